Background: an optimization exercise with open tools, aiming at small area. Do not read the settings as production practice.
Function was checked by simulation only, so behaviour that the tests miss may differ from the original.
The runs stand in the order in which they began. Some may have run side by side, so a run need not build on the results above it, and the first need not be the original design.
Some runs may be left out. An edit can pass the tests and still lose a function that they never use.
The flow treats the clock pin as an ideal source, which a real chip does not have.
Power figures rest on the tool's default switching activity, not on a simulated workload.

[flow/design.v]
module drc_tx_engine #(
    parameter P_TXMAX   = 16,                  
    parameter HALT_PMAX = 8                    
) (
    input  wire        clk,
    input  wire        rst,                    
    input  wire        enable,                 
    input  wire        cfg_we,                 
    input  wire [4:0]  cfg_addr,
    input  wire [31:0] cfg_wdata,
    input  wire        send,                   
    input  wire        force_stop,             
    input  wire [1:0]  flag_clr,               
    output wire        tx_valid,
    output wire [7:0]  tx_data,
    input  wire        tx_ready,
    output wire        host_busy,              
    output reg         host_done,              
    output wire        halt_busy,              
    output reg         abort,
    output reg         fstop_drop
);
    localparam [7:0] SOP   = 8'h8D;
    localparam [7:0] EOP   = 8'hD8;
    localparam [7:0] ESC   = 8'hAB;
    localparam [7:0] XMASK = 8'h88;
    localparam HOST_CMAX = 7 + P_TXMAX + 1;    
    localparam HALT_CMAX = 7 + HALT_PMAX + 1;  
    localparam [1:0] K_IDLE = 2'd0;
    localparam [1:0] K_HOST = 2'd1;
    localparam [1:0] K_HALT = 2'd2;
    localparam [1:0] P_SOP  = 2'd0;
    localparam [1:0] P_BODY = 2'd1;
    localparam [1:0] P_EOP  = 2'd2;
    reg [31:0] tx_hdr;
    reg [23:0] tx_aux;
    reg [4:0]  tx_plen;
    reg [7:0]  tx_param [0:P_TXMAX-1];
    reg [31:0] halt_hdr;
    reg [23:0] halt_aux;
    reg [3:0]  halt_plen;
    reg        halt_armed;
    reg [7:0]  halt_param [0:HALT_PMAX-1];
    integer i;
    always @(posedge clk) begin
        if (rst) begin
            tx_hdr     <= 32'd0;
            tx_aux     <= 24'd0;
            tx_plen    <= 5'd0;
            halt_hdr   <= 32'd0;
            halt_aux   <= 24'd0;
            halt_plen  <= 4'd0;
            halt_armed <= 1'b0;
            for (i = 0; i < P_TXMAX; i = i + 1)   tx_param[i]   <= 8'd0;
            for (i = 0; i < HALT_PMAX; i = i + 1) halt_param[i] <= 8'd0;
        end else if (cfg_we) begin
            case (cfg_addr)
                5'd0: tx_hdr  <= cfg_wdata;
                5'd1: tx_aux  <= cfg_wdata[23:0];
                5'd2: tx_plen <= (cfg_wdata[8:0] > P_TXMAX) ? P_TXMAX[4:0] : cfg_wdata[4:0];
                5'd3: halt_hdr <= cfg_wdata;
                5'd4: halt_aux <= cfg_wdata[23:0];
                5'd5: begin
                    halt_plen  <= (cfg_wdata[3:0] > HALT_PMAX) ? HALT_PMAX[3:0] : cfg_wdata[3:0];
                    halt_armed <= cfg_wdata[31];
                end
                default: begin
                    if (cfg_addr >= 5'd8 && cfg_addr < 5'd8 + HALT_PMAX)
                        halt_param[cfg_addr - 5'd8] <= cfg_wdata[7:0];
                    if (cfg_addr >= 5'd16)
                        tx_param[cfg_addr - 5'd16] <= cfg_wdata[7:0];
                end
            endcase
        end
    end
    reg [7:0] host_c [0:HOST_CMAX-1];
    reg [4:0] host_clen;
    reg [7:0] halt_c [0:HALT_CMAX-1];
    reg [4:0] halt_clen;
    reg [7:0] hb_hdr [0:6];
    reg [2:0] hb_hlen;
    reg [7:0] hb_sum;
    integer k;
    always @* begin
        for (k = 0; k < 7; k = k + 1) hb_hdr[k] = 8'd0;
        hb_hlen = 3'd0;
        hb_hdr[hb_hlen] = tx_hdr[7:0];    hb_hlen = hb_hlen + 3'd1;
        if (tx_hdr[4]) begin hb_hdr[hb_hlen] = tx_aux[7:0];   hb_hlen = hb_hlen + 3'd1; end
        if (tx_hdr[5]) begin hb_hdr[hb_hlen] = tx_aux[15:8];  hb_hlen = hb_hlen + 3'd1; end
        hb_hdr[hb_hlen] = tx_hdr[15:8];   hb_hlen = hb_hlen + 3'd1;
        hb_hdr[hb_hlen] = tx_hdr[23:16];  hb_hlen = hb_hlen + 3'd1;
        hb_hdr[hb_hlen] = tx_hdr[31:24];  hb_hlen = hb_hlen + 3'd1;
        if (tx_hdr[0]) begin hb_hdr[hb_hlen] = tx_aux[23:16]; hb_hlen = hb_hlen + 3'd1; end
        hb_sum = 8'd0;
        for (k = 0; k < 7; k = k + 1)
            if (k < hb_hlen) hb_sum = hb_sum + hb_hdr[k];
        for (k = 0; k < P_TXMAX; k = k + 1)
            if (k < tx_plen) hb_sum = hb_sum + tx_param[k];
        for (k = 0; k < HOST_CMAX; k = k + 1) begin
            if (k < hb_hlen)
                host_c[k] = hb_hdr[k];
            else if (k - hb_hlen < tx_plen)
                host_c[k] = tx_param[k - hb_hlen];
            else if (k - hb_hlen == tx_plen)
                host_c[k] = ~hb_sum;
            else
                host_c[k] = 8'd0;
        end
        host_clen = hb_hlen + tx_plen + 5'd1;
    end
    reg [7:0] lb_hdr [0:6];
    reg [2:0] lb_hlen;
    reg [7:0] lb_sum;
    always @* begin
        for (k = 0; k < 7; k = k + 1) lb_hdr[k] = 8'd0;
        lb_hlen = 3'd0;
        lb_hdr[lb_hlen] = halt_hdr[7:0];    lb_hlen = lb_hlen + 3'd1;
        if (halt_hdr[4]) begin lb_hdr[lb_hlen] = halt_aux[7:0];   lb_hlen = lb_hlen + 3'd1; end
        if (halt_hdr[5]) begin lb_hdr[lb_hlen] = halt_aux[15:8];  lb_hlen = lb_hlen + 3'd1; end
        lb_hdr[lb_hlen] = halt_hdr[15:8];   lb_hlen = lb_hlen + 3'd1;
        lb_hdr[lb_hlen] = halt_hdr[23:16];  lb_hlen = lb_hlen + 3'd1;
        lb_hdr[lb_hlen] = halt_hdr[31:24];  lb_hlen = lb_hlen + 3'd1;
        if (halt_hdr[0]) begin lb_hdr[lb_hlen] = halt_aux[23:16]; lb_hlen = lb_hlen + 3'd1; end
        lb_sum = 8'd0;
        for (k = 0; k < 7; k = k + 1)
            if (k < lb_hlen) lb_sum = lb_sum + lb_hdr[k];
        for (k = 0; k < HALT_PMAX; k = k + 1)
            if (k < halt_plen) lb_sum = lb_sum + halt_param[k];
        for (k = 0; k < HALT_CMAX; k = k + 1) begin
            if (k < lb_hlen)
                halt_c[k] = lb_hdr[k];
            else if (k - lb_hlen < halt_plen)
                halt_c[k] = halt_param[k - lb_hlen];
            else if (k - lb_hlen == halt_plen)
                halt_c[k] = ~lb_sum;
            else
                halt_c[k] = 8'd0;
        end
        halt_clen = lb_hlen + halt_plen + 5'd1;
    end
    reg       hq_valid;
    reg [7:0] hq [0:HOST_CMAX-1];
    reg [4:0] hq_len;
    reg       lq_valid;
    reg [7:0] lq [0:HALT_CMAX-1];
    reg [4:0] lq_len;
    reg [1:0] cur_kind;
    reg [1:0] phase;
    reg [7:0] cur [0:HOST_CMAX-1];
    reg [4:0] cur_len;
    reg [4:0] pos;
    reg       esc_2nd;                         
    reg       fs_q;                            
    wire [7:0] cur_b    = cur[pos];
    wire       cur_spec = (cur_b == SOP) || (cur_b == EOP) || (cur_b == ESC);
    assign tx_valid = enable && (cur_kind != K_IDLE || hq_valid || lq_valid);
    assign tx_data  = (cur_kind == K_IDLE) ? SOP :
                      (phase == P_EOP)     ? EOP :
                      esc_2nd              ? (cur_b ^ XMASK) :
                      cur_spec             ? ESC : cur_b;
    wire xfer      = tx_valid && tx_ready;
    wire start     = xfer && (cur_kind == K_IDLE);
    wire start_lq  = start && lq_valid;
    wire start_hq  = start && !lq_valid;
    wire fin       = xfer && (cur_kind != K_IDLE) && (phase == P_EOP);
    assign host_busy = hq_valid || (cur_kind == K_HOST);
    assign halt_busy = lq_valid || (cur_kind == K_HALT);
    wire admit     = send && enable && !host_busy;
    wire fs_edge   = force_stop && !fs_q;
    wire halt_go   = fs_edge && enable && halt_armed;
    always @(posedge clk)
        fs_q <= force_stop;
    always @(posedge clk) begin
        if (rst) begin
            hq_valid   <= 1'b0;
            hq_len     <= 5'd0;
            lq_valid   <= 1'b0;
            lq_len     <= 5'd0;
            cur_kind   <= K_IDLE;
            phase      <= P_SOP;
            cur_len    <= 5'd0;
            pos        <= 5'd0;
            esc_2nd    <= 1'b0;
            host_done  <= 1'b0;
            abort      <= 1'b0;
            fstop_drop <= 1'b0;
        end else begin
            host_done <= 1'b0;
            if (flag_clr[0]) abort      <= 1'b0;
            if (flag_clr[1]) fstop_drop <= 1'b0;
            if (fs_edge) begin
                abort <= 1'b1;
                if (!halt_go) fstop_drop <= 1'b1;
            end
            if (start_hq) hq_valid <= 1'b0;
            if (admit) begin
                hq_valid <= 1'b1;
                hq_len   <= host_clen;
            end
            if (start_lq) lq_valid <= 1'b0;
            if (halt_go && !lq_valid) begin
                lq_valid <= 1'b1;
                lq_len   <= halt_clen;
            end
            if (start) begin
                cur_kind <= lq_valid ? K_HALT : K_HOST;
                cur_len  <= lq_valid ? lq_len : hq_len;
                phase    <= P_BODY;
                pos      <= 5'd0;
                esc_2nd  <= 1'b0;
            end else if (xfer && phase == P_BODY) begin
                if (cur_spec && !esc_2nd) begin
                    esc_2nd <= 1'b1;
                end else begin
                    esc_2nd <= 1'b0;
                    pos     <= pos + 5'd1;
                    if (pos == cur_len - 5'd1)
                        phase <= P_EOP;
                end
            end else if (fin) begin
                if (cur_kind == K_HOST) host_done <= 1'b1;
                cur_kind <= K_IDLE;
                phase    <= P_SOP;
                pos      <= 5'd0;
            end
        end
    end
    integer m;
    always @(posedge clk) begin
        if (!rst) begin
            if (admit)
                for (m = 0; m < HOST_CMAX; m = m + 1) hq[m] <= host_c[m];
            if (halt_go && !lq_valid)
                for (m = 0; m < HALT_CMAX; m = m + 1) lq[m] <= halt_c[m];
            if (start) begin
                for (m = 0; m < HOST_CMAX; m = m + 1)
                    cur[m] <= lq_valid ? ((m < HALT_CMAX) ? lq[m] : 8'd0) : hq[m];
            end
        end
    end
endmodule
[flow/constraint.sdc]
create_clock -name core_clock -period 40.0 [get_ports {clk}]
set_input_delay 8.0000 -clock core_clock [delete_from_list [all_inputs] [get_ports {clk}]]
set_output_delay 8.0000 -clock core_clock [all_outputs]
set_load 0.01 [all_outputs]
[flow/config.mk]
export PLATFORM = sky130hd
export DESIGN_NAME = drc_tx_engine
export DESIGN_NICKNAME = drc_tx_engine
export VERILOG_FILES = /design/flow/design.v
export SDC_FILE = /design/flow/constraint.sdc
export NUM_CORES = 4
export LEC_CHECK = 0
export CAP_MARGIN = 20
export CORE_MARGIN = 2
export CORE_UTILIZATION = 40
export SLEW_MARGIN = 20
[flow/run.sh]
#!/bin/bash
# synth_recipe.tcl (not shown) runs the flow's synth.tcl, then flattens the netlist and writes it again
# the make line also repeats each setting of config.mk as NAME=value (left out here)
make -C /OpenROAD-flow-scripts/flow DESIGN_CONFIG=/design/flow/config.mk WORK_HOME=/design/flow/orfs CLKGATE_MAP_FILE= SYNTH_SCRIPT=/design/flow/synth_recipe.tcl finish
==> impl_results.md, run 1 <==
* Fin. Hold Viols at 0
* Crit Path Max Fanout at 27
* Die H at 404.1 um
* Worst slew margin at 11.33%
* Avg WL per Cell at 31.00 um
* PwrDens at 34.42 mW/mm^2
* GRT Util Overall at 32.84%
* Worst-Skew Late Latency at 0.75 ns
* First-pass GRT wire length at 384.6 mm
* Power Total at 2415 uW
* Worst hold-check path type: reg -> reg
* Layout net count at 7215
* Sequential fraction of the synthesis area at 37.80%
* Max H-tree Level at 3
* WHS at 0.4593 ns
* I/O pin count at 60
* Post-synth EDFFs at 704
* Worst setup SP type: flip-flop
* Least-Margin Pin Slew at 1.316 ns
* Final min period at 28.09 ns
* Die ar. at 0.1633 sq mm
* Mapped Nets at 7326
* CTS Hold Bufs at 0
* Final Setup Violations at 0
* Postcts setup bufs at 0
* Post-CTS resize count at 0
* Post-route ant nets at 0
* CTS Buffer Depth at 3
* Slowest-stage cell, CP: ha_1
* Worst-path clk slew at 0.06 ns
* Crit Path Class: reg -> reg
* Final wirelength at 277.0 mm
* FFs w/ async S/R, synth at 0%
* Critical Path Max Stage Delay at 0.67 ns
* Number of global-route vias before repair at 51680
* Leading area contributor after synthesis: edfxtp_1
* Post-synth top area share at 33.01%
* Outcome: no timing/DRC/antenna violations
* FP Rows at 146
* Synth cell types at 123
* Vias/cell at 6.339
* Iteration count of the initial detailed-routing pass at 7
* Root Driver: clkbuf_16
* CP required at 40.45 ns
* Gate Count Post-Synth at 6881
* Fin crit share at 70.22%
* Grt total ovfl at 0
* CTS sink cnt at 857
* Setup_tns at 0 ns
* Post-DP HPWL at 214.4 mm
* Initial core utilization at 40.34%
* Core area at 0.1587 sq mm
* Area grow syn2layout at 9.557%
* Most used cell, CP: ha_1
* Synth Warn # at 8
* Residual DRC at 0
* Synth top area cells: edfxtp_1, mux2i_1, ha_1
* Setup Skew at 0.07224 ns
* Final Core Density at 44.19%
* Slew Viols, Final at 0
* RSZ-0062 raised after global routing: no
* Die width at 404.1 um
* VDD IR max at 33.70 uV
* DRT iter0 DRCs at 8466
* Vias at 56620
* Antenna violations before repair at 33
* Ys flop type: edfxtp_1
* CTS tree: done
* Largest net degree at the start of global routing at 191
* F_max at 35.60 MHz
* Yosys reg bits at 857
* CP endpoint kind: flip-flop
* Port Buffers at 59
* Mapped Area at 0.06403 sq mm
* Worst Path Arrival at 28.54 ns
* Placer congestion estimate at 1.065
* Max Cap Viol at 0
* P_leak at 0.02881 uW
* Layout cell share with drive strength beyond 1 at 8.887%
* Syn avg cell area at 9.306 sq um
* TritonCTS buffer count at 96
state kept, by name, summed over array words and instances, names as in the netlist, 24 cells and up:
name and flops:
tx_hdr 32, lq 128, hq 192, halt_aux 24, cur 192, tx_aux 24, tx_param 128, halt_hdr 32
halt_param 64
worst paths after layout:
path,from,end,slack (ns),depth (start not counted)
setup / recovery,tx_hdr[4],hq[6][7],11.91,118
hold / removal,halt_aux[0],halt_aux[0],0.46,2
setup reg to reg,tx_hdr[4],hq[6][7],11.91,118
hold reg to reg,halt_aux[0],halt_aux[0],0.46,2
cell usage after synthesis, drive strengths merged, types with 16 or more instances:
cell,n
nor2,522
edfxtp,704
a21oi,485
mux2i,591
fa,37
a211oi,47
or3,24
and2,218
nor2b,126
buf,99
a221o,16
a22oi,98
nand4,23
a211o,25
a21boi,16
nor3b,28
or2,49
a222oi,19
clkbuf,304
o221ai,39
o21ai,350
nand2,830
o21a,54
a32o,54
mux2,169
dfxtp,153
a21o,121
nor4,23
xnor2,137
nor3,112
a31oi,46
nand3,133
and3,50
o21bai,35
ha,362
o22ai,116
o211ai,42
nand3b,16
inv,252
xor2,68
nand2b,38
a2111oi,19
o31ai,32
layout by cell type, fill, tap and decap left out, drive strengths merged, types with 46 or more instances in the layout:
cell	netlist	routed
o21a	54	54
mux2i	591	591
a31oi	46	46
mux2	169	169
nor2	522	522
nand3	133	133
nand2	830	830
a211oi	47	47
and2	218	218
nor3	112	112
a22oi	98	98
xnor2	137	137
edfxtp	704	704
o21ai	350	350
inv	252	261
clkdlybuf4s50	0	54
a21oi	485	485
clkbuf	304	118
dfxtp	153	153
ha	362	362
a21o	121	121
and3	50	50
or2	49	49
xor2	68	68
buf	99	140
a32o	54	54
o22ai	116	116
nor2b	126	126
cell families (layout without fill, tap and decap cells):
logic type               count (synthesis)  in the layout  synth area share, %
other                                    0              8                    0
AND/OR/NAND/NOR                       2249           2249                16.71
AO/OA/AOI/OAI                         1742           1742                17.89
buffers and inverters                  661            633                4.074
multiplexers                           760            760                12.21
adder cells (fa/ha/maj)                400            400                8.252
XOR/XNOR                               212            212                3.062
flip-flops                             857            857                37.80
layout make-up:
type | count | area (sq um)
antenna | 8 | 20.02
clock buffer | 118 | 2620
clock inverter | 63 | 785.8
fill | 15190 | 88590
inverter | 258 | 983.4
multi-input combinational | 5363 | 37340
sequential | 857 | 24210
tap | 2072 | 2592
timing repair buffer | 194 | 1598
through the flow:
| stage | cells | cell area [sq um] | setup WS (ns) |
|---|---|---|---|
| floorplan | 6881 | 64030 | 14.94 |
| global placement | 8742 | 66700 | 12.90 |
| detailed placement | 8742 | 66700 | 12.32 |
| CTS | 8923 | 70100 | 12.22 |
| global route | 8925 | 70130 | 9.865 |
| finish | 8933 | 70150 | 11.91 |
worst max-delay path, delay by kind of cell, from the launching register on:
family,cells,cell delay [ns]
adder cells (fa/ha/maj),25,8.64
AO/OA/AOI/OAI,30,6.01
flip-flops,1,0.45
multiplexers,5,1.37
buffers and inverters,7,1.51
XOR/XNOR,17,3.32
AND/OR/NAND/NOR,34,6.39
layer usage:
metal	part of all wire, %	GRT usage [%]
met2	42	47.55
met1	42	46.26
met3	12	8.643
met5	0.13	0.7434
met4	4.4	13.13
where the power goes:
part / switching [uW] / internal (uW)
Clock: 407 / 551
Sequential: 22.4 / 985
Combinational: 299 / 151
Total: 728 / 1690
==> inputs of run 2 (changes only) <==
==> flow/design.v (replaced) <==
module drc_tx_engine (
    input  wire        clk,
    input  wire        rst,
    input  wire        enable,
    input  wire        cfg_we,
    input  wire [4:0]  cfg_addr,
    input  wire [31:0] cfg_wdata,
    input  wire        send,
    input  wire        force_stop,
    input  wire [1:0]  flag_clr,
    output wire        tx_valid,
    output wire [7:0]  tx_data,
    input  wire        tx_ready,
    output wire        host_busy,
    output reg         host_done,
    output wire        halt_busy,
    output reg         abort,
    output reg         fstop_drop
);
    localparam [7:0] SOP   = 8'h8D;
    localparam [7:0] EOP   = 8'hD8;
    localparam [7:0] ESC   = 8'hAB;
    localparam [7:0] XMASK = 8'h88;
    localparam [4:0] F_CHK = 5'd30;
    localparam [4:0] F_EOP = 5'd31;
    reg [8*23-1:0] hd;           
    reg [4:0]      hd_last;      
    reg [8*15-1:0] ld;           
    reg [3:0]      ld_last;      
    reg            armed;
    wire [31:0] wd = cfg_wdata & {32{~rst}};
    wire [4:0]  h_lastw = rst ? 5'd6 : (cfg_wdata[8:0] > 9'd16) ? 5'd22 : cfg_wdata[4:0] + 5'd6;
    wire [3:0]  l_lastw = rst ? 4'd6 : (cfg_wdata[3:0] > 4'd8)  ? 4'd14 : cfg_wdata[3:0] + 4'd6;
    wire a0 = rst | (cfg_we & (cfg_addr == 5'd0));
    wire a1 = rst | (cfg_we & (cfg_addr == 5'd1));
    wire a2 = rst | (cfg_we & (cfg_addr == 5'd2));
    wire a3 = rst | (cfg_we & (cfg_addr == 5'd3));
    wire a4 = rst | (cfg_we & (cfg_addr == 5'd4));
    wire a5 = rst | (cfg_we & (cfg_addr == 5'd5));
    always @(posedge clk) begin
        if (a0) begin
            hd[0*8 +: 8] <= wd[7:0];
            hd[3*8 +: 8] <= wd[15:8];
            hd[4*8 +: 8] <= wd[23:16];
            hd[5*8 +: 8] <= wd[31:24];
        end
        if (a1) begin
            hd[1*8 +: 8] <= wd[7:0];
            hd[2*8 +: 8] <= wd[15:8];
            hd[6*8 +: 8] <= wd[23:16];
        end
        if (a2) hd_last <= h_lastw;
        if (a3) begin
            ld[0*8 +: 8] <= wd[7:0];
            ld[3*8 +: 8] <= wd[15:8];
            ld[4*8 +: 8] <= wd[23:16];
            ld[5*8 +: 8] <= wd[31:24];
        end
        if (a4) begin
            ld[1*8 +: 8] <= wd[7:0];
            ld[2*8 +: 8] <= wd[15:8];
            ld[6*8 +: 8] <= wd[23:16];
        end
        if (a5) begin
            ld_last <= l_lastw;
            armed   <= wd[31];
        end
    end
    genvar g;
    generate
        for (g = 0; g < 8; g = g + 1) begin : g_lp
            always @(posedge clk)
                if (rst | (cfg_we & (cfg_addr == 5'd8 + g)))
                    ld[(7+g)*8 +: 8] <= wd[7:0];
        end
        for (g = 0; g < 16; g = g + 1) begin : g_hp
            always @(posedge clk)
                if (rst | (cfg_we & (cfg_addr == 5'd16 + g)))
                    hd[(7+g)*8 +: 8] <= wd[7:0];
        end
    endgenerate
    reg            hq_valid, lq_valid;
    reg            act_h, act_l;       
    reg [8*23-1:0] hs;                 
    reg [4:0]      hs_last;
    reg [8*15-1:0] lq;                 
    reg [3:0]      lq_last;
    reg [8*15-1:0] ls;                 
    reg [3:0]      ls_last;
    reg [4:0] fld;                     
    reg       esc_2nd;
    reg [7:0] acc;                     
    reg       fs_q;
    wire idle = ~act_h & ~act_l;
    assign tx_valid  = enable & (act_h | act_l | hq_valid | lq_valid);
    assign host_busy = hq_valid | act_h;
    assign halt_busy = lq_valid | act_l;
    wire xfer     = tx_valid & tx_ready;
    wire start    = xfer & idle;
    wire start_lq = start & lq_valid;
    wire admit    = send & enable & ~host_busy;
    wire fs_edge  = force_stop & ~fs_q;
    wire halt_go  = fs_edge & enable & armed;
    wire lq_load  = halt_go & ~lq_valid;
    wire [7:0] hb = hs[fld*8 +: 8];
    wire [7:0] lb = ls[fld*8 +: 8];
    wire       is_eop = (fld == F_EOP);
    wire       is_chk = (fld == F_CHK);
    wire [7:0] cur_b  = is_chk ? ~acc : (act_l ? lb : hb);
    wire       cur_spec = (cur_b == SOP) || (cur_b == EOP) || (cur_b == ESC);
    assign tx_data = idle    ? SOP :
                     is_eop  ? EOP :
                     esc_2nd ? (cur_b ^ XMASK) :
                     cur_spec ? ESC : cur_b;
    wire [7:0] flags = act_l ? ls[7:0] : hs[7:0];
    wire [4:0] last  = act_l ? {1'b0, ls_last} : hs_last;
    reg [4:0] nfld;
    always @* begin
        case (fld)
            5'd0:    nfld = flags[4] ? 5'd1 : flags[5] ? 5'd2 : 5'd3;
            5'd1:    nfld = flags[5] ? 5'd2 : 5'd3;
            5'd5:    nfld = flags[0] ? 5'd6 : (last == 5'd6) ? F_CHK : 5'd7;
            F_CHK:   nfld = F_EOP;
            default: nfld = (fld >= 5'd6 && fld == last) ? F_CHK : fld + 5'd1;
        endcase
    end
    wire body    = xfer & ~idle & ~is_eop;
    wire advance = body & ~(cur_spec & ~esc_2nd);
    wire fin     = xfer & ~idle & is_eop;
    always @(posedge clk)
        fs_q <= force_stop;
    always @(posedge clk) begin
        if (rst) begin
            hq_valid   <= 1'b0;
            lq_valid   <= 1'b0;
            act_h      <= 1'b0;
            act_l      <= 1'b0;
            host_done  <= 1'b0;
            abort      <= 1'b0;
            fstop_drop <= 1'b0;
        end else begin
            host_done <= fin & act_h;
            if (flag_clr[0]) abort      <= 1'b0;
            if (flag_clr[1]) fstop_drop <= 1'b0;
            if (fs_edge) begin
                abort <= 1'b1;
                if (!halt_go) fstop_drop <= 1'b1;
            end
            if (start & ~lq_valid) hq_valid <= 1'b0;
            if (admit)             hq_valid <= 1'b1;
            if (start_lq)          lq_valid <= 1'b0;
            if (lq_load)           lq_valid <= 1'b1;
            if (start) begin
                act_h <= ~lq_valid;
                act_l <= lq_valid;
            end else if (fin) begin
                act_h <= 1'b0;
                act_l <= 1'b0;
            end
        end
    end
    always @(posedge clk) begin
        if (start) begin
            fld     <= 5'd0;
            esc_2nd <= 1'b0;
            acc     <= 8'd0;
        end else if (body) begin
            esc_2nd <= ~advance;
            if (advance) begin
                fld <= nfld;
                acc <= acc + cur_b;
            end
        end
    end
    always @(posedge clk) begin
        if (admit) begin
            hs      <= hd;
            hs_last <= hd_last;
        end
        if (lq_load) begin
            lq      <= ld;
            lq_last <= ld_last;
        end
        if (start_lq) begin
            ls      <= lq;
            ls_last <= lq_last;
        end
    end
endmodule
==> run 2 against run 1 <==
Total power shrank 26%; critical endpoint is now tx_valid; still clean on timing, DRC and antenna; cell area shrank 54%; critical path depth shrank 115; fmax grew 63%; routed wire length shrank 80%; largest cell class is now registers; worst setup slack gained 11 ns; clock skew shrank 0.054 ns; core utilization grew 2.6 points; via count shrank 77%; global-route usage shrank 17 points; hold slack lost 0.050 ns.
==> impl_results.md, run 2 <==
* FFs w/ async S/R, synth at 0% (unchanged)
* Worst-path clk slew at 0.06 ns (about the same)
* Filler Cell Count at 5695 (-63%)
* PwrDens at 55.41 mW/mm^2 (+61%)
* Commonest cells after routing, fill and taps aside: edfxtp_1, mux2i_1, clkbuf_16
* Die width at 268.2 um (-34%)
* Power Total at 1784 uW (-26%)
* Number of global-route vias before repair at 12830 (-75%)
* Top flop regs: hd: 184 flops, hs: 184 flops
* Slew Viols, Final at 0 (unchanged)
* WHS at 0.4091 ns (-0.05024 ns)
* Final Setup Violations at 0 (unchanged)
* TritonCTS buffer count at 78 (-19%)
* Setup Skew at 0.01811 ns (-0.05413 ns)
* Final wirelength at 54.93 mm (-80%)
* Post-CTS resize count at 0 (unchanged)
* Least-Margin Pin Slew at 1.054 ns (-0.2617 ns)
* DRT iter0 DRCs at 897 (-89%)
* CTS tree: done
* Worst setup SP type: primary input
* Final min period at 17.24 ns (-10.84 ns)
* Layout net count at 1567 (-78%)
* Crit Path Class: in -> out
* VDD IR max at 27.62 uV (-18%)
* Postcts setup bufs at 0 (unchanged)
* Placer congestion estimate at 0.8449 (-21%)
* Post-DP HPWL at 32.00 mm (-85%)
* Core area at 0.06883 sq mm (-57%)
* Synth top cells by count: edfxtp_1, mux2i_1, a21oi_1
* Vias/cell at 5.116 (-19%)
* Largest net degree at the start of global routing at 103 (-46%)
* Synth top area cells: edfxtp_1, mux2i_1, mux4_2
* FP Rows at 96 (-34%)
* CP endpoint kind: primary output
* Synth cell types at 76 (-38%)
* Synth Warn # at 1 (-7)
* I/O pin count at 60 (unchanged)
* Setup_tns at 0 ns (unchanged)
* Post-synth EDFFs at 751 (+6.7%)
* Initial core utilization at 40.58% (+0.24 points)
* Commonest non-fill, non-tap cell in the layout: edfxtp_1
* Leading area contributor after synthesis: edfxtp_1
* Max H-tree Level at 3 (unchanged)
* Max Cap Viol at 0 (unchanged)
* CTS Hold Bufs at 0 (unchanged)
* Ys flop type: edfxtp_1
* P_leak at 0.01030 uW (-64%)
* Port Buffers at 59 (unchanged)
* Mapped Area at 0.02793 sq mm (-56%)
* Yosys reg bits at 773 (-9.8%)
* Die H at 268.2 um (-34%)
* Worst-Skew Late Latency at 0.63 ns (-0.12 ns)
* Syn avg cell area at 19.89 sq um (+110%)
* CTS sink cnt at 773 (-9.8%)
* Worst slew margin at 29.71% (+18 points)
* Avg WL per Cell at 21.96 um (-29%)
* Iteration count of the initial detailed-routing pass at 6 (-1)
* Gate Count Post-Synth at 1404 (-80%)
* Fin. Hold Viols at 0 (unchanged)
* Fin crit share at 43.11% (-27 points)
* Antenna violations before repair at 0 (-100%)
* First-pass GRT wire length at 81.25 mm (-79%)
* Outcome: no timing/DRC/antenna violations
* GRT Util Overall at 15.40% (-17 points)
* Grt total ovfl at 0 (unchanged)
* CP required at 32.00 ns (-8.45 ns)
* Post-route ant nets at 0 (unchanged)
* RSZ-0062 raised after global routing: no
* Sequential fraction of the synthesis area at 82.32% (+45 points)
* Most common cell in the synthesized netlist: edfxtp_1
* Mapped Nets at 1465 (-80%)
* Crit Path Max Fanout at 4 (-85%)
* Vias at 12800 (-77%)
* Worst Path Arrival at 9.24 ns (-19.30 ns)
* Worst hold-check path type: reg -> reg
* Residual DRC at 0 (unchanged)
* Area grow syn2layout at 15.29%
* Post-synth top area share at 80.74% (+48 points)
* F_max at 58.00 MHz (+63%)
* CTS Buffer Depth at 3 (unchanged)
* Die ar. at 0.07196 sq mm (-56%)
* Root Driver: clkbuf_16
* Antenna Cells at 0 (-8)
* Layout cell share with drive strength beyond 1 at 14.64% (+5.8 points)
-- run 2: path summary, 6_finish.rpt --
kind	start	to	depth (start not counted)	slack (ns)
setup / recovery	enable	tx_valid	3	22.76
hold / removal	lq[74]	ls[74]	0	0.41
setup reg to reg	act_l	acc[7]	19	34.59
hold reg to reg	lq[74]	ls[74]	0	0.41
-- run 2: cell type report --
cell class	count	area, sq um	area share, %
Inverter	21	86.33	0.2681
Clock inverter	52	653.1	2.028
Tap cell	931	1165	3.618
Timing Repair Buffer	77	730.7	2.269
Multi-Input combinational cell	555	4559	14.16
Sequential cell	773	23000	71.42
Clock buffer	93	2008	6.236
-- run 2: logic make-up (layout without fill, tap and decap cells) --
logic type      after synthesis  in the layout  synth area share (%)
flops                       773            773                 82.32
buf+inv                      76            243                 1.586
simple gates                219            219                 4.421
mux                         129            129                 5.909
compound gates              177            177                 4.596
xor+xnor                     15             15                0.4704
fa+ha+maj                    15             15                0.6988
-- run 2: metal layers --
layer / up-vias / routed length (um) / track usage (%)
met5: - / 0 / 0
met4: 0 / 1367 / 5.390
met3: 79 / 2587 / 2.657
met2: 332 / 27280 / 25.81
met1: 6588 / 23700 / 20.32
li1: 5801 / - / -
-- run 2: power breakdown --
| group | internal (uW) | total [uW] | switching, uW |
|---|---|---|---|
| combinational | 28.7 | 84.8 | 56.1 |
| sequential | 939 | 951 | 11.7 |
| clock | 446 | 749 | 302 |
-- run 2: critical path: stages --
cell             delay, ns
clkdlybuf4s50_1       0.52
o21a_1                0.18
clkdlybuf4s50_1       0.54
-- run 2: through the flow --
step                      cells  area, sq um  utilization (%)  setup slack, ns
after floorplan            1404        27930                -            22.68
after global placement     2357        29520            42.89            22.75
after detailed placement   2357        29530            42.91            22.77
after CTS                  2502        32190            46.78            22.76
after global routing       2502        32200            46.79            22.69
final                      2502        32200            46.79            22.76
==> inputs of run 3 (changes only) <==
--- a/flow/config.mk
+++ b/flow/config.mk
@@ -7,5 +7,7 @@
 export LEC_CHECK = 0
 export CAP_MARGIN = 20
 export CORE_MARGIN = 2
-export CORE_UTILIZATION = 40
+export CORE_UTILIZATION = 60
+export CTS_BUF_LIST = sky130_fd_sc_hd__clkbuf_8
+export CTS_CLUSTER_SIZE = 30
 export SLEW_MARGIN = 20
==> run 3 against run 2 <==
Still clean on timing, DRC and antenna; die area fell by 33%; register-to-register slack got worse by 0.49 ns; via count rose by 0.75%; largest power group unchanged.
==> impl_results.md, run 3 <==
* Mapped Area at 0.02793 sq mm (unchanged)
* Instance area at placement at 0.02913 sq mm (-1.4%)
* Final instance area at 0.03127 sq mm (-2.9%)
* CTS Buffer Depth at 3 (unchanged)
* Hold depth at 0 (unchanged)
* TritonCTS buffer count at 117 (+50%)
* Sequential fraction of the synthesis area at 82.32% (unchanged)
* Antenna violations before repair at 2 (+2)
* Antenna Cells at 0 (unchanged)
* Ys flop type: edfxtp_1
* Post-CTS resize count at 0 (unchanged)
* Max Cap Viol at 0 (unchanged)
* Max H-tree Level at 3 (unchanged)
* Hold Path Sink: hs[41]
* Leading area contributor after synthesis: edfxtp_1
* Layout cell share with drive strength beyond 1 at 15.68% (+1.0 points)
* Filler Cell Count at 3126 (-45%)
* PwrDens at 51.65 mW/mm^2 (-6.8%)
* Iteration count of the initial detailed-routing pass at 5 (-1)
* Slowest-stage cell, CP: clkdlybuf4s50_1
* Postcts setup bufs at 0 (unchanged)
* Sw frac at 21.80% (+1.1 points)
* GRT Util Overall at 23.29% (+7.9 points)
* Number of global-route vias before repair at 13210 (+3.0%)
* VDD IR max at 39.11 uV (+42%)
* Clock power share at 35.9% (-6.1 points)
* Fin. Hold Viols at 0 (unchanged)
* Synth top cells by count: edfxtp_1, mux2i_1, a21oi_1
* R2r endpoint: acc[7]
* Post-synth top area share at 80.74% (unchanged)
* Crit path buffers/inverters at 2 (unchanged)
* Initial core utilization at 60.38% (+20 points)
* Post-layout instance count excluding filler cells at 2246 (-10%)
* Residual DRC at 0 (unchanged)
* R2r startpoint: fld[0]
* Core area at 0.04626 sq mm (-33%)
* Mapped Nets at 1465 (unchanged)
* Top flop regs: hd: 184 flops, hs: 184 flops
* CP required at 32.00 ns (about the same)
* RSZ-0062 raised after global routing: no
* Die ar. at 0.04829 sq mm (-33%)
* Port Buffers at 59 (unchanged)
* Least-Margin Pin Slew at 1.131 ns (+0.07711 ns)
* Reg power frac at 58.9% (+5.6 points)
* Grt total ovfl at 0 (unchanged)
* First-pass GRT wire length at 79.93 mm (-1.6%)
* Critical Path, Cell by Cell: clkdlybuf4s50_1 -> o21a_1 -> clkdlybuf4s50_1
* Worst-Skew Late Latency at 0.72 ns (+0.09 ns)
* Worst slew margin at 24.41% (-5.3 points)
* Most common cell in the synthesized netlist: edfxtp_1
* Crit path max-delay family: buffers and inverters
* Critical Path Max Stage Delay at 0.54 ns (about the same)
* WP depth at 3 (unchanged)
* Flop2flop setup slack at 34.10 ns (-0.49 ns)
* DRT iter0 DRCs at 1190 (+33%)
* Fin crit share at 43.10% (about the same)
* CTS Hold Bufs at 0 (unchanged)
* Worst setup SP type: primary input
* I/O pin count at 60 (unchanged)
* Avg WL per Cell at 24.17 um (+10%)
* Die width at 219.8 um (-18%)
* Layout net count at 1608 (+2.6%)
* Die H at 219.8 um (-18%)
* Worst hold-check path type: reg -> reg
* Post-route ant nets at 0 (unchanged)
* F_max at 58.01 MHz (about the same)
* Cell Int Power at 1263 uW (-11%)
* FP Rows at 79 (-18%)
* Placer congestion estimate at 0.8281 (-2.0%)
* Synth Warn # at 1 (unchanged)
* Combinational Power Share at 5.2% (+0.4 points)
* Final wirelength at 54.29 mm (-1.2%)
* Vias at 12900 (+0.75%)
* Yosys reg bits at 773 (unchanged)
* Synth cell types at 76 (unchanged)
* WHS at 0.4053 ns (-0.003763 ns)
* Worst Path Arrival at 9.24 ns (about the same)
* Synth top area cells: edfxtp_1, mux2i_1, mux4_2
* Outcome: no timing/DRC/antenna violations
* Slew Viols, Final at 0 (unchanged)
* Post-DP HPWL at 31.48 mm (-1.6%)
* CP endpoint kind: primary output
* P_leak at 0.01027 uW (-0.29%)
* Area grow syn2layout at 11.94%
* Min-Delay Startpoint: hd[41]
* Most used cell, CP: clkdlybuf4s50_1
* Largest net degree at the start of global routing at 106 (+2.9%)
* Gate Count Post-Synth at 1404 (unchanged)
* FFs w/ async S/R, synth at 0% (unchanged)
* Worst-path clk slew at 0.06 ns (about the same)
* Setup Skew at 0.03700 ns (+0.01889 ns)
* Final min period at 17.24 ns (-0.003800 ns)
* Commonest cells after routing, fill and taps aside: edfxtp_1, clkbuf_8, mux2i_1
* Setup_tns at 0 ns (unchanged)
* NetSw at 352.1 uW (-4.9%)
* CTS tree: done
* CTS sink cnt at 773 (unchanged)
* Cell total after placement at 2035 (-14%)
* Vias/cell at 5.742 (+12%)
* Final Core Density at 67.59% (+21 points)
* Crit Path Class: in -> out
* Crit Path Max Fanout at 4 (unchanged)
* Syn avg cell area at 19.89 sq um (unchanged)
* Commonest non-fill, non-tap cell in the layout: edfxtp_1
* Root Driver: clkbuf_8
* R2R depth at 18 (-1)
* Post-synth EDFFs at 751 (unchanged)
* Final Setup Violations at 0 (unchanged)
run 3: cell types whose count changed in the layout (fill, tap and decap cells not counted), moves of 5 or more:
cell        previous run  this run
clkbuf_16             78         0
inv_1                 18        58
clkinv_1              15        35
clkbuf_1              15         0
clkinv_8               5         0
clkbuf_8               0       122
bufinv_16             13         2
clkinvlp_4             7         0
run 3: per-layer routing:
metal,global-route usage [%],vias up,share of wire (%),routed length [um]
met2,37.43,366,49,26760
met4,8.345,0,2.8,1511
met1,31.39,6566,42,22740
met5,0,-,0,0
met3,5.797,85,6.0,3279
li1,-,5879,-,-
run 3: cell type report:
class | instances | area (sq um) | share of cell area, %
sequential | 773 | 23000 | 73.56
multi-input combinational | 555 | 4561 | 14.59
clock buffer | 122 | 1679 | 5.370
tap | 607 | 759.5 | 2.429
timing repair buffer | 79 | 743.2 | 2.377
clock inverter | 89 | 436.7 | 1.397
inverter | 21 | 86.33 | 0.2761
run 3: power by group through the flow:
stage          sequential, uW  clock (uW)  combinational [uW]
2_1_floorplan             965           0                55.0
3_3_place_gp              965           0                83.7
3_5_place_dp              968           0                85.4
4_1_cts                   952         595                85.6
5_1_grt                   955         629                91.8
6_report                  951         579                84.7
run 3: how the worst max path moves through the flow:
| stage | to | start |
|---|---|---|
| CTS | tx_valid | enable |
| floorplan | lq[0] | force_stop |
| finish | tx_valid | enable |
| detailed placement | tx_valid | enable |
| global placement | tx_valid | enable |
| global route | tx_valid | enable |
run 3: kinds of logic (layout without fill, tap and decap cells):
logic type,after synthesis,in the layout,synth area share (%)
DFF,773,773,82.32
and+or+nand+nor,219,219,4.421
AOI/OAI and AO/OA,177,177,4.596
muxes,129,129,5.909
buffers and inverters,76,311,1.586
adders and majority gates,15,15,0.6988
xor gates and xnor gates,15,15,0.4704
run 3: stage by stage:
step | setup slack (ns) | power, uW
after global routing | 22.70 | 1675
final | 22.76 | 1615
after CTS | 22.76 | 1632
after floorplan | 22.68 | 1020
after global placement | 22.77 | 1049
after detailed placement | 22.76 | 1054
==> inputs of run 4 (changes only) <==
--- a/flow/config.mk
+++ b/flow/config.mk
@@ -8,6 +8,7 @@
 export CAP_MARGIN = 20
 export CORE_MARGIN = 2
 export CORE_UTILIZATION = 60
-export CTS_BUF_LIST = sky130_fd_sc_hd__clkbuf_8
-export CTS_CLUSTER_SIZE = 30
+export CTS_BUF_LIST = sky130_fd_sc_hd__clkbuf_4
+export CTS_CLUSTER_DIAMETER = 30
+export CTS_CLUSTER_SIZE = 10
 export SLEW_MARGIN = 20
==> run 4 against run 3 <==
First-iteration DRC count fell by 19%; via count increased by 1.9%; register-to-register slack worse by 0.02 ns; core utilization about the same; still clean.
==> impl_results.md, run 4 <==
* Outcome: no timing/DRC/antenna violations
* Fin crit share at 43.10% (unchanged)
* Die H at 219.8 um (unchanged)
* Iteration count of the initial detailed-routing pass at 7 (+2)
* Crit path buffers/inverters at 2 (unchanged)
* Instance area at placement at 0.02913 sq mm (unchanged)
* DRT iter0 DRCs at 969 (-19%)
* FP Rows at 79 (unchanged)
* Port Buffers at 59 (unchanged)
* P_leak at 0.01022 uW (-0.54%)
* Post-DP HPWL at 31.48 mm (unchanged)
* Crit Path Class: in -> out
* Post-synth top area share at 80.74% (unchanged)
* Residual DRC at 0 (unchanged)
* Worst slew margin at 27.32% (+2.9 points)
* Critical Path, Cell by Cell: clkdlybuf4s50_1 -> o21a_1 -> clkdlybuf4s50_1
* Worst Path Arrival at 9.24 ns (about the same)
* CTS tree: done
* Layout net count at 1629 (+1.3%)
* Most common cell in the synthesized netlist: edfxtp_1
* Slew Viols, Final at 0 (unchanged)
* Final instance area at 0.03126 sq mm (about the same)
* Postcts setup bufs at 0 (unchanged)
* Post-CTS resize count at 0 (unchanged)
* Die ar. at 0.04829 sq mm (unchanged)
* Synth top area cells: edfxtp_1, mux2i_1, mux4_2
* Commonest cells after routing, fill and taps aside: edfxtp_1, clkbuf_4, mux2i_1
* First-pass GRT wire length at 80.17 mm (+0.30%)
* Largest net degree at the start of global routing at 106 (unchanged)
* Number of global-route vias before repair at 13330 (+0.86%)
* Vias at 13140 (+1.9%)
* Mapped Nets at 1465 (unchanged)
* Synth Warn # at 1 (unchanged)
* Commonest non-fill, non-tap cell in the layout: edfxtp_1
* Synth top cells by count: edfxtp_1, mux2i_1, a21oi_1
* Worst-Skew Late Latency at 1.00 ns (+0.28 ns)
* CP required at 32.00 ns (about the same)
* TritonCTS buffer count at 137 (+17%)
* Most used cell, CP: clkdlybuf4s50_1
* Initial core utilization at 60.38% (unchanged)
* Core area at 0.04626 sq mm (unchanged)
* Filler Cell Count at 3159 (+1.1%)
* Worst setup SP type: primary input
* Critical Path Max Stage Delay at 0.54 ns (about the same)
* Sequential Area at 0.02300 sq mm (unchanged)
* Power Total at 1635 uW (+1.2%)
* Antenna violations before repair at 3 (+1)
* Slowest-stage cell, CP: clkdlybuf4s50_1
* Sequential fraction of the synthesis area at 82.32% (unchanged)
* Avg WL per Cell at 23.71 um (-1.9%)
* Least-Margin Pin Slew at 1.090 ns (-0.04128 ns)
* Top flop regs: hd: 184 flops, hs: 184 flops
* Fin. Hold Viols at 0 (unchanged)
* CTS Buffer Depth at 3 (unchanged)
* Crit path max-delay family: buffers and inverters
* F_max at 58.01 MHz (about the same)
* Ys flop type: edfxtp_1
* Final Setup Violations at 0 (unchanged)
* Syn avg cell area at 19.89 sq um (unchanged)
* CTS sink cnt at 773 (unchanged)
* Post-synth EDFFs at 751 (unchanged)
* Max H-tree Level at 4 (+1)
* Gate Count Post-Synth at 1404 (unchanged)
* PwrDens at 52.29 mW/mm^2 (+1.2%)
* Place WS at 22.76 ns (unchanged)
* Die width at 219.8 um (unchanged)
* Final min period at 17.24 ns (unchanged)
* Setup Skew at 0.05192 ns (+0.01492 ns)
* Max Cap Viol at 0 (unchanged)
* WHS at 0.3855 ns (-0.01987 ns)
* Crit Path Max Fanout at 4 (unchanged)
* Worst Slack Setup Final at 22.76 ns (unchanged)
* Multi-input gate area at 0.004557 sq mm (about the same)
* Vias/cell at 5.740 (about the same)
* I/O pin count at 60 (unchanged)
* Leading area contributor after synthesis: edfxtp_1
* VDD IR max at 42.72 uV (+9.2%)
* Post-route ant nets at 0 (unchanged)
* GRT Util Overall at 23.63% (+0.34 points)
* Final wirelength at 54.27 mm (about the same)
* Setup_tns at 0 ns (unchanged)
* CTS Hold Bufs at 0 (unchanged)
* Layout cell share with drive strength beyond 1 at 20.78% (+5.1 points)
* Placer congestion estimate at 0.8281 (unchanged)
* FFs w/ async S/R, synth at 0% (unchanged)
* Worst-path clk slew at 0.10 ns (+0.04 ns)
* Grt total ovfl at 0 (unchanged)
* Synth cell types at 76 (unchanged)
* Root Driver: clkbuf_4
* Mapped Area at 0.02793 sq mm (unchanged)
* CP endpoint kind: primary output
* Yosys reg bits at 773 (unchanged)
* Area grow syn2layout at 11.93% (about the same)
* RSZ-0062 raised after global routing: no
* Worst hold-check path type: reg -> reg
-- run 4: worst paths after layout --
path,from,end,slack (ns),depth (start not counted)
setup / recovery,enable,tx_valid,22.76,3
hold / removal,hd[93],hs[93],0.39,0
setup reg to reg,fld[0],acc[7],34.08,18
hold reg to reg,hd[93],hs[93],0.39,0
-- run 4: area by class of cell --
| class | count | area share, % |
|---|---|---|
| inverter | 21 | 0.2762 |
| antenna | 7 | 0.05603 |
| sequential | 773 | 73.57 |
| clock inverter | 83 | 2.774 |
| clock buffer | 163 | 3.914 |
| tap | 607 | 2.429 |
| multi-input combinational | 555 | 14.58 |
| timing repair buffer | 80 | 2.401 |
-- run 4: stage by stage --
stage                     std cells  util, %
after floorplan                1404        -
after global placement         2035    62.96
after detailed placement       2035    62.97
after CTS                      2281    67.49
after global routing           2289    67.58
final                          2289    67.58
-- run 4: power breakdown --
group	total [uW]	switching [uW]	internal, uW
clock network	601	288	313
registers	949	11.9	937
logic	84.6	55.9	28.7
total	1630	355	1280
-- run 4: logic make-up (layout without fill, tap and decap cells) --
group	Yosys count	after routing	share of synthesized area, %
flip-flops	773	773	82.32
AND/OR/NAND/NOR	219	219	4.421
AO/OA/AOI/OAI	177	177	4.596
multiplexers	129	129	5.909
buffers and inverters	76	347	1.586
adder cells (fa/ha/maj)	15	15	0.6988
XOR/XNOR	15	15	0.4704
other	0	7	0
-- run 4: worst reg2reg max path, stage by stage (launching register included) --
cell      delay, ns
dfxtp_4        0.62
buf_4          0.90
buf_4          0.90
mux4_2         0.47
o211ai_1       0.35
nand4_1        0.21
a21oi_1        0.39
inv_1          0.11
ha_1           0.23
a21o_1         0.18
a21oi_1        0.21
o21bai_1       0.09
a21oi_1        0.27
o21bai_1       0.10
a21oi_1        0.30
xnor2_1        0.16
nand3_1        0.09
a21oi_1        0.15
a21oi_1        0.08
-- run 4: metal layers --
| layer | track usage [%] | part of all wire [%] | up-vias |
|---|---|---|---|
| li1 | - | - | 6012 |
| met1 | 31.67 | 42 | 6621 |
| met2 | 37.57 | 49 | 427 |
| met3 | 6.294 | 6.1 | 79 |
| met4 | 9.038 | 2.3 | 0 |
| met5 | 0 | 0 | - |
==> inputs of run 5 (changes only) <==
==> flow/flow/run.sh (new file) <==
#!/bin/bash
# Standard synthesis and layout (standard.sh), with two changes to the clock
# tree and port buffers: no CTS dummy loads, small clock buffers, and the
# smallest buffer on each port. Each step's full output goes to its own log here.
set -euo pipefail
export CTS_ARGS="-sink_clustering_enable -repair_clock_nets -dont_use_dummy_load -buf_list sky130_fd_sc_hd__clkbuf_4 -sink_clustering_size 10 -sink_clustering_max_diameter 30"
export BUFFER_PORTS_ARGS="-buffer_cell sky130_fd_sc_hd__buf_1"
bash standard.sh synth > run_synth.log 2>&1
bash standard.sh > run_layout.log 2>&1
==> flow/standard.sh (new file) <==
#!/bin/bash
# synth_recipe.tcl (not shown) runs the flow's synth.tcl, then flattens the netlist and writes it again
# the make line also repeats each setting of config.mk as NAME=value (left out here)
make -C /OpenROAD-flow-scripts/flow DESIGN_CONFIG=/design/flow/config.mk WORK_HOME=/design/flow/orfs CLKGATE_MAP_FILE= SYNTH_SCRIPT=/design/flow/synth_recipe.tcl "${@:-finish}"
--- a/flow/config.mk
+++ b/flow/config.mk
@@ -8,7 +8,4 @@
 export CAP_MARGIN = 20
 export CORE_MARGIN = 2
 export CORE_UTILIZATION = 60
-export CTS_BUF_LIST = sky130_fd_sc_hd__clkbuf_4
-export CTS_CLUSTER_DIAMETER = 30
-export CTS_CLUSTER_SIZE = 10
 export SLEW_MARGIN = 20
removed: flow/run.sh
==> run 5 against run 4 <==
Still clean on timing, DRC and antenna; clock-buffer cell count decreased by 22; flip-flop and latch count unchanged; total power decreased by 12%; clock power decreased by 33%; fmax increased by 4.6%; critical path type unchanged.
==> impl_results.md, run 5 <==
* Initial core utilization at 60.38% (unchanged)
* Simple-Gate Fraction of Synth Area at 4.421% (unchanged)
* Sequential fraction of the synthesis area at 82.32% (unchanged)
* Synth cell types at 76 (unchanged)
* First-pass GRT wire length at 79.89 mm (-0.35%)
* Post-CTS resize count at 0 (unchanged)
* Post-DP HPWL at 31.37 mm (-0.35%)
* Combinational Power Share at 5.6% (+0.4 points)
* Vias at 12970 (-1.3%)
* Crit Path Class: in -> out
* Top flop regs: hd: 184 flops, hs: 184 flops
* Crit Path Max Fanout at 4 (unchanged)
* Slew Viols, Final at 0 (unchanged)
* Synth Warn # at 1 (unchanged)
* Root Driver: clkbuf_4
* Compound-Gate Fraction of Synth Area at 4.596% (unchanged)
* F_max at 60.67 MHz (+4.6%)
* Worst setup SP type: primary input
* VDD IR max at 36.68 uV (-14%)
* Clock power share at 28.1% (-8.7 points)
* Number of global-route vias before repair at 13040 (-2.2%)
* Syn avg cell area at 19.89 sq um (unchanged)
* Post-route ant nets at 0 (unchanged)
* Setup Skew at 0.1084 ns (+0.05646 ns)
* Die H at 219.8 um (unchanged)
* Layout cell share with drive strength beyond 1 at 16.57% (-4.2 points)
* Iteration count of the initial detailed-routing pass at 5 (-2)
* Final min period at 16.48 ns (-0.7564 ns)
* CP endpoint kind: primary output
* TritonCTS buffer count at 141 (+2.9%)
* Crit path max-delay family: buffers and inverters
* Hold depth at 0 (unchanged)
* Final Core Density at 64.52% (-3.1 points)
* Leading area contributor after synthesis: edfxtp_1
* Setup_tns at 0 ns (unchanged)
* Cell Int Power at 1124 uW (-12%)
* Slowest-stage cell, CP: o21a_1
* Final instance area at 0.02985 sq mm (-4.5%)
* R2r startpoint: act_l
* CTS Buffer Depth at 3 (unchanged)
* Cell total after placement at 2034 (-0.049%)
* Post-synth top area share at 80.74% (unchanged)
* Synth top cells by count: edfxtp_1, mux2i_1, a21oi_1
* Largest family of logic cells by synthesized area: multiplexers
* GRT Util Overall at 23.63% (about the same)
* Synth top area cells: edfxtp_1, mux2i_1, mux4_2
* Antenna violations before repair at 3 (unchanged)
* CTS sink cnt at 773 (unchanged)
* FFs w/ async S/R, synth at 0% (unchanged)
* Critical Path, Cell by Cell: buf_1 -> o21a_1 -> buf_1
* Most common cell in the synthesized netlist: edfxtp_1
* Layout net count at 1632 (+0.18%)
* Fin. Hold Viols at 0 (unchanged)
* Worst-path clk slew at 0.09 ns (about the same)
* Worst slew margin at 27.05% (-0.27 points)
* Vias/cell at 5.946 (+3.6%)
* Gate Count Post-Synth at 1404 (unchanged)
* Mapped Nets at 1465 (unchanged)
* Xor and xnor area share after synthesis at 0.4704% (unchanged)
* Die ar. at 0.04829 sq mm (unchanged)
* FP Rows at 79 (unchanged)
* WHS at 0.3752 ns (-0.01025 ns)
* DRT iter0 DRCs at 954 (-1.5%)
* Worst-Skew Late Latency at 0.99 ns (about the same)
* Hold Path Sink: hs[82]
* Core area at 0.04626 sq mm (unchanged)
* P_leak at 0.009520 uW (-6.8%)
* Flop2flop setup slack at 34.83 ns (+0.75 ns)
* CTS tree: done
* WP depth at 3 (unchanged)
* Min-Delay Startpoint: hd[82]
* Max Cap Viol at 0 (unchanged)
* Filler Cell Count at 3243 (+2.7%)
* NetSw at 310.1 uW (-13%)
* Critical Path Max Stage Delay at 0.17 ns (-0.37 ns)
* Reg power frac at 66.3% (+8.2 points)
* Worst hold-check path type: reg -> reg
* Least-Margin Pin Slew at 1.094 ns (+0.004075 ns)
* Yosys reg bits at 773 (unchanged)
* Fin crit share at 41.21% (-1.9 points)
* Portion of netlist area occupied by mux cells at 5.909% (unchanged)
* Post-layout instance count excluding filler cells at 2182 (-4.7%)
* Final Setup Violations at 0 (unchanged)
* Commonest cells after routing, fill and taps aside: edfxtp_1, clkbuf_4, mux2i_1
* Outcome: no timing/DRC/antenna violations
* Max H-tree Level at 4 (unchanged)
* Sw frac at 21.62% (-0.13 points)
* CP required at 32.00 ns (about the same)
* RSZ-0062 raised after global routing: no
* Crit path buffers/inverters at 2 (unchanged)
* Final wirelength at 54.57 mm (+0.56%)
* Instance area at placement at 0.02876 sq mm (-1.3%)
* Post-synthesis adder-cell area fraction at 0.6988% (unchanged)
* I/O pin count at 60 (unchanged)
* Mapped Area at 0.02793 sq mm (unchanged)
* R2R depth at 18 (unchanged)
* Grt total ovfl at 0 (unchanged)
* Area grow syn2layout at 6.863%
* PwrDens at 48.06 mW/mm^2 (-8.1%)
* Largest net degree at the start of global routing at 126 (+19%)
* Avg WL per Cell at 25.01 um (+5.5%)
* Residual DRC at 0 (unchanged)
* CTS Hold Bufs at 0 (unchanged)
* Postcts setup bufs at 0 (unchanged)
* R2r endpoint: acc[7]
* Ys flop type: edfxtp_1
* Die width at 219.8 um (unchanged)
* Most used cell, CP: buf_1
* Port Buffers at 59 (unchanged)
* Commonest non-fill, non-tap cell in the layout: edfxtp_1
* Placer congestion estimate at 0.8271 (-0.12%)
* Worst Path Arrival at 8.48 ns (-0.76 ns)
* Post-synth EDFFs at 751 (unchanged)
run 5: cell types whose count changed in the layout (fill, tap and decap cells not counted), moves of 3 or more:
cell,previous run,this run
buf_1,0,58
bufinv_16,17,0
clkbuf_4,164,142
clkdlybuf4s50_1,58,0
clkinv_1,19,1
clkinv_2,28,0
clkinv_4,6,0
clkinvlp_4,9,0
inv_2,4,1
run 5: power groups by stage:
stage               Combinational (uW)  Clock [uW]  Sequential (uW)
global placement                  79.4           0              966
global route                      86.7         453              955
CTS                               80.8         421              951
finish                            80.0         403              951
detailed placement                80.6           0              969
floorplan                         55.0           0              965
run 5: worst max-delay path by stage:
stage / end / startpoint
finish: tx_valid / enable
global route: tx_valid / enable
CTS: tx_valid / enable
detailed placement: tx_valid / enable
global placement: tx_valid / enable
floorplan: lq[0] / force_stop
run 5: kinds of logic after synthesis:
group,after synthesis
buffers and inverters,76
flip-flops,773
multiplexers,129
AO/OA/AOI/OAI,177
XOR/XNOR,15
adder cells (fa/ha/maj),15
AND/OR/NAND/NOR,219
run 5: cell type report:
class	instances	area, sq um	area share, %
Inverter	21	86.33	0.2892
Tap cell	607	759.5	2.545
Sequential cell	773	23000	77.06
Antenna cell	6	15.01	0.05030
Timing Repair Buffer	79	385.4	1.291
Multi-Input combinational cell	555	4542	15.22
Clock buffer	141	1059	3.546
run 5: per-stage QoR:
step / power (uW) / setup slack (ns)
after floorplan: 1020 / 22.68
after global placement: 1046 / 23.53
after detailed placement: 1050 / 23.53
after CTS: 1454 / 23.52
after global routing: 1495 / 23.48
final: 1434 / 23.52
run 5: metal layers:
metal	share of wire [%]	global-route usage, %	up-vias
met1	43	32.00	6561
met3	6.0	6.460	101
met4	2.9	9.508	2
met2	48	36.87	415
met5	0.022	0	-
li1	-	-	5895
==> inputs of run 6 (changes only) <==
==> flow/flow/run.sh (replaced) <==
#!/bin/bash
# Standard synthesis and layout (standard.sh), with two changes to the clock
# tree and port buffers: no CTS dummy loads, small clock buffers, and the
# smallest buffer on each port. Each step's full output goes to its own log here.
set -euo pipefail
export CTS_ARGS="-sink_clustering_enable -repair_clock_nets -dont_use_dummy_load -buf_list sky130_fd_sc_hd__clkbuf_8 -sink_clustering_size 20 -sink_clustering_max_diameter 60"
export BUFFER_PORTS_ARGS="-buffer_cell sky130_fd_sc_hd__buf_1"
bash standard.sh synth > run_synth.log 2>&1
bash standard.sh > run_layout.log 2>&1
==> run 6 against run 5 <==
Fmax did not move; sequential share of layout area is 1.1 points higher; clock power fell by 19%; flip-flop and latch count stayed put; clock skew down 0.038 ns; cell area fell by 1.4%; combinational power about the same; clock-buffer cell count fell by 93; highest routed layer is now met4.
==> impl_results.md, run 6 <==
* Mapped Nets at 1465 (unchanged)
* Yosys reg bits at 773 (unchanged)
* Least-Margin Pin Slew at 1.094 ns (-0.0005602 ns)
* I/O pin count at 60 (unchanged)
* GRT Util Overall at 22.75% (-0.88 points)
* Setup_tns at 0 ns (unchanged)
* Initial core utilization at 60.38% (unchanged)
* Final instance area at 0.02943 sq mm (-1.4%)
* Die ar. at 0.04829 sq mm (unchanged)
* Commonest cells after routing, fill and taps aside: edfxtp_1, mux2i_1, buf_1
* Max Cap Viol at 0 (unchanged)
* Instance area at placement at 0.02876 sq mm (unchanged)
* Fin. Hold Viols at 0 (unchanged)
* Vias/cell at 5.978 (+0.54%)
* Layout net count at 1539 (-5.7%)
* Worst-path clk slew at 0.11 ns (+0.02 ns)
* Largest family of logic cells by synthesized area: multiplexers
* Hold Path Sink: hs[68]
* Post-layout instance count excluding filler cells at 2083 (-4.5%)
* Avg WL per Cell at 25.65 um (+2.6%)
* Root Driver: clkbuf_8
* Postcts setup bufs at 0 (unchanged)
* FFs w/ async S/R, synth at 0% (unchanged)
* RSZ-0062 raised after global routing: no
* CTS Hold Bufs at 0 (unchanged)
* Synth top cells by count: edfxtp_1, mux2i_1, a21oi_1
* Critical Path, Cell by Cell: buf_1 -> o21a_1 -> buf_1
* CTS Buffer Depth at 3 (unchanged)
* Portion of netlist area occupied by mux cells at 5.909% (unchanged)
* Most used cell, CP: buf_1
* P_leak at 0.009217 uW (-3.2%)
* Worst Path Arrival at 8.48 ns (about the same)
* Worst setup SP type: primary input
* Number of global-route vias before repair at 12310 (-5.6%)
* CTS tree: done
* R2r endpoint: acc[7]
* Post-synth EDFFs at 751 (unchanged)
* Flop2flop setup slack at 34.87 ns (+0.04 ns)
* Vias at 12450 (-4.0%)
* Layout cell share with drive strength beyond 1 at 11.31% (-5.3 points)
* Die width at 219.8 um (unchanged)
* Fin crit share at 41.21% (unchanged)
* Final Setup Violations at 0 (unchanged)
* FP Rows at 79 (unchanged)
* Synth top area cells: edfxtp_1, mux2i_1, mux4_2
* Core area at 0.04626 sq mm (unchanged)
* Min-Delay Startpoint: hd[68]
* Synth cell types at 76 (unchanged)
* Syn avg cell area at 19.89 sq um (unchanged)
* Critical Path Max Stage Delay at 0.17 ns (about the same)
* Compound-Gate Fraction of Synth Area at 4.596% (unchanged)
* Area grow syn2layout at 5.385%
* CP required at 32.00 ns (about the same)
* Grt total ovfl at 0 (unchanged)
* Simple-Gate Fraction of Synth Area at 4.421% (unchanged)
* Xor and xnor area share after synthesis at 0.4704% (unchanged)
* Post-DP HPWL at 31.37 mm (unchanged)
* Final wirelength at 53.42 mm (-2.1%)
* F_max at 60.67 MHz (unchanged)
* Sequential fraction of the synthesis area at 82.32% (unchanged)
* CP endpoint kind: primary output
* Residual DRC at 0 (unchanged)
* Max H-tree Level at 2 (-2)
* Final min period at 16.48 ns (unchanged)
* Placer congestion estimate at 0.8271 (unchanged)
* Crit Path Class: in -> out
* Die H at 219.8 um (unchanged)
* Post-CTS resize count at 0 (unchanged)
* Outcome: no timing/DRC/antenna violations
* Iteration count of the initial detailed-routing pass at 5 (unchanged)
* Slowest-stage cell, CP: o21a_1
* Slew Viols, Final at 0 (unchanged)
* Antenna Cells at 0 (-6)
* Post-synthesis adder-cell area fraction at 0.6988% (unchanged)
* R2r startpoint: act_l
* Gate Count Post-Synth at 1404 (unchanged)
* Post-route ant nets at 0 (unchanged)
* Largest net degree at the start of global routing at 126 (unchanged)
* R2R depth at 18 (unchanged)
* Leading area contributor after synthesis: edfxtp_1
* Commonest non-fill, non-tap cell in the layout: edfxtp_1
* DRT iter0 DRCs at 1073 (+12%)
* Most common cell in the synthesized netlist: edfxtp_1
* Mapped Area at 0.02793 sq mm (unchanged)
* Top flop regs: hd: 184 flops, hs: 184 flops
* Setup Skew at 0.06991 ns (-0.03847 ns)
* CTS sink cnt at 773 (unchanged)
* Port Buffers at 59 (unchanged)
* Worst-Skew Late Latency at 0.68 ns (-0.31 ns)
* Hold depth at 0 (unchanged)
* PwrDens at 46.06 mW/mm^2 (-4.2%)
* Crit Path Max Fanout at 4 (unchanged)
* Worst slew margin at 27.09% (+0.037 points)
* Worst hold-check path type: reg -> reg
* VDD IR max at 37.26 uV (+1.6%)
* First-pass GRT wire length at 78.05 mm (-2.3%)
* Synth Warn # at 1 (unchanged)
* Ys flop type: edfxtp_1
* Cell total after placement at 2034 (unchanged)
* Antenna violations before repair at 0 (-3)
* Post-synth top area share at 80.74% (unchanged)
* TritonCTS buffer count at 48 (-66%)
## run 6: per-layer routing
layer | vias to the layer above | track usage [%] | wire (um)
li1 | 5636 | - | -
met1 | 6402 | 32.52 | 23250
met3 | 70 | 3.340 | 2819
met2 | 344 | 36.81 | 25990
met5 | - | 0 | 0
met4 | 0 | 7.136 | 1364
## run 6: stage by stage
step / setup WS, ns / total power [uW] / util [%] / hold slack, ns
5_1_grt: 23.48 / 1404 / 63.63 / 0.4145
6_report: 23.52 / 1356 / 63.63 / 0.3973
3_5_place_dp: 23.53 / 1050 / 62.18 / 0.4045
4_1_cts: 23.52 / 1370 / 63.60 / 0.3959
2_1_floorplan: 22.68 / 1020 / - / 0.4003
3_3_place_gp: 23.53 / 1046 / 62.17 / 0.4002
## run 6: area by class of cell
| type | count | area [sq um] |
|---|---|---|
| inverter | 21 | 86.33 |
| tap | 607 | 759.5 |
| multi-input combinational | 555 | 4542 |
| timing repair buffer | 79 | 385.4 |
| fill | 3221 | 16820 |
| clock buffer | 48 | 660.6 |
| sequential | 773 | 23000 |
## run 6: cells by family (layout without fill, tap and decap cells)
logic type                 Yosys count  in the layout
buffers and inverters               76            148
adders and majority gates           15             15
and+or+nand+nor                    219            219
xor gates and xnor gates            15             15
AOI/OAI and AO/OA                  177            177
DFF                                773            773
muxes                              129            129
## run 6: how the worst max path moves through the flow
stage / to / startpoint / slack, ns
2_1_floorplan: lq[0] / force_stop / 22.68
3_3_place_gp: tx_valid / enable / 23.53
3_5_place_dp: tx_valid / enable / 23.53
4_1_cts: tx_valid / enable / 23.52
5_1_grt: tx_valid / enable / 23.48
6_report: tx_valid / enable / 23.52
## run 6: critical path, delay by kind of cell
| kind | cells | cell delay, ns |
|---|---|---|
| AOI/OAI and AO/OA | 1 | 0.17 |
| buffers and inverters | 2 | 0.31 |
## run 6: where the power goes
group | internal [uW] | switching, uW
Sequential | 937 | 12.9
Combinational | 25.0 | 54.7
Clock | 108 | 217
==> inputs of run 7 (changes only) <==
--- a/flow/design.v
+++ b/flow/design.v
@@ -28,7 +28,7 @@
     reg [8*15-1:0] ld;           
     reg [3:0]      ld_last;      
     reg            armed;
-    wire [31:0] wd = cfg_wdata & {32{~rst}};
+    wire [31:0] wd = ~(cfg_wdata & {32{~rst}});
     wire [4:0]  h_lastw = rst ? 5'd6 : (cfg_wdata[8:0] > 9'd16) ? 5'd22 : cfg_wdata[4:0] + 5'd6;
     wire [3:0]  l_lastw = rst ? 4'd6 : (cfg_wdata[3:0] > 4'd8)  ? 4'd14 : cfg_wdata[3:0] + 4'd6;
     wire a0 = rst | (cfg_we & (cfg_addr == 5'd0));
@@ -63,7 +63,7 @@
         end
         if (a5) begin
             ld_last <= l_lastw;
-            armed   <= wd[31];
+            armed   <= ~wd[31];
         end
     end
     genvar g;
@@ -102,17 +102,40 @@
     wire fs_edge  = force_stop & ~fs_q;
     wire halt_go  = fs_edge & enable & armed;
     wire lq_load  = halt_go & ~lq_valid;
-    wire [7:0] hb = hs[fld*8 +: 8];
-    wire [7:0] lb = ls[fld*8 +: 8];
     wire       is_eop = (fld == F_EOP);
     wire       is_chk = (fld == F_CHK);
-    wire [7:0] cur_b  = is_chk ? ~acc : (act_l ? lb : hb);
+    wire [38:0]     rsel;
+    wire [39*8-1:0] rdat = {acc, ls, hs};           
+    genvar j, b;
+    generate
+        for (j = 0; j < 23; j = j + 1) begin : g_hsel
+            assign rsel[j] = ~act_l & (fld == j);
+        end
+        for (j = 0; j < 15; j = j + 1) begin : g_lsel
+            assign rsel[23+j] = act_l & (fld == j);
+        end
+    endgenerate
+    assign rsel[38] = is_chk;
+    wire [7:0] cur_b;
+    generate
+        for (b = 0; b < 8; b = b + 1) begin : g_rbit
+            wire [12:0] t;
+            for (j = 0; j < 13; j = j + 1) begin : g_ao
+                drc_ao222i u_ao (
+                    .a1(rdat[(3*j)*8+b]),   .a2(rsel[3*j]),
+                    .b1(rdat[(3*j+1)*8+b]), .b2(rsel[3*j+1]),
+                    .c1(rdat[(3*j+2)*8+b]), .c2(rsel[3*j+2]),
+                    .y(t[j]));
+            end
+            assign cur_b[b] = &t;
+        end
+    endgenerate
     wire       cur_spec = (cur_b == SOP) || (cur_b == EOP) || (cur_b == ESC);
     assign tx_data = idle    ? SOP :
                      is_eop  ? EOP :
                      esc_2nd ? (cur_b ^ XMASK) :
                      cur_spec ? ESC : cur_b;
-    wire [7:0] flags = act_l ? ls[7:0] : hs[7:0];
+    wire [7:0] flags = ~(act_l ? ls[7:0] : hs[7:0]);
     wire [4:0] last  = act_l ? {1'b0, ls_last} : hs_last;
     reg [4:0] nfld;
     always @* begin
@@ -124,6 +147,15 @@
             default: nfld = (fld >= 5'd6 && fld == last) ? F_CHK : fld + 5'd1;
         endcase
     end
+    wire [7:0] acc_sum;
+    wire [8:1] acc_c;
+    drc_ha u_ha (.a(acc[0]), .b(cur_b[0]), .s(acc_sum[0]), .co(acc_c[1]));
+    generate
+        for (b = 1; b < 8; b = b + 1) begin : g_add
+            drc_fa u_fa (.a(acc[b]), .b(cur_b[b]), .ci(acc_c[b]),
+                         .s(acc_sum[b]), .co(acc_c[b+1]));
+        end
+    endgenerate
     wire body    = xfer & ~idle & ~is_eop;
     wire advance = body & ~(cur_spec & ~esc_2nd);
     wire fin     = xfer & ~idle & is_eop;
@@ -168,7 +200,7 @@
             esc_2nd <= ~advance;
             if (advance) begin
                 fld <= nfld;
-                acc <= acc + cur_b;
+                acc <= acc_sum;
             end
         end
     end
@@ -187,3 +219,23 @@
         end
     end
 endmodule
+module drc_ao222i (
+    input  wire a1, a2, b1, b2, c1, c2,
+    output wire y
+);
+    assign y = ~((a1 & a2) | (b1 & b2) | (c1 & c2));
+endmodule
+module drc_fa (
+    input  wire a, b, ci,
+    output wire s, co
+);
+    assign s  = a ^ b ^ ci;
+    assign co = (a & b) | (ci & (a ^ b));
+endmodule
+module drc_ha (
+    input  wire a, b,
+    output wire s, co
+);
+    assign s  = a ^ b;
+    assign co = a & b;
+endmodule
==> flow/flow/run.sh (replaced) <==
#!/bin/bash
# Standard synthesis and layout (standard.sh), with two changes to the clock
# tree and port buffers: no CTS dummy loads, small clock buffers, and the
# smallest buffer on each port. Each step's full output goes to its own log here.
set -euo pipefail
export CTS_ARGS="-sink_clustering_enable -repair_clock_nets -dont_use_dummy_load -buf_list sky130_fd_sc_hd__clkbuf_16 -sink_clustering_size 32 -sink_clustering_max_diameter 60"
export BUFFER_PORTS_ARGS="-buffer_cell sky130_fd_sc_hd__buf_1"
bash standard.sh synth > run_synth.log 2>&1
bash standard.sh > run_layout.log 2>&1
--- a/flow/config.mk
+++ b/flow/config.mk
@@ -9,3 +9,5 @@
 export CORE_MARGIN = 2
 export CORE_UTILIZATION = 60
 export SLEW_MARGIN = 20
+export SYNTH_HIERARCHICAL = 1
+export SYNTH_MINIMUM_KEEP_SIZE = 0
==> run 7 against run 6 <==
Largest power group unchanged; critical path depth is the same; first-iteration DRC count rose by 40%; global-route usage increased by 1.0 points; register-to-register slack got worse by 1.1 ns; synthesized cell count down 9.5%; fmax decreased by 0.33%; clock power increased by 26%; still clean on timing, DRC and antenna; worst setup slack worse by 0.055 ns; cell count down 5.8%; synthesized area is 4.9% lower.
==> impl_results.md, run 7 <==
* Slowest-stage cell, CP: o31a_1
* F_max at 60.47 MHz (-0.33%)
* Postcts setup bufs at 0 (unchanged)
* Worst hold-check path type: reg -> reg
* Slew Viols, Final at 0 (unchanged)
* Post-DP HPWL at 34.95 mm (+11%)
* CTS tree: done
* Setup_tns at 0 ns (unchanged)
* Post-synth top area share at 84.92% (+4.2 points)
* Ys flop type: edfxtp_1
* Max H-tree Level at 2 (unchanged)
* Layout cell share with drive strength beyond 1 at 6.501% (-4.8 points)
* Residual DRC at 0 (unchanged)
* Critical Path Max Stage Delay at 0.21 ns (+0.04 ns)
* Grt total ovfl at 0 (unchanged)
* Worst-path clk slew at 0.09 ns (-0.02 ns)
* Fin crit share at 41.34% (+0.14 points)
* Sequential fraction of the synthesis area at 86.58% (+4.3 points)
* Area grow syn2layout at 7.897%
* Avg WL per Cell at 27.33 um (+6.5%)
* Worst Path Arrival at 8.54 ns (+0.06 ns)
* Most common cell in the synthesized netlist: edfxtp_1
* Leading area contributor after synthesis: edfxtp_1
* First-pass GRT wire length at 78.49 mm (+0.58%)
* GRT Util Overall at 23.79% (+1.0 points)
* Commonest non-fill, non-tap cell in the layout: edfxtp_1
* Outcome: no timing/DRC/antenna violations
* Crit Path Class: in -> out
* RSZ-0062 raised after global routing: no
* CTS Buffer Depth at 3 (unchanged)
* Worst setup SP type: primary input
* Port Buffers at 59 (unchanged)
* Max Cap Viol at 0 (unchanged)
* Final Setup Violations at 0 (unchanged)
* GR Util met1 at 34.64% (+2.1 points)
* Die width at 214.4 um (-2.4%)
* DRT iter0 DRCs at 1503 (+40%)
* VDD IR max at 35.68 uV (-4.2%)
* P_leak at 0.009244 uW (+0.30%)
* Crit Path Max Fanout at 4 (unchanged)
* Root Driver: clkbuf_16
* Layout net count at 1433 (-6.9%)
* Multi-input gate area at 0.003413 sq mm (-25%)
* Filler Cell Count at 3049 (-5.3%)
* Gate Count Post-Synth at 1270 (-9.5%)
* Post-route ant nets at 0 (unchanged)
* Mapped Nets at 1332 (-9.1%)
* Busiest layer in global routing: met2
* CTS sink cnt at 773 (unchanged)
* Worst Slack Setup Final at 23.46 ns (-0.05500 ns)
* Most used cell, CP: buf_1
* FP Rows at 77 (-2.5%)
* Instance area at placement at 0.02759 sq mm (-4.1%)
* Core area at 0.04393 sq mm (-5.0%)
* Vias at 12260 (-1.6%)
* FFs w/ async S/R, synth at 0% (unchanged)
* Number of global-route vias before repair at 11970 (-2.8%)
* Mapped Area at 0.02656 sq mm (-4.9%)
* Worst-Skew Late Latency at 0.60 ns (-0.08 ns)
* Final min period at 16.54 ns (+0.05500 ns)
* Worst slew margin at 18.05% (-9.0 points)
* CP required at 32.00 ns (about the same)
* Place WS at 23.46 ns (-0.06400 ns)
* Synth cell types at 57 (-25%)
* Antenna violations before repair at 2 (+2)
* Met3 Use GR at 3.589% (+0.25 points)
* TritonCTS buffer count at 42 (-13%)
* Top flop regs: hd: 184 flops, hs: 184 flops
* Commonest cells after routing, fill and taps aside: edfxtp_1, a222oi_1, buf_1
* Initial core utilization at 60.45% (+0.068 points)
* Setup Skew at 0.06009 ns (-0.009826 ns)
* Synth Warn # at 7 (+6)
* Placer congestion estimate at 0.9203 (+11%)
* PwrDens at 50.53 mW/mm^2 (+9.7%)
* Synth top area cells: edfxtp_1, a222oi_1, dfxtp_1
* Vias/cell at 6.247 (+4.5%)
* Sequential Area at 0.02299 sq mm (about the same)
* Yosys reg bits at 773 (unchanged)
* CP endpoint kind: primary output
* CTS Hold Bufs at 0 (unchanged)
* Post-CTS resize count at 0 (unchanged)
* Iteration count of the initial detailed-routing pass at 9 (+4)
* Die H at 214.4 um (-2.4%)
* Final Core Density at 65.22% (+1.6 points)
* I/O pin count at 60 (unchanged)
* Least-Margin Pin Slew at 1.229 ns (+0.1356 ns)
* Fin. Hold Viols at 0 (unchanged)
* M2 GR Usage at 38.53% (+1.7 points)
* Die ar. at 0.04596 sq mm (-4.8%)
* Critical Path, Cell by Cell: buf_1 -> o31a_1 -> buf_1
* Synth top cells by count: edfxtp_1, a222oi_1, nor2_1
* Largest net degree at the start of global routing at 82 (-35%)
* Syn avg cell area at 20.91 sq um (+5.1%)
* Post-synth EDFFs at 751 (unchanged)
* Final instance area at 0.02865 sq mm (-2.7%)
* Final wirelength at 53.61 mm (+0.36%)
run 7: critical path: cells and delay by family:
| kind | cells | cell delay, ns |
|---|---|---|
| compound gates | 1 | 0.21 |
| buf+inv | 2 | 0.32 |
run 7: metal layers:
metal	wire (um)	vias up
li1	-	5433
met1	22860	6309
met2	26080	436
met3	3458	79
met4	1213	0
met5	0	-
run 7: cell families (layout without fill, tap and decap cells):
logic type	count (synthesis)	count (layout)	share of synthesized area (%)
AOI/OAI and AO/OA	185	185	6.083
DFF	773	773	86.58
muxes	15	15	0.5701
xor gates and xnor gates	5	5	0.1649
and+or+nand+nor	234	234	5.013
other	0	1	0
adders and majority gates	16	16	0.9517
buffers and inverters	42	141	0.6360
run 7: final cells by class:
type | count | share of cell area, %
timing repair buffer | 79 | 1.301
antenna | 1 | 0.008734
tap | 592 | 2.585
multi-input combinational | 455 | 11.91
sequential | 773 | 80.24
clock buffer | 42 | 3.668
inverter | 20 | 0.2795
run 7: power by group:
group / internal (uW) / leakage (uW) / total [uW] / switching, uW
Sequential: 938 / 0.00729 / 951 / 12.7
Combinational: 22.9 / 0.00143 / 84.9 / 62.0
Clock: 187 / 0.000518 / 412 / 225
run 7: per-stage QoR:
step	hold WS (ns)	power, uW	instances
floorplan	0.4003	1019	1270
global placement	0.4001	1051	1918
detailed placement	0.4045	1054	1918
CTS	0.3913	1457	1960
global route	0.3916	1495	1962
finish	0.3876	1448	1962
run 7: modules after synthesis, one instance, submodules excluded:
module | flops+latches | copies in the design | cell area (sq um)
drc_ha | 0 | 1 | 12.51
drc_tx_engine | 773 | 1 | 25360
drc_fa | 0 | 7 | 20.02
drc_ao222i | 0 | 104 | 10.01
run 7: final timing paths:
kind,start,to,slack (ns),cells after the start
max,enable,tx_valid,23.46,3
min,ld[94],lq[94],0.39,0
max reg2reg,fld[0],acc[7],33.79,16
min reg2reg,ld[94],lq[94],0.39,0
==> inputs of run 8 (changes only) <==
==> flow/flow/run.sh (replaced) <==
#!/bin/bash
# Standard synthesis and layout (standard.sh), with two changes to the clock
# tree and port buffers: no CTS dummy loads, small clock buffers, and the
# smallest buffer on each port. Each step's full output goes to its own log here.
set -euo pipefail
export CTS_ARGS="-sink_clustering_enable -repair_clock_nets -dont_use_dummy_load -buf_list sky130_fd_sc_hd__clkbuf_8 -sink_clustering_size 16 -sink_clustering_max_diameter 50"
export BUFFER_PORTS_ARGS="-buffer_cell sky130_fd_sc_hd__buf_1"
bash standard.sh synth > run_synth.log 2>&1
bash standard.sh > run_layout.log 2>&1
==> run 8 against run 7 <==
Die area unchanged; synthesized area unchanged; total power decreased by 4.1%; clock power decreased by 14%; critical endpoint unchanged; core utilization decreased by 0.54 points; clock skew increased by 0.0075 ns; highest routed layer unchanged; clock-buffer cell count increased by 17; flip-flop and latch count unchanged; non-clock buffer count unchanged.
==> impl_results.md, run 8 <==
* Yosys reg bits at 773 (unchanged)
* Vias at 12290 (+0.28%)
* Fin crit share at 41.33% (about the same)
* Core area at 0.04393 sq mm (unchanged)
* Final min period at 16.53 ns (-0.007100 ns)
* Cell Int Power at 1092 uW (-4.9%)
* Max H-tree Level at 2 (unchanged)
* Die width at 214.4 um (unchanged)
* Postcts setup bufs at 0 (unchanged)
* Placer congestion estimate at 0.9203 (unchanged)
* Largest net degree at the start of global routing at 82 (unchanged)
* CP required at 32.00 ns (about the same)
* Layout cell share with drive strength beyond 1 at 7.648% (+1.1 points)
* Post-synth EDFFs at 751 (unchanged)
* Ys flop type: edfxtp_1
* Sequential fraction of the synthesis area at 86.58% (unchanged)
* Root Driver: clkbuf_8
* FFs w/ async S/R, synth at 0% (unchanged)
* Worst-path clk slew at 0.09 ns (about the same)
* CTS tree: done
* Leading area contributor after synthesis: edfxtp_1
* Post-synth top area share at 84.92% (unchanged)
* Number of global-route vias before repair at 12150 (+1.5%)
* Least-Margin Pin Slew at 1.230 ns (+0.0003481 ns)
* Outcome: no timing/DRC/antenna violations
* Area grow syn2layout at 6.997%
* Antenna violations before repair at 2 (unchanged)
* Post-route ant nets at 0 (unchanged)
* Die ar. at 0.04596 sq mm (unchanged)
* P_leak at 0.009150 uW (-1.0%)
* Vias/cell at 6.211 (-0.58%)
* Fin. Hold Viols at 0 (unchanged)
* Largest family of logic cells by synthesized area: compound AO/OA/AOI/OAI gates
* Final instance area at 0.02841 sq mm (-0.83%)
* NetSw at 296.0 uW (-1.2%)
* Combinational Power Share at 6.1% (+0.2 points)
* Slew Viols, Final at 0 (unchanged)
* Post-CTS resize count at 0 (unchanged)
* Final Setup Violations at 0 (unchanged)
* Sw frac at 21.33% (+0.63 points)
* Post-DP HPWL at 34.95 mm (unchanged)
* First-pass GRT wire length at 78.86 mm (+0.47%)
* CTS Buffer Depth at 3 (unchanged)
* Reg power frac at 68.5% (+2.8 points)
* Compound-Gate Fraction of Synth Area at 6.083% (unchanged)
* PwrDens at 48.85 mW/mm^2 (-3.3%)
* Portion of netlist area occupied by mux cells at 0.5701% (unchanged)
* Post-synthesis adder-cell area fraction at 0.9518% (unchanged)
* Worst setup SP type: primary input
* Top flop regs: hd: 184 flops, hs: 184 flops
* CP endpoint kind: primary output
* Commonest cells after routing, fill and taps aside: edfxtp_1, a222oi_1, clkbuf_8
* Flop2flop setup slack at 33.66 ns (-0.13 ns)
* Simple-Gate Fraction of Synth Area at 5.013% (unchanged)
* Most common cell in the synthesized netlist: edfxtp_1
* Setup_tns at 0 ns (unchanged)
* Die H at 214.4 um (unchanged)
* Filler Cell Count at 3081 (+1.0%)
* Synth Warn # at 7 (unchanged)
* GRT Util Overall at 23.90% (+0.11 points)
* Layout net count at 1450 (+1.2%)
* Synth top cells by count: edfxtp_1, a222oi_1, nor2_1
* Crit Path Max Fanout at 4 (unchanged)
* Synth cell types at 57 (unchanged)
* Instance area at placement at 0.02759 sq mm (unchanged)
* Xor and xnor area share after synthesis at 0.1649% (unchanged)
* RSZ-0062 raised after global routing: no
* Gate Count Post-Synth at 1270 (unchanged)
* Worst slew margin at 18.03% (-0.023 points)
* CTS Hold Bufs at 0 (unchanged)
* Max Cap Viol at 0 (unchanged)
* Commonest non-fill, non-tap cell in the layout: edfxtp_1
* VDD IR max at 38.12 uV (+6.8%)
* Avg WL per Cell at 27.35 um (about the same)
* Residual DRC at 0 (unchanged)
* TritonCTS buffer count at 59 (+40%)
* Syn avg cell area at 20.91 sq um (unchanged)
* FP Rows at 77 (unchanged)
* CTS sink cnt at 773 (unchanged)
* Worst hold-check path type: reg -> reg
* Setup Skew at 0.06757 ns (+0.007486 ns)
* Crit Path Class: in -> out
* Initial core utilization at 60.45% (unchanged)
* Grt total ovfl at 0 (unchanged)
* Port Buffers at 59 (unchanged)
* Mapped Area at 0.02656 sq mm (unchanged)
* Power Total at 1388 uW (-4.1%)
* Clock power share at 25.4% (-3.1 points)
* Synth top area cells: edfxtp_1, a222oi_1, dfxtp_1
* F_max at 60.50 MHz (about the same)
* Worst-Skew Late Latency at 0.69 ns (+0.09 ns)
* DRT iter0 DRCs at 1580 (+5.1%)
* Iteration count of the initial detailed-routing pass at 8 (-1)
* I/O pin count at 60 (unchanged)
* Final wirelength at 54.12 mm (+0.95%)
* Mapped Nets at 1332 (unchanged)
* Worst Path Arrival at 8.53 ns (about the same)
run 8: path summary, 6_finish.rpt:
kind | startpoint | to | cells past startpoint
worst max-delay path | enable | tx_valid | 3
worst min-delay path | ld[117] | lq[117] | 0
worst max register to register | fld[0] | acc[7] | 16
worst min register to register | ld[117] | lq[117] | 0
run 8: worst max-delay path: stages:
cell and delay, ns:
buf_1 0.16, o31a_1 0.21, buf_1 0.16
run 8: per-layer routing:
layer,GRT usage [%],vias up,wire length (um)
met3,4.156,88,3659
met4,6.852,0,1360
met1,34.25,6306,22790
met2,38.63,450,26320
li1,-,5447,-
met5,0,-,0
run 8: metrics by stage:
step	util, %	hold WS (ns)	worst slack (ns)	std cells
4_1_cts	64.65	0.3842	23.46	1977
3_5_place_dp	62.80	0.4045	23.46	1918
5_1_grt	64.68	0.3826	23.40	1979
2_1_floorplan	-	0.4003	22.68	1270
3_3_place_gp	62.80	0.4001	23.51	1918
6_report	64.68	0.3841	23.47	1979
run 8: area by class of cell:
cell class                 instances  area, sq um  area share (%)
sequential                       773        22990           80.92
multi-input combinational        455         3413           12.01
clock buffer                      59        812.0           2.858
tap                              592        740.7           2.607
timing repair buffer              79        372.9           1.312
inverter                          20        80.08          0.2818
antenna                            1        2.502        0.008807
run 8: kinds of logic (layout without fill, tap and decap cells):
kind of cell	count (synthesis)	in the layout
flops	773	773
simple gates	234	234
compound gates	185	185
buf+inv	42	158
fa+ha+maj	16	16
mux	15	15
xor+xnor	5	5
other cells	0	1
run 8: per-module statistics from Yosys, one instance, submodules excluded:
module / times used / cells
drc_fa: 7 / 1
drc_ao222i: 104 / 1
drc_ha: 1 / 1
drc_tx_engine: 1 / 1158
run 8: power by group through the flow:
stage          combinational [uW]  clock (uW)  sequential (uW)
2_1_floorplan                53.1           0              966
3_3_place_gp                 83.5           0              967
3_5_place_dp                 84.7           0              969
4_1_cts                      84.8         363              951
5_1_grt                      92.8         390              955
6_report                     84.3         353              951
==> inputs of run 9 (changes only) <==
==> flow/flow/run.sh (replaced) <==
#!/bin/bash
# Standard synthesis and layout (standard.sh), with two changes to the clock
# tree and port buffers: no CTS dummy loads, small clock buffers, and the
# smallest buffer on each port. Each step's full output goes to its own log here.
set -euo pipefail
export CTS_ARGS="-sink_clustering_enable -repair_clock_nets -dont_use_dummy_load -buf_list sky130_fd_sc_hd__clkbuf_8 -sink_clustering_size 20 -sink_clustering_max_diameter 40"
export BUFFER_PORTS_ARGS="-buffer_cell sky130_fd_sc_hd__buf_1"
bash standard.sh synth > run_synth.log 2>&1
bash standard.sh > run_layout.log 2>&1
==> run 9 against run 8 <==
Sequential share of layout area down 0.90 points; register-to-register slack gained 0.09 ns; combinational power barely moved; synthesized cell count unchanged; non-clock buffer count stayed put; routed wire length up 0.25%; worst setup slack did not move; critical endpoint unchanged; largest cell class unchanged.
==> impl_results.md, run 9 <==
* Crit Path Class: in -> out
* Residual DRC at 0 (unchanged)
* CP startpoint: enable
* Postcts setup bufs at 0 (unchanged)
* Setup_tns at 0 ns (unchanged)
* TritonCTS buffer count at 82 (+39%)
* Sequential Area at 0.02299 sq mm (unchanged)
* Largest net degree at the start of global routing at 82 (unchanged)
* Multi-input gate area at 0.003413 sq mm (unchanged)
* Initial core utilization at 60.45% (unchanged)
* Hold depth at 0 (unchanged)
* Area grow syn2layout at 8.198%
* M2 GR Usage at 38.51% (-0.12 points)
* Layout cell share with drive strength beyond 1 at 9.155% (+1.5 points)
* Crit Path Max Fanout at 4 (unchanged)
* Iteration count of the initial detailed-routing pass at 8 (unchanged)
* First-pass GRT wire length at 79.29 mm (+0.55%)
* Die width at 214.4 um (unchanged)
* Fin. Hold Viols at 0 (unchanged)
* Core area at 0.04393 sq mm (unchanged)
* Most common cell in the synthesized netlist: edfxtp_1
* Slew Viols, Final at 0 (unchanged)
* Busiest layer in global routing: met2
* Worst hold-check path type: reg -> reg
* CTS tree: done
* Max H-tree Level at 3 (+1)
* Port Buffers at 59 (unchanged)
* Worst-path clk slew at 0.09 ns (about the same)
* Grt total ovfl at 0 (unchanged)
* Fin crit share at 41.33% (unchanged)
* GRT Util Overall at 24.17% (+0.27 points)
* Synth top cells by count: edfxtp_1, a222oi_1, nor2_1
* Final min period at 16.53 ns (unchanged)
* R2r startpoint: fld[0]
* Worst slew margin at 14.92% (-3.1 points)
* RSZ-0062 raised after global routing: no
* CTS Buffer Depth at 3 (unchanged)
* Post-synth EDFFs at 751 (unchanged)
* I/O pin count at 60 (unchanged)
* P_leak at 0.009316 uW (+1.8%)
* F_max at 60.50 MHz (about the same)
* Leading area contributor after synthesis: edfxtp_1
* Post-synth top area share at 84.92% (unchanged)
* Avg WL per Cell at 27.09 um (-0.95%)
* Post-CTS resize count at 0 (unchanged)
* Gate Count Post-Synth at 1270 (unchanged)
* Vias at 12410 (+1.0%)
* Met3 Use GR at 4.865% (+0.71 points)
* Layout net count at 1473 (+1.6%)
* Die H at 214.4 um (unchanged)
* Sequential fraction of the synthesis area at 86.58% (unchanged)
* VDD IR max at 36.32 uV (-4.7%)
* Vias/cell at 6.198 (-0.21%)
* Least-Margin Pin Slew at 1.276 ns (+0.04655 ns)
* Top flop regs: hd: 184 flops, hs: 184 flops
* Yosys reg bits at 773 (unchanged)
* Antenna violations before repair at 3 (+1)
* Placer congestion estimate at 0.9203 (unchanged)
* Final instance area at 0.02873 sq mm (+1.1%)
* GR Util met1 at 34.53% (+0.28 points)
* Worst Path Arrival at 8.53 ns (about the same)
* R2R depth at 16 (unchanged)
* Outcome: no timing/DRC/antenna violations
* CP required at 32.00 ns (about the same)
* CP endpoint kind: primary output
* FP Rows at 77 (unchanged)
* Synth top area cells: edfxtp_1, a222oi_1, dfxtp_1
* Final wirelength at 54.26 mm (+0.25%)
* FFs w/ async S/R, synth at 0% (unchanged)
* Filler Cell Count at 3037 (-1.4%)
* Ys flop type: edfxtp_1
* Worst-Skew Late Latency at 0.67 ns (-0.02 ns)
* Final Setup Violations at 0 (unchanged)
* Synth cell types at 57 (unchanged)
* PwrDens at 50.47 mW/mm^2 (+3.3%)
* DRT iter0 DRCs at 1731 (+9.6%)
* Max Cap Viol at 0 (unchanged)
* CTS sink cnt at 773 (unchanged)
* Root Driver: clkbuf_8
* Synth Warn # at 7 (unchanged)
* Number of global-route vias before repair at 12350 (+1.7%)
* Mapped Nets at 1332 (unchanged)
* Commonest non-fill, non-tap cell in the layout: edfxtp_1
* Instance area at placement at 0.02759 sq mm (unchanged)
* Syn avg cell area at 20.91 sq um (unchanged)
* Post-route ant nets at 0 (unchanged)
* Setup Skew at 0.06842 ns (+0.0008448 ns)
* Commonest cells after routing, fill and taps aside: edfxtp_1, a222oi_1, clkbuf_8
* Final Core Density at 65.40% (+0.73 points)
* Post-DP HPWL at 34.95 mm (unchanged)
* Worst setup SP type: primary input
* Mapped Area at 0.02656 sq mm (unchanged)
* CTS Hold Bufs at 0 (unchanged)
* Min-Delay Startpoint: hd[64]
* Die ar. at 0.04596 sq mm (unchanged)
==> run 9: per-layer routing <==
| layer | vias up | wire length (um) |
|---|---|---|
| li1 | 5495 | - |
| met1 | 6343 | 22730 |
| met2 | 481 | 26250 |
| met3 | 95 | 3853 |
| met4 | 0 | 1423 |
| met5 | - | 0 |
==> run 9: cells by family after synthesis <==
| kind of cell | share of synthesized area, % |
|---|---|
| multiplexers | 0.5701 |
| XOR/XNOR | 0.1649 |
| flip-flops | 86.58 |
| AO/OA/AOI/OAI | 6.083 |
| AND/OR/NAND/NOR | 5.013 |
| buffers and inverters | 0.6360 |
| adder cells (fa/ha/maj) | 0.9517 |
==> run 9: path summary, 6_finish.rpt <==
check / to / slack (ns)
worst max-delay path: tx_valid / 23.47
worst min-delay path: hs[64] / 0.38
worst max register to register: acc[7] / 33.75
worst min register to register: hs[64] / 0.38
==> run 9: final cells by class <==
type	instances	area share, %
flip-flops and latches	773	80.02
well taps	592	2.578
multi-input cells	455	11.88
repair buffers	79	1.298
diodes	2	0.01742
inverters	20	0.2787
clock buffers	82	3.928
==> run 9: Yosys stat by module (local to each module, per instance) <==
module	flops+latches	copies in the design	cells	area, sq um
drc_ao222i	0	104	1	10.01
drc_ha	0	1	1	12.51
drc_fa	0	7	1	20.02
drc_tx_engine	773	1	1158	25360
==> run 9: report_power, final <==
part | internal, uW | switching (uW)
clock network | 182 | 232
logic | 22.9 | 61.8
registers | 939 | 12.7
==> run 9: worst max-delay path: stages <==
cell and delay [ns]:
buf_1 0.16, o31a_1 0.21, buf_1 0.16
==> run 9: metrics by stage <==
stage,setup WS (ns),hold WS [ns],instances,power [uW]
CTS,23.46,0.3816,2000,1462
global route,23.40,0.3835,2003,1503
global placement,23.51,0.4001,1918,1051
floorplan,22.68,0.4003,1270,1019
detailed placement,23.46,0.4045,1918,1054
finish,23.47,0.3788,2003,1450
==> inputs of run 10 (changes only) <==
--- a/flow/design.v
+++ b/flow/design.v
@@ -21,72 +21,87 @@
     localparam [7:0] EOP   = 8'hD8;
     localparam [7:0] ESC   = 8'hAB;
     localparam [7:0] XMASK = 8'h88;
-    localparam [4:0] F_CHK = 5'd30;
-    localparam [4:0] F_EOP = 5'd31;
-    reg [8*23-1:0] hd;           
-    reg [4:0]      hd_last;      
-    reg [8*15-1:0] ld;           
-    reg [3:0]      ld_last;      
+    localparam [4:0] F_CHK = 5'd7;
+    localparam [4:0] F_EOP = 5'd8;
+    genvar j, b;
+    reg [8*7-1:0]  hh;           
+    reg [8*16-1:0] hp;           
+    reg [4:0]      hn;           
+    reg [8*7-1:0]  lh;           
+    reg [8*8-1:0]  lp;           
+    reg [3:0]      ln;           
     reg            armed;
     wire [31:0] wd = ~(cfg_wdata & {32{~rst}});
-    wire [4:0]  h_lastw = rst ? 5'd6 : (cfg_wdata[8:0] > 9'd16) ? 5'd22 : cfg_wdata[4:0] + 5'd6;
-    wire [3:0]  l_lastw = rst ? 4'd6 : (cfg_wdata[3:0] > 4'd8)  ? 4'd14 : cfg_wdata[3:0] + 4'd6;
-    wire a0 = rst | (cfg_we & (cfg_addr == 5'd0));
-    wire a1 = rst | (cfg_we & (cfg_addr == 5'd1));
-    wire a2 = rst | (cfg_we & (cfg_addr == 5'd2));
-    wire a3 = rst | (cfg_we & (cfg_addr == 5'd3));
-    wire a4 = rst | (cfg_we & (cfg_addr == 5'd4));
-    wire a5 = rst | (cfg_we & (cfg_addr == 5'd5));
-    always @(posedge clk) begin
-        if (a0) begin
-            hd[0*8 +: 8] <= wd[7:0];
-            hd[3*8 +: 8] <= wd[15:8];
-            hd[4*8 +: 8] <= wd[23:16];
-            hd[5*8 +: 8] <= wd[31:24];
-        end
-        if (a1) begin
-            hd[1*8 +: 8] <= wd[7:0];
-            hd[2*8 +: 8] <= wd[15:8];
-            hd[6*8 +: 8] <= wd[23:16];
-        end
-        if (a2) hd_last <= h_lastw;
-        if (a3) begin
-            ld[0*8 +: 8] <= wd[7:0];
-            ld[3*8 +: 8] <= wd[15:8];
-            ld[4*8 +: 8] <= wd[23:16];
-            ld[5*8 +: 8] <= wd[31:24];
-        end
-        if (a4) begin
-            ld[1*8 +: 8] <= wd[7:0];
-            ld[2*8 +: 8] <= wd[15:8];
-            ld[6*8 +: 8] <= wd[23:16];
-        end
-        if (a5) begin
-            ld_last <= l_lastw;
-            armed   <= ~wd[31];
-        end
-    end
-    genvar g;
-    generate
-        for (g = 0; g < 8; g = g + 1) begin : g_lp
+    wire       h_big = (|cfg_wdata[8:5]) | (cfg_wdata[4] & (|cfg_wdata[3:0]));
+    wire [4:0] h_nw  = {~rst & (cfg_wdata[4] | h_big),
+                        cfg_wdata[3:0] & {4{~rst & ~h_big}}};
+    wire       l_big = cfg_wdata[3] & (|cfg_wdata[2:0]);
+    wire [3:0] l_nw  = {~rst & cfg_wdata[3],
+                        cfg_wdata[2:0] & {3{~rst & ~l_big}}};
+    wire [3:0] wcol;
+    wire [7:0] wrow;
+    wire [31:0] wen;
+    generate
+        for (j = 0; j < 4; j = j + 1) begin : g_wcol
+            assign wcol[j] = rst | (cfg_addr[1:0] == j);
+        end
+        for (j = 0; j < 8; j = j + 1) begin : g_wrow
+            assign wrow[j] = rst | (cfg_we & (cfg_addr[4:2] == j));
+        end
+        for (j = 0; j < 32; j = j + 1) begin : g_wen
+            assign wen[j] = wcol[j % 4] & wrow[j / 4];
+        end
+    endgenerate
+    always @(posedge clk) begin
+        if (wen[0]) begin
+            hh[0*8 +: 8] <= wd[7:0];
+            hh[3*8 +: 8] <= wd[15:8];
+            hh[4*8 +: 8] <= wd[23:16];
+            hh[5*8 +: 8] <= wd[31:24];
+        end
+        if (wen[1]) begin
+            hh[1*8 +: 8] <= wd[7:0];
+            hh[2*8 +: 8] <= wd[15:8];
+            hh[6*8 +: 8] <= wd[23:16];
+        end
+        if (wen[2]) hn <= h_nw;
+        if (wen[3]) begin
+            lh[0*8 +: 8] <= wd[7:0];
+            lh[3*8 +: 8] <= wd[15:8];
+            lh[4*8 +: 8] <= wd[23:16];
+            lh[5*8 +: 8] <= wd[31:24];
+        end
+        if (wen[4]) begin
+            lh[1*8 +: 8] <= wd[7:0];
+            lh[2*8 +: 8] <= wd[15:8];
+            lh[6*8 +: 8] <= wd[23:16];
+        end
+        if (wen[5]) begin
+            ln    <= l_nw;
+            armed <= ~wd[31];
+        end
+    end
+    generate
+        for (j = 0; j < 8; j = j + 1) begin : g_lp
             always @(posedge clk)
-                if (rst | (cfg_we & (cfg_addr == 5'd8 + g)))
-                    ld[(7+g)*8 +: 8] <= wd[7:0];
-        end
-        for (g = 0; g < 16; g = g + 1) begin : g_hp
+                if (wen[8+j]) lp[j*8 +: 8] <= wd[7:0];
+        end
+        for (j = 0; j < 16; j = j + 1) begin : g_hp
             always @(posedge clk)
-                if (rst | (cfg_we & (cfg_addr == 5'd16 + g)))
-                    hd[(7+g)*8 +: 8] <= wd[7:0];
+                if (wen[16+j]) hp[j*8 +: 8] <= wd[7:0];
         end
     endgenerate
     reg            hq_valid, lq_valid;
     reg            act_h, act_l;       
-    reg [8*23-1:0] hs;                 
-    reg [4:0]      hs_last;
-    reg [8*15-1:0] lq;                 
-    reg [3:0]      lq_last;
-    reg [8*15-1:0] ls;                 
-    reg [3:0]      ls_last;
+    reg [8*7-1:0]  hsh;                
+    reg [8*16-1:0] hsp;
+    reg [4:0]      hsn;
+    reg [8*7-1:0]  lqh;                
+    reg [8*8-1:0]  lqp;
+    reg [3:0]      lqn;
+    reg [8*7-1:0]  lsh;                
+    reg [8*8-1:0]  lsp;
+    reg [3:0]      lsn;
     reg [4:0] fld;                     
     reg       esc_2nd;
     reg [7:0] acc;                     
@@ -102,17 +117,22 @@
     wire fs_edge  = force_stop & ~fs_q;
     wire halt_go  = fs_edge & enable & armed;
     wire lq_load  = halt_go & ~lq_valid;
-    wire       is_eop = (fld == F_EOP);
-    wire       is_chk = (fld == F_CHK);
+    wire is_eop = (fld == F_EOP);
+    wire is_chk = (fld == F_CHK);
     wire [38:0]     rsel;
-    wire [39*8-1:0] rdat = {acc, ls, hs};           
-    genvar j, b;
-    generate
-        for (j = 0; j < 23; j = j + 1) begin : g_hsel
+    wire [39*8-1:0] rdat = {acc, lsp, lsh, hsp, hsh};      
+    generate
+        for (j = 0; j < 7; j = j + 1) begin : g_hhsel
             assign rsel[j] = ~act_l & (fld == j);
         end
-        for (j = 0; j < 15; j = j + 1) begin : g_lsel
+        for (j = 0; j < 16; j = j + 1) begin : g_hpsel
+            assign rsel[7+j] = ~act_l & (fld == 16 + j);
+        end
+        for (j = 0; j < 7; j = j + 1) begin : g_lhsel
             assign rsel[23+j] = act_l & (fld == j);
+        end
+        for (j = 0; j < 8; j = j + 1) begin : g_lpsel
+            assign rsel[30+j] = act_l & (fld == 16 + j);
         end
     endgenerate
     assign rsel[38] = is_chk;
@@ -130,21 +150,24 @@
             assign cur_b[b] = &t;
         end
     endgenerate
-    wire       cur_spec = (cur_b == SOP) || (cur_b == EOP) || (cur_b == ESC);
+    wire cur_spec = (cur_b == SOP) || (cur_b == EOP) || (cur_b == ESC);
     assign tx_data = idle    ? SOP :
                      is_eop  ? EOP :
                      esc_2nd ? (cur_b ^ XMASK) :
                      cur_spec ? ESC : cur_b;
-    wire [7:0] flags = ~(act_l ? ls[7:0] : hs[7:0]);
-    wire [4:0] last  = act_l ? {1'b0, ls_last} : hs_last;
+    wire [7:0] flags = ~(act_l ? lsh[7:0] : hsh[7:0]);
+    wire [4:0] plen  = act_l ? {1'b0, lsn} : hsn;
+    wire       pz    = (plen == 5'd0);
+    wire [4:0] inc   = fld + 5'd1;
+    wire       plast = fld[4] & ({~inc[4], inc[3:0]} == plen);
     reg [4:0] nfld;
     always @* begin
         case (fld)
             5'd0:    nfld = flags[4] ? 5'd1 : flags[5] ? 5'd2 : 5'd3;
             5'd1:    nfld = flags[5] ? 5'd2 : 5'd3;
-            5'd5:    nfld = flags[0] ? 5'd6 : (last == 5'd6) ? F_CHK : 5'd7;
-            F_CHK:   nfld = F_EOP;
-            default: nfld = (fld >= 5'd6 && fld == last) ? F_CHK : fld + 5'd1;
+            5'd5:    nfld = flags[0] ? 5'd6 : pz ? F_CHK : 5'd16;
+            5'd6:    nfld = pz ? F_CHK : 5'd16;
+            default: nfld = plast ? F_CHK : inc;
         endcase
     end
     wire [7:0] acc_sum;
@@ -206,16 +229,19 @@
     end
     always @(posedge clk) begin
         if (admit) begin
-            hs      <= hd;
-            hs_last <= hd_last;
+            hsh <= hh;
+            hsp <= hp;
+            hsn <= hn;
         end
         if (lq_load) begin
-            lq      <= ld;
-            lq_last <= ld_last;
+            lqh <= lh;
+            lqp <= lp;
+            lqn <= ln;
         end
         if (start_lq) begin
-            ls      <= lq;
-            ls_last <= lq_last;
+            lsh <= lqh;
+            lsp <= lqp;
+            lsn <= lqn;
         end
     end
 endmodule
==> flow/flow/run.sh (replaced) <==
#!/bin/bash
# Standard synthesis and layout (standard.sh), with two changes to the clock
# tree and port buffers: no CTS dummy loads, small clock buffers, and the
# smallest buffer on each port. Each step's full output goes to its own log here.
set -euo pipefail
export CTS_ARGS="-sink_clustering_enable -repair_clock_nets -dont_use_dummy_load -buf_list sky130_fd_sc_hd__clkbuf_8 -sink_clustering_size 18 -sink_clustering_max_diameter 60"
export BUFFER_PORTS_ARGS="-buffer_cell sky130_fd_sc_hd__buf_1"
bash standard.sh synth > run_synth.log 2>&1
bash standard.sh > run_layout.log 2>&1
==> run 10 against run 9 <==
Non-clock buffer count up 5; hold slack better by 0.00073 ns; flip-flop and latch count unchanged; cell count down 2.0%; total power down 3.4%; largest power group unchanged; critical path type unchanged; clock skew up 0.0024 ns; synthesized cell count down 0.87%.
==> impl_results.md, run 10 <==
* Mapped Area at 0.02625 sq mm (-1.1%)
* Commonest non-fill, non-tap cell in the layout: edfxtp_1
* CTS Hold Bufs at 0 (unchanged)
* CP required at 32.00 ns (about the same)
* Flop2flop setup slack at 33.95 ns (+0.20 ns)
* Synth cell types at 47 (-18%)
* Max Cap Viol at 0 (unchanged)
* Most common cell in the synthesized netlist: edfxtp_1
* Root Driver: clkbuf_8
* I/O pin count at 60 (unchanged)
* Antenna Cells at 0 (-2)
* Worst-path clk slew at 0.10 ns (about the same)
* Slew Viols, Final at 0 (unchanged)
* Top flop regs: hp: 128 flops, hsp: 128 flops
* Post-route ant nets at 0 (unchanged)
* FFs w/ async S/R, synth at 0% (unchanged)
* R2R depth at 15 (-1)
* Fin. Hold Viols at 0 (unchanged)
* Final wirelength at 53.62 mm (-1.2%)
* Gate Count Post-Synth at 1259 (-0.87%)
* Avg WL per Cell at 27.31 um (+0.83%)
* Post-synth EDFFs at 751 (unchanged)
* Residual DRC at 0 (unchanged)
* Synth top cells by count: edfxtp_1, a222oi_1, nor2_1
* P_leak at 0.009048 uW (-2.9%)
* Die width at 213.2 um (-0.56%)
* CTS sink cnt at 773 (unchanged)
* Core area at 0.04317 sq mm (-1.7%)
* Largest net degree at the start of global routing at 101 (+23%)
* Post-layout instance count excluding filler cells at 1963 (-2.0%)
* Fin crit share at 41.36% (about the same)
* CTS tree: done
* R2r startpoint: fld[4]
* CTS Buffer Depth at 3 (unchanged)
* Worst Path Arrival at 8.54 ns (about the same)
* Outcome: no timing/DRC/antenna violations
* DRT iter0 DRCs at 1751 (+1.2%)
* Synth Warn # at 7 (unchanged)
* TritonCTS buffer count at 51 (-38%)
* Die ar. at 0.04545 sq mm (-1.1%)
* Setup_tns at 0 ns (unchanged)
* Commonest cells after routing, fill and taps aside: edfxtp_1, a222oi_1, nor2_1
* Final min period at 16.54 ns (+0.01340 ns)
* Worst setup SP type: primary input
* GRT Util Overall at 24.08% (-0.084 points)
* Grt total ovfl at 0 (unchanged)
* Leading area contributor after synthesis: edfxtp_1
* Hold depth at 0 (unchanged)
* Final Setup Violations at 0 (unchanged)
* Worst slew margin at 21.71% (+6.8 points)
* Vias/cell at 6.206 (+0.14%)
* Power Total at 1401 uW (-3.4%)
* Layout cell share with drive strength beyond 1 at 6.967% (-2.2 points)
* VDD IR max at 34.48 uV (-5.1%)
* Hold Path Sink: lqp[46]
* RSZ-0062 raised after global routing: no
* CP endpoint kind: primary output
* Post-synth top area share at 85.90% (+0.98 points)
* Antenna violations before repair at 4 (+1)
* Worst-Skew Late Latency at 0.67 ns (about the same)
* Setup Skew at 0.07086 ns (+0.002446 ns)
* PwrDens at 49.85 mW/mm^2 (-1.2%)
* Syn avg cell area at 20.85 sq um (-0.27%)
* Die H at 213.2 um (-0.56%)
* Synth top area cells: edfxtp_1, a222oi_1, dfxtp_1
* Final Core Density at 65.08% (-0.32 points)
* Post-CTS resize count at 0 (unchanged)
* Vias at 12180 (-1.9%)
* Worst hold-check path type: reg -> reg
* Ys flop type: edfxtp_1
* Iteration count of the initial detailed-routing pass at 9 (+1)
* F_max at 60.45 MHz (about the same)
* Yosys reg bits at 773 (unchanged)
* Least-Margin Pin Slew at 1.174 ns (-0.1018 ns)
* Filler Cell Count at 2965 (-2.4%)
* R2r endpoint: acc[7]
* Crit Path Max Fanout at 5 (+1)
* Cell total after placement at 1912 (-0.31%)
* Port Buffers at 59 (unchanged)
* Mapped Nets at 1318 (-1.1%)
* Crit Path Class: in -> out
* Postcts setup bufs at 0 (unchanged)
* Placer congestion estimate at 0.8674 (-5.7%)
* FP Rows at 76 (-1.3%)
* Max H-tree Level at 2 (-1)
* Number of global-route vias before repair at 11610 (-6.0%)
* Layout net count at 1439 (-2.3%)
* Sequential fraction of the synthesis area at 87.58% (+0.99 points)
* Initial core utilization at 60.81% (+0.37 points)
* Area grow syn2layout at 7.020%
* Min-Delay Startpoint: lp[46]
* First-pass GRT wire length at 76.10 mm (-4.0%)
* Post-DP HPWL at 34.59 mm (-1.0%)
[run 10: changes by cell type in the layout (fill, tap and decap cells not counted), sizes merged, moves of 5 or more]
cell    change
a21o       -12
a21oi      +13
a31o        -5
and2        -7
buf         +5
clkbuf     -31
nor2       +30
nor3       +13
o21bai     -17
[run 10: power breakdown]
| group | leakage (uW) | internal [uW] | total (uW) | switching [uW] |
|---|---|---|---|---|
| combinational | 0.00132 | 29.1 | 106 | 77.3 |
| sequential | 0.00736 | 946 | 963 | 16.8 |
| clock | 0.000367 | 114 | 331 | 217 |
[run 10: modules after synthesis, one instance, submodules excluded]
module         copies in the design  cells inside  cell area [sq um]
drc_tx_engine                     1          1147              25060
drc_fa                            7             1              20.02
drc_ha                            1             1              12.51
drc_ao222i                      104             1              10.01
[run 10: kinds of logic (layout without fill, tap and decap cells)]
family	Yosys count	count (layout)	synth area share (%)
adder cells (fa/ha/maj)	13	13	0.8197
flip-flops	773	773	87.58
XOR/XNOR	7	7	0.2859
AO/OA/AOI/OAI	159	159	5.233
buffers and inverters	35	154	0.5099
AND/OR/NAND/NOR	256	256	4.966
multiplexers	16	16	0.6100
[run 10: worst max path at each step]
stage	startpoint	end	slack, ns	cells after the start
finish	enable	tx_valid	23.46	3
global route	enable	tx_valid	23.40	3
CTS	enable	tx_valid	23.46	3
detailed placement	enable	tx_valid	23.47	3
global placement	enable	tx_valid	23.45	3
floorplan	force_stop	lqh[0]	22.68	2
[run 10: area by class of cell]
class | instances | area, sq um | share of cell area (%)
Tap cell | 585 | 732.0 | 2.605
Multi-Input combinational cell | 451 | 3171 | 11.28
Inverter | 19 | 76.32 | 0.2716
Sequential cell | 773 | 22990 | 81.83
Clock buffer | 51 | 701.9 | 2.498
Timing Repair Buffer | 84 | 424.2 | 1.510
[run 10: critical path, cell delays in order]
cell	delay [ns]
buf_1	0.17
a21boi_0	0.20
buf_1	0.17
[run 10: layer usage]
metal | up-vias | global-route usage (%) | share of wire [%]
li1 | 5387 | - | -
met1 | 6244 | 35.53 | 41
met2 | 486 | 39.26 | 49
met3 | 66 | 2.706 | 7.6
met4 | 0 | 6.154 | 1.9
met5 | - | 0 | 0
[run 10: through the flow]
stage	hold WS, ns	instance area [sq um]	worst slack (ns)
after floorplan	0.4003	26250	22.68
after global placement	0.4002	27350	23.45
after detailed placement	0.4045	27390	23.47
after CTS	0.3782	28090	23.46
after global routing	0.3895	28100	23.40
final	0.3796	28100	23.46
==> inputs of run 11 (changes only) <==
==> flow/flow/run.sh (replaced) <==
#!/bin/bash
# Standard synthesis and layout (standard.sh), with changes to the clock tree
# and port buffers only: no CTS dummy loads, small clock buffers (a leaf
# buffer whose flip-flops would see a slow clock edge is upsized after CTS,
# post_cts.tcl), and the smallest buffer on each port.
# Each step's full output goes to its own log in this folder.
set -euo pipefail
here=$(pwd)
export CTS_ARGS="-sink_clustering_enable -repair_clock_nets -dont_use_dummy_load -buf_list sky130_fd_sc_hd__clkbuf_4 -sink_clustering_size 12 -sink_clustering_max_diameter 60"
export BUFFER_PORTS_ARGS="-buffer_cell sky130_fd_sc_hd__buf_1"
export POST_CTS_TCL="$here/flow/post_cts.tcl"
bash standard.sh synth > run_synth.log 2>&1
bash standard.sh > run_layout.log 2>&1
==> flow/flow/post_cts.tcl (new file) <==
# Upsize each clock leaf buffer whose flip-flop clock pins would see a slow
# edge (placement estimate), then legalize the placement again.
estimate_parasitics -placement
set big [get_lib_cells sky130_fd_sc_hd__clkbuf_8]
set changed 0
foreach inst [get_cells clkbuf_leaf_*] {
  if {[get_property $inst ref_name] ne "sky130_fd_sc_hd__clkbuf_4"} { continue }
  set opin [get_pins -of_objects $inst -filter "direction == output"]
  set net [get_nets -of_objects $opin]
  set worst 0.0
  foreach p [get_pins -of_objects $net -filter "direction == input"] {
    set s [get_property $p slew_max]
    if {$s > $worst} { set worst $s }
  }
  if {$worst > 0.115} {
    replace_cell $inst $big
    incr changed
  }
}
puts "post_cts: upsized $changed clock leaf buffers"
if {$changed > 0} {
  detailed_placement
  check_placement -verbose
  estimate_parasitics -placement
}
==> run 11 against run 10 <==
First-iteration DRC count increased by 2.5%; core utilization rose by 0.14 points; largest power group unchanged; register-to-register slack worse by 0.06 ns; clock-buffer cell count increased by 23; critical path type unchanged; flip-flop and latch count unchanged.
==> impl_results.md, run 11 <==
* Synth top area cells: edfxtp_1, a222oi_1, dfxtp_1
* CTS sink cnt at 773 (unchanged)
* Synth Warn # at 7 (unchanged)
* Residual DRC at 0 (unchanged)
* Hold Path Sink: hsp[80]
* Leading area contributor after synthesis: edfxtp_1
* Ys flop type: edfxtp_1
* Worst slew margin at 21.28% (-0.43 points)
* VDD IR max at 34.50 uV (about the same)
* Post-layout instance count excluding filler cells at 1988 (+1.3%)
* Commonest cells after routing, fill and taps aside: edfxtp_1, a222oi_1, nor2_1
* Mapped Area at 0.02625 sq mm (unchanged)
* Setup Skew at 0.07364 ns (+0.002776 ns)
* Initial core utilization at 60.81% (unchanged)
* Min-Delay Startpoint: hp[80]
* Vias at 12410 (+1.8%)
* Worst-path clk slew at 0.12 ns (+0.02 ns)
* Setup_tns at 0 ns (unchanged)
* Commonest non-fill, non-tap cell in the layout: edfxtp_1
* Filler Cell Count at 2963 (-0.067%)
* PwrDens at 50.22 mW/mm^2 (+0.74%)
* Worst Path Arrival at 8.54 ns (about the same)
* CP startpoint: enable
* Post-synth EDFFs at 751 (unchanged)
* Synth top cells by count: edfxtp_1, a222oi_1, nor2_1
* Least-Margin Pin Slew at 1.172 ns (-0.002535 ns)
* Mapped Nets at 1318 (unchanged)
* Top flop regs: hp: 128 flops, hsp: 128 flops
* R2R depth at 16 (+1)
* Most common cell in the synthesized netlist: edfxtp_1
* F_max at 60.45 MHz (about the same)
* Post-synth top area share at 85.90% (unchanged)
* Syn avg cell area at 20.85 sq um (unchanged)
* Grt total ovfl at 0 (unchanged)
* Fin crit share at 41.36% (about the same)
* Combinational Power Share at 7.5% (about the same)
* I/O pin count at 60 (unchanged)
* Synth cell types at 47 (unchanged)
* FP Rows at 76 (unchanged)
* Worst setup SP type: primary input
* Fin. Hold Viols at 0 (unchanged)
* Iteration count of the initial detailed-routing pass at 9 (unchanged)
* Final instance area at 0.02816 sq mm (+0.21%)
* Avg WL per Cell at 27.15 um (-0.58%)
* Final Setup Violations at 0 (unchanged)
* Flop2flop setup slack at 33.89 ns (-0.06 ns)
* Cell total after placement at 1912 (unchanged)
* Instance area at placement at 0.02739 sq mm (unchanged)
* Largest net degree at the start of global routing at 101 (unchanged)
* Sequential fraction of the synthesis area at 87.58% (unchanged)
* CP required at 32.00 ns (about the same)
* Final wirelength at 53.98 mm (+0.68%)
* Die H at 213.2 um (unchanged)
* DRT iter0 DRCs at 1794 (+2.5%)
* GRT Util Overall at 24.39% (+0.31 points)
* Post-route ant nets at 0 (unchanged)
* Gate Count Post-Synth at 1259 (unchanged)
* First-pass GRT wire length at 77.08 mm (+1.3%)
* Vias/cell at 6.240 (+0.54%)
* Max Cap Viol at 0 (unchanged)
* Die width at 213.2 um (unchanged)
* Placer congestion estimate at 0.8674 (unchanged)
* Antenna violations before repair at 7 (+3)
* R2r startpoint: fld[2]
* Core area at 0.04317 sq mm (unchanged)
* Sequential Area at 0.02299 sq mm (unchanged)
* R2r endpoint: acc[7]
* Reg power frac at 68.1% (-0.6 points)
* Slew Viols, Final at 0 (unchanged)
* CP endpoint kind: primary output
* Cell Int Power at 1095 uW (+0.45%)
* Post-DP HPWL at 34.59 mm (unchanged)
* Sw frac at 22.58% (+0.38 points)
* Layout cell share with drive strength beyond 1 at 8.494% (+1.5 points)
* RSZ-0062 raised after global routing: no
* Outcome: no timing/DRC/antenna violations
* Final min period at 16.54 ns (-0.001000 ns)
* Port Buffers at 59 (unchanged)
* FFs w/ async S/R, synth at 0% (unchanged)
* Die ar. at 0.04545 sq mm (unchanged)
* P_leak at 0.009105 uW (+0.63%)
* Worst hold-check path type: reg -> reg
* Area grow syn2layout at 7.244%
* NetSw at 319.3 uW (+2.7%)
* Crit Path Class: in -> out
* Number of global-route vias before repair at 11920 (+2.7%)
* Layout net count at 1462 (+1.6%)
* Hold depth at 0 (unchanged)
* Crit Path Max Fanout at 5 (unchanged)
* Clock power share at 24.4% (+0.7 points)
* Worst-Skew Late Latency at 0.82 ns (+0.15 ns)
* Multi-input gate area at 0.003171 sq mm (unchanged)
* CTS tree: done
* Yosys reg bits at 773 (unchanged)
==> run 11: cell counts after synthesis <==
Identical to the previous run, type by type.
==> run 11: area by class of cell <==
class                           instances  share of cell area (%)
Sequential cell                       773                   81.66
Multi-Input combinational cell        451                   11.26
Clock buffer                           74                   2.684
Tap cell                              585                   2.600
Timing Repair Buffer                   84                   1.506
Inverter                               19                  0.2711
Antenna cell                            2                 0.01778
==> run 11: stage by stage <==
| step | power (uW) | worst slack, ns | hold slack (ns) | utilization, % |
|---|---|---|---|---|
| 2_1_floorplan | 1043 | 22.68 | 0.4003 | - |
| 3_3_place_gp | 1082 | 23.45 | 0.4002 | 63.36 |
| 3_5_place_dp | 1088 | 23.47 | 0.4045 | 63.44 |
| 5_1_grt | 1469 | 23.40 | 0.3617 | 65.22 |
| 6_report | 1414 | 23.46 | 0.3657 | 65.22 |
==> run 11: power groups by stage <==
stage	clock [uW]	sequential, uW	combinational (uW)
finish	344	963	107
global route	386	968	116
detailed placement	0	982	106
global placement	0	979	103
floorplan	0	978	65.8
==> run 11: Yosys stat by module, one instance, submodules excluded <==
module	cell area, sq um	flip-flops and latches
drc_fa	20.02	0
drc_ao222i	10.01	0
drc_tx_engine	25060	773
drc_ha	12.51	0
==> run 11: layer usage <==
layer	part of all wire [%]	vias to the layer above	routed length, um	GRT usage [%]
met5	0	-	0	0
met4	2.5	0	1352	7.495
met3	7.7	97	4149	3.692
met2	48	520	26080	39.02
met1	41	6345	22400	35.43
li1	-	5443	-	-
==> run 11: logic make-up (layout without fill, tap and decap cells) <==
family                   count (synthesis)  in the layout  synth area share, %
flip-flops                             773            773                87.58
buffers and inverters                   35            177               0.5099
other                                    0              2                    0
adder cells (fa/ha/maj)                 13             13               0.8197
XOR/XNOR                                 7              7               0.2859
multiplexers                            16             16               0.6100
AO/OA/AOI/OAI                          159            159                5.233
AND/OR/NAND/NOR                        256            256                4.966
==> run 11: worst max path at each step <==
stage | endpoint | cells after the start
after floorplan | lqh[0] | 2
after global placement | tx_valid | 3
after detailed placement | tx_valid | 3
after global routing | tx_valid | 3
final | tx_valid | 3
==> run 11: critical path, cell delays in order <==
cell	delay [ns]
buf_1	0.17
a21boi_0	0.20
buf_1	0.17
==> inputs of run 12 (changes only) <==
==> flow/flow/run.sh (replaced) <==
#!/bin/bash
# Standard synthesis and layout (standard.sh), with two changes to the clock
# tree and port buffers: no CTS dummy loads, small clock buffers, and the
# smallest buffer on each port. Each step's full output goes to its own log here.
set -euo pipefail
export CTS_ARGS="-sink_clustering_enable -repair_clock_nets -dont_use_dummy_load -buf_list sky130_fd_sc_hd__clkbuf_8 -sink_clustering_size 18 -sink_clustering_max_diameter 60"
export BUFFER_PORTS_ARGS="-buffer_cell sky130_fd_sc_hd__buf_1"
bash standard.sh synth > run_synth.log 2>&1
bash standard.sh > run_layout.log 2>&1
==> flow/config.mk (replaced) <==
export PLATFORM = sky130hd
export DESIGN_NAME = drc_tx_engine
export DESIGN_NICKNAME = drc_tx_engine
export VERILOG_FILES = /design/flow/design.v
export SDC_FILE = /design/flow/constraint.sdc
export NUM_CORES = 4
export LEC_CHECK = 0
export CAP_MARGIN = 5
export CORE_MARGIN = 2
export CORE_UTILIZATION = 70
export SLEW_MARGIN = 5
export SYNTH_HIERARCHICAL = 1
export SYNTH_MINIMUM_KEEP_SIZE = 0
removed: flow/flow/post_cts.tcl
==> run 12 against run 11 <==
Global-route usage increased by 3.0 points; core utilization increased by 11 points; worst setup slack improved by 0.015 ns; routed wire length decreased by 3.8%; non-clock buffer count decreased by 2; register-to-register slack got worse by 0.06 ns; die area decreased by 14%; sequential power about the same; fmax about the same; clock power decreased by 6.1%; first-iteration DRC count decreased by 4.2%; cell count decreased by 7.3%; largest cell class unchanged; highest routed layer unchanged.
==> impl_results.md, run 12 <==
* Critical Path Max Stage Delay at 0.20 ns (about the same)
* TritonCTS buffer count at 49
* Slew Viols, Final at 0 (unchanged)
* FFs w/ async S/R, synth at 0% (unchanged)
* Layout cell share with drive strength beyond 1 at 6.696% (-1.8 points)
* Busiest layer in global routing: met2
* Largest net degree at the start of global routing at 82 (-19%)
* Root Driver: clkbuf_8
* Critical Path, Cell by Cell: buf_1 -> a21boi_0 -> buf_1
* Worst setup SP type: primary input
* Worst Slack Setup Final at 23.47 ns (+0.01490 ns)
* Syn avg cell area at 20.85 sq um (unchanged)
* R2r startpoint: fld[2]
* Area grow syn2layout at 6.229%
* CP startpoint: enable
* Post-synth top area share at 85.90% (unchanged)
* Max H-tree Level at 2
* Final Setup Violations at 0 (unchanged)
* R2R depth at 16 (unchanged)
* Grt total ovfl at 0 (unchanged)
* Post-CTS resize count at 0
* Die H at 197.7 um (-7.3%)
* Worst-Skew Late Latency at 0.66 ns (-0.16 ns)
* Die width at 197.7 um (-7.3%)
* R2r endpoint: acc[7]
* Final wirelength at 51.91 mm (-3.8%)
* Most used cell, CP: buf_1
* Sequential Area at 0.02299 sq mm (unchanged)
* Sequential fraction of the synthesis area at 87.58% (unchanged)
* Vias/cell at 6.636 (+6.3%)
* Core area at 0.03679 sq mm (-15%)
* CTS Hold Bufs at 0
* Post-route ant nets at 0 (unchanged)
* Ys flop type: edfxtp_1
* GR Util met1 at 38.81% (+3.4 points)
* Met3 Use GR at 6.095% (+2.4 points)
* Mapped Nets at 1318 (unchanged)
* I/O pin count at 60 (unchanged)
* Final Core Density at 75.82% (+11 points)
* Yosys reg bits at 773 (unchanged)
* Residual DRC at 0 (unchanged)
* Flop2flop setup slack at 33.83 ns (-0.06 ns)
* CTS tree: done
* Vias at 12230 (-1.4%)
* Most common cell in the synthesized netlist: edfxtp_1
* Multi-input gate area at 0.003163 sq mm (-0.24%)
* Post-synth EDFFs at 751 (unchanged)
* P_leak at 0.009021 uW (-0.92%)
* Iteration count of the initial detailed-routing pass at 11 (+2)
* Worst-path clk slew at 0.10 ns (-0.02 ns)
* RSZ-0062 raised after global routing: no
* Worst slew margin at 21.36% (+0.084 points)
* F_max at 60.51 MHz (about the same)
* Commonest cells after routing, fill and taps aside: edfxtp_1, a222oi_1, nor2_1
* Fin. Hold Viols at 0 (unchanged)
* Port Buffers at 59 (unchanged)
* First-pass GRT wire length at 74.42 mm (-3.5%)
* Worst Path Arrival at 8.53 ns (about the same)
* DRT iter0 DRCs at 1718 (-4.2%)
* CP required at 32.00 ns (about the same)
* GRT Util Overall at 27.39% (+3.0 points)
* Gate Count Post-Synth at 1259 (unchanged)
* FP Rows at 70 (-7.9%)
* Max Cap Viol at 0 (unchanged)
* Fin crit share at 41.32% (about the same)
* Layout net count at 1435 (-1.8%)
* M2 GR Usage at 43.60% (+4.6 points)
* Outcome: no timing/DRC/antenna violations
* Filler Cell Count at 2045 (-31%)
* Die ar. at 0.03907 sq mm (-14%)
* Top flop regs: hp: 128 flops, hsp: 128 flops
* Mapped Area at 0.02625 sq mm (unchanged)
* Place WS at 23.47 ns (+0.005100 ns)
* Synth Warn # at 7 (unchanged)
* Commonest non-fill, non-tap cell in the layout: edfxtp_1
* Least-Margin Pin Slew at 1.180 ns (+0.007753 ns)
* Initial core utilization at 71.37% (+11 points)
* Post-DP HPWL at 33.48 mm (-3.2%)
* VDD IR max at 38.72 uV (+12%)
* CTS sink cnt at 773 (unchanged)
* Setup Skew at 0.03248 ns (-0.04116 ns)
* Antenna violations before repair at 1 (-6)
* CP endpoint kind: primary output
* CTS Buffer Depth at 3
* Crit Path Class: in -> out
* Avg WL per Cell at 28.17 um (+3.7%)
* Leading area contributor after synthesis: edfxtp_1
* Worst setup path end: tx_valid
* Synth top area cells: edfxtp_1, a222oi_1, dfxtp_1
* Synth top cells by count: edfxtp_1, a222oi_1, nor2_1
* Placer congestion estimate at 0.8888 (+2.5%)
* Worst hold-check path type: reg -> reg
* Synth cell types at 47 (unchanged)
* Final min period at 16.53 ns (-0.01490 ns)
* Slowest-stage cell, CP: a21boi_0
* PwrDens at 50.02 mW/mm^2 (-0.40%)
* Postcts setup bufs at 0
* Number of global-route vias before repair at 11690 (-1.9%)
* Crit Path Max Fanout at 5 (unchanged)
* Setup_tns at 0 ns (unchanged)
run 12: cell counts after synthesis:
Identical to the previous run, type by type.
run 12: stage by stage:
| stage | hold slack (ns) | cell area [sq um] | instances | total power [uW] |
|---|---|---|---|---|
| 4_1_cts | 0.4075 | 27890 | 1842 | 1401 |
| 6_report | 0.4080 | 27890 | 1843 | 1395 |
| 5_1_grt | 0.4221 | 27890 | 1842 | 1443 |
| 3_3_place_gp | 0.4003 | 27210 | 1793 | 1082 |
| 3_5_place_dp | 0.4045 | 27210 | 1793 | 1089 |
| 2_1_floorplan | 0.4003 | 26250 | 1259 | 1043 |
run 12: critical path: cells and delay by family:
family                 cells  cell delay, ns
AOI/OAI and AO/OA          1            0.20
buffers and inverters      2            0.33
run 12: area by class of cell:
| class | count | share of cell area [%] |
|---|---|---|
| antenna | 1 | 0.008973 |
| clock buffer | 49 | 2.418 |
| inverter | 19 | 0.2737 |
| multi-input combinational | 451 | 11.34 |
| sequential | 773 | 82.44 |
| tap | 468 | 2.100 |
| timing repair buffer | 82 | 1.418 |
run 12: modules after synthesis, one instance, submodules excluded:
module | cells inside | flip-flops and latches | copies in the design | cell area (sq um)
drc_fa | 1 | 0 | 7 | 20.02
drc_ha | 1 | 0 | 1 | 12.51
drc_ao222i | 1 | 0 | 104 | 10.01
drc_tx_engine | 1147 | 773 | 1 | 25060
run 12: logic make-up (layout without fill, tap and decap cells):
family	after synthesis	count (layout)	share of synthesized area, %
AOI/OAI and AO/OA	159	159	5.233
xor gates and xnor gates	7	7	0.2859
adders and majority gates	13	13	0.8197
buffers and inverters	35	150	0.5099
DFF	773	773	87.58
muxes	16	16	0.6100
other	0	1	0
and+or+nand+nor	256	256	4.966
run 12: metal layers:
metal  part of all wire (%)  wire length [um]
met4                    3.1              1612
met2                     48             25110
met3                    9.4              4898
met1                     39             20290
met5                      0                 0
run 12: worst min-delay path by stage:
stage               depth (start not counted)  endpoint   start  slack, ns
floorplan                                   0    hsh[0]   hh[0]       0.40
global placement                            0   lqp[28]  lp[28]       0.40
detailed placement                          0   hsh[10]  hh[10]       0.40
CTS                                         0    lqn[0]   ln[0]       0.41
global route                                0   lqp[39]  lp[39]       0.42
finish                                      0    lqn[0]   ln[0]       0.41
run 12: power by group:
part           internal, uW  switching [uW]  total, uW
combinational          28.9            78.3        107
sequential              946            18.2        964
clock                   110             213        323
total                  1090             310       1400
==> inputs of run 13 (changes only) <==
--- a/flow/config.mk
+++ b/flow/config.mk
@@ -5,9 +5,9 @@
 export SDC_FILE = /design/flow/constraint.sdc
 export NUM_CORES = 4
 export LEC_CHECK = 0
-export CAP_MARGIN = 5
+export CAP_MARGIN = 0
 export CORE_MARGIN = 2
-export CORE_UTILIZATION = 70
-export SLEW_MARGIN = 5
+export CORE_UTILIZATION = 80
+export SLEW_MARGIN = 0
 export SYNTH_HIERARCHICAL = 1
 export SYNTH_MINIMUM_KEEP_SIZE = 0
==> run 13 against run 12 <==
Cell count decreased by 1.4%; highest routed layer unchanged; register-to-register slack worse by 0.23 ns; sequential share of layout area up 0.092 points; cell area fell by 0.11%; clock-buffer cell count rose by 1; clock skew rose by 0.024 ns.
==> impl_results.md, run 13 <==
* Avg WL per Cell at 29.15 um (+3.5%)
* Slew Viols, Final at 0 (unchanged)
* VDD IR max at 42.60 uV (+10%)
* DRT iter0 DRCs at 2029 (+18%)
* Cell total after placement at 1765 (-1.6%)
* Post-layout instance count excluding filler cells at 1818 (-1.4%)
* Root Driver: clkbuf_8
* Gate Count Post-Synth at 1259 (unchanged)
* Worst Slack Setup Final at 23.48 ns (+0.002900 ns)
* Reg power frac at 69.2% (about the same)
* Worst-path clk slew at 0.09 ns (about the same)
* Layout cell share with drive strength beyond 1 at 6.555% (-0.14 points)
* Die H at 185.2 um (-6.3%)
* Worst setup SP type: primary input
* Vias at 12740 (+4.1%)
* Power Total at 1397 uW (+0.14%)
* Final min period at 16.52 ns (-0.002900 ns)
* Least-Margin Pin Slew at 1.434 ns (+0.2547 ns)
* Post-CTS resize count at 0 (unchanged)
* Worst Path Arrival at 8.52 ns (about the same)
* Clock power share at 23.1% (about the same)
* Crit Path Max Fanout at 5 (unchanged)
* NetSw at 309.3 uW (about the same)
* Synth cell types at 47 (unchanged)
* Setup_tns at 0 ns (unchanged)
* Post-synth EDFFs at 751 (unchanged)
* Die ar. at 0.03428 sq mm (-12%)
* Postcts setup bufs at 0 (unchanged)
* Area grow syn2layout at 6.110%
* RSZ-0062 raised after global routing: no
* I/O pin count at 60 (unchanged)
* CTS Buffer Depth at 3 (unchanged)
* Yosys reg bits at 773 (unchanged)
* TritonCTS buffer count at 50 (+2.0%)
* Worst slew margin at 4.380% (-17 points)
* Max Cap Viol at 0 (unchanged)
* Crit Path Class: in -> out
* PwrDens at 50.15 mW/mm^2 (+0.26%)
* CTS sink cnt at 773 (unchanged)
* F_max at 60.52 MHz (about the same)
* Filler Cell Count at 1303 (-36%)
* Worst-Skew Late Latency at 0.63 ns (-0.03 ns)
* Synth Warn # at 7 (unchanged)
* Grt total ovfl at 0 (unchanged)
* Ys flop type: edfxtp_1
* Residual DRC at 0 (unchanged)
* Most common cell in the synthesized netlist: edfxtp_1
* CTS Hold Bufs at 0 (unchanged)
* Number of global-route vias before repair at 12310 (+5.3%)
* Outcome: no timing/DRC/antenna violations
* Layout net count at 1434 (-0.070%)
* Synth top cells by count: edfxtp_1, a222oi_1, nor2_1
* Antenna violations before repair at 3 (+2)
* Largest net degree at the start of global routing at 89 (+8.5%)
* Syn avg cell area at 20.85 sq um (unchanged)
* CTS tree: done
* Placer congestion estimate at 0.9017 (+1.5%)
* Final Setup Violations at 0 (unchanged)
* Leading area contributor after synthesis: edfxtp_1
* GRT Util Overall at 31.73% (+4.3 points)
* Mapped Area at 0.02625 sq mm (unchanged)
* Post-DP HPWL at 34.26 mm (+2.3%)
* Worst hold-check path type: reg -> reg
* Initial core utilization at 80.90% (+9.5 points)
* Sequential fraction of the synthesis area at 87.58% (unchanged)
* Mapped Nets at 1318 (unchanged)
* Post-synth top area share at 85.90% (unchanged)
* Top flop regs: hp: 128 flops, hsp: 128 flops
* Synth top area cells: edfxtp_1, a222oi_1, dfxtp_1
* Port Buffers at 59 (unchanged)
* FFs w/ async S/R, synth at 0% (unchanged)
* First-pass GRT wire length at 75.60 mm (+1.6%)
* FP Rows at 66 (-5.7%)
* Fin crit share at 41.31% (about the same)
* Commonest non-fill, non-tap cell in the layout: edfxtp_1
* Place WS at 23.47 ns (+0.0009000 ns)
* Sw frac at 22.14% (-0.054 points)
* Setup Skew at 0.05652 ns (+0.02404 ns)
* P_leak at 0.009017 uW (about the same)
* Iteration count of the initial detailed-routing pass at 12 (+1)
* Die width at 185.2 um (-6.3%)
* Fin. Hold Viols at 0 (unchanged)
* Cell Int Power at 1088 uW (+0.21%)
* Core area at 0.03245 sq mm (-12%)
* Post-route ant nets at 0 (unchanged)
* CP endpoint kind: primary output
* Commonest cells after routing, fill and taps aside: edfxtp_1, a222oi_1, nor2_1
* Final wirelength at 53.00 mm (+2.1%)
* CP required at 32.00 ns (about the same)
* Vias/cell at 7.006 (+5.6%)
* Max H-tree Level at 2 (unchanged)
* Combinational Power Share at 7.7% (about the same)
[run 13: cell counts after synthesis]
Identical to the previous run, type by type.
[run 13: path summary, 6_finish.rpt]
kind,startpoint,endpoint,slack [ns],cells past startpoint
setup reg to reg,fld[3],acc[7],33.60,16
hold reg to reg,lp[39],lqp[39],0.40,0
setup / recovery,enable,tx_valid,23.48,3
hold / removal,lp[39],lqp[39],0.40,0
[run 13: worst max-delay path, cell delays in order]
cell      delay, ns
buf_1          0.16
a21boi_0       0.19
buf_1          0.17
[run 13: area by class of cell]
| cell class | count | area (sq um) | share of cell area, % |
|---|---|---|---|
| antenna | 3 | 7.507 | 0.02695 |
| clock buffer | 50 | 688.2 | 2.470 |
| multi-input combinational | 451 | 3161 | 11.35 |
| tap | 442 | 553.0 | 1.985 |
| timing repair buffer | 80 | 380.4 | 1.365 |
| inverter | 19 | 76.32 | 0.2740 |
| sequential | 773 | 22990 | 82.53 |
[run 13: per-layer routing]
| metal | up-vias | share of wire, % | track usage (%) |
|---|---|---|---|
| li1 | 5380 | - | - |
| met1 | 6213 | 34 | 42.68 |
| met2 | 992 | 49 | 52.37 |
| met3 | 151 | 12 | 6.587 |
| met4 | 0 | 4.1 | 12.63 |
| met5 | - | 0 | 0 |
[run 13: power by group through the flow]
stage                     combinational, uW  clock (uW)  sequential (uW)
after floorplan                        65.8           0              978
after global routing                    116         347              971
after CTS                               105         326              967
final                                   108         322              967
after detailed placement                104           0              985
after global placement                 99.1           0              979
[run 13: cells by family (layout without fill, tap and decap cells)]
logic type | count (synthesis) | in the layout | share of synthesized area, %
AOI/OAI and AO/OA | 159 | 159 | 5.233
xor gates and xnor gates | 7 | 7 | 0.2859
adders and majority gates | 13 | 13 | 0.8197
buffers and inverters | 35 | 149 | 0.5099
DFF | 773 | 773 | 87.58
muxes | 16 | 16 | 0.6100
other | 0 | 3 | 0
and+or+nand+nor | 256 | 256 | 4.966
[run 13: modules after synthesis (local to each module, per instance)]
module | times used | cell area (sq um)
drc_tx_engine | 1 | 25060
drc_fa | 7 | 20.02
drc_ha | 1 | 12.51
drc_ao222i | 104 | 10.01
[run 13: stage by stage]
step | hold WS (ns) | util, % | instance area [sq um]
2_1_floorplan | 0.4003 | - | 26250
3_5_place_dp | 0.4045 | 83.70 | 27160
6_report | 0.3962 | 85.84 | 27860
5_1_grt | 0.3932 | 85.82 | 27850
3_3_place_gp | 0.4001 | 83.70 | 27160
4_1_cts | 0.3944 | 85.82 | 27850
==> inputs of run 14 (changes only) <==
==> flow/flow/run.sh (replaced) <==
#!/bin/bash
# Standard synthesis and layout (standard.sh), with two changes to the clock
# tree and port buffers: no CTS dummy loads, small clock buffers, and the
# smallest buffer on each port. Each step's full output goes to its own log here.
set -euo pipefail
export CTS_ARGS="-sink_clustering_enable -repair_clock_nets -dont_use_dummy_load -buf_list sky130_fd_sc_hd__clkbuf_8 -root_buf sky130_fd_sc_hd__clkbuf_4 -tree_buf sky130_fd_sc_hd__clkbuf_4 -sink_clustering_size 18 -sink_clustering_max_diameter 60"
export BUFFER_PORTS_ARGS="-buffer_cell sky130_fd_sc_hd__buf_1"
bash standard.sh synth > run_synth.log 2>&1
bash standard.sh > run_layout.log 2>&1
--- a/flow/config.mk
+++ b/flow/config.mk
@@ -5,9 +5,9 @@
 export SDC_FILE = /design/flow/constraint.sdc
 export NUM_CORES = 4
 export LEC_CHECK = 0
-export CAP_MARGIN = 0
+export CAP_MARGIN = 5
 export CORE_MARGIN = 2
-export CORE_UTILIZATION = 80
-export SLEW_MARGIN = 0
+export CORE_UTILIZATION = 70
+export SLEW_MARGIN = 5
 export SYNTH_HIERARCHICAL = 1
 export SYNTH_MINIMUM_KEEP_SIZE = 0
==> run 14 against run 13 <==
Core utilization decreased by 10 points; critical path type unchanged; cell count increased by 1.4%; sequential share of layout area about the same; fmax about the same; combinational power about the same; sequential power about the same; clock-buffer cell count decreased by 1; clock skew decreased by 0.0083 ns.
==> impl_results.md, run 14 <==
* Post-synth EDFFs at 751 (unchanged)
* Syn avg cell area at 20.85 sq um (unchanged)
* Final wirelength at 51.85 mm (-2.2%)
* Initial core utilization at 71.37% (-9.5 points)
* Avg WL per Cell at 28.12 um (-3.5%)
* Outcome: no timing/DRC/antenna violations
* GRT Util Overall at 27.38% (-4.3 points)
* Filler Cell Count at 2052 (+57%)
* Slowest-stage cell, CP: a21boi_0
* Mapped Nets at 1318 (unchanged)
* Placer congestion estimate at 0.8888 (-1.4%)
* FFs w/ async S/R, synth at 0% (unchanged)
* Most common cell in the synthesized netlist: edfxtp_1
* I/O pin count at 60 (unchanged)
* Largest net degree at the start of global routing at 82 (-7.9%)
* Synth cell types at 47 (unchanged)
* Layout cell share with drive strength beyond 1 at 6.696% (+0.14 points)
* Crit Path Max Fanout at 5 (unchanged)
* Post-CTS resize count at 0 (unchanged)
* Die ar. at 0.03907 sq mm (+14%)
* CP required at 32.00 ns (about the same)
* R2r endpoint: acc[7]
* Synth top cells by count: edfxtp_1, a222oi_1, nor2_1
* Postcts setup bufs at 0 (unchanged)
* Crit path max-delay family: buffers and inverters
* Critical Path, Cell by Cell: buf_1 -> a21boi_0 -> buf_1
* Mapped Area at 0.02625 sq mm (unchanged)
* Synth top area cells: edfxtp_1, a222oi_1, dfxtp_1
* Port Buffers at 59 (unchanged)
* Cell total after placement at 1793 (+1.6%)
* Slew Viols, Final at 0 (unchanged)
* Min-Delay Startpoint: ln[0]
* Worst-Skew Late Latency at 0.85 ns (+0.22 ns)
* Vias at 12230 (-4.0%)
* Root Driver: clkbuf_4
* Post-DP HPWL at 33.48 mm (-2.3%)
* DRT iter0 DRCs at 1716 (-15%)
* Fin crit share at 41.32% (about the same)
* Max H-tree Level at 2 (unchanged)
* F_max at 60.50 MHz (about the same)
* Core area at 0.03679 sq mm (+13%)
* R2r startpoint: fld[2]
* Worst hold-check path type: reg -> reg
* Commonest non-fill, non-tap cell in the layout: edfxtp_1
* VDD IR max at 38.28 uV (-10%)
* FP Rows at 70 (+6.1%)
* Die width at 197.7 um (+6.8%)
* RSZ-0062 raised after global routing: no
* Residual DRC at 0 (unchanged)
* PwrDens at 49.78 mW/mm^2 (-0.74%)
* Sequential Area at 0.02299 sq mm (unchanged)
* Least-Margin Pin Slew at 1.200 ns (-0.2343 ns)
* Antenna violations before repair at 3 (unchanged)
* CTS Buffer Depth at 3 (unchanged)
* R2R depth at 16 (unchanged)
* Setup Skew at 0.04823 ns (-0.008288 ns)
* CTS sink cnt at 773 (unchanged)
* CTS Hold Bufs at 0 (unchanged)
* Sequential fraction of the synthesis area at 87.58% (unchanged)
* Synth Warn # at 7 (unchanged)
* Worst-path clk slew at 0.10 ns (about the same)
* Multi-input gate area at 0.003163 sq mm (about the same)
* Iteration count of the initial detailed-routing pass at 9 (-3)
* Area grow syn2layout at 6.119% (about the same)
* P_leak at 0.009008 uW (-0.10%)
* Layout net count at 1435 (+0.070%)
* Top flop regs: hp: 128 flops, hsp: 128 flops
* Critical Path Max Stage Delay at 0.20 ns (about the same)
* Yosys reg bits at 773 (unchanged)
* Final Core Density at 75.74% (-10 points)
* Setup_tns at 0 ns (unchanged)
* Post-synth top area share at 85.90% (unchanged)
* Flop2flop setup slack at 33.87 ns (+0.27 ns)
* Most used cell, CP: buf_1
* Instance area at placement at 0.02721 sq mm (+0.18%)
* First-pass GRT wire length at 74.46 mm (-1.5%)
* CTS tree: done
* Commonest cells after routing, fill and taps aside: edfxtp_1, a222oi_1, nor2_1
* WP depth at 3 (unchanged)
* Final min period at 16.53 ns (+0.005300 ns)
* WHS at 0.4091 ns (+0.01284 ns)
* Hold depth at 0 (unchanged)
* Post-route ant nets at 0 (unchanged)
* Ys flop type: edfxtp_1
* Number of global-route vias before repair at 11700 (-5.0%)
* Worst slew margin at 20.00% (+16 points)
* Final Setup Violations at 0 (unchanged)
* Post-layout instance count excluding filler cells at 1844 (+1.4%)
* Crit path buffers/inverters at 2 (unchanged)
* Final instance area at 0.02786 sq mm (about the same)
* Gate Count Post-Synth at 1259 (unchanged)
* Vias/cell at 6.631 (-5.4%)
* Worst setup SP type: primary input
* CP endpoint kind: primary output
* Fin. Hold Viols at 0 (unchanged)
* Crit Path Class: in -> out
* Leading area contributor after synthesis: edfxtp_1
* Worst Path Arrival at 8.53 ns (about the same)
* Max Cap Viol at 0 (unchanged)
* TritonCTS buffer count at 49 (-2.0%)
* Hold Path Sink: lqn[0]
* Die H at 197.7 um (+6.8%)
* Grt total ovfl at 0 (unchanged)
run 14: cell counts after synthesis:
No cell type changed its count.
run 14: worst reg2reg max path, cell delays in order (launching register included):
cell and delay, ns:
dfxtp_1 0.64, nor2b_1 0.38, nand2_1 0.19, nor3_1 0.88, a222oi_1 0.17, nand4_1 0.32
or4_1 0.32, inv_1 0.12, fa_1 0.43, fa_1 0.39, fa_1 0.38, fa_1 0.39
fa_1 0.39, fa_1 0.38, fa_1 0.44, mux2i_1 0.16, nor2_1 0.06
run 14: how the worst max path moves through the flow:
stage | from | end | slack (ns)
after floorplan | force_stop | lqh[0] | 22.68
after global placement | enable | tx_valid | 23.48
after detailed placement | enable | tx_valid | 23.47
after CTS | enable | tx_valid | 23.47
after global routing | enable | tx_valid | 23.41
final | enable | tx_valid | 23.47
run 14: per-layer routing:
layer	vias up	part of all wire, %	track usage, %
met5	-	0	0
met4	0	3.1	8.995
met3	95	10	5.805
met2	652	48	43.68
met1	6095	39	38.90
li1	5385	-	-
run 14: power breakdown:
part           leakage (uW)  switching, uW  internal [uW]
Clock              0.000339            212            103
Sequential          0.00736           18.3            946
Combinational       0.00131           78.3           28.9
Total               0.00901            309           1080
run 14: cell type report:
cell class                 instances  area share [%]
antenna                            2         0.01796
clock buffer                      49           2.308
inverter                          19          0.2739
multi-input combinational        451           11.35
sequential                       773           82.53
tap                              468           2.102
timing repair buffer              82           1.419
run 14: Yosys stat by module, one instance, submodules excluded:
module	flip-flops and latches	times used	area [sq um]	cells inside
drc_ao222i	0	104	10.01	1
drc_fa	0	7	20.02	1
drc_ha	0	1	12.51	1
drc_tx_engine	773	1	25060	1147
run 14: per-stage QoR:
step                      setup slack (ns)  total power [uW]
after detailed placement             23.47              1089
after CTS                            23.47              1393
after global placement               23.48              1082
final                                23.47              1387
after floorplan                      22.68              1043
after global routing                 23.41              1435
run 14: kinds of logic (layout without fill, tap and decap cells):
group / Yosys count / in the layout / share of synthesized area (%)
AO/OA/AOI/OAI: 159 / 159 / 5.233
other: 0 / 2 / 0
adder cells (fa/ha/maj): 13 / 13 / 0.8197
flip-flops: 773 / 773 / 87.58
XOR/XNOR: 7 / 7 / 0.2859
buffers and inverters: 35 / 150 / 0.5099
multiplexers: 16 / 16 / 0.6100
AND/OR/NAND/NOR: 256 / 256 / 4.966
==> inputs of run 15 (changes only) <==
==> flow/flow/run.sh (replaced) <==
#!/bin/bash
# Standard synthesis and layout (standard.sh), with two changes to the clock
# tree and port buffers: no CTS dummy loads, small clock buffers, and the
# smallest buffer on each port. Each step's full output goes to its own log here.
set -euo pipefail
export CTS_ARGS="-sink_clustering_enable -repair_clock_nets -dont_use_dummy_load -buf_list sky130_fd_sc_hd__clkbuf_16 -root_buf sky130_fd_sc_hd__clkbuf_4 -tree_buf sky130_fd_sc_hd__clkbuf_4 -sink_clustering_size 34 -sink_clustering_max_diameter 70"
export BUFFER_PORTS_ARGS="-buffer_cell sky130_fd_sc_hd__buf_1"
bash standard.sh synth > run_synth.log 2>&1
bash standard.sh > run_layout.log 2>&1
==> run 15 against run 14 <==
Total power up 2.9%; synthesized cell count is the same; clock power is 12% higher; combinational power is essentially flat; fmax about the same; sequential power about the same; flip-flop and latch count unchanged; largest power group unchanged.
==> impl_results.md, run 15 <==
* Worst Path Arrival at 8.53 ns (about the same)
* Antenna violations before repair at 4 (+1)
* Final Setup Violations at 0 (unchanged)
* Area grow syn2layout at 6.777%
* Post-route ant nets at 0 (unchanged)
* First-pass GRT wire length at 75.05 mm (+0.80%)
* CTS Buffer Depth at 3 (unchanged)
* Yosys reg bits at 773 (unchanged)
* Postcts setup bufs at 0 (unchanged)
* DR WL met2 at 25.47 mm (+2.1%)
* Synth cell types at 47 (unchanged)
* Synth Warn # at 7 (unchanged)
* Instance area at placement at 0.02721 sq mm (unchanged)
* Grt total ovfl at 0 (unchanged)
* Largest family of logic cells by synthesized area: compound AO/OA/AOI/OAI gates
* Max H-tree Level at 2 (unchanged)
* FFs w/ async S/R, synth at 0% (unchanged)
* Final instance area at 0.02803 sq mm (+0.62%)
* Synth top area cells: edfxtp_1, a222oi_1, dfxtp_1
* Mapped Nets at 1318 (unchanged)
* Crit Path Class: in -> out
* PwrDens at 50.88 mW/mm^2 (+2.2%)
* Placer congestion estimate at 0.8888 (unchanged)
* Crit Path Max Fanout at 5 (unchanged)
* Top Layer Used: met5
* GRT Util Overall at 27.34% (-0.044 points)
* Root Driver: clkbuf_4
* Post-synthesis adder-cell area fraction at 0.8197% (unchanged)
* CP endpoint kind: primary output
* Syn avg cell area at 20.85 sq um (unchanged)
* Worst hold-check path type: reg -> reg
* Setup_tns at 0 ns (unchanged)
* Layout net count at 1422 (-0.91%)
* Fin crit share at 41.32% (about the same)
* Worst slew margin at 17.70% (-2.3 points)
* Die ar. at 0.03907 sq mm (unchanged)
* Outcome: no timing/DRC/antenna violations
* Least-Margin Pin Slew at 1.225 ns (+0.02516 ns)
* Leading area contributor after synthesis: edfxtp_1
* Worst setup SP type: primary input
* Post-DP HPWL at 33.48 mm (unchanged)
* Flop2flop setup slack at 33.76 ns (-0.11 ns)
* Top flop regs: hp: 128 flops, hsp: 128 flops
* Worst-Skew Late Latency at 0.83 ns (-0.02 ns)
* Portion of netlist area occupied by mux cells at 0.6100% (unchanged)
* Met1 wire length at 20.48 mm (+1.8%)
* Mapped Area at 0.02625 sq mm (unchanged)
* P_leak at 0.009074 uW (+0.73%)
* Final wirelength at 51.66 mm (-0.38%)
* DRT iter0 DRCs at 1806 (+5.2%)
* Final Core Density at 76.21% (+0.47 points)
* Final min period at 16.53 ns (-0.003100 ns)
* I/O pin count at 60 (unchanged)
* Ys flop type: edfxtp_1
* Vias at 12310 (+0.70%)
* CTS tree: done
* FP Rows at 70 (unchanged)
* Die H at 197.7 um (unchanged)
* Die width at 197.7 um (unchanged)
* Core area at 0.03679 sq mm (unchanged)
* Iteration count of the initial detailed-routing pass at 8 (-1)
* Setup Skew at 0.08433 ns (+0.03610 ns)
* VDD IR max at 47.17 uV (+23%)
* CTS Hold Bufs at 0 (unchanged)
* Synth top cells by count: edfxtp_1, a222oi_1, nor2_1
* Compound-Gate Fraction of Synth Area at 5.233% (unchanged)
* Slew Viols, Final at 0 (unchanged)
* Simple-Gate Fraction of Synth Area at 4.966% (unchanged)
* Gate Count Post-Synth at 1259 (unchanged)
* Layout cell share with drive strength beyond 1 at 5.805% (-0.89 points)
* Post-synth EDFFs at 751 (unchanged)
* Most common cell in the synthesized netlist: edfxtp_1
* Initial core utilization at 71.37% (unchanged)
* Commonest cells after routing, fill and taps aside: edfxtp_1, a222oi_1, nor2_1
* RSZ-0062 raised after global routing: no
* CP required at 32.00 ns (about the same)
* Commonest non-fill, non-tap cell in the layout: edfxtp_1
* Residual DRC at 0 (unchanged)
* Vias/cell at 6.721 (+1.4%)
* Sequential fraction of the synthesis area at 87.58% (unchanged)
* CTS sink cnt at 773 (unchanged)
* Avg WL per Cell at 28.20 um (+0.28%)
* Number of global-route vias before repair at 11630 (-0.63%)
* Port Buffers at 59 (unchanged)
* DR WL met3 at 4.647 mm (-10%)
* Largest net degree at the start of global routing at 82 (unchanged)
* F_max at 60.51 MHz (about the same)
* Worst-path clk slew at 0.11 ns (about the same)
* Post-synth top area share at 85.90% (unchanged)
* TritonCTS buffer count at 36 (-27%)
* Fin. Hold Viols at 0 (unchanged)
* Xor and xnor area share after synthesis at 0.2859% (unchanged)
* Post-CTS resize count at 0 (unchanged)
* Max Cap Viol at 0 (unchanged)
## run 15: cell counts after synthesis
Identical to the previous run, type by type.
## run 15: kinds of logic after synthesis
logic type               after synthesis
flip-flops                           773
AND/OR/NAND/NOR                      256
AO/OA/AOI/OAI                        159
buffers and inverters                 35
multiplexers                          16
adder cells (fa/ha/maj)               13
XOR/XNOR                               7
## run 15: final cells by class
class	instances	area [sq um]
flip-flops and latches	773	22990
fillers	2040	8752
multi-input cells	451	3163
clock buffers	36	813.3
well taps	468	585.6
repair buffers	82	395.4
inverters	19	76.32
diodes	3	7.507
## run 15: worst max-delay path: stages
cell and delay [ns]:
buf_1 0.16, a21boi_0 0.20, buf_1 0.17
## run 15: per-layer routing
layer / up-vias / global-route usage [%]
li1: 5371 / -
met1: 6204 / 40.45
met2: 653 / 44.56
met3: 83 / 3.756
met4: 2 / 6.795
met5: - / 0
## run 15: worst paths after layout
check                             from        to  depth (start not counted)
worst max register to register  fld[2]    acc[7]                         16
worst min-delay path            lp[33]   lqp[33]                          0
worst max-delay path            enable  tx_valid                          3
worst min register to register  lp[33]   lqp[33]                          0
## run 15: stage by stage
stage	power (uW)	hold slack, ns	worst slack (ns)	instances
floorplan	1043	0.4003	22.68	1259
global placement	1082	0.4003	23.48	1793
detailed placement	1089	0.4045	23.47	1793
CTS	1432	0.3750	23.47	1829
global route	1473	0.3760	23.41	1830
finish	1426	0.3727	23.47	1832
## run 15: Yosys stat by module (local to each module, per instance)
module	cells inside	flops+latches
drc_ha	1	0
drc_tx_engine	1147	773
drc_ao222i	1	0
drc_fa	1	0
## run 15: report_power, final
group | switching (uW) | total (uW) | internal [uW]
registers | 18.5 | 965 | 946
logic | 78.2 | 107 | 28.9
clock network | 213 | 354 | 142
total | 309 | 1430 | 1120

separate check: timing with driven ports:
The flow's constraints put no driver on any port. The routed layouts listed below were extracted and timed again, unchanged, in two steps. Step 1 sets driving cells, clkbuf_16 on the clock port and buf_2 on the other inputs (assumed; they add their load-dependent delay and slew). Step 2 times the ports against the registers' clock, not the clock port: input delays grow and output delays shrink by t, the midpoint of the rising clock arrivals with the driver on. Three values: ideal, step 1, step 2; two values: the first two.
| run | t, ns | slack for setup (ns) | worst register clock-pin slew, ns |
|---|---|---|---|
| run 1 | 0.800 | 11.913 / 11.913 / 11.913 | 0.07 / 0.07 |
| run 2 | 0.677 | 22.758 / 22.722 / 22.723 | 0.07 / 0.07 |
| run 3 | 0.752 | 22.761 / 22.736 / 22.736 | 0.07 / 0.07 |
| run 4 | 1.026 | 22.762 / 22.736 / 22.736 | 0.10 / 0.10 |
| run 5 | 0.996 | 23.518 / 23.492 / 23.492 | 0.10 / 0.10 |
| run 6 | 0.696 | 23.518 / 23.492 / 23.492 | 0.12 / 0.12 |
| run 7 | 0.627 | 23.463 / 23.441 / 23.441 | 0.11 / 0.11 |
| run 8 | 0.713 | 23.470 / 23.448 / 23.448 | 0.10 / 0.10 |
| run 9 | 0.688 | 23.470 / 23.448 / 23.448 | 0.10 / 0.10 |
| run 10 | 0.688 | 23.457 / 23.435 / 23.435 | 0.11 / 0.11 |
| run 11 | 0.825 | 23.458 / 23.436 / 23.436 | 0.12 / 0.12 |
| run 12 | 0.688 | 23.472 / 23.449 / 23.449 | 0.11 / 0.11 |
| run 13 | 0.657 | 23.475 / 23.448 / 23.448 | 0.11 / 0.11 |
| run 14 | 0.863 | 23.470 / 23.447 / 23.447 | 0.11 / 0.11 |
| run 15 | 0.839 | 23.473 / 23.450 / 23.450 | 0.12 / 0.12 |
After both steps setup and hold are still met in every run listed. The setup slack of run 2, which loses most, moves by -0.036 ns with the drivers and by -0.035 ns with both steps.
